This design comes from an exercise in tuning for small area, a short achievable clock period and few clock cycles on the open sky130 flow, not from production work.
Only simulation tests tie the RTL to the original design; equivalence was not proved.
Runs are listed by start time; runs that overlapped did not see each other's results, and the first one shown may already differ from the original design.
The series may have gaps, and a smaller design here may also do less where the tests do not look.

==> design/flow/design.v <==
module b91_tab (
    input  wire [6:0] idx,
    output reg  [7:0] chr
);
    always @(*) begin
        case (idx)
            7'd0: chr = 8'h41;
            7'd1: chr = 8'h42;
            7'd2: chr = 8'h43;
            7'd3: chr = 8'h44;
            7'd4: chr = 8'h45;
            7'd5: chr = 8'h46;
            7'd6: chr = 8'h47;
            7'd7: chr = 8'h48;
            7'd8: chr = 8'h49;
            7'd9: chr = 8'h4A;
            7'd10: chr = 8'h4B;
            7'd11: chr = 8'h4C;
            7'd12: chr = 8'h4D;
            7'd13: chr = 8'h4E;
            7'd14: chr = 8'h4F;
            7'd15: chr = 8'h50;
            7'd16: chr = 8'h51;
            7'd17: chr = 8'h52;
            7'd18: chr = 8'h53;
            7'd19: chr = 8'h54;
            7'd20: chr = 8'h55;
            7'd21: chr = 8'h56;
            7'd22: chr = 8'h57;
            7'd23: chr = 8'h58;
            7'd24: chr = 8'h59;
            7'd25: chr = 8'h5A;
            7'd26: chr = 8'h61;
            7'd27: chr = 8'h62;
            7'd28: chr = 8'h63;
            7'd29: chr = 8'h64;
            7'd30: chr = 8'h65;
            7'd31: chr = 8'h66;
            7'd32: chr = 8'h67;
            7'd33: chr = 8'h68;
            7'd34: chr = 8'h69;
            7'd35: chr = 8'h6A;
            7'd36: chr = 8'h6B;
            7'd37: chr = 8'h6C;
            7'd38: chr = 8'h6D;
            7'd39: chr = 8'h6E;
            7'd40: chr = 8'h6F;
            7'd41: chr = 8'h70;
            7'd42: chr = 8'h71;
            7'd43: chr = 8'h72;
            7'd44: chr = 8'h73;
            7'd45: chr = 8'h74;
            7'd46: chr = 8'h75;
            7'd47: chr = 8'h76;
            7'd48: chr = 8'h77;
            7'd49: chr = 8'h78;
            7'd50: chr = 8'h79;
            7'd51: chr = 8'h7A;
            7'd52: chr = 8'h30;
            7'd53: chr = 8'h31;
            7'd54: chr = 8'h32;
            7'd55: chr = 8'h33;
            7'd56: chr = 8'h34;
            7'd57: chr = 8'h35;
            7'd58: chr = 8'h36;
            7'd59: chr = 8'h37;
            7'd60: chr = 8'h38;
            7'd61: chr = 8'h39;
            7'd62: chr = 8'h21;
            7'd63: chr = 8'h23;
            7'd64: chr = 8'h24;
            7'd65: chr = 8'h25;
            7'd66: chr = 8'h26;
            7'd67: chr = 8'h28;
            7'd68: chr = 8'h29;
            7'd69: chr = 8'h2A;
            7'd70: chr = 8'h2B;
            7'd71: chr = 8'h2C;
            7'd72: chr = 8'h2E;
            7'd73: chr = 8'h2F;
            7'd74: chr = 8'h3A;
            7'd75: chr = 8'h3B;
            7'd76: chr = 8'h3C;
            7'd77: chr = 8'h3D;
            7'd78: chr = 8'h3E;
            7'd79: chr = 8'h3F;
            7'd80: chr = 8'h40;
            7'd81: chr = 8'h5B;
            7'd82: chr = 8'h5D;
            7'd83: chr = 8'h5E;
            7'd84: chr = 8'h5F;
            7'd85: chr = 8'h60;
            7'd86: chr = 8'h7B;
            7'd87: chr = 8'h7C;
            7'd88: chr = 8'h7D;
            7'd89: chr = 8'h7E;
            7'd90: chr = 8'h22;
            default: chr = 8'h00;
        endcase
    end
endmodule
module b91_idx (
    input  wire [7:0] chr,
    output reg  [6:0] idx,
    output reg        valid
);
    always @(*) begin
        valid = 1'b1;
        case (chr)
            8'h41: idx = 7'd0;
            8'h42: idx = 7'd1;
            8'h43: idx = 7'd2;
            8'h44: idx = 7'd3;
            8'h45: idx = 7'd4;
            8'h46: idx = 7'd5;
            8'h47: idx = 7'd6;
            8'h48: idx = 7'd7;
            8'h49: idx = 7'd8;
            8'h4A: idx = 7'd9;
            8'h4B: idx = 7'd10;
            8'h4C: idx = 7'd11;
            8'h4D: idx = 7'd12;
            8'h4E: idx = 7'd13;
            8'h4F: idx = 7'd14;
            8'h50: idx = 7'd15;
            8'h51: idx = 7'd16;
            8'h52: idx = 7'd17;
            8'h53: idx = 7'd18;
            8'h54: idx = 7'd19;
            8'h55: idx = 7'd20;
            8'h56: idx = 7'd21;
            8'h57: idx = 7'd22;
            8'h58: idx = 7'd23;
            8'h59: idx = 7'd24;
            8'h5A: idx = 7'd25;
            8'h61: idx = 7'd26;
            8'h62: idx = 7'd27;
            8'h63: idx = 7'd28;
            8'h64: idx = 7'd29;
            8'h65: idx = 7'd30;
            8'h66: idx = 7'd31;
            8'h67: idx = 7'd32;
            8'h68: idx = 7'd33;
            8'h69: idx = 7'd34;
            8'h6A: idx = 7'd35;
            8'h6B: idx = 7'd36;
            8'h6C: idx = 7'd37;
            8'h6D: idx = 7'd38;
            8'h6E: idx = 7'd39;
            8'h6F: idx = 7'd40;
            8'h70: idx = 7'd41;
            8'h71: idx = 7'd42;
            8'h72: idx = 7'd43;
            8'h73: idx = 7'd44;
            8'h74: idx = 7'd45;
            8'h75: idx = 7'd46;
            8'h76: idx = 7'd47;
            8'h77: idx = 7'd48;
            8'h78: idx = 7'd49;
            8'h79: idx = 7'd50;
            8'h7A: idx = 7'd51;
            8'h30: idx = 7'd52;
            8'h31: idx = 7'd53;
            8'h32: idx = 7'd54;
            8'h33: idx = 7'd55;
            8'h34: idx = 7'd56;
            8'h35: idx = 7'd57;
            8'h36: idx = 7'd58;
            8'h37: idx = 7'd59;
            8'h38: idx = 7'd60;
            8'h39: idx = 7'd61;
            8'h21: idx = 7'd62;
            8'h23: idx = 7'd63;
            8'h24: idx = 7'd64;
            8'h25: idx = 7'd65;
            8'h26: idx = 7'd66;
            8'h28: idx = 7'd67;
            8'h29: idx = 7'd68;
            8'h2A: idx = 7'd69;
            8'h2B: idx = 7'd70;
            8'h2C: idx = 7'd71;
            8'h2E: idx = 7'd72;
            8'h2F: idx = 7'd73;
            8'h3A: idx = 7'd74;
            8'h3B: idx = 7'd75;
            8'h3C: idx = 7'd76;
            8'h3D: idx = 7'd77;
            8'h3E: idx = 7'd78;
            8'h3F: idx = 7'd79;
            8'h40: idx = 7'd80;
            8'h5B: idx = 7'd81;
            8'h5D: idx = 7'd82;
            8'h5E: idx = 7'd83;
            8'h5F: idx = 7'd84;
            8'h60: idx = 7'd85;
            8'h7B: idx = 7'd86;
            8'h7C: idx = 7'd87;
            8'h7D: idx = 7'd88;
            8'h7E: idx = 7'd89;
            8'h22: idx = 7'd90;
            default: begin idx = 7'd0; valid = 1'b0; end
        endcase
    end
endmodule
module codec (
    input  wire        clk,
    input  wire        rst,
    input  wire        cmd_valid,
    output wire        cmd_ready,
    input  wire [15:0] cmd,
    output wire        out_valid,
    output wire [7:0]  out_data,
    output wire [31:0] status,
    output wire [31:0] cfg
);
    localparam PH_IDLE   = 2'd0;
    localparam PH_ACTIVE = 2'd1;
    localparam PH_DONE   = 2'd2;
    localparam PH_FAULT  = 2'd3;
    localparam S_IDLE = 3'd0;
    localparam S_EXEC = 3'd1;
    localparam S_DIV  = 3'd2;
    localparam S_EMIT = 3'd3;
    localparam S_SEP0 = 3'd4;
    localparam S_SEP1 = 3'd5;
    localparam M_B02 = 3'd0;
    localparam M_B08 = 3'd1;
    localparam M_B10 = 3'd2;
    localparam M_B16 = 3'd3;
    localparam M_B32 = 3'd4;
    localparam M_B85 = 3'd6;
    localparam M_B91 = 3'd7;
    reg [2:0]  state;
    reg [15:0] cw;           
    reg [31:0] acc;
    reg [4:0]  cnt;
    reg [2:0]  gcnt;
    reg [11:0] lpos;
    reg [6:0]  pend;
    reg        pendv;
    reg        padseen;
    reg        dir;
    reg [2:0]  mode;
    reg [11:0] llen;
    reg [7:0]  sep0;
    reg [7:0]  sep1;
    reg [1:0]  seplen;
    reg [1:0]  phase;
    reg        cmderr;
    reg [1:0]  cecode;
    reg        fsticky;
    reg [2:0]  fcode;
    reg [7:0]  fchar;
    reg [63:0] ubuf;         
    reg [3:0]  un;           
    reg [3:0]  uidx;         
    reg        utext;        
    reg [31:0] dw;           
    reg [2:0]  dpos;         
    assign cmd_ready = (state == S_IDLE);
    assign status = {4'd0, dir, mode, fchar, 5'd0, fcode, 2'd0, fsticky,
                     cecode, cmderr, phase};
    assign cfg    = {sep1, sep0, 2'd0, seplen, llen};
    wire       is_open   = (cw[15:4] == 12'h100);
    wire       is_push   = (cw[15:8] == 8'h20);
    wire       is_flush  = (cw == 16'h3000);
    wire       is_setll  = (cw[15:12] == 4'h4);
    wire       is_setsep = (cw[15:9] == 7'b0101_000);
    wire [7:0] ch        = cw[7:0];
    wire skip_common = (ch == 8'h00) || (ch == 8'h09) || (ch == 8'h0A) ||
                       (ch == 8'h0D) || (ch == 8'h20);
    wire skip_extra  = (mode <= M_B32) && ((ch == 8'h2C) || (ch == 8'h2D));
    wire skip_ch     = skip_common || skip_extra;
    reg [4:0] dval;
    always @(*) begin
        if (ch >= 8'h30 && ch <= 8'h39)      dval = ch[4:0] - 5'd16;
        else if (ch >= 8'h41 && ch <= 8'h46) dval = ch[4:0] + 5'd9;
        else if (ch >= 8'h61 && ch <= 8'h66) dval = ch[4:0] + 5'd9;
        else                                 dval = 5'd31;
    end
    reg [4:0] idx32;
    reg       ok32;
    always @(*) begin
        ok32  = 1'b1;
        idx32 = 5'd0;
        if (ch >= 8'h41 && ch <= 8'h5A)      idx32 = ch[4:0] - 5'd1;
        else if (ch >= 8'h32 && ch <= 8'h37) idx32 = ch[4:0] + 5'd8;
        else                                 ok32  = 1'b0;
    end
    wire [6:0] idx91;
    wire       ok91;
    b91_idx u_b91_idx (.chr(ch), .idx(idx91), .valid(ok91));
    reg  [13:0] b91v;
    wire [13:0] b91_lo = b91v % 14'd91;
    wire [13:0] b91_hi = b91v / 14'd91;
    wire [7:0]  b91_c0;
    wire [7:0]  b91_c1;
    b91_tab u_b91_tab0 (.idx(b91_lo[6:0]), .chr(b91_c0));
    b91_tab u_b91_tab1 (.idx(b91_hi[6:0]), .chr(b91_c1));
    reg [31:0] p85_sel;
    reg [2:0]  p85_k;
    always @(*) begin
        case (p85_k)
            3'd0:    p85_sel = 32'd52200625;
            3'd1:    p85_sel = 32'd614125;
            3'd2:    p85_sel = 32'd7225;
            3'd3:    p85_sel = 32'd85;
            default: p85_sel = 32'd1;
        endcase
    end
    reg [31:0] n_acc;
    reg [4:0]  n_cnt;
    reg [2:0]  n_gcnt;
    reg        n_lpos_clr;
    reg [6:0]  n_pend;
    reg        n_pendv;
    reg        n_padseen;
    reg        n_dir;
    reg [2:0]  n_mode;
    reg [11:0] n_llen;
    reg [7:0]  n_sep0;
    reg [7:0]  n_sep1;
    reg [1:0]  n_seplen;
    reg [1:0]  n_phase;
    reg [1:0]  err_code;     
    reg        flt;          
    reg [2:0]  flt_code;
    reg [7:0]  flt_char;
    reg [63:0] e_buf;
    reg [3:0]  e_n;
    reg        e_text;
    reg        e_div;        
    reg [31:0] e_divw;
    reg [31:0] a;
    reg [4:0]  c;
    reg [3:0]  k;
    reg [9:0]  rv;
    reg [3:0]  rw;
    reg [4:0]  rr;
    reg [13:0] v91;
    reg [2:0]  g;
    integer    j;
    reg [4:0] b32i0, b32i1;
    wire [7:0] b32c0 = (b32i0 < 5'd26) ? (8'h41 + {3'd0, b32i0}) : (8'h18 + {3'd0, b32i0});
    wire [7:0] b32c1 = (b32i1 < 5'd26) ? (8'h41 + {3'd0, b32i1}) : (8'h18 + {3'd0, b32i1});
    always @(*) begin
        n_acc      = acc;
        n_cnt      = cnt;
        n_gcnt     = gcnt;
        n_lpos_clr = 1'b0;
        n_pend     = pend;
        n_pendv    = pendv;
        n_padseen  = padseen;
        n_dir      = dir;
        n_mode     = mode;
        n_llen     = llen;
        n_sep0     = sep0;
        n_sep1     = sep1;
        n_seplen   = seplen;
        n_phase    = phase;
        err_code   = 2'd0;
        flt        = 1'b0;
        flt_code   = 3'd0;
        flt_char   = 8'd0;
        e_buf      = 64'd0;
        e_n        = 4'd0;
        e_text     = 1'b0;
        e_div      = 1'b0;
        e_divw     = 32'd0;
        a          = 32'd0;
        c          = 5'd0;
        k          = 4'd0;
        rv         = 10'd0;
        rw         = 4'd0;
        rr         = 5'd0;
        v91        = 14'd0;
        g          = 3'd0;
        b32i0      = 5'd0;
        b32i1      = 5'd0;
        b91v       = 14'd0;
        p85_k      = gcnt;
        if (is_open) begin
            if (phase == PH_ACTIVE) begin
                err_code = 2'd2;
            end else if (cw[2:0] == 3'd5) begin
                err_code = 2'd3;
            end else begin
                n_dir      = cw[3];
                n_mode     = cw[2:0];
                n_acc      = 32'd0;
                n_cnt      = 5'd0;
                n_gcnt     = 3'd0;
                n_lpos_clr = 1'b1;
                n_pend     = 7'd0;
                n_pendv    = 1'b0;
                n_padseen  = 1'b0;
                n_phase    = PH_ACTIVE;
            end
        end else if (is_push) begin
            if (phase != PH_ACTIVE) begin
                err_code = 2'd2;
            end else if (!dir) begin
                e_text = 1'b1;
                case (mode)
                    M_B02: begin
                        for (j = 0; j < 8; j = j + 1)
                            e_buf[8*j +: 8] = 8'h30 + {7'd0, ch[7-j]};
                        e_n = 4'd8;
                    end
                    M_B08: begin
                        e_buf[7:0]   = 8'h30 + {6'd0, ch[7:6]};
                        e_buf[15:8]  = 8'h30 + {5'd0, ch[5:3]};
                        e_buf[23:16] = 8'h30 + {5'd0, ch[2:0]};
                        e_n = 4'd3;
                    end
                    M_B10: begin
                        e_buf[7:0]   = 8'h30 + (ch / 8'd100);
                        e_buf[15:8]  = 8'h30 + ((ch / 8'd10) % 8'd10);
                        e_buf[23:16] = 8'h30 + (ch % 8'd10);
                        e_n = 4'd3;
                    end
                    M_B16: begin
                        e_buf[7:0]  = (ch[7:4] < 4'd10) ? (8'h30 + {4'd0, ch[7:4]})
                                                        : (8'h37 + {4'd0, ch[7:4]});
                        e_buf[15:8] = (ch[3:0] < 4'd10) ? (8'h30 + {4'd0, ch[3:0]})
                                                        : (8'h37 + {4'd0, ch[3:0]});
                        e_n = 4'd2;
                    end
                    M_B32: begin
                        a = {acc[23:0], ch};
                        c = cnt + 5'd8;
                        b32i0 = a >> (c - 5'd5);
                        c = c - 5'd5;
                        e_n = 4'd1;
                        if (c >= 5'd5) begin
                            b32i1 = a >> (c - 5'd5);
                            c = c - 5'd5;
                            e_n = 4'd2;
                        end
                        e_buf[7:0]  = b32c0;
                        e_buf[15:8] = b32c1;
                        n_cnt  = c;
                        n_acc  = a & ((32'd1 << c) - 32'd1);
                        n_gcnt = gcnt + e_n[2:0];
                    end
                    M_B85: begin
                        a = {acc[23:0], ch};
                        if (gcnt == 3'd3) begin
                            if (a == 32'd0) begin
                                e_buf[7:0] = 8'h7A;    
                                e_n = 4'd1;
                            end else begin
                                e_div  = 1'b1;
                                e_divw = a;
                                e_n    = 4'd5;
                            end
                            n_acc  = 32'd0;
                            n_gcnt = 3'd0;
                        end else begin
                            n_acc  = a;
                            n_gcnt = gcnt + 3'd1;
                        end
                    end
                    M_B91: begin
                        a = acc | ({24'd0, ch} << cnt);
                        c = cnt + 5'd8;
                        if (c >= 5'd14) begin
                            if (a[12:0] > 13'd88) begin
                                b91v = {1'b0, a[12:0]};
                                a = a >> 13;
                                c = c - 5'd13;
                            end else begin
                                b91v = a[13:0];
                                a = a >> 14;
                                c = c - 5'd14;
                            end
                            e_buf[7:0]  = b91_c0;
                            e_buf[15:8] = b91_c1;
                            e_n = 4'd2;
                        end
                        n_acc = a;
                        n_cnt = c;
                    end
                    default: ;
                endcase
            end else begin
                if (mode == M_B32 && padseen) begin
                end else if (skip_ch) begin
                end else begin
                    case (mode)
                        M_B02, M_B08, M_B10, M_B16: begin
                            case (mode)
                                M_B02:   begin rr = 5'd2;  rw = 4'd8; end
                                M_B08:   begin rr = 5'd8;  rw = 4'd3; end
                                M_B10:   begin rr = 5'd10; rw = 4'd3; end
                                default: begin rr = 5'd16; rw = 4'd2; end
                            endcase
                            rv = acc[9:0] * rr + {5'd0, dval};
                            if (dval >= rr) begin
                                flt = 1'b1; flt_code = 3'd1; flt_char = ch;
                            end else if ({1'b0, gcnt} + 4'd1 == rw) begin
                                if (rv > 10'd255) begin
                                    flt = 1'b1; flt_code = 3'd5; flt_char = ch;
                                end else begin
                                    e_buf[7:0] = rv[7:0];
                                    e_n    = 4'd1;
                                    n_acc  = 32'd0;
                                    n_gcnt = 3'd0;
                                end
                            end else begin
                                n_acc  = {22'd0, rv};
                                n_gcnt = gcnt + 3'd1;
                            end
                        end
                        M_B32: begin
                            if (ch == 8'h3D) begin
                                n_padseen = 1'b1;
                            end else if (!ok32) begin
                                flt = 1'b1; flt_code = 3'd1; flt_char = ch;
                            end else begin
                                a = {acc[26:0], idx32};
                                c = cnt + 5'd5;
                                if (c >= 5'd8) begin
                                    e_buf[7:0] = a >> (c - 5'd8);
                                    e_n = 4'd1;
                                    c = c - 5'd8;
                                end
                                n_cnt = c;
                                n_acc = a & ((32'd1 << c) - 32'd1);
                            end
                        end
                        M_B85: begin
                            if (ch == 8'h7A) begin
                                if (gcnt == 3'd0) begin
                                    e_n = 4'd4;    
                                end else begin
                                    flt = 1'b1; flt_code = 3'd2; flt_char = ch;
                                end
                            end else if (ch < 8'd33 || ch > 8'd117) begin
                                flt = 1'b1; flt_code = 3'd1; flt_char = ch;
                            end else begin
                                a = acc + (ch - 8'd33) * p85_sel;
                                if (gcnt == 3'd4) begin
                                    e_buf[7:0]   = a[31:24];
                                    e_buf[15:8]  = a[23:16];
                                    e_buf[23:16] = a[15:8];
                                    e_buf[31:24] = a[7:0];
                                    e_n    = 4'd4;
                                    n_acc  = 32'd0;
                                    n_gcnt = 3'd0;
                                end else begin
                                    n_acc  = a;
                                    n_gcnt = gcnt + 3'd1;
                                end
                            end
                        end
                        M_B91: begin
                            if (!ok91) begin
                                flt = 1'b1; flt_code = 3'd1; flt_char = ch;
                            end else if (!pendv) begin
                                n_pend  = idx91;
                                n_pendv = 1'b1;
                            end else begin
                                v91 = {7'd0, pend} + idx91 * 14'd91;
                                a = acc | ({18'd0, v91} << cnt);
                                c = cnt + ((v91[12:0] > 13'd88) ? 5'd13 : 5'd14);
                                e_buf[7:0] = a[7:0];
                                a = a >> 8;
                                c = c - 5'd8;
                                e_n = 4'd1;
                                if (c > 5'd7) begin
                                    e_buf[15:8] = a[7:0];
                                    a = a >> 8;
                                    c = c - 5'd8;
                                    e_n = 4'd2;
                                end
                                n_acc   = a;
                                n_cnt   = c;
                                n_pend  = 7'd0;
                                n_pendv = 1'b0;
                            end
                        end
                        default: ;
                    endcase
                end
            end
        end else if (is_flush) begin
            if (phase != PH_ACTIVE) begin
                err_code = 2'd2;
            end else begin
                n_phase = PH_DONE;
                if (!dir) begin
                    e_text = 1'b1;
                    case (mode)
                        M_B32: begin
                            k = 4'd0;
                            g = gcnt;
                            if (cnt != 5'd0) begin
                                b32i0 = acc[4:0] << (5'd5 - cnt);
                                e_buf[7:0] = b32c0;
                                k = 4'd1;
                                g = g + 3'd1;
                            end
                            for (j = 0; j < 8; j = j + 1) begin
                                if (g != 3'd0) begin
                                    e_buf[8*k +: 8] = 8'h3D;    
                                    k = k + 4'd1;
                                    g = g + 3'd1;
                                end
                            end
                            e_n    = k;
                            n_acc  = 32'd0;
                            n_cnt  = 5'd0;
                            n_gcnt = 3'd0;
                        end
                        M_B85: begin
                            if (gcnt != 3'd0) begin
                                e_div  = 1'b1;
                                e_divw = acc << (6'd8 * (3'd4 - gcnt));
                                e_n    = {1'b0, gcnt} + 4'd1;
                            end
                            n_acc  = 32'd0;
                            n_gcnt = 3'd0;
                        end
                        M_B91: begin
                            if (cnt != 5'd0) begin
                                b91v = acc[13:0];
                                e_buf[7:0]  = b91_c0;
                                e_buf[15:8] = b91_c1;
                                e_n = (cnt >= 5'd8 || acc >= 32'd91) ? 4'd2 : 4'd1;
                            end
                            n_acc = 32'd0;
                            n_cnt = 5'd0;
                        end
                        default: ;    
                    endcase
                end else begin
                    case (mode)
                        M_B32: begin
                            if (cnt != 5'd0 && acc != 32'd0) begin
                                flt = 1'b1; flt_code = 3'd4; flt_char = 8'd0;
                            end else begin
                                n_acc = 32'd0;
                                n_cnt = 5'd0;
                            end
                        end
                        M_B85: begin
                            if (gcnt == 3'd1) begin
                                flt = 1'b1; flt_code = 3'd3; flt_char = 8'd0;
                            end else begin
                                if (gcnt >= 3'd2) begin
                                    p85_k = gcnt - 3'd1;
                                    a = acc + p85_sel;
                                    e_buf[7:0]   = a[31:24];
                                    e_buf[15:8]  = a[23:16];
                                    e_buf[23:16] = a[15:8];
                                    e_n = {1'b0, gcnt} - 4'd1;
                                end
                                n_acc  = 32'd0;
                                n_gcnt = 3'd0;
                            end
                        end
                        M_B91: begin
                            if (pendv) begin
                                a = acc | ({25'd0, pend} << cnt);
                                e_buf[7:0] = a[7:0];
                                e_n = 4'd1;
                            end
                            n_pend  = 7'd0;
                            n_pendv = 1'b0;
                            n_acc   = 32'd0;
                            n_cnt   = 5'd0;
                        end
                        default: begin    
                            n_acc  = 32'd0;
                            n_gcnt = 3'd0;
                        end
                    endcase
                end
            end
        end else if (is_setll) begin
            if (phase == PH_ACTIVE) err_code = 2'd2;
            else                    n_llen = cw[11:0];
        end else if (is_setsep) begin
            if (phase == PH_ACTIVE) begin
                err_code = 2'd2;
            end else if (cw[8]) begin
                n_sep1   = ch;
                n_seplen = 2'd2;
            end else begin
                n_sep0   = ch;
                n_seplen = 2'd1;
            end
        end else begin
            err_code = 2'd1;
        end
    end
    wire [7:0]  div_digit = dw % 32'd85;
    wire        framed    = utext && (llen != 12'd0);
    wire        line_end  = framed && (lpos + 12'd1 == llen);
    wire        last_unit = (uidx + 4'd1 == un);
    always @(posedge clk) begin
        if (rst) begin
            state   <= S_IDLE;
            cw      <= 16'd0;
            acc     <= 32'd0;
            cnt     <= 5'd0;
            gcnt    <= 3'd0;
            lpos    <= 12'd0;
            pend    <= 7'd0;
            pendv   <= 1'b0;
            padseen <= 1'b0;
            dir     <= 1'b0;
            mode    <= 3'd0;
            llen    <= 12'd0;
            sep0    <= 8'h0A;
            sep1    <= 8'h00;
            seplen  <= 2'd1;
            phase   <= PH_IDLE;
            cmderr  <= 1'b0;
            cecode  <= 2'd0;
            fsticky <= 1'b0;
            fcode   <= 3'd0;
            fchar   <= 8'd0;
            ubuf    <= 64'd0;
            un      <= 4'd0;
            uidx    <= 4'd0;
            utext   <= 1'b0;
            dw      <= 32'd0;
            dpos    <= 3'd0;
        end else begin
            case (state)
                S_IDLE: begin
                    if (cmd_valid) begin
                        cw    <= cmd;
                        state <= S_EXEC;
                    end
                end
                S_EXEC: begin
                    if (err_code != 2'd0) begin
                        if (!cmderr) begin
                            cmderr <= 1'b1;
                            cecode <= err_code;
                        end
                        state <= S_IDLE;
                    end else if (flt) begin
                        phase   <= PH_FAULT;
                        fcode   <= flt_code;
                        fchar   <= flt_char;
                        fsticky <= 1'b1;
                        state   <= S_IDLE;
                    end else begin
                        acc     <= n_acc;
                        cnt     <= n_cnt;
                        gcnt    <= n_gcnt;
                        pend    <= n_pend;
                        pendv   <= n_pendv;
                        padseen <= n_padseen;
                        dir     <= n_dir;
                        mode    <= n_mode;
                        llen    <= n_llen;
                        sep0    <= n_sep0;
                        sep1    <= n_sep1;
                        seplen  <= n_seplen;
                        phase   <= n_phase;
                        if (is_open) begin
                            fcode <= 3'd0;
                            fchar <= 8'd0;
                        end
                        if (n_lpos_clr)
                            lpos <= 12'd0;
                        ubuf  <= e_buf;
                        un    <= e_n;
                        uidx  <= 4'd0;
                        utext <= e_text;
                        if (e_div) begin
                            dw    <= e_divw;
                            dpos  <= 3'd4;
                            state <= S_DIV;
                        end else if (e_n != 4'd0) begin
                            state <= S_EMIT;
                        end else begin
                            state <= S_IDLE;
                        end
                    end
                end
                S_DIV: begin
                    ubuf[8*dpos +: 8] <= 8'd33 + div_digit;
                    dw   <= dw / 32'd85;
                    dpos <= dpos - 3'd1;
                    if (dpos == 3'd0)
                        state <= S_EMIT;
                end
                S_EMIT: begin
                    if (line_end) begin
                        lpos  <= 12'd0;
                        state <= S_SEP0;
                    end else begin
                        if (framed)
                            lpos <= lpos + 12'd1;
                        uidx <= uidx + 4'd1;
                        if (last_unit)
                            state <= S_IDLE;
                    end
                end
                S_SEP0: begin
                    if (seplen == 2'd2) begin
                        state <= S_SEP1;
                    end else begin
                        uidx <= uidx + 4'd1;
                        state <= last_unit ? S_IDLE : S_EMIT;
                    end
                end
                S_SEP1: begin
                    uidx <= uidx + 4'd1;
                    state <= last_unit ? S_IDLE : S_EMIT;
                end
                default: state <= S_IDLE;
            endcase
        end
    end
    assign out_valid = (state == S_EMIT) || (state == S_SEP0) || (state == S_SEP1);
    assign out_data  = (state == S_SEP0) ? sep0 :
                       (state == S_SEP1) ? sep1 :
                       ubuf[8*uidx[2:0] +: 8];
endmodule
==> design/flow/run.sh <==
#!/bin/bash
# synth_recipe.tcl (not shown) runs the flow's synth.tcl, then flattens the netlist and writes it again
# the make line also repeats each setting of config.mk as NAME=value (left out here)
make -C /OpenROAD-flow-scripts/flow DESIGN_CONFIG=/design/flow/config.mk WORK_HOME=/design/flow/orfs CLKGATE_MAP_FILE= SYNTH_SCRIPT=/design/flow/synth_recipe.tcl finish
==> design/flow/config.mk <==
export PLATFORM = sky130hd
export DESIGN_NAME = codec
export DESIGN_NICKNAME = codec
export VERILOG_FILES = /design/flow/design.v
export SDC_FILE = /design/flow/constraint.sdc
export NUM_CORES = 4
export LEC_CHECK = 0
export CAP_MARGIN = 20
export CORE_MARGIN = 2
export CORE_UTILIZATION = 40
export SLEW_MARGIN = 20
==> design/flow/constraint.sdc <==
create_clock -name core_clock -period 24.0 [get_ports {clk}]
set_input_delay 4.8000 -clock core_clock [delete_from_list [all_inputs] [get_ports {clk}]]
set_output_delay 4.8000 -clock core_clock [all_outputs]
set_load 0.01 [all_outputs]
==> flow_metrics.tcl, run 1 <==
set metrics [dict create \
    status "finished clean" \
    crit-reg2reg-launch "dw[25]" \
    port_buffers 79 \
    netlist_instances 7355 \
    place.detailed.hpwl_mm 171 \
    worstRegToRegCells 88 \
    grt_first_pass_wirelength_mm 342 \
    die_area_um2 130000 \
    hp-start "ubuf[55]" \
    synth_edf_count 0 \
    drv_slew 0 \
    routed_via_density 6.50 \
    cap_viol_max_count 0 \
    ys_ff_latch 247 \
    holdPathEnd "ubuf[55]" \
    synth.yosys.warnings 3 \
    final_cycle_utilization_of_the_critical_path_pct 95.0 \
    global_route_total_usage_across_every_layer_pct 33.8 \
    cell_count_after_placement 8825 \
    grt_overflow 0 \
    worst_hold_path_type "flip-flop to flip-flop" \
    cpMaxStageDelayCell "sky130_fd_sc_hd__or4_4" \
    critical_path.most_common_cell "sky130_fd_sc_hd__buf_4" \
    fillerInstances 13000 \
    grt_pass1_vias 53600 \
    clock_latency_ns 0.62 \
    required_ns 24.43 \
    cts_inserted_buffers 35 \
    yosys.cell_types.count 135 \
    max_clock_skew_ns 0.0584 \
    netlist_area_um2 50900 \
    via_count 58000 \
    clockRootBuffer "sky130_fd_sc_hd__clkbuf_16" \
    avgRoutedWirePerCell_um 25.7 \
    number_of_sinks_on_the_clock_net 247 \
    finalWorstPathRequiredPeriod_ns 22.81 \
    detail_route.wirelength_mm 230 \
    die_w_um 361 \
    setup-violations-final 0 \
    max-clock-path-buffers 3 \
    die_h_um 361 \
    timing_worst_setup_path_type "flip-flop to flip-flop" \
    initial_drt_markers 7549 \
    timing.rr.end "ubuf[61]" \
    startpoint_type "flip-flop" \
    crit_path_end_kind "flip-flop" \
    initial_antenna_violation_count 7 \
    num_io_pins 93 \
    timing.slew.headroom_pct 11.7 \
    rows 130 \
    drive_gt1_share_pct 10.1 \
    tightestPinTransition_ns 1.31 \
    crit_path_max_fo 15 \
    cts_max_level 2 \
    final_nets 7767 \
    regToRegSetupSlack_ns 1.19 \
    tritoncts "built" \
    seq_area_frac_synth_pct 9.71 \
    cts.reportedPaths.clkPinSlew_ns 0.06 \
    final_antenna_net_count 0 \
    area_of_the_core_um2 126000 \
    achievable_clock_frequency_ghz 0.0438 \
    place.gp.congestion 1.07 \
    first_pass_iters 7 \
    post-route-drc-count 0 \
    synthToLayoutAreaGrowth_pct 9.88 \
    instances_no_fill 8927 \
    timing.critical_path.arrival_ns 23.24 \
    synth_flop_cell "sky130_fd_sc_hd__dfxtp_1" \
    ys_async_sr_fraction_pct 0 \
    mean_syn_cell_area_um2 6.93 \
    grt_max_degree 120 \
    cpPeakStageDelay_ns 0.60 \
    floorplan.initialDensity_pct 40.4 \
    timing_hold_violations_final 0 \
    worst_hold_path_stage_count 2 \
]
cells in the mapped netlist, types with 25 or more instances:
cell type,instances,area share (%)
sky130_fd_sc_hd__a211o_1,30,0.52
sky130_fd_sc_hd__a211oi_1,84,1.2
sky130_fd_sc_hd__a21o_1,69,1.0
sky130_fd_sc_hd__a21oi_1,675,6.6
sky130_fd_sc_hd__a221oi_1,92,1.6
sky130_fd_sc_hd__a22o_1,27,0.46
sky130_fd_sc_hd__a22oi_1,88,1.3
sky130_fd_sc_hd__a311oi_1,37,0.64
sky130_fd_sc_hd__a31oi_1,96,1.2
sky130_fd_sc_hd__a32oi_1,26,0.45
sky130_fd_sc_hd__and2_1,67,0.82
sky130_fd_sc_hd__and3_1,59,0.72
sky130_fd_sc_hd__buf_1,47,0.35
sky130_fd_sc_hd__clkbuf_1,433,3.2
sky130_fd_sc_hd__dfxtp_1,247,9.7
sky130_fd_sc_hd__fa_1,166,6.5
sky130_fd_sc_hd__ha_1,332,8.2
sky130_fd_sc_hd__inv_1,419,3.1
sky130_fd_sc_hd__mux2_2,49,1.1
sky130_fd_sc_hd__mux2i_1,199,3.9
sky130_fd_sc_hd__mux4_2,51,2.3
sky130_fd_sc_hd__nand2_1,761,5.6
sky130_fd_sc_hd__nand2b_1,72,0.88
sky130_fd_sc_hd__nand3_1,213,2.1
sky130_fd_sc_hd__nand4_1,43,0.53
sky130_fd_sc_hd__nor2_1,849,6.3
sky130_fd_sc_hd__nor2b_1,80,0.98
sky130_fd_sc_hd__nor3_1,188,1.8
sky130_fd_sc_hd__nor4_1,52,0.64
sky130_fd_sc_hd__o211ai_1,84,1.2
sky130_fd_sc_hd__o21a_1,53,0.78
sky130_fd_sc_hd__o21ai_0,449,4.4
sky130_fd_sc_hd__o21ai_1,69,0.68
sky130_fd_sc_hd__o21bai_1,27,0.40
sky130_fd_sc_hd__o221ai_1,38,0.65
sky130_fd_sc_hd__o22ai_1,102,1.3
sky130_fd_sc_hd__o31ai_1,35,0.52
sky130_fd_sc_hd__o32ai_1,25,0.43
sky130_fd_sc_hd__or2_2,34,0.42
sky130_fd_sc_hd__or3_1,53,0.65
sky130_fd_sc_hd__xnor2_1,233,4.0
sky130_fd_sc_hd__xor2_1,90,1.5
sequential cells by signal, summed over array words and instances, names as in the netlist, 5 cells and up, named ones only:
signal	flops
sep1	8
fchar	8
llen	12
lpos	12
acc	32
pend	7
dw	32
ubuf	64
sep0	8
cw	16
cnt	5
critical path: cells and delay by family (launching register included):
family	cells	cell delay [ns]
XOR/XNOR	3	0.71
flip-flops	1	0.43
AND/OR/NAND/NOR	29	8.37
AO/OA/AOI/OAI	41	9.47
multiplexers	6	2.01
adder cells (fa/ha/maj)	2	0.44
buffers and inverters	7	1.19
final cells by class:
type,instances,area [µm²],area share [%]
Inverter,433,1630,2.90
Tap cell,1650,2060,3.69
Clock buffer,44,950,1.70
Clock inverter,19,235,0.420
Multi-Input combinational cell,6156,43100,77.0
Timing Repair Buffer,377,3040,5.43
Antenna cell,1,2.50,0.00447
Sequential cell,247,4960,8.87
worst max path at each step:
stage	slack [ns]	endpoint	cells after the start	from
2_1_floorplan	1.88	ubuf[61]	91	dw[27]
3_3_place_gp	-0.05	ubuf[26]	87	dw[25]
3_5_place_dp	-0.62	ubuf[42]	83	dw[25]
4_1_cts	0.07	ubuf[61]	86	dw[25]
5_1_grt	-0.13	ubuf[53]	89	dw[25]
6_report	1.19	ubuf[61]	88	dw[25]
per-layer routing:
layer,vias up,track usage [%],wire [µm]
met2,3054,50.7,96700
met5,-,0,40
li1,26500,-,-
met4,6,18.0,14600
met3,716,7.27,23000
met1,27700,45.1,95300
per-stage QoR:
stage	setup TNS, ns	util (%)	setup slack [ns]	hold WS, ns	instance area [µm²]
global placement	-0.193	42.7	-0.0529	0.437	53800
global route	-1.14	44.4	-0.126	0.472	56000
detailed placement	-23.67	42.7	-0.618	0.441	53800
floorplan	0	-	1.88	0.422	51000
CTS	0	43.7	0.0743	0.450	55100
finish	0	44.4	1.19	0.451	56000
layout by cell type, fill, tap and decap left out, types with 101 or more instances in the layout:
cell	n
sky130_fd_sc_hd__nand3_1	211
sky130_fd_sc_hd__o22ai_1	101
sky130_fd_sc_hd__fa_1	166
sky130_fd_sc_hd__inv_1	418
sky130_fd_sc_hd__a21oi_1	669
sky130_fd_sc_hd__nor3_1	184
sky130_fd_sc_hd__o21ai_0	447
sky130_fd_sc_hd__nor2_1	839
sky130_fd_sc_hd__dfxtp_1	235
sky130_fd_sc_hd__mux2i_1	185
sky130_fd_sc_hd__nand2_1	759
sky130_fd_sc_hd__buf_4	296
sky130_fd_sc_hd__xnor2_1	221
sky130_fd_sc_hd__ha_1	330
cells by family after synthesis:
logic type      share of synthesized area [%]
flops                                    9.71
xor+xnor                                 5.87
other cells                            0.0147
simple gates                             23.4
fa+ha+maj                                14.8
compound gates                           31.2
buf+inv                                  7.42
mux                                      7.56
repair_timing:
action	CTS	global route
setup endpoints to repair	64	65
hold buffers	0	0
gates cloned	1	1
pin swaps	1	29
resized for setup	11	112
setup buffers	3	33
Testbench counts, summed over its fixed seeds: cycles 27,211.
Power of run 1 is not shown: the default activity estimate is doubtful for this run.
==> run 2: changes to the inputs <==
==> design/flow/design.v (replaced) <==
module b91_tab (
    input  wire [6:0] idx,
    output reg  [7:0] chr
);
    always @(*) begin
        case (idx)
            7'd0: chr = 8'h41;
            7'd1: chr = 8'h42;
            7'd2: chr = 8'h43;
            7'd3: chr = 8'h44;
            7'd4: chr = 8'h45;
            7'd5: chr = 8'h46;
            7'd6: chr = 8'h47;
            7'd7: chr = 8'h48;
            7'd8: chr = 8'h49;
            7'd9: chr = 8'h4A;
            7'd10: chr = 8'h4B;
            7'd11: chr = 8'h4C;
            7'd12: chr = 8'h4D;
            7'd13: chr = 8'h4E;
            7'd14: chr = 8'h4F;
            7'd15: chr = 8'h50;
            7'd16: chr = 8'h51;
            7'd17: chr = 8'h52;
            7'd18: chr = 8'h53;
            7'd19: chr = 8'h54;
            7'd20: chr = 8'h55;
            7'd21: chr = 8'h56;
            7'd22: chr = 8'h57;
            7'd23: chr = 8'h58;
            7'd24: chr = 8'h59;
            7'd25: chr = 8'h5A;
            7'd26: chr = 8'h61;
            7'd27: chr = 8'h62;
            7'd28: chr = 8'h63;
            7'd29: chr = 8'h64;
            7'd30: chr = 8'h65;
            7'd31: chr = 8'h66;
            7'd32: chr = 8'h67;
            7'd33: chr = 8'h68;
            7'd34: chr = 8'h69;
            7'd35: chr = 8'h6A;
            7'd36: chr = 8'h6B;
            7'd37: chr = 8'h6C;
            7'd38: chr = 8'h6D;
            7'd39: chr = 8'h6E;
            7'd40: chr = 8'h6F;
            7'd41: chr = 8'h70;
            7'd42: chr = 8'h71;
            7'd43: chr = 8'h72;
            7'd44: chr = 8'h73;
            7'd45: chr = 8'h74;
            7'd46: chr = 8'h75;
            7'd47: chr = 8'h76;
            7'd48: chr = 8'h77;
            7'd49: chr = 8'h78;
            7'd50: chr = 8'h79;
            7'd51: chr = 8'h7A;
            7'd52: chr = 8'h30;
            7'd53: chr = 8'h31;
            7'd54: chr = 8'h32;
            7'd55: chr = 8'h33;
            7'd56: chr = 8'h34;
            7'd57: chr = 8'h35;
            7'd58: chr = 8'h36;
            7'd59: chr = 8'h37;
            7'd60: chr = 8'h38;
            7'd61: chr = 8'h39;
            7'd62: chr = 8'h21;
            7'd63: chr = 8'h23;
            7'd64: chr = 8'h24;
            7'd65: chr = 8'h25;
            7'd66: chr = 8'h26;
            7'd67: chr = 8'h28;
            7'd68: chr = 8'h29;
            7'd69: chr = 8'h2A;
            7'd70: chr = 8'h2B;
            7'd71: chr = 8'h2C;
            7'd72: chr = 8'h2E;
            7'd73: chr = 8'h2F;
            7'd74: chr = 8'h3A;
            7'd75: chr = 8'h3B;
            7'd76: chr = 8'h3C;
            7'd77: chr = 8'h3D;
            7'd78: chr = 8'h3E;
            7'd79: chr = 8'h3F;
            7'd80: chr = 8'h40;
            7'd81: chr = 8'h5B;
            7'd82: chr = 8'h5D;
            7'd83: chr = 8'h5E;
            7'd84: chr = 8'h5F;
            7'd85: chr = 8'h60;
            7'd86: chr = 8'h7B;
            7'd87: chr = 8'h7C;
            7'd88: chr = 8'h7D;
            7'd89: chr = 8'h7E;
            7'd90: chr = 8'h22;
            default: chr = 8'h00;
        endcase
    end
endmodule
module b91_idx (
    input  wire [7:0] chr,
    output reg  [6:0] idx,
    output reg        valid
);
    always @(*) begin
        valid = 1'b1;
        case (chr)
            8'h41: idx = 7'd0;
            8'h42: idx = 7'd1;
            8'h43: idx = 7'd2;
            8'h44: idx = 7'd3;
            8'h45: idx = 7'd4;
            8'h46: idx = 7'd5;
            8'h47: idx = 7'd6;
            8'h48: idx = 7'd7;
            8'h49: idx = 7'd8;
            8'h4A: idx = 7'd9;
            8'h4B: idx = 7'd10;
            8'h4C: idx = 7'd11;
            8'h4D: idx = 7'd12;
            8'h4E: idx = 7'd13;
            8'h4F: idx = 7'd14;
            8'h50: idx = 7'd15;
            8'h51: idx = 7'd16;
            8'h52: idx = 7'd17;
            8'h53: idx = 7'd18;
            8'h54: idx = 7'd19;
            8'h55: idx = 7'd20;
            8'h56: idx = 7'd21;
            8'h57: idx = 7'd22;
            8'h58: idx = 7'd23;
            8'h59: idx = 7'd24;
            8'h5A: idx = 7'd25;
            8'h61: idx = 7'd26;
            8'h62: idx = 7'd27;
            8'h63: idx = 7'd28;
            8'h64: idx = 7'd29;
            8'h65: idx = 7'd30;
            8'h66: idx = 7'd31;
            8'h67: idx = 7'd32;
            8'h68: idx = 7'd33;
            8'h69: idx = 7'd34;
            8'h6A: idx = 7'd35;
            8'h6B: idx = 7'd36;
            8'h6C: idx = 7'd37;
            8'h6D: idx = 7'd38;
            8'h6E: idx = 7'd39;
            8'h6F: idx = 7'd40;
            8'h70: idx = 7'd41;
            8'h71: idx = 7'd42;
            8'h72: idx = 7'd43;
            8'h73: idx = 7'd44;
            8'h74: idx = 7'd45;
            8'h75: idx = 7'd46;
            8'h76: idx = 7'd47;
            8'h77: idx = 7'd48;
            8'h78: idx = 7'd49;
            8'h79: idx = 7'd50;
            8'h7A: idx = 7'd51;
            8'h30: idx = 7'd52;
            8'h31: idx = 7'd53;
            8'h32: idx = 7'd54;
            8'h33: idx = 7'd55;
            8'h34: idx = 7'd56;
            8'h35: idx = 7'd57;
            8'h36: idx = 7'd58;
            8'h37: idx = 7'd59;
            8'h38: idx = 7'd60;
            8'h39: idx = 7'd61;
            8'h21: idx = 7'd62;
            8'h23: idx = 7'd63;
            8'h24: idx = 7'd64;
            8'h25: idx = 7'd65;
            8'h26: idx = 7'd66;
            8'h28: idx = 7'd67;
            8'h29: idx = 7'd68;
            8'h2A: idx = 7'd69;
            8'h2B: idx = 7'd70;
            8'h2C: idx = 7'd71;
            8'h2E: idx = 7'd72;
            8'h2F: idx = 7'd73;
            8'h3A: idx = 7'd74;
            8'h3B: idx = 7'd75;
            8'h3C: idx = 7'd76;
            8'h3D: idx = 7'd77;
            8'h3E: idx = 7'd78;
            8'h3F: idx = 7'd79;
            8'h40: idx = 7'd80;
            8'h5B: idx = 7'd81;
            8'h5D: idx = 7'd82;
            8'h5E: idx = 7'd83;
            8'h5F: idx = 7'd84;
            8'h60: idx = 7'd85;
            8'h7B: idx = 7'd86;
            8'h7C: idx = 7'd87;
            8'h7D: idx = 7'd88;
            8'h7E: idx = 7'd89;
            8'h22: idx = 7'd90;
            default: begin idx = 7'd0; valid = 1'b0; end
        endcase
    end
endmodule
module codec (
    input  wire        clk,
    input  wire        rst,
    input  wire        cmd_valid,
    output wire        cmd_ready,
    input  wire [15:0] cmd,
    output wire        out_valid,
    output wire [7:0]  out_data,
    output wire [31:0] status,
    output wire [31:0] cfg
);
    localparam PH_IDLE   = 2'd0;
    localparam PH_ACTIVE = 2'd1;
    localparam PH_DONE   = 2'd2;
    localparam PH_FAULT  = 2'd3;
    localparam M_B02 = 3'd0;
    localparam M_B08 = 3'd1;
    localparam M_B10 = 3'd2;
    localparam M_B16 = 3'd3;
    localparam M_B32 = 3'd4;
    localparam M_B85 = 3'd6;
    localparam M_B91 = 3'd7;
    localparam G_NONE  = 5'd0;
    localparam G_RAD   = 5'd1;    
    localparam G_B32   = 5'd2;    
    localparam G_B32F  = 5'd3;    
    localparam G_BYT   = 5'd4;    
    localparam G_EDIV  = 5'd5;    
    localparam G_EOUT  = 5'd6;    
    localparam G_NPREP = 5'd7;    
    localparam G_NDIV  = 5'd8;    
    localparam G_NO1   = 5'd9;    
    localparam G_NO2   = 5'd10;   
    localparam G_DM5   = 5'd11;   
    localparam G_DM17  = 5'd12;   
    localparam G_DADD  = 5'd13;   
    localparam G_DADD1 = 5'd14;   
    localparam G_VSUB  = 5'd15;   
    localparam G_VO1   = 5'd16;   
    localparam G_VO2   = 5'd17;   
    reg [31:0] acc;
    reg [4:0]  cnt;
    reg [2:0]  gcnt;
    reg        pendv;
    reg        padseen;
    reg        dir;
    reg [2:0]  mode;
    reg [11:0] llen;
    reg [7:0]  sep0;
    reg [7:0]  sep1;
    reg        sl2;
    reg [1:0]  phase;
    reg        cmderr;
    reg [1:0]  cecode;
    reg        fsticky;
    reg [2:0]  fcode;
    reg [7:0]  fchar;
    reg [11:0] lpos;         
    reg        ov;           
    reg [7:0]  od;           
    reg [1:0]  nsep;         
    reg        rdy;          
    reg [4:0]  gk;
    reg        gtext;        
    reg [6:0]  q;
    reg [2:0]  j;
    reg [2:0]  k;
    reg [6:0]  opb;
    reg        fl;
    assign cmd_ready = rdy;
    assign out_valid = ov;
    assign out_data  = od;
    assign status = {4'd0, dir, mode, fchar, 5'd0, fcode, 2'd0, fsticky,
                     cecode, cmderr, phase};
    assign cfg    = {sep1, sep0, 2'd0, sl2, ~sl2, llen};
    function [7:0] b32c;
        input [4:0] i;
        b32c = (i < 5'd26) ? (8'h41 + {3'd0, i}) : (8'h18 + {3'd0, i});
    endfunction
    function [7:0] hexc;
        input [3:0] d;
        hexc = (d < 4'd10) ? (8'h30 + {4'd0, d}) : (8'h37 + {4'd0, d});
    endfunction
    function [3:0] rdig;
        input [2:0] m;
        input [7:0] b;
        input [2:0] i;
        begin
            case (m)
                M_B02: rdig = {3'd0, b[3'd7 - i]};
                M_B08: rdig = (i == 3'd0) ? {2'd0, b[7:6]} :
                              (i == 3'd1) ? {1'd0, b[5:3]} : {1'd0, b[2:0]};
                M_B10: rdig = (i == 3'd0) ? b / 8'd100 :
                              (i == 3'd1) ? (b / 8'd10) % 8'd10 : b % 8'd10;
                default: rdig = (i == 3'd0) ? b[7:4] : b[3:0];
            endcase
        end
    endfunction
    function [7:0] ext;
        input [22:0] w;
        input [2:0]  o;
        ext = w >> o;
    endfunction
    wire [7:0] ch = cmd[7:0];
    wire skip_common = (ch == 8'h00) || (ch == 8'h09) || (ch == 8'h0A) ||
                       (ch == 8'h0D) || (ch == 8'h20);
    wire skip_extra  = (mode <= M_B32) && ((ch == 8'h2C) || (ch == 8'h2D));
    wire skip_ch     = skip_common || skip_extra;
    reg [4:0] dval;
    always @(*) begin
        if (ch >= 8'h30 && ch <= 8'h39)      dval = ch[4:0] - 5'd16;
        else if (ch >= 8'h41 && ch <= 8'h46) dval = ch[4:0] + 5'd9;
        else if (ch >= 8'h61 && ch <= 8'h66) dval = ch[4:0] + 5'd9;
        else                                 dval = 5'd31;
    end
    reg [4:0] idx32;
    reg       ok32;
    always @(*) begin
        ok32  = 1'b1;
        idx32 = 5'd0;
        if (ch >= 8'h41 && ch <= 8'h5A)      idx32 = ch[4:0] - 5'd1;
        else if (ch >= 8'h32 && ch <= 8'h37) idx32 = ch[4:0] + 5'd8;
        else                                 ok32  = 1'b0;
    end
    wire [6:0] idx91;
    wire       ok91;
    b91_idx u_b91_idx (.chr(ch), .idx(idx91), .valid(ok91));
    reg  [31:0] p85;
    always @(*) begin
        case (k[1:0])
            2'd0:    p85 = 32'd52200625;
            2'd1:    p85 = 32'd614125;
            2'd2:    p85 = 32'd7225;
            default: p85 = 32'd85;
        endcase
    end
    reg  [31:0] bop;
    reg         cin;
    always @(*) begin
        bop = 32'd0;
        cin = 1'b0;
        case (gk)
            G_EDIV: begin bop = ~(p85 << j); cin = 1'b1; end
            G_NDIV: begin bop = ~({18'd0, 14'd91 << j} << 18); cin = 1'b1; end
            G_DM5:  bop = acc << 2;
            G_DM17: bop = acc << 4;
            G_DADD: bop = {25'd0, opb};
            G_DADD1: bop = 32'd1;
            G_VSUB: begin
                cin = 1'b1;
                case (k[1:0])
                    2'd0:    bop = ~({18'd0, opb, 7'd0} << 5);
                    2'd1:    bop = ~({18'd0, opb, 7'd0} << 2);
                    default: bop = ~{18'd0, opb, 7'd0};
                endcase
            end
            default: ;
        endcase
    end
    wire [32:0] sum = {1'b0, acc} + {1'b0, bop} + {32'd0, cin};
    wire [6:0] tab_i = (gk == G_NO1) ? acc[24:18] : q;
    wire [7:0] tab_c;
    b91_tab u_b91_tab (.idx(tab_i), .chr(tab_c));
    wire        framed_ll = (llen != 12'd0);
    wire [11:0] lpos1     = lpos + 12'd1;
    wire        le_pre    = framed_ll && (lpos1 == llen);
    wire [13:0] v91   = acc[20:7];
    wire        v14   = !(v91[12:0] > 13'd88);
    wire [4:0]  cntp  = cnt + (v14 ? 5'd6 : 5'd5);    
    reg [31:0] n_acc;
    reg [4:0]  n_cnt;
    reg [2:0]  n_gcnt;
    reg        n_pendv;
    reg        n_padseen;
    reg        n_dir;
    reg [2:0]  n_mode;
    reg [11:0] n_llen;
    reg [7:0]  n_sep0;
    reg [7:0]  n_sep1;
    reg        n_sl2;
    reg [1:0]  n_phase;
    reg        n_cmderr;
    reg [1:0]  n_cecode;
    reg        n_fsticky;
    reg [2:0]  n_fcode;
    reg [7:0]  n_fchar;
    reg [11:0] n_lpos;
    reg        n_ov;
    reg [7:0]  n_od;
    reg [1:0]  n_nsep;
    reg        n_rdy;
    reg [4:0]  n_gk;
    reg        n_gtext;
    reg [6:0]  n_q;
    reg [2:0]  n_j;
    reg [2:0]  n_k;
    reg [6:0]  n_opb;
    reg        n_fl;
    reg        emit;
    reg [7:0]  echar;
    reg        elast;
    reg        etext;
    reg        le;
    reg [1:0]  err;
    reg        flt;
    reg [2:0]  fc;
    reg [7:0]  fch;
    reg [3:0]  rr;
    reg [2:0]  rw;
    reg [9:0]  rv;
    reg [11:0] w12;
    reg [4:0]  bi;
    reg [31:0] w32;
    reg [4:0]  c5;
    reg [2:0]  ndig;
    wire [9:0] acc10 = {acc[6:0], 3'd0} + {2'd0, acc[6:0], 1'b0};
    always @(*) begin
        n_acc     = acc;
        n_cnt     = cnt;
        n_gcnt    = gcnt;
        n_pendv   = pendv;
        n_padseen = padseen;
        n_dir     = dir;
        n_mode    = mode;
        n_llen    = llen;
        n_sep0    = sep0;
        n_sep1    = sep1;
        n_sl2     = sl2;
        n_phase   = phase;
        n_cmderr  = cmderr;
        n_cecode  = cecode;
        n_fsticky = fsticky;
        n_fcode   = fcode;
        n_fchar   = fchar;
        n_lpos    = lpos;
        n_ov      = 1'b0;
        n_od      = od;
        n_nsep    = 2'd0;
        n_rdy     = 1'b0;
        n_gk      = gk;
        n_gtext   = gtext;
        n_q       = q;
        n_j       = j;
        n_k       = k;
        n_opb     = opb;
        n_fl      = fl;
        emit  = 1'b0;
        echar = 8'd0;
        elast = 1'b0;
        etext = gtext;
        le    = 1'b0;
        err   = 2'd0;
        flt   = 1'b0;
        fc    = 3'd0;
        fch   = 8'd0;
        rr    = 4'd0;
        rw    = 3'd0;
        rv    = 10'd0;
        w12   = 12'd0;
        bi    = 5'd0;
        w32   = 32'd0;
        c5    = 5'd0;
        ndig  = 3'd0;
        case (mode)
            M_B02:   ndig = 3'd7;
            M_B16:   ndig = 3'd1;
            default: ndig = 3'd2;
        endcase
        case (gk)
            G_RAD: if (nsep == 2'd0) begin
                emit  = 1'b1;
                echar = hexc(rdig(mode, acc[7:0], j));
                elast = (j == ndig);
                n_j   = j + 3'd1;
                if (elast) n_gk = G_NONE;
            end
            G_B32: if (nsep == 2'd0) begin
                emit   = 1'b1;
                echar  = b32c(ext({11'd0, acc[11:0]}, cnt[2:0] - 3'd5));
                elast  = 1'b1;
                n_cnt  = cnt - 5'd5;
                n_gcnt = gcnt + 3'd1;
                n_gk   = G_NONE;
            end
            G_B32F: if (nsep == 2'd0) begin
                if (cnt != 5'd0) begin
                    emit   = 1'b1;
                    echar  = b32c(acc[4:0] << (3'd5 - cnt[2:0]));
                    n_cnt  = 5'd0;
                    n_gcnt = gcnt + 3'd1;
                end else if (gcnt != 3'd0) begin
                    emit   = 1'b1;
                    echar  = 8'h3D;
                    n_gcnt = gcnt + 3'd1;
                end
                elast = (n_gcnt == 3'd0);
                if (n_gcnt == 3'd0) n_gk = G_NONE;
            end
            G_BYT: begin
                emit  = 1'b1;
                echar = acc[31:24];
                elast = (k == 3'd1);
                n_acc = acc << 8;
                n_k   = k - 3'd1;
                if (elast) n_gk = G_NONE;
            end
            G_EDIV: begin
                if (sum[32]) n_acc = sum[31:0];
                n_q[j] = sum[32];
                n_j = j - 3'd1;
                if (j == 3'd0) n_gk = G_EOUT;
            end
            G_EOUT: if (nsep == 2'd0) begin
                emit  = 1'b1;
                echar = 8'd33 + {1'b0, (k == 3'd4) ? acc[6:0] : q};
                elast = (k + 3'd1 == cnt[2:0]);
                n_k   = k + 3'd1;
                n_q   = 7'd0;
                n_j   = 3'd6;
                n_gk  = elast ? G_NONE : (k == 3'd3) ? G_EOUT : G_EDIV;
            end
            G_NPREP: begin
                if (fl) begin
                    n_acc = {acc[13:0], 18'd0};
                    n_k   = {2'd0, (cnt >= 5'd8) || (acc >= 32'd91)};
                    n_cnt = 5'd0;
                end else if (acc[12:0] > 13'd88) begin
                    n_acc = {1'b0, acc[12:0], 10'd0, acc[20:13]};
                    n_cnt = cnt - 5'd13;
                end else begin
                    n_acc = {acc[13:0], 10'd0, 1'b0, acc[20:14]};
                    n_cnt = cnt - 5'd14;
                end
                n_j  = 3'd6;
                n_q  = 7'd0;
                n_gk = G_NDIV;
            end
            G_NDIV: begin
                if (sum[32]) n_acc = sum[31:0];
                n_q[j] = sum[32];
                n_j = j - 3'd1;
                if (j == 3'd0) n_gk = G_NO1;
            end
            G_NO1: if (nsep == 2'd0) begin
                emit  = 1'b1;
                echar = tab_c;
                elast = fl && !k[0];
                if (elast) begin
                    n_acc = {14'd0, acc[17:0]};
                    n_gk  = G_NONE;
                end else begin
                    n_gk  = G_NO2;
                end
            end
            G_NO2: if (nsep == 2'd0) begin
                emit  = 1'b1;
                echar = tab_c;
                elast = 1'b1;
                n_acc = {14'd0, acc[17:0]};
                n_gk  = G_NONE;
            end
            G_DM5: begin
                n_acc = sum[31:0];
                n_gk  = G_DM17;
            end
            G_DM17: begin
                if (!fl) begin
                    n_acc = sum[31:0];
                    n_gk  = G_DADD;
                end else if (k != 3'd1) begin
                    n_acc = sum[31:0];
                    n_k   = k - 3'd1;
                    n_gk  = G_DM5;
                end else begin
                    emit  = 1'b1;
                    echar = sum[31:24];
                    elast = (q == 7'd1);
                    n_acc = {sum[23:0], 8'd0};
                    n_k   = q[2:0] - 3'd1;
                    n_gk  = elast ? G_NONE : G_BYT;
                end
            end
            G_DADD: begin
                if (gcnt == 3'd5) begin
                    emit   = 1'b1;
                    echar  = sum[31:24];
                    n_acc  = {sum[23:0], 8'd0};
                    n_k    = 3'd3;
                    n_gcnt = 3'd0;
                    n_gk   = G_BYT;
                end else begin
                    n_acc  = sum[31:0];
                    n_gk   = G_NONE;
                end
            end
            G_DADD1: begin
                n_acc = sum[31:0];
                n_gk  = G_DM5;
            end
            G_VSUB: begin
                n_acc = sum[31:0];
                n_k   = k + 3'd1;
                if (k == 3'd2) n_gk = G_VO1;
            end
            G_VO1: begin
                emit  = 1'b1;
                echar = ext(acc[22:0], j);
                n_cnt = cntp;
                if (cntp > 5'd7) begin
                    n_acc = acc >> 8;
                    n_fl  = v14;
                    n_gk  = G_VO2;
                end else begin
                    elast = 1'b1;
                    n_acc = {25'd0, v14 ? acc[20:14] : acc[19:13]};
                    n_gk  = G_NONE;
                end
            end
            G_VO2: begin
                emit  = 1'b1;
                echar = ext(acc[22:0], j);
                elast = 1'b1;
                n_cnt = cnt - 5'd8;
                n_acc = {25'd0, fl ? acc[12:6] : acc[11:5]};
                n_gk  = G_NONE;
            end
            default: ;
        endcase
        if (nsep == 2'd1) begin
            n_ov   = 1'b1;
            n_od   = sep0;
            n_nsep = sl2 ? 2'd2 : 2'd0;
            n_rdy  = !sl2 && (n_gk == G_NONE);
        end else if (nsep == 2'd2) begin
            n_ov   = 1'b1;
            n_od   = sep1;
            n_rdy  = (n_gk == G_NONE);
        end else if (emit) begin
            n_ov = 1'b1;
            n_od = echar;
            if (etext && framed_ll) begin
                le     = le_pre;
                n_lpos = le_pre ? 12'd0 : lpos1;
            end
            n_nsep = le ? 2'd1 : 2'd0;
            n_rdy  = elast && !le;
        end else begin
            n_rdy  = (n_gk == G_NONE);
        end
        if (rdy && cmd_valid) begin
            n_ov    = 1'b0;
            n_nsep  = 2'd0;
            n_rdy   = 1'b1;
            n_gk    = G_NONE;
            n_lpos  = lpos;
            emit    = 1'b0;
            etext   = 1'b0;
            elast   = 1'b1;
            echar   = 8'd0;
            if (cmd[15:4] == 12'h100) begin
                if (phase == PH_ACTIVE)      err = 2'd2;
                else if (cmd[2:0] == 3'd5)   err = 2'd3;
                else begin
                    n_dir     = cmd[3];
                    n_mode    = cmd[2:0];
                    n_phase   = PH_ACTIVE;
                    n_acc     = 32'd0;
                    n_cnt     = 5'd0;
                    n_gcnt    = 3'd0;
                    n_lpos    = 12'd0;
                    n_pendv   = 1'b0;
                    n_padseen = 1'b0;
                    n_fcode   = 3'd0;
                    n_fchar   = 8'd0;
                end
            end else if (cmd[15:8] == 8'h20) begin
                if (phase != PH_ACTIVE) begin
                    err = 2'd2;
                end else if (!dir) begin
                    etext   = 1'b1;
                    n_gtext = 1'b1;
                    case (mode)
                        M_B32: begin
                            w12   = {acc[3:0], ch};
                            bi    = ext({11'd0, w12}, cnt[2:0] + 3'd3);
                            emit  = 1'b1;
                            echar = b32c(bi);
                            n_acc = {acc[23:0], ch};
                            n_cnt = cnt + 5'd3;
                            n_gcnt = gcnt + 3'd1;
                            if (cnt >= 5'd2) begin
                                elast = 1'b0;
                                n_gk  = G_B32;
                            end
                        end
                        M_B85: begin
                            w32   = {acc[23:0], ch};
                            n_acc = w32;
                            if (gcnt != 3'd3) begin
                                n_gcnt = gcnt + 3'd1;
                            end else begin
                                n_gcnt = 3'd0;
                                if (w32 == 32'd0) begin
                                    emit  = 1'b1;
                                    echar = 8'h7A;
                                end else begin
                                    elast = 1'b0;
                                    n_k   = 3'd0;
                                    n_j   = 3'd6;
                                    n_q   = 7'd0;
                                    n_cnt = 5'd5;
                                    n_gk  = G_EDIV;
                                end
                            end
                        end
                        M_B91: begin
                            n_acc = acc | ({24'd0, ch} << cnt);
                            n_cnt = cnt + 5'd8;
                            if (cnt >= 5'd6) begin
                                elast = 1'b0;
                                n_fl  = 1'b0;
                                n_gk  = G_NPREP;
                            end
                        end
                        default: begin    
                            emit  = 1'b1;
                            echar = hexc(rdig(mode, ch, 3'd0));
                            elast = 1'b0;
                            n_acc = {24'd0, ch};
                            n_j   = 3'd1;
                            n_gk  = G_RAD;
                        end
                    endcase
                end else begin
                    n_gtext = 1'b0;
                    if (mode == M_B32 && padseen) begin
                    end else if (skip_ch) begin
                    end else begin
                        case (mode)
                            M_B32: begin
                                if (ch == 8'h3D) begin
                                    n_padseen = 1'b1;
                                end else if (!ok32) begin
                                    flt = 1'b1; fc = 3'd1; fch = ch;
                                end else begin
                                    n_acc = {acc[26:0], idx32};
                                    if (cnt >= 5'd3) begin
                                        emit  = 1'b1;
                                        echar = ext({11'd0, acc[6:0], idx32}, cnt[2:0] - 3'd3);
                                        n_cnt = cnt - 5'd3;
                                    end else begin
                                        n_cnt = cnt + 5'd5;
                                    end
                                end
                            end
                            M_B85: begin
                                if (ch == 8'h7A) begin
                                    if (gcnt == 3'd0) begin
                                        emit  = 1'b1;
                                        echar = 8'd0;
                                        elast = 1'b0;
                                        n_acc = 32'd0;
                                        n_k   = 3'd3;
                                        n_gk  = G_BYT;
                                    end else begin
                                        flt = 1'b1; fc = 3'd2; fch = ch;
                                    end
                                end else if (ch < 8'd33 || ch > 8'd117) begin
                                    flt = 1'b1; fc = 3'd1; fch = ch;
                                end else if (gcnt == 3'd0) begin
                                    n_acc  = {25'd0, ch[6:0] - 7'd33};
                                    n_gcnt = 3'd1;
                                end else begin
                                    elast  = 1'b0;
                                    n_opb  = ch[6:0] - 7'd33;
                                    n_gcnt = gcnt + 3'd1;
                                    n_fl   = 1'b0;
                                    n_gk   = G_DM5;
                                end
                            end
                            M_B91: begin
                                if (!ok91) begin
                                    flt = 1'b1; fc = 3'd1; fch = ch;
                                end else if (!pendv) begin
                                    n_acc   = {18'd0, idx91, acc[6:0]};
                                    n_pendv = 1'b1;
                                end else begin
                                    n_acc   = {11'd0, idx91, acc[13:0]};
                                    n_opb   = idx91;
                                    n_pendv = 1'b0;
                                    n_k     = 3'd0;
                                    n_j     = 3'd7 - cnt[2:0];
                                    elast   = 1'b0;
                                    n_gk    = G_VSUB;
                                end
                            end
                            default: begin    
                                case (mode)
                                    M_B02:   begin rr = 4'd1;  rw = 3'd7; rv = {acc[8:0], dval[0]}; end
                                    M_B08:   begin rr = 4'd7;  rw = 3'd2; rv = {acc[6:0], dval[2:0]}; end
                                    M_B10:   begin rr = 4'd9;  rw = 3'd2; rv = acc10 + {6'd0, dval[3:0]}; end
                                    default: begin rr = 4'd15; rw = 3'd1; rv = {acc[5:0], dval[3:0]}; end
                                endcase
                                if (dval > {1'b0, rr}) begin
                                    flt = 1'b1; fc = 3'd1; fch = ch;
                                end else if (gcnt == rw) begin
                                    if (rv > 10'd255) begin
                                        flt = 1'b1; fc = 3'd5; fch = ch;
                                    end else begin
                                        emit   = 1'b1;
                                        echar  = rv[7:0];
                                        n_acc  = 32'd0;
                                        n_gcnt = 3'd0;
                                    end
                                end else begin
                                    n_acc  = {22'd0, rv};
                                    n_gcnt = gcnt + 3'd1;
                                end
                            end
                        endcase
                    end
                end
            end else if (cmd == 16'h3000) begin
                if (phase != PH_ACTIVE) begin
                    err = 2'd2;
                end else begin
                    n_phase = PH_DONE;
                    if (!dir) begin
                        etext   = 1'b1;
                        n_gtext = 1'b1;
                        case (mode)
                            M_B32: begin
                                if (cnt != 5'd0) begin
                                    emit   = 1'b1;
                                    echar  = b32c(acc[4:0] << (3'd5 - cnt[2:0]));
                                    n_cnt  = 5'd0;
                                    n_gcnt = gcnt + 3'd1;
                                end else if (gcnt != 3'd0) begin
                                    emit   = 1'b1;
                                    echar  = 8'h3D;
                                    n_gcnt = gcnt + 3'd1;
                                end
                                if (n_gcnt != 3'd0) begin
                                    elast = 1'b0;
                                    n_gk  = G_B32F;
                                end
                            end
                            M_B85: begin
                                if (gcnt != 3'd0) begin
                                    case (gcnt)
                                        3'd1:    n_acc = {acc[7:0], 24'd0};
                                        3'd2:    n_acc = {acc[15:0], 16'd0};
                                        default: n_acc = {acc[23:0], 8'd0};
                                    endcase
                                    elast  = 1'b0;
                                    n_k    = 3'd0;
                                    n_j    = 3'd6;
                                    n_q    = 7'd0;
                                    n_cnt  = {2'd0, gcnt} + 5'd1;
                                    n_gcnt = 3'd0;
                                    n_gk   = G_EDIV;
                                end
                            end
                            M_B91: begin
                                if (cnt != 5'd0) begin
                                    elast = 1'b0;
                                    n_fl  = 1'b1;
                                    n_gk  = G_NPREP;
                                end
                            end
                            default: ;
                        endcase
                    end else begin
                        n_gtext = 1'b0;
                        case (mode)
                            M_B32: begin
                                if (cnt != 5'd0 &&
                                    (acc[6:0] & ~(7'h7F << cnt[2:0])) != 7'd0) begin
                                    flt = 1'b1; fc = 3'd4; fch = 8'd0;
                                end
                            end
                            M_B85: begin
                                if (gcnt == 3'd1) begin
                                    flt = 1'b1; fc = 3'd3; fch = 8'd0;
                                end else if (gcnt != 3'd0) begin
                                    elast  = 1'b0;
                                    n_fl   = 1'b1;
                                    n_k    = 3'd5 - gcnt;
                                    n_q    = {4'd0, gcnt - 3'd1};
                                    n_gcnt = 3'd0;
                                    n_gk   = G_DADD1;
                                end
                            end
                            M_B91: begin
                                if (pendv) begin
                                    emit  = 1'b1;
                                    echar = ext(acc[22:0], 3'd7 - cnt[2:0]);
                                end
                                n_pendv = 1'b0;
                            end
                            default: ;
                        endcase
                    end
                end
            end else if (cmd[15:12] == 4'h4) begin
                if (phase == PH_ACTIVE) err = 2'd2;
                else                    n_llen = cmd[11:0];
            end else if (cmd[15:9] == 7'b0101_000) begin
                if (phase == PH_ACTIVE) begin
                    err = 2'd2;
                end else if (cmd[8]) begin
                    n_sep1 = ch;
                    n_sl2  = 1'b1;
                end else begin
                    n_sep0 = ch;
                    n_sl2  = 1'b0;
                end
            end else begin
                err = 2'd1;
            end
            if (err != 2'd0) begin
                if (!cmderr) begin
                    n_cmderr = 1'b1;
                    n_cecode = err;
                end
            end else if (flt) begin
                n_acc     = acc;
                n_cnt     = cnt;
                n_gcnt    = gcnt;
                n_pendv   = pendv;
                n_padseen = padseen;
                n_phase   = PH_FAULT;
                n_fcode   = fc;
                n_fchar   = fch;
                n_fsticky = 1'b1;
            end else begin
                if (emit) begin
                    n_ov = 1'b1;
                    n_od = echar;
                    if (etext && framed_ll) begin
                        le     = le_pre;
                        n_lpos = le_pre ? 12'd0 : lpos1;
                    end
                    n_nsep = le ? 2'd1 : 2'd0;
                end
                n_rdy = elast && !le;
            end
        end
    end
    always @(posedge clk) begin
        if (rst) begin
            acc     <= 32'd0;
            cnt     <= 5'd0;
            gcnt    <= 3'd0;
            pendv   <= 1'b0;
            padseen <= 1'b0;
            dir     <= 1'b0;
            mode    <= 3'd0;
            llen    <= 12'd0;
            sep0    <= 8'h0A;
            sep1    <= 8'h00;
            sl2     <= 1'b0;
            phase   <= PH_IDLE;
            cmderr  <= 1'b0;
            cecode  <= 2'd0;
            fsticky <= 1'b0;
            fcode   <= 3'd0;
            fchar   <= 8'd0;
            lpos    <= 12'd0;
            ov      <= 1'b0;
            od      <= 8'd0;
            nsep    <= 2'd0;
            rdy     <= 1'b1;
            gk      <= G_NONE;
            gtext   <= 1'b0;
            q       <= 7'd0;
            j       <= 3'd0;
            k       <= 3'd0;
            opb     <= 7'd0;
            fl      <= 1'b0;
        end else begin
            acc     <= n_acc;
            cnt     <= n_cnt;
            gcnt    <= n_gcnt;
            pendv   <= n_pendv;
            padseen <= n_padseen;
            dir     <= n_dir;
            mode    <= n_mode;
            llen    <= n_llen;
            sep0    <= n_sep0;
            sep1    <= n_sep1;
            sl2     <= n_sl2;
            phase   <= n_phase;
            cmderr  <= n_cmderr;
            cecode  <= n_cecode;
            fsticky <= n_fsticky;
            fcode   <= n_fcode;
            fchar   <= n_fchar;
            lpos    <= n_lpos;
            ov      <= n_ov;
            od      <= n_od;
            nsep    <= n_nsep;
            rdy     <= n_rdy;
            gk      <= n_gk;
            gtext   <= n_gtext;
            q       <= n_q;
            j       <= n_j;
            k       <= n_k;
            opb     <= n_opb;
            fl      <= n_fl;
        end
    end
endmodule
==> run 2 against run 1 <==
Synthesized area fell by 47%. Fmax rose by 84%. Routed wire length fell by 26%. Die area fell by 47%. Flip-flop and latch count fell by 104. Setup slack improved by 10 ns. Clock skew fell by 0.031 ns. Core utilization fell by 0.81 points. Design area fell by 48%. Register-to-register slack improved by 16 ns. Global-route usage rose by 13 points. Cell count fell by 45%. Critical endpoint is now lpos[4]. Largest cell class unchanged. Highest routed layer unchanged.
==> flow_metrics.tcl, run 2 <==
set metrics [dict create \
    timing.slew.headroom_pct 14.2 \
    cts-hold-fix-buffers 0 \
    initial_antenna_violation_count 8 \
    multi_input_gate_area_um2 22100 \
    regToRegSetupSlack_ns 16.74 \
    synth_edf_count 0 \
    final_cycle_utilization_of_the_critical_path_pct 51.6 \
    die_area_um2 69300 \
    setup-violations-final 0 \
    instances_no_fill 4936 \
    status "finished clean" \
    layout_commonest_cell "sky130_fd_sc_hd__nand2_1" \
    place.detailed.hpwl_mm 122 \
    clock_latency_ns 0.53 \
    largest_registers "acc: 32 flops, llen: 12 flops, lpos: 12 flops" \
    post-cts-setup-buffers 0 \
    via_count 36300 \
    regArea_um2 2880 \
    cell_count_after_placement 4892 \
    post-route-drc-count 0 \
    seq_area_frac_synth_pct 10.7 \
    die_h_um 263 \
    cp_cell_sequence "clkdlybuf4s50_1 > buf_4 > clkinv_1 > ha_1 > and4b_1 > o221ai_2 > nor2_1 > a21oi_1 > inv_1 > fa_1 > fa_1 > nor2b_1 > o21ai_1 > a2111oi_0 > nor3_2 > a41oi_1 > nor2_1 > a211oi_2 > o22ai_1 > a211oi_2 > o21ai_0 > o31ai_1" \
    crit-reg2reg-launch "j[0]" \
    crit_path_max_fo 40 \
    crit_path_end_kind "flip-flop" \
    synth_flop_cell "sky130_fd_sc_hd__dfxtp_1" \
    path_depth 22 \
    cts_inserted_buffers 17 \
    gr-max-usage-layer "met2" \
    yosys.area_share.xor_xnor_pct 2.67 \
    cpMaxStageDelayCell "sky130_fd_sc_hd__a41oi_1" \
    grt_first_pass_wirelength_mm 241 \
    worst_hold_path_type "flip-flop to flip-flop" \
    mostFrequentLayoutCells "sky130_fd_sc_hd__nand2_1 (487), sky130_fd_sc_hd__a21oi_1 (448), sky130_fd_sc_hd__nor2_1 (446)" \
    synthMuxAreaShare_pct 5.59 \
    grt_use_met3_pct 16.5 \
    floorplan.initialDensity_pct 40.2 \
    post-synth-top-count-cell "sky130_fd_sc_hd__nand2_1" \
    cts.repair.resized 0 \
    port_buffers 79 \
    finalWorstPathRequiredPeriod_ns 12.37 \
    largest-register "acc" \
    grt_overflow 0 \
    ys_top_cells_by_area "sky130_fd_sc_hd__dfxtp_1 (11%), sky130_fd_sc_hd__a21oi_1 (8.4%), sky130_fd_sc_hd__nand2_1 (6.8%)" \
    synth_adder_area_share_pct 6.56 \
    netlist_instances 4164 \
    cts.reportedPaths.clkPinSlew_ns 0.08 \
    die_w_um 263 \
    yosys.area_share.simple_pct 25.2 \
    fillerInstances 7299 \
    place.gp.congestion 1.12 \
    max-clock-path-buffers 2 \
    timing_hold_violations_final 0 \
    area_of_the_core_um2 66800 \
    largest_register_ff_count 32 \
    tightestPinTransition_ns 1.27 \
    avgRoutedWirePerCell_um 34.3 \
    yosys.cell_types.count 113 \
    number_of_sinks_on_the_clock_net 143 \
    synth_comb_area_leader "compound AO/OA/AOI/OAI gates" \
    grt_pass1_vias 32800 \
    use_met1_pct 59.2 \
    ys_top_cells_by_count "sky130_fd_sc_hd__nand2_1 (487), sky130_fd_sc_hd__nor2_1 (458), sky130_fd_sc_hd__a21oi_1 (449)" \
    drv_slew 0 \
    rows 95 \
    sum_of_negative_setup_slack_ns 0 \
    drive_gt1_share_pct 8.68 \
    cap_viol_max_count 0 \
    ys_ff_latch 143 \
    startpoint_type "input port" \
    final_antenna_net_count 0 \
    grt_max_degree 72 \
    critical-path-top-delay-family "compound AO/OA/AOI/OAI gates" \
    cpPeakStageDelay_ns 0.94 \
    clockRootBuffer "sky130_fd_sc_hd__clkbuf_16" \
    hp-start "fcode[2]" \
    synth_largest_type_area_fraction_pct 10.7 \
    max_clock_skew_ns 0.0271 \
    global_route_total_usage_across_every_layer_pct 47.2 \
    critical_path_end "lpos[4]" \
    setup_repair_after_global_routing_missed_its_margin "no" \
    ys_async_sr_fraction_pct 0 \
    final_cell_area_um2 29100 \
    crit_start "cmd[4]" \
    achievable_clock_frequency_ghz 0.0808 \
    first_pass_iters 8 \
    timing.critical_path.buf_inv 4 \
    synth.yosys.warnings 3 \
    timing.hold.ws_ns 0.482 \
    cts_max_level 4 \
    tritoncts "built" \
    timing_worst_setup_path_type "input port to flip-flop" \
    timing.rr.end "acc[8]" \
    synth_top_area_cell "sky130_fd_sc_hd__dfxtp_1" \
    required_ns 24.44 \
    worstRegToRegCells 23 \
    final_nets 4199 \
    grt_use_met2_pct 65.9 \
    dpl-instance-area_um2 28400 \
    netlist_area_um2 26900 \
    detail_route.wirelength_mm 169 \
    initial_drt_markers 5913 \
    mean_syn_cell_area_um2 6.45 \
    routed_via_density 7.36 \
    num_io_pins 93 \
    synth_compound_area_share_pct 41.6 \
    timing.critical_path.arrival_ns 12.81 \
    synthToLayoutAreaGrowth_pct 8.38 \
]
## run 2: changes by cell type after synthesis, moves of 161 or more
cell and delta:
sky130_fd_sc_hd__nor2_1 -391, sky130_fd_sc_hd__inv_1 -322, sky130_fd_sc_hd__nand2_1 -274, sky130_fd_sc_hd__a21oi_1 -226
sky130_fd_sc_hd__ha_1 -200, sky130_fd_sc_hd__xnor2_1 -183, sky130_fd_sc_hd__clkbuf_1 -167, sky130_fd_sc_hd__fa_1 -161
## run 2: layout make-up
type	instances	area share, %
clock buffers	17	1.46
well taps	873	3.75
clock inverters	15	0.606
repair buffers	240	6.91
flip-flops and latches	143	9.88
diodes	7	0.0602
inverters	108	1.39
multi-input cells	3533	75.9
## run 2: worst reg2reg max path: stages (launching register included)
cell                        delay (ns)
sky130_fd_sc_hd__dfxtp_2          0.32
sky130_fd_sc_hd__buf_4            0.55
sky130_fd_sc_hd__inv_2            0.45
sky130_fd_sc_hd__ha_1             0.36
sky130_fd_sc_hd__ha_1             0.18
sky130_fd_sc_hd__buf_4            0.24
sky130_fd_sc_hd__nor2_1           0.21
sky130_fd_sc_hd__or3_1            0.29
sky130_fd_sc_hd__fa_1             0.31
sky130_fd_sc_hd__inv_1            0.08
sky130_fd_sc_hd__fa_1             0.41
sky130_fd_sc_hd__nor2b_1          0.13
sky130_fd_sc_hd__o21a_1           0.16
sky130_fd_sc_hd__o21ai_0          0.15
sky130_fd_sc_hd__a2111oi_2        0.66
sky130_fd_sc_hd__o31ai_1          0.36
sky130_fd_sc_hd__a211o_1          0.54
sky130_fd_sc_hd__nand2_1          0.13
sky130_fd_sc_hd__buf_4            0.34
sky130_fd_sc_hd__a21oi_1          0.11
sky130_fd_sc_hd__o22ai_1          0.46
sky130_fd_sc_hd__o31ai_1          0.16
sky130_fd_sc_hd__a221oi_1         0.39
sky130_fd_sc_hd__o22ai_1          0.15
## run 2: kinds of logic after synthesis
logic type	Yosys count
xor+xnor	82
fa+ha+maj	138
mux	125
simple gates	1475
flops	143
other cells	1
compound gates	1700
buf+inv	500
## run 2: worst min-delay path by stage
| stage | endpoint | slack (ns) | cells past startpoint |
|---|---|---|---|
| global placement | fcode[2] | 0.45 | 2 |
| floorplan | padseen | 0.43 | 2 |
| detailed placement | fcode[2] | 0.46 | 2 |
| global route | fcode[2] | 0.50 | 2 |
| finish | fcode[2] | 0.48 | 2 |
| CTS | fcode[2] | 0.48 | 2 |
## run 2: metrics by stage
step	setup slack (ns)	util [%]
after floorplan	14.02	-
after global placement	11.80	42.5
after detailed placement	11.73	42.5
after CTS	12.22	43.4
after global routing	11.30	43.6
final	11.63	43.6
## run 2: metal layers
layer  vias to the layer above  share of wire, %
met5                         -             0.025
met4                         6               9.3
met3                       835                14
met2                      2996                40
met1                     17100                38
li1                      15400                 -
Testbench counts for the RTL of run 2, summed over its fixed seeds: cycles 17,051.
Power of run 2 is not shown: the default activity estimate is doubtful for this run.
==> run 3: changes to the inputs <==
--- a/design/flow/design.v
+++ b/design/flow/design.v
@@ -261,3 +261,3 @@
     reg [7:0]  fchar;
-    reg [11:0] lpos;         
+    reg [11:0] lrem;         
     reg        ov;           
@@ -314,6 +314,17 @@
     always @(*) begin
-        if (ch >= 8'h30 && ch <= 8'h39)      dval = ch[4:0] - 5'd16;
-        else if (ch >= 8'h41 && ch <= 8'h46) dval = ch[4:0] + 5'd9;
-        else if (ch >= 8'h61 && ch <= 8'h66) dval = ch[4:0] + 5'd9;
-        else                                 dval = 5'd31;
+        if (ch[7:4] == 4'h3 && ch[3:0] <= 4'h9) begin
+            dval = {1'b0, ch[3:0]};
+        end else if ((ch[7:4] == 4'h4 || ch[7:4] == 4'h6) &&
+                     ch[3:0] >= 4'h1 && ch[3:0] <= 4'h6) begin
+            case (ch[2:0])
+                3'd1:    dval = 5'd10;
+                3'd2:    dval = 5'd11;
+                3'd3:    dval = 5'd12;
+                3'd4:    dval = 5'd13;
+                3'd5:    dval = 5'd14;
+                default: dval = 5'd15;
+            endcase
+        end else begin
+            dval = 5'd31;
+        end
     end
@@ -368,4 +379,4 @@
     wire        framed_ll = (llen != 12'd0);
-    wire [11:0] lpos1     = lpos + 12'd1;
-    wire        le_pre    = framed_ll && (lpos1 == llen);
+    wire        le_pre    = framed_ll && (lrem == 12'd1);
+    wire [11:0] lrem1     = le_pre ? llen : lrem - 12'd1;
     wire [13:0] v91   = acc[20:7];
@@ -390,3 +401,3 @@
     reg [7:0]  n_fchar;
-    reg [11:0] n_lpos;
+    reg [11:0] n_lrem;
     reg        n_ov;
@@ -420,2 +431,9 @@
     wire [9:0] acc10 = {acc[6:0], 3'd0} + {2'd0, acc[6:0], 1'b0};
+    wire [5:0] acc10h1 = acc10[9:4] + 6'd1;
+    wire [4:0] rv10l = {1'b0, acc10[3:0]} + {1'b0, ch[3:0]};
+    wire [9:0] rv10  = {rv10l[4] ? acc10h1 : acc10[9:4], rv10l[3:0]};
+    wire       b10hi = (acc[6:0] > 7'd25);
+    wire       b10eq = (acc[6:0] == 7'd25);
+    wire       big5  = (mode == M_B08) ? acc[5] :
+                       (mode == M_B10) ? (b10hi || (b10eq && ch[3:0] > 4'd5)) : 1'b0;
     always @(*) begin
@@ -438,3 +456,3 @@
         n_fchar   = fchar;
-        n_lpos    = lpos;
+        n_lrem    = lrem;
         n_ov      = 1'b0;
@@ -646,3 +664,3 @@
                 le     = le_pre;
-                n_lpos = le_pre ? 12'd0 : lpos1;
+                n_lrem = lrem1;
             end
@@ -658,3 +676,3 @@
             n_gk    = G_NONE;
-            n_lpos  = lpos;
+            n_lrem  = lrem;
             emit    = 1'b0;
@@ -673,3 +691,3 @@
                     n_gcnt    = 3'd0;
-                    n_lpos    = 12'd0;
+                    n_lrem    = llen;
                     n_pendv   = 1'b0;
@@ -720,3 +738,3 @@
                         M_B91: begin
-                            n_acc = acc | ({24'd0, ch} << cnt);
+                            n_acc = acc | {10'd0, {14'd0, ch} << cnt[3:0]};
                             n_cnt = cnt + 5'd8;
@@ -732,3 +750,3 @@
                             elast = 1'b0;
-                            n_acc = {24'd0, ch};
+                            n_acc = {acc[23:0], ch};
                             n_j   = 3'd1;
@@ -802,5 +820,5 @@
                                 case (mode)
-                                    M_B02:   begin rr = 4'd1;  rw = 3'd7; rv = {acc[8:0], dval[0]}; end
-                                    M_B08:   begin rr = 4'd7;  rw = 3'd2; rv = {acc[6:0], dval[2:0]}; end
-                                    M_B10:   begin rr = 4'd9;  rw = 3'd2; rv = acc10 + {6'd0, dval[3:0]}; end
+                                    M_B02:   begin rr = 4'd1;  rw = 3'd7; rv = {acc[8:0], ch[0]}; end
+                                    M_B08:   begin rr = 4'd7;  rw = 3'd2; rv = {acc[6:0], ch[2:0]}; end
+                                    M_B10:   begin rr = 4'd9;  rw = 3'd2; rv = rv10; end
                                     default: begin rr = 4'd15; rw = 3'd1; rv = {acc[5:0], dval[3:0]}; end
@@ -810,3 +828,3 @@
                                 end else if (gcnt == rw) begin
-                                    if (rv > 10'd255) begin
+                                    if (big5) begin
                                         flt = 1'b1; fc = 3'd5; fch = ch;
@@ -930,7 +948,2 @@
             end else if (flt) begin
-                n_acc     = acc;
-                n_cnt     = cnt;
-                n_gcnt    = gcnt;
-                n_pendv   = pendv;
-                n_padseen = padseen;
                 n_phase   = PH_FAULT;
@@ -945,3 +958,3 @@
                         le     = le_pre;
-                        n_lpos = le_pre ? 12'd0 : lpos1;
+                        n_lrem = lrem1;
                     end
@@ -972,3 +985,3 @@
             fchar   <= 8'd0;
-            lpos    <= 12'd0;
+            lrem    <= 12'd0;
             ov      <= 1'b0;
@@ -1002,3 +1015,3 @@
             fchar   <= n_fchar;
-            lpos    <= n_lpos;
+            lrem    <= n_lrem;
             ov      <= n_ov;
--- a/design/flow/config.mk
+++ b/design/flow/config.mk
@@ -7,2 +7,3 @@
 export LEC_CHECK = 0
+export ABC_AREA = 1
 export CAP_MARGIN = 20
==> run 3 against run 2 <==
Largest cell class unchanged. Highest routed layer is now met4. Count of clock-buffer cells in the layout is the same. Synthesized cell count grew 3.8%. Global-route usage shrank 2.0 points. Clock skew grew 0.0078 ns.
==> flow_metrics.tcl, run 3 <==
set metrics [dict create \
    status "finished clean" \
    cts_inserted_buffers 17 \
    startpoint_type "input port" \
    hp-start "sep1[4]" \
    seq_area_frac_synth_pct 11.6 \
    grt_first_pass_wirelength_mm 213 \
    initial_drt_markers 5361 \
    post-synth-top-count-cell "sky130_fd_sc_hd__nand2_1" \
    cp_cell_sequence "clkdlybuf4s50_1 > buf_4 > inv_1 > ha_1 > inv_2 > nor2_4 > inv_1 > nor2_1 > nand2_1 > inv_1 > nand2_1 > inv_1 > nor2_1 > nor2_2 > buf_4 > inv_1 > o21ai_0 > a22oi_1 > o21ai_0 > a221oi_1" \
    layout_commonest_cell "sky130_fd_sc_hd__nand2_1" \
    floorplan.initialDensity_pct 40.3 \
    tritoncts "built" \
    synthToLayoutAreaGrowth_pct 8.81 \
    timing_worst_setup_path_type "input port to flip-flop" \
    drv_slew 0 \
    cts-hold-fix-buffers 0 \
    largest-register "acc" \
    grt_overflow 0 \
    drive_gt1_share_pct 6.15 \
    netlist_area_um2 24700 \
    crit_start "cmd[0]" \
    cts.reportedPaths.clkPinSlew_ns 0.07 \
    cpPeakStageDelay_ns 0.64 \
    achievable_clock_frequency_ghz 0.0990 \
    ys_ff_latch 143 \
    tightestPinTransition_ns 1.22 \
    critical_path.most_common_cell "sky130_fd_sc_hd__inv_1" \
    required_ns 24.34 \
    crit_path_end_kind "flip-flop" \
    ys_top_cells_by_area "sky130_fd_sc_hd__nand2_1 (12%), sky130_fd_sc_hd__dfxtp_1 (12%), sky130_fd_sc_hd__o21ai_0 (11%)" \
    fillerInstances 6828 \
    first_pass_iters 9 \
    synth_top_area_cell "sky130_fd_sc_hd__nand2_1" \
    ys_async_sr_fraction_pct 0 \
    cpMaxStageDelayCell "sky130_fd_sc_hd__nor2_1" \
    synth_edf_count 0 \
    timing_hold_violations_final 0 \
    synth_compound_area_share_pct 38.5 \
    yosys.cell_types.count 73 \
    clock_latency_ns 0.53 \
    rows 91 \
    synth.yosys.warnings 3 \
    worst_hold_path_type "flip-flop to flip-flop" \
    post-cts-setup-buffers 0 \
    final_antenna_net_count 0 \
    finalWorstPathRequiredPeriod_ns 10.10 \
    max-clock-path-buffers 2 \
    grt_max_degree 67 \
    mostFrequentLayoutCells "sky130_fd_sc_hd__nand2_1 (773), sky130_fd_sc_hd__o21ai_0 (555), sky130_fd_sc_hd__inv_1 (472)" \
    multi_input_gate_area_um2 18800 \
    avgRoutedWirePerCell_um 29.3 \
    post-route-drc-count 0 \
    setup_repair_after_global_routing_missed_its_margin "no" \
    synth_comb_area_leader "compound AO/OA/AOI/OAI gates" \
    timing.hold.ws_ns 0.474 \
    yosys.area_share.xor_xnor_pct 2.47 \
    port_buffers 79 \
    regArea_um2 2860 \
    place.detailed.hpwl_mm 109 \
    synth_flop_cell "sky130_fd_sc_hd__dfxtp_1" \
    detail_route.wirelength_mm 149 \
    initial_antenna_violation_count 8 \
    ys_top_cells_by_count "sky130_fd_sc_hd__nand2_1 (773), sky130_fd_sc_hd__o21ai_0 (555), sky130_fd_sc_hd__inv_1 (473)" \
    cap_viol_max_count 0 \
    cts.repair.resized 0 \
    mean_syn_cell_area_um2 5.72 \
    place.gp.congestion 1.07 \
    crit-reg2reg-launch "j[0]" \
    die_w_um 253 \
    setup-violations-final 0 \
    final_cycle_utilization_of_the_critical_path_pct 42.1 \
    synth_largest_type_area_fraction_pct 11.7 \
    netlist_instances 4321 \
    yosys.area_share.simple_pct 27.7 \
    global_route_total_usage_across_every_layer_pct 45.2 \
    synth_adder_area_share_pct 7.04 \
    final_nets 4419 \
    grt_pass1_vias 31400 \
    die_h_um 253 \
    cts_max_level 4 \
    routed_via_density 6.74 \
    sum_of_negative_setup_slack_ns 0 \
    die_area_um2 63800 \
    num_io_pins 93 \
    place_ws_ns 13.57 \
    crit_path_max_fo 27 \
    timing.slew.headroom_pct 18.2 \
    max_clock_skew_ns 0.0348 \
    area_of_the_core_um2 61400 \
    largest_register_ff_count 32 \
    clockRootBuffer "sky130_fd_sc_hd__clkbuf_16" \
    number_of_sinks_on_the_clock_net 143 \
    worst_slack_ns 13.90 \
    synthMuxAreaShare_pct 0.0405 \
    via_count 34200 \
    largest_registers "acc: 32 flops, llen: 12 flops, lrem: 12 flops" \
    timing.critical_path.arrival_ns 10.44 \
]
[run 3: kinds of logic (layout without fill, tap and decap cells)]
group | count (synthesis) | in the layout
and+or+nand+nor | 1603 | 1603
AOI/OAI and AO/OA | 1564 | 1564
buffers and inverters | 805 | 749
DFF | 143 | 143
adders and majority gates | 136 | 136
xor gates and xnor gates | 68 | 68
other | 1 | 19
muxes | 1 | 1
[run 3: critical path, delay by kind of cell]
| kind | cells | cell delay, ns |
|---|---|---|
| adders and majority gates | 1 | 0.42 |
| buffers and inverters | 9 | 2.81 |
| and+or+nand+nor | 6 | 1.77 |
| AOI/OAI and AO/OA | 4 | 0.62 |
[run 3: layout make-up]
| cell class | count | share of cell area, % |
|---|---|---|
| antenna | 6 | 0.0558 |
| inverter | 525 | 7.34 |
| tap | 790 | 3.68 |
| clock buffer | 17 | 1.58 |
| sequential | 143 | 10.7 |
| timing repair buffer | 192 | 6.08 |
| multi-input combinational | 3385 | 69.9 |
| clock inverter | 15 | 0.735 |
[run 3: through the flow]
stage	utilization [%]	cell area, µm²	std cells
after floorplan	-	24800	4333
after global placement	42.7	26200	5035
after detailed placement	42.7	26200	5035
after CTS	43.8	26900	5067
after global routing	43.8	26900	5068
final	43.8	26900	5073
[run 3: worst paths after layout]
path                  end  slack, ns  cells past startpoint
setup reg to reg    od[2]      16.70                     37
setup / recovery  acc[28]      13.90                     20
hold / removal    sep1[4]       0.47                      2
hold reg to reg   sep1[4]       0.47                      2
[run 3: routing by layer]
| layer | up-vias | track usage, % | wire, µm |
|---|---|---|---|
| met5 | - | 0.309 | 0 |
| met4 | 0 | 38.6 | 15100 |
| met3 | 804 | 15.0 | 19600 |
| met2 | 2778 | 63.9 | 58800 |
| met1 | 15600 | 54.7 | 54900 |
| li1 | 15100 | - | - |
Testbench counts for the RTL of run 3, summed over its fixed seeds: cycles 17,051.
Power of run 3 is not shown: the default activity estimate is doubtful for this run.
==> run 4: changes to the inputs <==
--- a/design/flow/design.v
+++ b/design/flow/design.v
@@ -244,2 +244,3 @@
     localparam G_VO2   = 5'd17;   
+    localparam G_ESH   = 5'd18;   
     reg [31:0] acc;
@@ -271,3 +272,2 @@
     reg [2:0]  k;
-    reg [6:0]  opb;
     reg        fl;
@@ -361,3 +361,3 @@
             G_DM17: bop = acc << 4;
-            G_DADD: bop = {25'd0, opb};
+            G_DADD: bop = {25'd0, q};
             G_DADD1: bop = 32'd1;
@@ -366,5 +366,5 @@
                 case (k[1:0])
-                    2'd0:    bop = ~({18'd0, opb, 7'd0} << 5);
-                    2'd1:    bop = ~({18'd0, opb, 7'd0} << 2);
-                    default: bop = ~{18'd0, opb, 7'd0};
+                    2'd0:    bop = ~({18'd0, q, 7'd0} << 5);
+                    2'd1:    bop = ~({18'd0, q, 7'd0} << 2);
+                    default: bop = ~{18'd0, q, 7'd0};
                 endcase
@@ -411,3 +411,2 @@
     reg [2:0]  n_k;
-    reg [6:0]  n_opb;
     reg        n_fl;
@@ -466,3 +465,2 @@
         n_k       = k;
-        n_opb     = opb;
         n_fl      = fl;
@@ -528,2 +526,10 @@
             end
+            G_ESH: begin
+                n_acc = acc << 8;
+                n_j   = j - 3'd1;
+                if (j == 3'd1) begin
+                    n_j  = 3'd6;
+                    n_gk = G_EDIV;
+                end
+            end
             G_EDIV: begin
@@ -596,8 +602,5 @@
                 end else begin
-                    emit  = 1'b1;
-                    echar = sum[31:24];
-                    elast = (q == 7'd1);
-                    n_acc = {sum[23:0], 8'd0};
-                    n_k   = q[2:0] - 3'd1;
-                    n_gk  = elast ? G_NONE : G_BYT;
+                    n_acc = sum[31:0];
+                    n_k   = q[2:0];
+                    n_gk  = G_BYT;
                 end
@@ -606,6 +609,4 @@
                 if (gcnt == 3'd5) begin
-                    emit   = 1'b1;
-                    echar  = sum[31:24];
-                    n_acc  = {sum[23:0], 8'd0};
-                    n_k    = 3'd3;
+                    n_acc  = sum[31:0];
+                    n_k    = 3'd4;
                     n_gcnt = 3'd0;
@@ -796,3 +797,3 @@
                                     elast  = 1'b0;
-                                    n_opb  = ch[6:0] - 7'd33;
+                                    n_q    = ch[6:0] - 7'd33;
                                     n_gcnt = gcnt + 3'd1;
@@ -810,3 +811,3 @@
                                     n_acc   = {11'd0, idx91, acc[13:0]};
-                                    n_opb   = idx91;
+                                    n_q     = idx91;
                                     n_pendv = 1'b0;
@@ -871,10 +872,5 @@
                                 if (gcnt != 3'd0) begin
-                                    case (gcnt)
-                                        3'd1:    n_acc = {acc[7:0], 24'd0};
-                                        3'd2:    n_acc = {acc[15:0], 16'd0};
-                                        default: n_acc = {acc[23:0], 8'd0};
-                                    endcase
                                     elast  = 1'b0;
                                     n_k    = 3'd0;
-                                    n_j    = 3'd6;
+                                    n_j    = 3'd4 - gcnt;
                                     n_q    = 7'd0;
@@ -882,3 +878,3 @@
                                     n_gcnt = 3'd0;
-                                    n_gk   = G_EDIV;
+                                    n_gk   = G_ESH;
                                 end
@@ -995,3 +991,2 @@
             k       <= 3'd0;
-            opb     <= 7'd0;
             fl      <= 1'b0;
@@ -1025,3 +1020,2 @@
             k       <= n_k;
-            opb     <= n_opb;
             fl      <= n_fl;
==> design/flow/flow/run.sh (new file) <==
#!/bin/bash
set -uo pipefail
bash standard.sh SETUP_SLACK_MARGIN=16 finish > flow_make.log 2>&1
status=$?
tail -n 20 flow_make.log
exit $status
==> design/flow/standard.sh (new file) <==
#!/bin/bash
# synth_recipe.tcl (not shown) runs the flow's synth.tcl, then flattens the netlist and writes it again
# the make line also repeats each setting of config.mk as NAME=value (left out here)
make -C /OpenROAD-flow-scripts/flow DESIGN_CONFIG=/design/flow/config.mk WORK_HOME=/design/flow/orfs CLKGATE_MAP_FILE= SYNTH_SCRIPT=/design/flow/synth_recipe.tcl "${@:-finish}"
removed: design/flow/run.sh
==> run 4 against run 3 <==
Routed wire length decreased by 6.9%. Critical endpoint is now acc[12]. Flip-flop and latch count down 7. Synthesized area shrank 3.0%. Still clean. First-iteration DRC count decreased by 5.2%. Die area shrank 2.9%. Setup slack improved by 2.2 ns. Cell count decreased by 1.0%. Fmax increased by 27%.
==> flow_metrics.tcl, run 4 <==
set metrics [dict create \
    final_antenna_net_count 0 \
    tightestPinTransition_ns 1.20 \
    ys_top_cells_by_count "sky130_fd_sc_hd__nand2_1 (800), sky130_fd_sc_hd__o21ai_0 (513), sky130_fd_sc_hd__inv_1 (485)" \
    timing.critical_path.arrival_ns 8.31 \
    finalWorstPathRequiredPeriod_ns 7.93 \
    worst_hold_path_type "flip-flop to flip-flop" \
    required_ns 24.39 \
    ys_top_cells_by_area "sky130_fd_sc_hd__nand2_1 (13%), sky130_fd_sc_hd__dfxtp_1 (11%), sky130_fd_sc_hd__o21ai_0 (11%)" \
    detail_route.wirelength_mm 138 \
    grt_first_pass_wirelength_mm 199 \
    sum_of_negative_setup_slack_ns 0 \
    clockRootBuffer "sky130_fd_sc_hd__clkbuf_16" \
    die_h_um 249 \
    floorplan.initialDensity_pct 40.5 \
    ys_ff_latch 136 \
    largest_registers "acc: 32 flops, llen: 12 flops, lrem: 12 flops" \
    crit_path_max_fo 15 \
    grt_pass1_vias 29600 \
    number_of_sinks_on_the_clock_net 136 \
    routed_via_density 6.59 \
    fillerInstances 6537 \
    synth_top_area_cell "sky130_fd_sc_hd__nand2_1" \
    crit-reg2reg-launch "gk[4]" \
    setup_repair_after_global_routing_missed_its_margin "no" \
    crit_path_end_kind "flip-flop" \
    port_buffers 79 \
    holdPathEnd "cmderr" \
    die_area_um2 61900 \
    status "finished clean" \
    final_cycle_utilization_of_the_critical_path_pct 33.0 \
    synth.yosys.warnings 3 \
    max_clock_skew_ns 0.0215 \
    drv_slew 0 \
    post-route-drc-count 0 \
    post-synth-top-count-cell "sky130_fd_sc_hd__nand2_1" \
    global_route_total_usage_across_every_layer_pct 42.6 \
    via_count 33100 \
    cts_inserted_buffers 17 \
    drive_gt1_share_pct 9.35 \
    place.gp.congestion 1.09 \
    timing_hold_violations_final 0 \
    clock_latency_ns 0.52 \
    die_w_um 249 \
    cap_viol_max_count 0 \
    startpoint_type "input port" \
    cts_max_level 4 \
    hp-start "cmderr" \
    max-clock-path-buffers 2 \
    largest-register "acc" \
    tritoncts "built" \
    mostFrequentLayoutCells "sky130_fd_sc_hd__nand2_1 (790), sky130_fd_sc_hd__o21ai_0 (501), sky130_fd_sc_hd__inv_1 (465)" \
    worstRegToRegCells 32 \
    initial_drt_markers 5081 \
    synth_largest_type_area_fraction_pct 12.5 \
    cts-hold-fix-buffers 0 \
    netlist_area_um2 24000 \
    final_nets 4391 \
    synth_flop_cell "sky130_fd_sc_hd__dfxtp_1" \
    netlist_instances 4221 \
    area_of_the_core_um2 59100 \
    first_pass_iters 9 \
    grt_max_degree 64 \
    seq_area_frac_synth_pct 11.4 \
    rows 89 \
    avgRoutedWirePerCell_um 27.5 \
    yosys.cell_types.count 78 \
    achievable_clock_frequency_ghz 0.126 \
    synthToLayoutAreaGrowth_pct 13.3 \
    ys_async_sr_fraction_pct 0 \
    place.detailed.hpwl_mm 99.7 \
    timing.rr.end "acc[13]" \
    layout_commonest_cell "sky130_fd_sc_hd__nand2_1" \
    grt_overflow 0 \
    largest_register_ff_count 32 \
    timing.slew.headroom_pct 19.1 \
    regToRegSetupSlack_ns 16.28 \
    cts.reportedPaths.clkPinSlew_ns 0.07 \
    num_io_pins 93 \
    mean_syn_cell_area_um2 5.68 \
    worst_hold_path_stage_count 2 \
    initial_antenna_violation_count 3 \
    timing_worst_setup_path_type "input port to flip-flop" \
    synth_edf_count 0 \
    setup-violations-final 0 \
]
==> run 4: changes by cell type in the layout (fill, tap and decap cells not counted), sizes merged, moves of 23 or more <==
cell,before,now
o211ai,97,120
o21ai,577,540
nand2,796,832
o22ai,90,54
a211oi,59,29
buf,114,164
==> run 4: how the worst max path moves through the flow <==
stage	from	endpoint	slack [ns]
floorplan	cmd[1]	lrem[0]	16.01
CTS	cmd[6]	od[7]	16.01
global placement	cmd[0]	fchar[5]	13.65
global route	cmd[0]	acc[5]	15.91
detailed placement	cmd[0]	fchar[2]	13.49
finish	cmd[0]	acc[12]	16.07
==> run 4: stage by stage <==
| step | instances | instance area, µm² | setup slack, ns | hold WS [ns] | util [%] |
|---|---|---|---|---|---|
| floorplan | 4233 | 24100 | 16.01 | 0.430 | - |
| global placement | 4922 | 25500 | 13.65 | 0.461 | 43.0 |
| detailed placement | 4922 | 25500 | 13.49 | 0.467 | 43.1 |
| CTS | 4996 | 26800 | 16.01 | 0.478 | 45.3 |
| global route | 5019 | 27100 | 15.91 | 0.515 | 45.9 |
| finish | 5022 | 27200 | 16.07 | 0.477 | 45.9 |
==> run 4: timing repair <==
item / 4_1_cts / 5_1_grt
cloned: 4 / 3
resized for setup: 111 / 65
pin swaps: 21 / 19
setup endpoints to repair: 135 / 101
setup buffers: 38 / 19
==> run 4: cell families after synthesis <==
kind of cell,after synthesis,share of synthesized area [%]
muxes,3,0.125
AOI/OAI and AO/OA,1462,37.0
other,1,0.0156
xor gates and xnor gates,63,2.30
adders and majority gates,139,7.41
and+or+nand+nor,1618,28.6
DFF,136,11.4
buffers and inverters,799,13.1
==> run 4: layout make-up <==
type,count,area (µm²),share of cell area (%)
diodes,3,7.51,0.0276
clock buffers,17,425,1.57
clock inverters,15,178,0.654
inverters,533,2050,7.56
multi-input cells,3300,18600,68.4
flip-flops and latches,136,2720,10.0
well taps,773,967,3.56
repair buffers,244,2210,8.14
repair inverters,1,7.51,0.0276
==> run 4: critical path: stages <==
cell	delay, ns
sky130_fd_sc_hd__buf_16	0.13
sky130_fd_sc_hd__clkinvlp_4	0.12
sky130_fd_sc_hd__buf_4	0.16
sky130_fd_sc_hd__ha_4	0.17
sky130_fd_sc_hd__buf_4	0.15
sky130_fd_sc_hd__ha_1	0.17
sky130_fd_sc_hd__nand2_1	0.06
sky130_fd_sc_hd__nor2_1	0.05
sky130_fd_sc_hd__a21oi_1	0.15
sky130_fd_sc_hd__o21ai_0	0.10
sky130_fd_sc_hd__nand2_1	0.12
sky130_fd_sc_hd__nand2_2	0.15
sky130_fd_sc_hd__nor2_1	0.46
sky130_fd_sc_hd__clkinv_1	0.43
sky130_fd_sc_hd__nor3_1	0.43
sky130_fd_sc_hd__buf_4	0.24
sky130_fd_sc_hd__inv_1	0.13
sky130_fd_sc_hd__o21ai_0	0.19
sky130_fd_sc_hd__a31oi_1	0.06
==> run 4: routing by layer <==
layer,track usage [%],vias to the layer above,share of wire (%)
met1,52.4,14900,37
met2,61.7,2658,40
li1,-,14700,-
met5,0,-,0.0094
met4,33.9,2,10
met3,12.5,764,13
Testbench counts for the RTL of run 4, summed over its fixed seeds: cycles 17,079.
Power of run 4 is not shown: the default activity estimate is doubtful for this run.
==> run 5: changes to the inputs <==
--- a/design/flow/design.v
+++ b/design/flow/design.v
@@ -2,100 +2,39 @@
     input  wire [6:0] idx,
-    output reg  [7:0] chr
+    output wire [7:0] chr
 );
-    always @(*) begin
-        case (idx)
-            7'd0: chr = 8'h41;
-            7'd1: chr = 8'h42;
-            7'd2: chr = 8'h43;
-            7'd3: chr = 8'h44;
-            7'd4: chr = 8'h45;
-            7'd5: chr = 8'h46;
-            7'd6: chr = 8'h47;
-            7'd7: chr = 8'h48;
-            7'd8: chr = 8'h49;
-            7'd9: chr = 8'h4A;
-            7'd10: chr = 8'h4B;
-            7'd11: chr = 8'h4C;
-            7'd12: chr = 8'h4D;
-            7'd13: chr = 8'h4E;
-            7'd14: chr = 8'h4F;
-            7'd15: chr = 8'h50;
-            7'd16: chr = 8'h51;
-            7'd17: chr = 8'h52;
-            7'd18: chr = 8'h53;
-            7'd19: chr = 8'h54;
-            7'd20: chr = 8'h55;
-            7'd21: chr = 8'h56;
-            7'd22: chr = 8'h57;
-            7'd23: chr = 8'h58;
-            7'd24: chr = 8'h59;
-            7'd25: chr = 8'h5A;
-            7'd26: chr = 8'h61;
-            7'd27: chr = 8'h62;
-            7'd28: chr = 8'h63;
-            7'd29: chr = 8'h64;
-            7'd30: chr = 8'h65;
-            7'd31: chr = 8'h66;
-            7'd32: chr = 8'h67;
-            7'd33: chr = 8'h68;
-            7'd34: chr = 8'h69;
-            7'd35: chr = 8'h6A;
-            7'd36: chr = 8'h6B;
-            7'd37: chr = 8'h6C;
-            7'd38: chr = 8'h6D;
-            7'd39: chr = 8'h6E;
-            7'd40: chr = 8'h6F;
-            7'd41: chr = 8'h70;
-            7'd42: chr = 8'h71;
-            7'd43: chr = 8'h72;
-            7'd44: chr = 8'h73;
-            7'd45: chr = 8'h74;
-            7'd46: chr = 8'h75;
-            7'd47: chr = 8'h76;
-            7'd48: chr = 8'h77;
-            7'd49: chr = 8'h78;
-            7'd50: chr = 8'h79;
-            7'd51: chr = 8'h7A;
-            7'd52: chr = 8'h30;
-            7'd53: chr = 8'h31;
-            7'd54: chr = 8'h32;
-            7'd55: chr = 8'h33;
-            7'd56: chr = 8'h34;
-            7'd57: chr = 8'h35;
-            7'd58: chr = 8'h36;
-            7'd59: chr = 8'h37;
-            7'd60: chr = 8'h38;
-            7'd61: chr = 8'h39;
-            7'd62: chr = 8'h21;
-            7'd63: chr = 8'h23;
-            7'd64: chr = 8'h24;
-            7'd65: chr = 8'h25;
-            7'd66: chr = 8'h26;
-            7'd67: chr = 8'h28;
-            7'd68: chr = 8'h29;
-            7'd69: chr = 8'h2A;
-            7'd70: chr = 8'h2B;
-            7'd71: chr = 8'h2C;
-            7'd72: chr = 8'h2E;
-            7'd73: chr = 8'h2F;
-            7'd74: chr = 8'h3A;
-            7'd75: chr = 8'h3B;
-            7'd76: chr = 8'h3C;
-            7'd77: chr = 8'h3D;
-            7'd78: chr = 8'h3E;
-            7'd79: chr = 8'h3F;
-            7'd80: chr = 8'h40;
-            7'd81: chr = 8'h5B;
-            7'd82: chr = 8'h5D;
-            7'd83: chr = 8'h5E;
-            7'd84: chr = 8'h5F;
-            7'd85: chr = 8'h60;
-            7'd86: chr = 8'h7B;
-            7'd87: chr = 8'h7C;
-            7'd88: chr = 8'h7D;
-            7'd89: chr = 8'h7E;
-            7'd90: chr = 8'h22;
-            default: chr = 8'h00;
-        endcase
-    end
+    wire [7:0] pun =
+        (idx == 7'd62) ? 8'h21 :
+        (idx == 7'd63) ? 8'h23 :
+        (idx == 7'd64) ? 8'h24 :
+        (idx == 7'd65) ? 8'h25 :
+        (idx == 7'd66) ? 8'h26 :
+        (idx == 7'd67) ? 8'h28 :
+        (idx == 7'd68) ? 8'h29 :
+        (idx == 7'd69) ? 8'h2A :
+        (idx == 7'd70) ? 8'h2B :
+        (idx == 7'd71) ? 8'h2C :
+        (idx == 7'd72) ? 8'h2E :
+        (idx == 7'd73) ? 8'h2F :
+        (idx == 7'd74) ? 8'h3A :
+        (idx == 7'd75) ? 8'h3B :
+        (idx == 7'd76) ? 8'h3C :
+        (idx == 7'd77) ? 8'h3D :
+        (idx == 7'd78) ? 8'h3E :
+        (idx == 7'd79) ? 8'h3F :
+        (idx == 7'd80) ? 8'h40 :
+        (idx == 7'd81) ? 8'h5B :
+        (idx == 7'd82) ? 8'h5D :
+        (idx == 7'd83) ? 8'h5E :
+        (idx == 7'd84) ? 8'h5F :
+        (idx == 7'd85) ? 8'h60 :
+        (idx == 7'd86) ? 8'h7B :
+        (idx == 7'd87) ? 8'h7C :
+        (idx == 7'd88) ? 8'h7D :
+        (idx == 7'd89) ? 8'h7E :
+        (idx == 7'd90) ? 8'h22 :
+        8'h00;
+    assign chr = (idx < 7'd26) ? {1'b0, idx} + 8'h41 :
+                 (idx < 7'd52) ? {1'b0, idx} + 8'h47 :
+                 (idx < 7'd62) ? {1'b0, idx} - 8'h04 :
+                 pun;
 endmodule
@@ -103,102 +42,45 @@
     input  wire [7:0] chr,
-    output reg  [6:0] idx,
-    output reg        valid
+    output wire [6:0] idx,
+    output wire       valid
 );
-    always @(*) begin
-        valid = 1'b1;
-        case (chr)
-            8'h41: idx = 7'd0;
-            8'h42: idx = 7'd1;
-            8'h43: idx = 7'd2;
-            8'h44: idx = 7'd3;
-            8'h45: idx = 7'd4;
-            8'h46: idx = 7'd5;
-            8'h47: idx = 7'd6;
-            8'h48: idx = 7'd7;
-            8'h49: idx = 7'd8;
-            8'h4A: idx = 7'd9;
-            8'h4B: idx = 7'd10;
-            8'h4C: idx = 7'd11;
-            8'h4D: idx = 7'd12;
-            8'h4E: idx = 7'd13;
-            8'h4F: idx = 7'd14;
-            8'h50: idx = 7'd15;
-            8'h51: idx = 7'd16;
-            8'h52: idx = 7'd17;
-            8'h53: idx = 7'd18;
-            8'h54: idx = 7'd19;
-            8'h55: idx = 7'd20;
-            8'h56: idx = 7'd21;
-            8'h57: idx = 7'd22;
-            8'h58: idx = 7'd23;
-            8'h59: idx = 7'd24;
-            8'h5A: idx = 7'd25;
-            8'h61: idx = 7'd26;
-            8'h62: idx = 7'd27;
-            8'h63: idx = 7'd28;
-            8'h64: idx = 7'd29;
-            8'h65: idx = 7'd30;
-            8'h66: idx = 7'd31;
-            8'h67: idx = 7'd32;
-            8'h68: idx = 7'd33;
-            8'h69: idx = 7'd34;
-            8'h6A: idx = 7'd35;
-            8'h6B: idx = 7'd36;
-            8'h6C: idx = 7'd37;
-            8'h6D: idx = 7'd38;
-            8'h6E: idx = 7'd39;
-            8'h6F: idx = 7'd40;
-            8'h70: idx = 7'd41;
-            8'h71: idx = 7'd42;
-            8'h72: idx = 7'd43;
-            8'h73: idx = 7'd44;
-            8'h74: idx = 7'd45;
-            8'h75: idx = 7'd46;
-            8'h76: idx = 7'd47;
-            8'h77: idx = 7'd48;
-            8'h78: idx = 7'd49;
-            8'h79: idx = 7'd50;
-            8'h7A: idx = 7'd51;
-            8'h30: idx = 7'd52;
-            8'h31: idx = 7'd53;
-            8'h32: idx = 7'd54;
-            8'h33: idx = 7'd55;
-            8'h34: idx = 7'd56;
-            8'h35: idx = 7'd57;
-            8'h36: idx = 7'd58;
-            8'h37: idx = 7'd59;
-            8'h38: idx = 7'd60;
-            8'h39: idx = 7'd61;
-            8'h21: idx = 7'd62;
-            8'h23: idx = 7'd63;
-            8'h24: idx = 7'd64;
-            8'h25: idx = 7'd65;
-            8'h26: idx = 7'd66;
-            8'h28: idx = 7'd67;
-            8'h29: idx = 7'd68;
-            8'h2A: idx = 7'd69;
-            8'h2B: idx = 7'd70;
-            8'h2C: idx = 7'd71;
-            8'h2E: idx = 7'd72;
-            8'h2F: idx = 7'd73;
-            8'h3A: idx = 7'd74;
-            8'h3B: idx = 7'd75;
-            8'h3C: idx = 7'd76;
-            8'h3D: idx = 7'd77;
-            8'h3E: idx = 7'd78;
-            8'h3F: idx = 7'd79;
-            8'h40: idx = 7'd80;
-            8'h5B: idx = 7'd81;
-            8'h5D: idx = 7'd82;
-            8'h5E: idx = 7'd83;
-            8'h5F: idx = 7'd84;
-            8'h60: idx = 7'd85;
-            8'h7B: idx = 7'd86;
-            8'h7C: idx = 7'd87;
-            8'h7D: idx = 7'd88;
-            8'h7E: idx = 7'd89;
-            8'h22: idx = 7'd90;
-            default: begin idx = 7'd0; valid = 1'b0; end
-        endcase
-    end
+    wire [6:0] pun =
+        (chr == 8'h21) ? 7'd62 :
+        (chr == 8'h23) ? 7'd63 :
+        (chr == 8'h24) ? 7'd64 :
+        (chr == 8'h25) ? 7'd65 :
+        (chr == 8'h26) ? 7'd66 :
+        (chr == 8'h28) ? 7'd67 :
+        (chr == 8'h29) ? 7'd68 :
+        (chr == 8'h2A) ? 7'd69 :
+        (chr == 8'h2B) ? 7'd70 :
+        (chr == 8'h2C) ? 7'd71 :
+        (chr == 8'h2E) ? 7'd72 :
+        (chr == 8'h2F) ? 7'd73 :
+        (chr == 8'h3A) ? 7'd74 :
+        (chr == 8'h3B) ? 7'd75 :
+        (chr == 8'h3C) ? 7'd76 :
+        (chr == 8'h3D) ? 7'd77 :
+        (chr == 8'h3E) ? 7'd78 :
+        (chr == 8'h3F) ? 7'd79 :
+        (chr == 8'h40) ? 7'd80 :
+        (chr == 8'h5B) ? 7'd81 :
+        (chr == 8'h5D) ? 7'd82 :
+        (chr == 8'h5E) ? 7'd83 :
+        (chr == 8'h5F) ? 7'd84 :
+        (chr == 8'h60) ? 7'd85 :
+        (chr == 8'h7B) ? 7'd86 :
+        (chr == 8'h7C) ? 7'd87 :
+        (chr == 8'h7D) ? 7'd88 :
+        (chr == 8'h7E) ? 7'd89 :
+        (chr == 8'h22) ? 7'd90 :
+        7'd0;
+    wire upper = (chr[7:5] == 3'b010) && (chr[4:0] != 5'd0) && (chr[4:0] <= 5'd26);
+    wire lower = (chr[7:5] == 3'b011) && (chr[4:0] != 5'd0) && (chr[4:0] <= 5'd26);
+    wire digit = (chr[7:4] == 4'h3) && (chr[3:0] <= 4'h9);
+    assign valid = (chr[7:5] != 3'b000) && (chr[7] == 1'b0) && (chr != 8'h7F) &&
+                   (chr != 8'h27) && (chr != 8'h2D) && (chr != 8'h5C);
+    assign idx = upper ? chr[6:0] - 7'd65 :
+                 lower ? chr[6:0] - 7'd71 :
+                 digit ? chr[6:0] + 7'd4 :
+                 pun;
 endmodule
@@ -262,2 +144,6 @@
     reg [7:0]  fchar;
+    reg [15:0] cw;           
+    reg        cv;           
+    reg        cok;          
+    reg        cpre;         
     reg [11:0] lrem;         
@@ -307,3 +193,39 @@
     endfunction
-    wire [7:0] ch = cmd[7:0];
+    function skipc;
+        input [7:0] x;
+        input [2:0] m;
+        skipc = (x == 8'h00) || (x == 8'h09) || (x == 8'h0A) ||
+                (x == 8'h0D) || (x == 8'h20) ||
+                ((m <= M_B32) && ((x == 8'h2C) || (x == 8'h2D)));
+    endfunction
+    function digok;
+        input [7:0] x;
+        input [1:0] m;
+        begin
+            case (m)
+                2'd0:    digok = (x[7:1] == 7'b0011_000);
+                2'd1:    digok = (x[7:3] == 5'b00110);
+                2'd2:    digok = (x[7:4] == 4'h3) && (x[3:0] <= 4'h9);
+                default: digok = ((x[7:4] == 4'h3) && (x[3:0] <= 4'h9)) ||
+                                 ((x[7:4] == 4'h4 || x[7:4] == 4'h6) &&
+                                  x[3:0] >= 4'h1 && x[3:0] <= 4'h6);
+            endcase
+        end
+    endfunction
+    function b32ok;
+        input [7:0] x;
+        b32ok = (x[7:5] == 3'b010 && x[4:0] != 5'd0 && x[4:0] <= 5'd26) ||
+                (x[7:3] == 5'b00110 && x[2:1] != 2'd0);
+    endfunction
+    function b85c;
+        input [7:0] x;
+        b85c = (x[7:5] == 3'b001 && x[4:0] != 5'd0) || (x[7:5] == 3'b010) ||
+               (x[7:5] == 3'b011 && x[4:0] <= 5'h15);
+    endfunction
+    function b91c;
+        input [7:0] x;
+        b91c = (x[7:5] != 3'b000) && (x[7] == 1'b0) && (x != 8'h7F) &&
+               (x != 8'h20) && (x != 8'h27) && (x != 8'h2D) && (x != 8'h5C);
+    endfunction
+    wire [7:0] ch = cw[7:0];
     wire skip_common = (ch == 8'h00) || (ch == 8'h09) || (ch == 8'h0A) ||
@@ -383,3 +305,13 @@
     wire        v14   = !(v91[12:0] > 13'd88);
-    wire [4:0]  cntp  = cnt + (v14 ? 5'd6 : 5'd5);    
+    wire        n13   = !fl && (acc[12:0] > 13'd88);
+    reg  [4:0]  cdelta;
+    always @(*) begin
+        case (gk)
+            G_B32:   cdelta = -5'd5;
+            G_NPREP: cdelta = n13 ? -5'd13 : -5'd14;
+            G_VO1:   cdelta = v14 ? 5'd6 : 5'd5;      
+            default: cdelta = -5'd8;                   
+        endcase
+    end
+    wire [4:0]  cadj  = cnt + cdelta;
     reg [31:0] n_acc;
@@ -429,2 +361,13 @@
     reg [2:0]  ndig;
+    reg [15:0] n_cw;
+    reg        n_cok;
+    reg        n_cpre;
+    reg [1:0]  aerr;
+    reg        fe;
+    reg [2:0]  frw;
+    reg [7:0]  frv;
+    reg        fbig;
+    reg        n_cv;
+    reg        pd;
+    wire [7:0] c = cmd[7:0];
     wire [9:0] acc10 = {acc[6:0], 3'd0} + {2'd0, acc[6:0], 1'b0};
@@ -500,3 +443,3 @@
                 elast  = 1'b1;
-                n_cnt  = cnt - 5'd5;
+                n_cnt  = cadj;
                 n_gcnt = gcnt + 3'd1;
@@ -550,13 +493,9 @@
             G_NPREP: begin
-                if (fl) begin
-                    n_acc = {acc[13:0], 18'd0};
-                    n_k   = {2'd0, (cnt >= 5'd8) || (acc >= 32'd91)};
-                    n_cnt = 5'd0;
-                end else if (acc[12:0] > 13'd88) begin
+                if (n13) begin
                     n_acc = {1'b0, acc[12:0], 10'd0, acc[20:13]};
-                    n_cnt = cnt - 5'd13;
                 end else begin
                     n_acc = {acc[13:0], 10'd0, 1'b0, acc[20:14]};
-                    n_cnt = cnt - 5'd14;
                 end
+                n_cnt = cadj;
+                if (fl) n_k = {2'd0, (cnt >= 5'd8) || (acc >= 32'd91)};
                 n_j  = 3'd6;
@@ -630,4 +569,4 @@
                 echar = ext(acc[22:0], j);
-                n_cnt = cntp;
-                if (cntp > 5'd7) begin
+                n_cnt = cadj;
+                if (cadj > 5'd7) begin
                     n_acc = acc >> 8;
@@ -645,3 +584,3 @@
                 elast = 1'b1;
-                n_cnt = cnt - 5'd8;
+                n_cnt = cadj;
                 n_acc = {25'd0, fl ? acc[12:6] : acc[11:5]};
@@ -672,3 +611,3 @@
         end
-        if (rdy && cmd_valid) begin
+        if (cv && cok) begin
             n_ov    = 1'b0;
@@ -682,22 +621,11 @@
             echar   = 8'd0;
-            if (cmd[15:4] == 12'h100) begin
-                if (phase == PH_ACTIVE)      err = 2'd2;
-                else if (cmd[2:0] == 3'd5)   err = 2'd3;
-                else begin
-                    n_dir     = cmd[3];
-                    n_mode    = cmd[2:0];
-                    n_phase   = PH_ACTIVE;
-                    n_acc     = 32'd0;
-                    n_cnt     = 5'd0;
-                    n_gcnt    = 3'd0;
-                    n_lrem    = llen;
-                    n_pendv   = 1'b0;
-                    n_padseen = 1'b0;
-                    n_fcode   = 3'd0;
-                    n_fchar   = 8'd0;
-                end
-            end else if (cmd[15:8] == 8'h20) begin
-                if (phase != PH_ACTIVE) begin
-                    err = 2'd2;
-                end else if (!dir) begin
+            if (cw[15:12] == 4'h1) begin
+                n_acc     = 32'd0;
+                n_cnt     = 5'd0;
+                n_gcnt    = 3'd0;
+                n_lrem    = llen;
+                n_pendv   = 1'b0;
+                n_padseen = 1'b0;
+            end else if (cw[15:12] == 4'h2) begin
+                if (!dir) begin
                     etext   = 1'b1;
@@ -832,3 +760,3 @@
                                     end else begin
-                                        emit   = 1'b1;
+                                        emit   = !cpre;
                                         echar  = rv[7:0];
@@ -845,6 +773,4 @@
                 end
-            end else if (cmd == 16'h3000) begin
-                if (phase != PH_ACTIVE) begin
-                    err = 2'd2;
-                end else begin
+            end else begin
+                begin
                     n_phase = PH_DONE;
@@ -922,17 +848,2 @@
                 end
-            end else if (cmd[15:12] == 4'h4) begin
-                if (phase == PH_ACTIVE) err = 2'd2;
-                else                    n_llen = cmd[11:0];
-            end else if (cmd[15:9] == 7'b0101_000) begin
-                if (phase == PH_ACTIVE) begin
-                    err = 2'd2;
-                end else if (cmd[8]) begin
-                    n_sep1 = ch;
-                    n_sl2  = 1'b1;
-                end else begin
-                    n_sep0 = ch;
-                    n_sl2  = 1'b0;
-                end
-            end else begin
-                err = 2'd1;
             end
@@ -961,2 +872,95 @@
         end
+        n_cw = cw;
+        n_cv = 1'b0;
+        pd   = 1'b0;
+        if (cmd[15:8] == 8'h20 && phase == PH_ACTIVE) begin
+            if (dir) begin
+                if ((mode == M_B32 && n_padseen) || skipc(c, mode)) begin
+                    pd = 1'b1;
+                end else begin
+                    case (mode)
+                        M_B32:   pd = (c == 8'h3D) || (b32ok(c) && n_cnt < 5'd3);
+                        M_B85:   pd = (n_gcnt == 3'd0) && b85c(c);
+                        M_B91:   pd = !n_pendv && b91c(c);
+                        M_B02:   pd = (n_gcnt != 3'd7) && digok(c, 2'd0);
+                        M_B08:   pd = (n_gcnt != 3'd2) && digok(c, 2'd1);
+                        M_B10:   pd = (n_gcnt != 3'd2) && digok(c, 2'd2);
+                        M_B16:   pd = (n_gcnt != 3'd1) && digok(c, 2'd3);
+                        default: pd = 1'b0;
+                    endcase
+                end
+            end else begin
+                case (mode)
+                    M_B85:   pd = (n_gcnt != 3'd3);
+                    M_B91:   pd = (n_cnt < 5'd6);
+                    default: pd = 1'b0;
+                endcase
+            end
+        end
+        case (mode)
+            M_B02:   begin frw = 3'd7; frv = {n_acc[6:0], c[0]};         fbig = 1'b0; end
+            M_B08:   begin frw = 3'd2; frv = {n_acc[4:0], c[2:0]};       fbig = n_acc[5]; end
+            M_B10:   begin frw = 3'd7; frv = 8'd0;                       fbig = 1'b0; end
+            default: begin frw = 3'd1; frv = {n_acc[3:0], c[6] ? ({1'b0, c[2:0]} + 4'd9) : c[3:0]}; fbig = 1'b0; end
+        endcase
+        fe = (cmd[15:8] == 8'h20) && (phase == PH_ACTIVE) && dir && !mode[2] &&
+             mode != M_B10 && digok(c, mode[1:0]) && (n_gcnt == frw) && !fbig;
+        if (!mode[2] && mode != M_B10 && (n_gcnt == frw) && fbig) pd = 1'b0;
+        n_cok  = 1'b0;
+        n_cpre = 1'b0;
+        aerr   = 2'd0;
+        if (rdy && cmd_valid) begin
+            n_cw  = cmd;
+            n_cv  = 1'b1;
+            if (cmd[15:4] == 12'h100) begin
+                pd = 1'b1;
+                if (phase == PH_ACTIVE)     aerr = 2'd2;
+                else if (cmd[2:0] == 3'd5)  aerr = 2'd3;
+                else begin
+                    n_cok   = 1'b1;
+                    n_dir   = cmd[3];
+                    n_mode  = cmd[2:0];
+                    n_phase = PH_ACTIVE;
+                    n_fcode = 3'd0;
+                    n_fchar = 8'd0;
+                end
+            end else if (cmd[15:8] == 8'h20 || cmd == 16'h3000) begin
+                if (phase != PH_ACTIVE) begin
+                    aerr = 2'd2;
+                    pd   = 1'b1;
+                end else begin
+                    n_cok = 1'b1;
+                end
+            end else if (cmd[15:12] == 4'h4) begin
+                pd = 1'b1;
+                if (phase == PH_ACTIVE) aerr = 2'd2;
+                else                    n_llen = cmd[11:0];
+            end else if (cmd[15:9] == 7'b0101_000) begin
+                pd = 1'b1;
+                if (phase == PH_ACTIVE) begin
+                    aerr = 2'd2;
+                end else if (cmd[8]) begin
+                    n_sep1 = c;
+                    n_sl2  = 1'b1;
+                end else begin
+                    n_sep0 = c;
+                    n_sl2  = 1'b0;
+                end
+            end else begin
+                pd   = 1'b1;
+                aerr = 2'd1;
+            end
+            if (aerr != 2'd0 && !cmderr) begin
+                n_cmderr = 1'b1;
+                n_cecode = aerr;
+            end
+            if (fe) begin
+                n_od   = frv;
+                n_ov   = 1'b1;
+                n_nsep = 2'd0;
+                n_cpre = 1'b1;
+                pd     = 1'b1;
+            end
+            n_rdy = pd;
+        end
     end
@@ -964,2 +968,6 @@
         if (rst) begin
+            cw      <= 16'd0;
+            cv      <= 1'b0;
+            cok     <= 1'b0;
+            cpre    <= 1'b0;
             acc     <= 32'd0;
@@ -993,2 +1001,6 @@
         end else begin
+            cw      <= n_cw;
+            cv      <= n_cv;
+            cok     <= n_cok;
+            cpre    <= n_cpre;
             acc     <= n_acc;
==> design/flow/flow/run.sh (replaced) <==
#!/bin/bash
set -uo pipefail
bash standard.sh SETUP_SLACK_MARGIN=18 finish > flow_make.log 2>&1
status=$?
tail -n 20 flow_make.log
exit $status
==> run 5 against run 4 <==
Still clean on timing, DRC and antenna. Setup slack better by 1.7 ns. Synthesized area increased by 5.7%. Routed wire length grew 9.5%. Non-clock buffer count rose by 12. Fmax up 26%. First-iteration DRC count rose by 8.8%. Via count grew 6.9%. Hold slack got worse by 0.011 ns. Critical path depth down 2. Critical endpoint is now od[1].
==> flow_metrics.tcl, run 5 <==
set metrics [dict create \
    final_nets 4666 \
    fillerInstances 6950 \
    crit_path_end_kind "flip-flop" \
    cts-hold-fix-buffers 0 \
    die_h_um 256 \
    drive_gt1_share_pct 12.1 \
    startpoint_type "input port" \
    sum_of_negative_setup_slack_ns 0 \
    cts_max_level 4 \
    rows 92 \
    clockRootBuffer "sky130_fd_sc_hd__clkbuf_16" \
    synth_edf_count 0 \
    number_of_sinks_on_the_clock_net 151 \
    cts.reportedPaths.clkPinSlew_ns 0.08 \
    cts_inserted_buffers 17 \
    die_w_um 256 \
    synth_flop_cell "sky130_fd_sc_hd__dfxtp_1" \
    synth.yosys.warnings 1 \
    seq_area_frac_synth_pct 11.9 \
    synth_top_area_cell "sky130_fd_sc_hd__nand2_1" \
    floorplan.initialDensity_pct 40.3 \
    mostFrequentLayoutCells "sky130_fd_sc_hd__nand2_1 (893), sky130_fd_sc_hd__inv_1 (464), sky130_fd_sc_hd__o21ai_0 (463)" \
    max-clock-path-buffers 2 \
    detail_route.wirelength_mm 151 \
    num_io_pins 93 \
    yosys.cell_types.count 80 \
    timing_hold_violations_final 0 \
    grt_first_pass_wirelength_mm 217 \
    post-route-drc-count 0 \
    drv_slew 0 \
    ys_top_cells_by_area "sky130_fd_sc_hd__nand2_1 (13%), sky130_fd_sc_hd__dfxtp_1 (12%), sky130_fd_sc_hd__o21ai_0 (9.8%)" \
    ys_ff_latch 151 \
    largest_register_ff_count 32 \
    die_area_um2 65400 \
    layout_commonest_cell "sky130_fd_sc_hd__nand2_1" \
    via_count 35400 \
    final_cycle_utilization_of_the_critical_path_pct 26.1 \
    timing.slew.headroom_pct 13.5 \
    grt_max_degree 61 \
    initial_drt_markers 5527 \
    post-synth-top-count-cell "sky130_fd_sc_hd__nand2_1" \
    avgRoutedWirePerCell_um 28.2 \
    grt_pass1_vias 32200 \
    synth_largest_type_area_fraction_pct 13.4 \
    required_ns 24.40 \
    tritoncts "built" \
    clock_latency_ns 0.52 \
    finalWorstPathRequiredPeriod_ns 6.27 \
    crit_path_max_fo 5 \
    timing_worst_setup_path_type "input port to flip-flop" \
    initial_antenna_violation_count 12 \
    netlist_instances 4469 \
    max_clock_skew_ns 0.0290 \
    setup-violations-final 0 \
    synthToLayoutAreaGrowth_pct 14.9 \
    first_pass_iters 14 \
    grt_overflow 0 \
    netlist_area_um2 25300 \
    setup_repair_after_global_routing_missed_its_margin "yes" \
    place.detailed.hpwl_mm 109 \
    worst_hold_path_type "flip-flop to flip-flop" \
    place.gp.congestion 1.08 \
    mean_syn_cell_area_um2 5.67 \
    port_buffers 79 \
    final_antenna_net_count 0 \
    area_of_the_core_um2 62900 \
    global_route_total_usage_across_every_layer_pct 44.2 \
    largest-register "acc" \
    ys_top_cells_by_count "sky130_fd_sc_hd__nand2_1 (906), sky130_fd_sc_hd__o21ai_0 (497), sky130_fd_sc_hd__inv_1 (496)" \
    achievable_clock_frequency_ghz 0.159 \
    routed_via_density 6.58 \
    status "finished clean" \
    tightestPinTransition_ns 1.28 \
    cap_viol_max_count 0 \
    ys_async_sr_fraction_pct 0 \
    timing.critical_path.arrival_ns 6.67 \
]
## run 5: worst paths after layout
path / end / slack, ns / depth (start not counted) / startpoint
setup / recovery: od[1] / 17.73 / 17 / cmd[6]
hold / removal: fchar[3] / 0.47 / 2 / fchar[3]
setup reg to reg: od[7] / 17.74 / 28 / acc[11]
hold reg to reg: fchar[3] / 0.47 / 2 / fchar[3]
## run 5: critical path, stage by stage
cell and delay [ns]:
sky130_fd_sc_hd__buf_12 0.11, sky130_fd_sc_hd__inv_8 0.04, sky130_fd_sc_hd__nor2_4 0.07, sky130_fd_sc_hd__inv_2 0.06, sky130_fd_sc_hd__nor4_4 0.27, sky130_fd_sc_hd__a22o_1 0.22, sky130_fd_sc_hd__nor2_1 0.06, sky130_fd_sc_hd__inv_1 0.07
sky130_fd_sc_hd__nand3_1 0.06, sky130_fd_sc_hd__nor2_1 0.09, sky130_fd_sc_hd__nand2_1 0.09, sky130_fd_sc_hd__nor3_4 0.27, sky130_fd_sc_hd__nand2_4 0.15, sky130_fd_sc_hd__nand2_8 0.12, sky130_fd_sc_hd__inv_8 0.05, sky130_fd_sc_hd__nor2_4 0.08
sky130_fd_sc_hd__a21oi_2 0.04
## run 5: metrics by stage
step,std cells,util (%),worst slack (ns),instance area (µm²),hold WS [ns]
floorplan,4481,-,17.43,25400,0.442
global placement,5239,42.7,15.98,26800,0.452
detailed placement,5239,42.7,15.91,26800,0.455
CTS,5330,45.2,17.78,28400,0.471
global route,5370,46.3,17.59,29100,0.484
finish,5374,46.3,17.73,29100,0.466
## run 5: kinds of logic (layout without fill, tap and decap cells)
group / after synthesis / after routing / synth area share, %
flip-flops: 151 / 151 / 11.9
multiplexers: 6 / 6 / 0.237
adder cells (fa/ha/maj): 137 / 137 / 6.91
AND/OR/NAND/NOR: 1806 / 1812 / 30.4
other: 1 / 18 / 0.0148
buffers and inverters: 815 / 851 / 12.6
AO/OA/AOI/OAI: 1482 / 1482 / 35.4
XOR/XNOR: 71 / 71 / 2.51
## run 5: per-layer routing
metal / track usage, % / vias up / wire (µm)
met2: 62.4 / 2878 / 59600
met3: 16.1 / 880 / 20900
met5: 0 / - / 106
met1: 52.9 / 16000 / 55000
met4: 37.8 / 14 / 15800
li1: - / 15600 / -
## run 5: cell type report
type                    count  area (µm²)  share of cell area [%]
multi-input cells        3521       19900                    68.3
flip-flops and latches    151        3080                    10.6
repair buffers            256        2310                    7.94
inverters                 563        2200                    7.57
well taps                 846        1060                    3.63
clock buffers              18         429                    1.47
clock inverters            14         130                   0.447
diodes                      5        12.5                  0.0430
## run 5: repair_timing
| item | in CTS | in global routing |
|---|---|---|
| setup buffers | 52 | 34 |
| gates resized for setup | 329 | 149 |
| gates cloned | 7 | 3 |
| pin swaps | 44 | 45 |
| endpoints found under the setup margin | 163 | 106 |
Testbench counts for the RTL of run 5, summed over its fixed seeds: cycles 19,718.
Power of run 5 is not shown: the default activity estimate is doubtful for this run.
==> run 6: changes to the inputs <==
--- a/design/flow/design.v
+++ b/design/flow/design.v
@@ -2,39 +2,100 @@
     input  wire [6:0] idx,
-    output wire [7:0] chr
+    output reg  [7:0] chr
 );
-    wire [7:0] pun =
-        (idx == 7'd62) ? 8'h21 :
-        (idx == 7'd63) ? 8'h23 :
-        (idx == 7'd64) ? 8'h24 :
-        (idx == 7'd65) ? 8'h25 :
-        (idx == 7'd66) ? 8'h26 :
-        (idx == 7'd67) ? 8'h28 :
-        (idx == 7'd68) ? 8'h29 :
-        (idx == 7'd69) ? 8'h2A :
-        (idx == 7'd70) ? 8'h2B :
-        (idx == 7'd71) ? 8'h2C :
-        (idx == 7'd72) ? 8'h2E :
-        (idx == 7'd73) ? 8'h2F :
-        (idx == 7'd74) ? 8'h3A :
-        (idx == 7'd75) ? 8'h3B :
-        (idx == 7'd76) ? 8'h3C :
-        (idx == 7'd77) ? 8'h3D :
-        (idx == 7'd78) ? 8'h3E :
-        (idx == 7'd79) ? 8'h3F :
-        (idx == 7'd80) ? 8'h40 :
-        (idx == 7'd81) ? 8'h5B :
-        (idx == 7'd82) ? 8'h5D :
-        (idx == 7'd83) ? 8'h5E :
-        (idx == 7'd84) ? 8'h5F :
-        (idx == 7'd85) ? 8'h60 :
-        (idx == 7'd86) ? 8'h7B :
-        (idx == 7'd87) ? 8'h7C :
-        (idx == 7'd88) ? 8'h7D :
-        (idx == 7'd89) ? 8'h7E :
-        (idx == 7'd90) ? 8'h22 :
-        8'h00;
-    assign chr = (idx < 7'd26) ? {1'b0, idx} + 8'h41 :
-                 (idx < 7'd52) ? {1'b0, idx} + 8'h47 :
-                 (idx < 7'd62) ? {1'b0, idx} - 8'h04 :
-                 pun;
+    always @(*) begin
+        case (idx)
+            7'd0: chr = 8'h41;
+            7'd1: chr = 8'h42;
+            7'd2: chr = 8'h43;
+            7'd3: chr = 8'h44;
+            7'd4: chr = 8'h45;
+            7'd5: chr = 8'h46;
+            7'd6: chr = 8'h47;
+            7'd7: chr = 8'h48;
+            7'd8: chr = 8'h49;
+            7'd9: chr = 8'h4A;
+            7'd10: chr = 8'h4B;
+            7'd11: chr = 8'h4C;
+            7'd12: chr = 8'h4D;
+            7'd13: chr = 8'h4E;
+            7'd14: chr = 8'h4F;
+            7'd15: chr = 8'h50;
+            7'd16: chr = 8'h51;
+            7'd17: chr = 8'h52;
+            7'd18: chr = 8'h53;
+            7'd19: chr = 8'h54;
+            7'd20: chr = 8'h55;
+            7'd21: chr = 8'h56;
+            7'd22: chr = 8'h57;
+            7'd23: chr = 8'h58;
+            7'd24: chr = 8'h59;
+            7'd25: chr = 8'h5A;
+            7'd26: chr = 8'h61;
+            7'd27: chr = 8'h62;
+            7'd28: chr = 8'h63;
+            7'd29: chr = 8'h64;
+            7'd30: chr = 8'h65;
+            7'd31: chr = 8'h66;
+            7'd32: chr = 8'h67;
+            7'd33: chr = 8'h68;
+            7'd34: chr = 8'h69;
+            7'd35: chr = 8'h6A;
+            7'd36: chr = 8'h6B;
+            7'd37: chr = 8'h6C;
+            7'd38: chr = 8'h6D;
+            7'd39: chr = 8'h6E;
+            7'd40: chr = 8'h6F;
+            7'd41: chr = 8'h70;
+            7'd42: chr = 8'h71;
+            7'd43: chr = 8'h72;
+            7'd44: chr = 8'h73;
+            7'd45: chr = 8'h74;
+            7'd46: chr = 8'h75;
+            7'd47: chr = 8'h76;
+            7'd48: chr = 8'h77;
+            7'd49: chr = 8'h78;
+            7'd50: chr = 8'h79;
+            7'd51: chr = 8'h7A;
+            7'd52: chr = 8'h30;
+            7'd53: chr = 8'h31;
+            7'd54: chr = 8'h32;
+            7'd55: chr = 8'h33;
+            7'd56: chr = 8'h34;
+            7'd57: chr = 8'h35;
+            7'd58: chr = 8'h36;
+            7'd59: chr = 8'h37;
+            7'd60: chr = 8'h38;
+            7'd61: chr = 8'h39;
+            7'd62: chr = 8'h21;
+            7'd63: chr = 8'h23;
+            7'd64: chr = 8'h24;
+            7'd65: chr = 8'h25;
+            7'd66: chr = 8'h26;
+            7'd67: chr = 8'h28;
+            7'd68: chr = 8'h29;
+            7'd69: chr = 8'h2A;
+            7'd70: chr = 8'h2B;
+            7'd71: chr = 8'h2C;
+            7'd72: chr = 8'h2E;
+            7'd73: chr = 8'h2F;
+            7'd74: chr = 8'h3A;
+            7'd75: chr = 8'h3B;
+            7'd76: chr = 8'h3C;
+            7'd77: chr = 8'h3D;
+            7'd78: chr = 8'h3E;
+            7'd79: chr = 8'h3F;
+            7'd80: chr = 8'h40;
+            7'd81: chr = 8'h5B;
+            7'd82: chr = 8'h5D;
+            7'd83: chr = 8'h5E;
+            7'd84: chr = 8'h5F;
+            7'd85: chr = 8'h60;
+            7'd86: chr = 8'h7B;
+            7'd87: chr = 8'h7C;
+            7'd88: chr = 8'h7D;
+            7'd89: chr = 8'h7E;
+            7'd90: chr = 8'h22;
+            default: chr = 8'h00;
+        endcase
+    end
 endmodule
@@ -148,2 +209,7 @@
     reg        cpre;         
+    reg        cskip;        
+    reg        cdig;         
+    reg        c32;          
+    reg        c85;          
+    reg        c91;          
     reg [11:0] lrem;         
@@ -230,2 +296,4 @@
     wire [7:0] ch = cw[7:0];
+    wire       radx = cv && cok && cpre && (cw[15:12] == 4'h2) && !dir && !mode[2];
+    wire [2:0] rj   = radx ? 3'd1 : j;
     wire skip_common = (ch == 8'h00) || (ch == 8'h09) || (ch == 8'h0A) ||
@@ -362,2 +430,10 @@
     reg [15:0] n_cw;
+    reg        e_ov;
+    reg [7:0]  e_od;
+    reg [1:0]  e_nsep;
+    reg        e_rdy;
+    reg [4:0]  e_gk;
+    reg [2:0]  e_j;
+    reg [11:0] e_lrem;
+    reg        keep;
     reg        n_cok;
@@ -432,9 +508,2 @@
         case (gk)
-            G_RAD: if (nsep == 2'd0) begin
-                emit  = 1'b1;
-                echar = hexc(rdig(mode, acc[7:0], j));
-                elast = (j == ndig);
-                n_j   = j + 3'd1;
-                if (elast) n_gk = G_NONE;
-            end
             G_B32: if (nsep == 2'd0) begin
@@ -590,2 +659,10 @@
         endcase
+        if ((gk == G_RAD || radx) && nsep == 2'd0) begin
+            emit  = 1'b1;
+            etext = 1'b1;
+            echar = hexc(rdig(mode, radx ? ch : acc[7:0], rj));
+            elast = (rj == ndig);
+            n_j   = rj + 3'd1;
+            n_gk  = elast ? G_NONE : G_RAD;
+        end
         if (nsep == 2'd1) begin
@@ -611,2 +688,10 @@
         end
+        e_ov   = n_ov;
+        e_od   = n_od;
+        e_nsep = n_nsep;
+        e_rdy  = n_rdy;
+        e_gk   = n_gk;
+        e_j    = n_j;
+        e_lrem = n_lrem;
+        keep   = 1'b0;
         if (cv && cok) begin
@@ -676,8 +761,12 @@
                         default: begin    
-                            emit  = 1'b1;
-                            echar = hexc(rdig(mode, ch, 3'd0));
-                            elast = 1'b0;
                             n_acc = {acc[23:0], ch};
-                            n_j   = 3'd1;
-                            n_gk  = G_RAD;
+                            if (cpre) begin
+                                keep = 1'b1;
+                            end else begin
+                                emit  = 1'b1;
+                                echar = hexc(rdig(mode, ch, 3'd0));
+                                elast = 1'b0;
+                                n_j   = 3'd1;
+                                n_gk  = G_RAD;
+                            end
                         end
@@ -687,3 +776,3 @@
                     if (mode == M_B32 && padseen) begin
-                    end else if (skip_ch) begin
+                    end else if (cskip) begin
                     end else begin
@@ -693,3 +782,3 @@
                                     n_padseen = 1'b1;
-                                end else if (!ok32) begin
+                                end else if (!c32) begin
                                     flt = 1'b1; fc = 3'd1; fch = ch;
@@ -718,3 +807,3 @@
                                     end
-                                end else if (ch < 8'd33 || ch > 8'd117) begin
+                                end else if (!c85) begin
                                     flt = 1'b1; fc = 3'd1; fch = ch;
@@ -732,3 +821,3 @@
                             M_B91: begin
-                                if (!ok91) begin
+                                if (!c91) begin
                                     flt = 1'b1; fc = 3'd1; fch = ch;
@@ -754,3 +843,3 @@
                                 endcase
-                                if (dval > {1'b0, rr}) begin
+                                if (!cdig) begin
                                     flt = 1'b1; fc = 3'd1; fch = ch;
@@ -870,2 +959,16 @@
                 n_rdy = elast && !le;
+                if (keep) begin
+                    n_ov   = e_ov;
+                    n_od   = e_od;
+                    n_nsep = e_nsep;
+                    n_rdy  = e_rdy;
+                    n_gk   = e_gk;
+                    n_j    = e_j;
+                    n_lrem = e_lrem;
+                    if (nsep != 2'd0) begin
+                        n_gk  = G_RAD;
+                        n_j   = 3'd1;
+                        n_rdy = 1'b0;
+                    end
+                end
             end
@@ -963,2 +1066,14 @@
             end
+            if (cmd[15:8] == 8'h20 && phase == PH_ACTIVE && !dir && !mode[2] &&
+                !(cv && cok && cw[15:12] == 4'h1)) begin
+                n_od   = hexc(rdig(mode, c, 3'd0));
+                n_ov   = 1'b1;
+                n_cpre = 1'b1;
+                n_nsep = 2'd0;
+                if (framed_ll) begin
+                    n_nsep = le_pre ? 2'd1 : 2'd0;
+                    n_lrem = lrem1;
+                end
+                pd = 1'b0;
+            end
             n_rdy = pd;
@@ -966,2 +1081,9 @@
     end
+    always @(posedge clk) begin
+        cskip <= skipc(c, mode);
+        cdig  <= digok(c, mode[1:0]);
+        c32   <= b32ok(c);
+        c85   <= b85c(c);
+        c91   <= b91c(c);
+    end
     always @(posedge clk) begin
==> run 6 against run 5 <==
Sequential share of layout area is 0.11 points lower. Clock skew is 0.0050 ns lower. Synthesized cell count increased by 0.49%. Synthesized area grew 1.2%.
==> flow_metrics.tcl, run 6 <==
set metrics [dict create \
    status "finished clean" \
    final_nets 4770 \
    routed_via_density 6.61 \
    die_h_um 257 \
    global_route_total_usage_across_every_layer_pct 44.4 \
    yosys.cell_types.count 76 \
    avgRoutedWirePerCell_um 28.4 \
    place.gp.congestion 1.06 \
    port_buffers 79 \
    drv_slew 0 \
    timing_hold_violations_final 0 \
    grt_overflow 0 \
    drive_gt1_share_pct 14.1 \
    max-clock-path-buffers 2 \
    grt_first_pass_wirelength_mm 220 \
    timing.critical_path.arrival_ns 7.00 \
    cap_viol_max_count 0 \
    setup_repair_after_global_routing_missed_its_margin "yes" \
    cts-hold-fix-buffers 0 \
    worstRegToRegCells 31 \
    achievable_clock_frequency_ghz 0.153 \
    largest-register "acc" \
    tritoncts "built" \
    initial_antenna_violation_count 7 \
    worst_hold_path_type "flip-flop to flip-flop" \
    max_clock_skew_ns 0.0241 \
    required_ns 24.45 \
    cpPeakStageDelay_ns 0.32 \
    ys_top_cells_by_count "sky130_fd_sc_hd__nand2_1 (871), sky130_fd_sc_hd__o21ai_0 (543), sky130_fd_sc_hd__inv_1 (518)" \
    floorplan.initialDensity_pct 40.6 \
    tightestPinTransition_ns 1.19 \
    sum_of_negative_setup_slack_ns 0 \
    synthToLayoutAreaGrowth_pct 19.3 \
    grt_use_met3_pct 11.9 \
    grt_pass1_vias 32300 \
    via_count 36200 \
    die_w_um 257 \
    largest_register_ff_count 32 \
    cts.reportedPaths.clkPinSlew_ns 0.09 \
    finalWorstPathRequiredPeriod_ns 6.56 \
    path_depth 16 \
    synth_flop_cell "sky130_fd_sc_hd__dfxtp_1" \
    ys_top_cells_by_area "sky130_fd_sc_hd__nand2_1 (13%), sky130_fd_sc_hd__dfxtp_1 (12%), sky130_fd_sc_hd__o21ai_0 (11%)" \
    ys_async_sr_fraction_pct 0 \
    initial_drt_markers 6145 \
    final_antenna_net_count 0 \
    regToRegSetupSlack_ns 17.74 \
    synth_top_area_cell "sky130_fd_sc_hd__nand2_1" \
    timing_worst_setup_path_type "input port to flip-flop" \
    use_met1_pct 58.0 \
    netlist_area_um2 25700 \
    setup-violations-final 0 \
    ys_ff_latch 156 \
    die_area_um2 66200 \
    netlist_instances 4491 \
    seq_area_frac_synth_pct 12.2 \
    first_pass_iters 12 \
    worst_hold_path_stage_count 2 \
    crit_path_end_kind "flip-flop" \
    grt_use_met2_pct 64.1 \
    post-synth-top-count-cell "sky130_fd_sc_hd__nand2_1" \
    gr-max-usage-layer "met2" \
    cts_max_level 4 \
    cp_cell_sequence "buf_6 > nor3_4 > nand2_2 > buf_6 > nor3_4 > inv_2 > o41ai_4 > nor2_2 > buf_4 > nand3_2 > buf_4 > nor2_4 > buf_12 > inv_4 > o21ai_1 > a21oi_1" \
    startpoint_type "input port" \
    layout_commonest_cell "sky130_fd_sc_hd__nand2_1" \
    timing.slew.headroom_pct 19.9 \
    number_of_sinks_on_the_clock_net 156 \
    post-route-drc-count 0 \
    crit_path_max_fo 10 \
    clockRootBuffer "sky130_fd_sc_hd__clkbuf_16" \
    grt_max_degree 57 \
    synth.yosys.warnings 2 \
    mostFrequentLayoutCells "sky130_fd_sc_hd__nand2_1 (852), sky130_fd_sc_hd__o21ai_0 (490), sky130_fd_sc_hd__inv_1 (478)" \
    final_cycle_utilization_of_the_critical_path_pct 27.3 \
    rows 92 \
    place.detailed.hpwl_mm 113 \
    area_of_the_core_um2 63200 \
    critical-path-top-delay-family "buffers and inverters" \
    timing.critical_path.buf_inv 7 \
    cpMaxStageDelayCell "sky130_fd_sc_hd__o41ai_4" \
    synth_largest_type_area_fraction_pct 12.7 \
    detail_route.wirelength_mm 156 \
    num_io_pins 93 \
    mean_syn_cell_area_um2 5.71 \
    clock_latency_ns 0.52 \
    synth_edf_count 0 \
    cts_inserted_buffers 17 \
]
## run 6: repair_timing
action | in CTS | in global routing
pin swaps | 36 | 66
gates cloned | 7 | 7
hold endpoints to repair | 0 | 0
setup buffers | 73 | 73
endpoints found under the setup margin | 183 | 120
resized for setup | 321 | 193
## run 6: cell families after synthesis
family	after synthesis	synth area share, %
other	1	0.0146
adders and majority gates	136	6.78
AOI/OAI and AO/OA	1572	37.4
xor gates and xnor gates	67	2.35
buffers and inverters	821	12.4
muxes	7	0.273
DFF	156	12.2
and+or+nand+nor	1731	28.6
## run 6: layer usage
layer  part of all wire, %  wire length, µm  vias to the layer above
met4                   8.0            12400                        4
met5                 0.024               38                        -
met3                    14            21500                      740
met1                    38            59600                    16600
li1                      -                -                    16000
met2                    40            62000                     2878
## run 6: final cells by class
cell class | count | area (µm²)
Multi-Input combinational cell | 3530 | 20400
Sequential cell | 156 | 3200
Timing Repair inverter | 2 | 12.5
Clock buffer | 17 | 425
Fill cell | 6823 | 32600
Tap cell | 846 | 1060
Timing Repair Buffer | 341 | 3070
Antenna cell | 4 | 10.0
Clock inverter | 15 | 206
Inverter | 567 | 2210
## run 6: through the flow
step	utilization [%]	instance area [µm²]	instances	setup WS (ns)	hold WS, ns
finish	48.4	30600	5478	17.44	0.460
CTS	46.2	29200	5394	17.50	0.462
global route	48.4	30600	5474	17.35	0.476
global placement	43.5	27500	5282	16.00	0.444
floorplan	-	25900	4503	17.23	0.429
detailed placement	43.5	27500	5282	15.88	0.448
## run 6: worst min-delay path, stage by stage (launching register included)
cell,delay (ns)
sky130_fd_sc_hd__dfxtp_1,0.31
sky130_fd_sc_hd__inv_1,0.06
sky130_fd_sc_hd__a21oi_1,0.05
## run 6: final timing paths
check	from	end
worst max-delay path	cmd[9]	llen[11]
worst min-delay path	cw[15]	cw[15]
worst max register to register	acc[10]	od[6]
worst min register to register	cw[15]	cw[15]
Testbench counts for the RTL of run 6, summed over its fixed seeds: cycles 18,535.
Power of run 6 is not shown: the default activity estimate is doubtful for this run.
==> run 7: changes to the inputs <==
--- a/design/flow/design.v
+++ b/design/flow/design.v
@@ -296,4 +296,2 @@
     wire [7:0] ch = cw[7:0];
-    wire       radx = cv && cok && cpre && (cw[15:12] == 4'h2) && !dir && !mode[2];
-    wire [2:0] rj   = radx ? 3'd1 : j;
     wire skip_common = (ch == 8'h00) || (ch == 8'h09) || (ch == 8'h0A) ||
@@ -430,10 +428,2 @@
     reg [15:0] n_cw;
-    reg        e_ov;
-    reg [7:0]  e_od;
-    reg [1:0]  e_nsep;
-    reg        e_rdy;
-    reg [4:0]  e_gk;
-    reg [2:0]  e_j;
-    reg [11:0] e_lrem;
-    reg        keep;
     reg        n_cok;
@@ -508,2 +498,9 @@
         case (gk)
+            G_RAD: if (nsep == 2'd0) begin
+                emit  = 1'b1;
+                echar = hexc(rdig(mode, acc[7:0], j));
+                elast = (j == ndig);
+                n_j   = j + 3'd1;
+                if (elast) n_gk = G_NONE;
+            end
             G_B32: if (nsep == 2'd0) begin
@@ -659,10 +656,2 @@
         endcase
-        if ((gk == G_RAD || radx) && nsep == 2'd0) begin
-            emit  = 1'b1;
-            etext = 1'b1;
-            echar = hexc(rdig(mode, radx ? ch : acc[7:0], rj));
-            elast = (rj == ndig);
-            n_j   = rj + 3'd1;
-            n_gk  = elast ? G_NONE : G_RAD;
-        end
         if (nsep == 2'd1) begin
@@ -688,10 +677,2 @@
         end
-        e_ov   = n_ov;
-        e_od   = n_od;
-        e_nsep = n_nsep;
-        e_rdy  = n_rdy;
-        e_gk   = n_gk;
-        e_j    = n_j;
-        e_lrem = n_lrem;
-        keep   = 1'b0;
         if (cv && cok) begin
@@ -761,12 +742,8 @@
                         default: begin    
+                            emit  = 1'b1;
+                            echar = hexc(rdig(mode, ch, 3'd0));
+                            elast = 1'b0;
                             n_acc = {acc[23:0], ch};
-                            if (cpre) begin
-                                keep = 1'b1;
-                            end else begin
-                                emit  = 1'b1;
-                                echar = hexc(rdig(mode, ch, 3'd0));
-                                elast = 1'b0;
-                                n_j   = 3'd1;
-                                n_gk  = G_RAD;
-                            end
+                            n_j   = 3'd1;
+                            n_gk  = G_RAD;
                         end
@@ -959,16 +936,2 @@
                 n_rdy = elast && !le;
-                if (keep) begin
-                    n_ov   = e_ov;
-                    n_od   = e_od;
-                    n_nsep = e_nsep;
-                    n_rdy  = e_rdy;
-                    n_gk   = e_gk;
-                    n_j    = e_j;
-                    n_lrem = e_lrem;
-                    if (nsep != 2'd0) begin
-                        n_gk  = G_RAD;
-                        n_j   = 3'd1;
-                        n_rdy = 1'b0;
-                    end
-                end
             end
@@ -1066,14 +1029,2 @@
             end
-            if (cmd[15:8] == 8'h20 && phase == PH_ACTIVE && !dir && !mode[2] &&
-                !(cv && cok && cw[15:12] == 4'h1)) begin
-                n_od   = hexc(rdig(mode, c, 3'd0));
-                n_ov   = 1'b1;
-                n_cpre = 1'b1;
-                n_nsep = 2'd0;
-                if (framed_ll) begin
-                    n_nsep = le_pre ? 2'd1 : 2'd0;
-                    n_lrem = lrem1;
-                end
-                pd = 1'b0;
-            end
             n_rdy = pd;
==> run 7 against run 6 <==
Synthesized cell count decreased by 2.3%. Global-route usage decreased by 1.8 points. Synthesized area decreased by 2.5%. Count of clock-buffer cells in the layout unchanged. Critical path type is now flip-flop to flip-flop. Highest routed layer unchanged.
==> flow_metrics.tcl, run 7 <==
set metrics [dict create \
    crit_path_max_fo 10 \
    setup_repair_after_global_routing_missed_its_margin "yes" \
    place.detailed.hpwl_mm 104 \
    initial_drt_markers 6072 \
    final_antenna_net_count 0 \
    die_area_um2 64600 \
    timing.critical_path.arrival_ns 6.73 \
    layout_commonest_cell "sky130_fd_sc_hd__nand2_1" \
    yosys.cell_types.count 73 \
    rows 91 \
    routed_via_density 6.64 \
    netlist_instances 4387 \
    detail_route.wirelength_mm 143 \
    mostFrequentLayoutCells "sky130_fd_sc_hd__nand2_1 (831), sky130_fd_sc_hd__o21ai_0 (543), sky130_fd_sc_hd__inv_1 (461)" \
    tightestPinTransition_ns 1.31 \
    place.gp.congestion 1.09 \
    die_w_um 254 \
    worst_hold_path_type "flip-flop to flip-flop" \
    seq_area_frac_synth_pct 12.5 \
    floorplan.initialDensity_pct 40.5 \
    max_clock_skew_ns 0.0159 \
    via_count 35100 \
    post-synth-top-count-cell "sky130_fd_sc_hd__nand2_1" \
    max-clock-path-buffers 2 \
    required_ns 24.38 \
    timing.slew.headroom_pct 11.8 \
    netlist_area_um2 25000 \
    setup-violations-final 0 \
    largest_register_ff_count 32 \
    largest-register "acc" \
    startpoint_type "flip-flop" \
    synth_edf_count 0 \
    cts.reportedPaths.clkPinSlew_ns 0.07 \
    mean_syn_cell_area_um2 5.70 \
    port_buffers 79 \
    regToRegSetupSlack_ns 17.64 \
    clock_latency_ns 0.49 \
    sum_of_negative_setup_slack_ns 0 \
    timing_worst_setup_path_type "flip-flop to flip-flop" \
    cap_viol_max_count 0 \
    grt_pass1_vias 31300 \
    die_h_um 254 \
    tritoncts "built" \
    ys_top_cells_by_count "sky130_fd_sc_hd__nand2_1 (839), sky130_fd_sc_hd__o21ai_0 (601), sky130_fd_sc_hd__inv_1 (487)" \
    first_pass_iters 10 \
    area_of_the_core_um2 61800 \
    synth_largest_type_area_fraction_pct 12.6 \
    clockRootBuffer "sky130_fd_sc_hd__clkbuf_16" \
    synth.yosys.warnings 2 \
    global_route_total_usage_across_every_layer_pct 42.6 \
    drv_slew 0 \
    synth_top_area_cell "sky130_fd_sc_hd__nand2_1" \
    grt_first_pass_wirelength_mm 206 \
    finalWorstPathRequiredPeriod_ns 6.36 \
    avgRoutedWirePerCell_um 27.0 \
    synthToLayoutAreaGrowth_pct 15.5 \
    grt_overflow 0 \
    ys_ff_latch 156 \
    num_io_pins 93 \
    timing_hold_violations_final 0 \
    grt_max_degree 70 \
    achievable_clock_frequency_ghz 0.157 \
    initial_antenna_violation_count 4 \
    final_cycle_utilization_of_the_critical_path_pct 26.5 \
    final_nets 4586 \
    post-route-drc-count 0 \
    synth_flop_cell "sky130_fd_sc_hd__dfxtp_1" \
    status "finished clean" \
    crit_path_end_kind "flip-flop" \
    cts_inserted_buffers 17 \
    cts_max_level 4 \
    drive_gt1_share_pct 11.7 \
    ys_top_cells_by_area "sky130_fd_sc_hd__nand2_1 (13%), sky130_fd_sc_hd__dfxtp_1 (12%), sky130_fd_sc_hd__o21ai_0 (12%)" \
    cts-hold-fix-buffers 0 \
    number_of_sinks_on_the_clock_net 156 \
    ys_async_sr_fraction_pct 0 \
]
-- run 7: worst max-delay path, cell delays in order, from the launching register on --
cell and delay (ns):
sky130_fd_sc_hd__dfxtp_1 0.32, sky130_fd_sc_hd__buf_4 0.20, sky130_fd_sc_hd__nor2_2 0.15, sky130_fd_sc_hd__inv_1 0.09
sky130_fd_sc_hd__nor2_4 0.36, sky130_fd_sc_hd__inv_1 0.39, sky130_fd_sc_hd__nand2_1 0.25, sky130_fd_sc_hd__xor2_1 0.17
sky130_fd_sc_hd__nor3_1 0.13, sky130_fd_sc_hd__nor2_1 0.68, sky130_fd_sc_hd__clkinv_1 0.64, sky130_fd_sc_hd__o21ai_1 0.68
sky130_fd_sc_hd__a32oi_1 0.18, sky130_fd_sc_hd__o22ai_1 0.12, sky130_fd_sc_hd__o21ai_0 0.11, sky130_fd_sc_hd__o21ai_1 0.41
sky130_fd_sc_hd__xor2_1 0.20, sky130_fd_sc_hd__nor4_2 0.37, sky130_fd_sc_hd__nand3_4 0.15, sky130_fd_sc_hd__nor2_4 0.23
sky130_fd_sc_hd__o211ai_1 0.15, sky130_fd_sc_hd__a21oi_2 0.21, sky130_fd_sc_hd__a21oi_2 0.04
-- run 7: layer usage --
metal,GRT usage (%),vias to the layer above,wire (µm)
li1,-,15400,-
met1,52.4,16000,52400
met2,61.0,2851,56500
met3,13.6,807,19800
met4,33.9,4,14100
met5,0,-,40
-- run 7: cell type report --
cell class | instances | area, µm²
timing repair inverter | 1 | 5.00
tap | 837 | 1050
timing repair buffer | 266 | 2290
antenna | 6 | 15.0
clock inverter | 15 | 184
clock buffer | 17 | 425
sequential | 156 | 3160
multi-input combinational | 3451 | 19700
inverter | 533 | 2080
fill | 6742 | 32900
-- run 7: logic make-up (layout without fill, tap and decap cells) --
kind of cell	count (synthesis)	after routing	share of synthesized area [%]
simple gates	1668	1674	28.2
xor+xnor	74	74	2.59
mux	3	3	0.120
fa+ha+maj	141	141	7.20
other cells	1	19	0.0150
compound gates	1546	1546	37.0
buf+inv	798	832	12.4
flops	156	156	12.5
-- run 7: worst paths after layout --
kind / from / endpoint / cells after the start
max: mode[0] / od[5] / 22
min: fchar[5] / fchar[5] / 2
max reg2reg: mode[0] / od[5] / 22
min reg2reg: fchar[5] / fchar[5] / 2
-- run 7: per-stage QoR --
stage          setup slack [ns]  hold WS, ns  area (µm²)  utilization, %  cells
3_5_place_dp              16.27        0.459       26700            43.2   5145
6_report                  17.64        0.468       28900            46.7   5282
5_1_grt                   17.60        0.482       28900            46.7   5276
3_3_place_gp              16.35        0.458       26700            43.2   5145
4_1_cts                   17.72        0.466       28000            45.2   5229
2_1_floorplan             17.68        0.442       25300               -   4399
-- run 7: repair_timing --
action                     4_1_cts  5_1_grt
resized for setup              257      169
setup endpoints to repair      188      102
setup buffers                   48       42
pin swaps                       32       33
cloned                           4        5
Testbench counts for the RTL of run 7, summed over its fixed seeds: cycles 19,718.
Power of run 7 is not shown: the default activity estimate is doubtful for this run.
==> run 8: changes to the inputs <==
--- a/design/flow/config.mk
+++ b/design/flow/config.mk
@@ -8,5 +8,5 @@
 export ABC_AREA = 1
-export CAP_MARGIN = 20
+export CAP_MARGIN = 10
 export CORE_MARGIN = 2
 export CORE_UTILIZATION = 40
-export SLEW_MARGIN = 20
+export SLEW_MARGIN = 10
==> run 8 against run 7 <==
Still clean on timing, DRC and antenna. Sequential share of layout area hardly changed. Cell count hardly changed. Core utilization hardly changed. Routed wire length hardly changed. Critical endpoint unchanged.
==> flow_metrics.tcl, run 8 <==
set metrics [dict create \
    drv_slew 0 \
    avgRoutedWirePerCell_um 27.1 \
    port_buffers 79 \
    timing_worst_setup_path_type "flip-flop to flip-flop" \
    setup-violations-final 0 \
    cap_viol_max_count 0 \
    ys_top_cells_by_area "sky130_fd_sc_hd__nand2_1 (13%), sky130_fd_sc_hd__dfxtp_1 (12%), sky130_fd_sc_hd__o21ai_0 (12%)" \
    max-clock-path-buffers 2 \
    crit-reg2reg-launch "mode[0]" \
    worstRegToRegCells 22 \
    drive_gt1_share_pct 11.7 \
    die_area_um2 64600 \
    post-synth-top-count-cell "sky130_fd_sc_hd__nand2_1" \
    routed_via_density 6.63 \
    required_ns 24.38 \
    mostFrequentLayoutCells "sky130_fd_sc_hd__nand2_1 (831), sky130_fd_sc_hd__o21ai_0 (544), sky130_fd_sc_hd__inv_1 (461)" \
    floorplan.initialDensity_pct 40.5 \
    holdPathEnd "fchar[5]" \
    cts_inserted_buffers 17 \
    cts.reportedPaths.clkPinSlew_ns 0.07 \
    initial_antenna_violation_count 4 \
    timing.critical_path.arrival_ns 6.74 \
    post-route-drc-count 0 \
    detail_route.wirelength_mm 143 \
    grt_pass1_vias 31300 \
    die_w_um 254 \
    synth_flop_cell "sky130_fd_sc_hd__dfxtp_1" \
    grt_max_degree 70 \
    max_clock_skew_ns 0.0157 \
    timing_hold_violations_final 0 \
    area_of_the_core_um2 61800 \
    via_count 35000 \
    initial_drt_markers 6081 \
    grt_overflow 0 \
    ys_ff_latch 156 \
    timing.rr.end "od[5]" \
    place.detailed.hpwl_mm 104 \
    clockRootBuffer "sky130_fd_sc_hd__clkbuf_16" \
    final_nets 4586 \
    largest_register_ff_count 32 \
    ys_async_sr_fraction_pct 0 \
    global_route_total_usage_across_every_layer_pct 42.6 \
    rows 91 \
    worst_hold_path_type "flip-flop to flip-flop" \
    crit_path_end_kind "flip-flop" \
    number_of_sinks_on_the_clock_net 156 \
    final_cycle_utilization_of_the_critical_path_pct 26.5 \
    startpoint_type "flip-flop" \
    hp-start "fchar[5]" \
    timing.slew.headroom_pct 11.6 \
    synthToLayoutAreaGrowth_pct 15.4 \
    seq_area_frac_synth_pct 12.5 \
    place.gp.congestion 1.09 \
    synth_largest_type_area_fraction_pct 12.6 \
    netlist_instances 4387 \
    tritoncts "built" \
    tightestPinTransition_ns 1.31 \
    layout_commonest_cell "sky130_fd_sc_hd__nand2_1" \
    die_h_um 254 \
    num_io_pins 93 \
    final_antenna_net_count 0 \
    ys_top_cells_by_count "sky130_fd_sc_hd__nand2_1 (839), sky130_fd_sc_hd__o21ai_0 (601), sky130_fd_sc_hd__inv_1 (487)" \
    achievable_clock_frequency_ghz 0.157 \
    status "finished clean" \
    worst_hold_path_stage_count 2 \
    cts-hold-fix-buffers 0 \
    grt_first_pass_wirelength_mm 206 \
    synth_edf_count 0 \
    setup_repair_after_global_routing_missed_its_margin "yes" \
    cts_max_level 4 \
    largest-register "acc" \
    regToRegSetupSlack_ns 17.64 \
    synth.yosys.warnings 2 \
    yosys.cell_types.count 73 \
    netlist_area_um2 25000 \
    mean_syn_cell_area_um2 5.70 \
    clock_latency_ns 0.49 \
    first_pass_iters 7 \
    finalWorstPathRequiredPeriod_ns 6.36 \
    sum_of_negative_setup_slack_ns 0 \
    synth_top_area_cell "sky130_fd_sc_hd__nand2_1" \
    crit_path_max_fo 10 \
]
run 8: stage by stage:
step	util, %	worst slack, ns	std cells	area [µm²]	hold slack [ns]
finish	46.7	17.64	5280	28900	0.468
global route	46.7	17.60	5276	28900	0.482
floorplan	-	17.68	4399	25300	0.442
CTS	45.2	17.72	5229	28000	0.466
detailed placement	43.2	16.27	5145	26700	0.459
global placement	43.2	16.35	5145	26700	0.458
run 8: kinds of logic after synthesis:
group                    Yosys count  share of synthesized area [%]
other                              1                         0.0150
AO/OA/AOI/OAI                   1546                           37.0
XOR/XNOR                          74                           2.59
adder cells (fa/ha/maj)          141                           7.20
buffers and inverters            798                           12.4
multiplexers                       3                          0.120
AND/OR/NAND/NOR                 1668                           28.2
flip-flops                       156                           12.5
run 8: area by class of cell:
| cell class | instances | area [µm²] |
|---|---|---|
| clock inverters | 15 | 184 |
| flip-flops and latches | 156 | 3160 |
| well taps | 837 | 1050 |
| repair inverters | 1 | 5.00 |
| fillers | 6744 | 32900 |
| repair buffers | 266 | 2290 |
| inverters | 533 | 2080 |
| diodes | 4 | 10.0 |
| multi-input cells | 3451 | 19700 |
| clock buffers | 17 | 425 |
run 8: worst max path at each step:
stage               endpoint  slack [ns]  depth (start not counted)  startpoint
floorplan                rdy       17.68                         19      cmd[6]
global placement       od[7]       16.35                         14      cmd[0]
detailed placement     od[5]       16.27                         13      cmd[0]
CTS                    od[5]       17.72                         11     cmd[11]
global route           od[7]       17.60                         28      acc[5]
finish                 od[5]       17.64                         22     mode[0]
run 8: per-layer routing:
metal	share of wire, %	track usage (%)	vias to the layer above	wire [µm]
met2	39	61.0	2860	56300
met3	14	13.6	790	20100
met1	37	52.4	15900	52200
met4	10	33.9	4	14200
li1	-	-	15400	-
met5	0.028	0	-	40
run 8: worst max-delay path, cell delays in order (launching register included):
cell and delay (ns):
sky130_fd_sc_hd__dfxtp_1 0.32, sky130_fd_sc_hd__buf_4 0.19, sky130_fd_sc_hd__nor2_2 0.15, sky130_fd_sc_hd__inv_1 0.09, sky130_fd_sc_hd__nor2_4 0.37, sky130_fd_sc_hd__inv_1 0.39, sky130_fd_sc_hd__nand2_1 0.25, sky130_fd_sc_hd__xor2_1 0.17
sky130_fd_sc_hd__nor3_1 0.12, sky130_fd_sc_hd__nor2_1 0.67, sky130_fd_sc_hd__clkinv_1 0.64, sky130_fd_sc_hd__o21ai_1 0.69, sky130_fd_sc_hd__a32oi_1 0.18, sky130_fd_sc_hd__o22ai_1 0.12, sky130_fd_sc_hd__o21ai_0 0.11, sky130_fd_sc_hd__o21ai_1 0.40
sky130_fd_sc_hd__xor2_1 0.20, sky130_fd_sc_hd__nor4_2 0.38, sky130_fd_sc_hd__nand3_4 0.15, sky130_fd_sc_hd__nor2_4 0.23, sky130_fd_sc_hd__o211ai_1 0.15, sky130_fd_sc_hd__a21oi_2 0.21, sky130_fd_sc_hd__a21oi_2 0.04
run 8: repair_timing:
| action | CTS | global route |
|---|---|---|
| resized for setup | 257 | 169 |
| cloned | 4 | 5 |
| pin swaps | 32 | 33 |
| setup buffers | 48 | 42 |
| setup endpoints to repair | 188 | 102 |
Power of run 8 is not shown: the default activity estimate is doubtful for this run.

port drivers added, routing unchanged:
The results above use ideal ports. As a check the final layouts listed here were re-extracted and re-timed, cells and wires unchanged. Step 1: set_driving_cell puts a clkbuf_16 on clk and a buf_2 on each other input, an assumption about the parent block. Step 2 times the ports against the registers' clock, not the clock port: input delays grow and output delays shrink by t, the midpoint of the rising clock arrivals with the driver on. Slacks: ideal / step 1 / step 2; pairs: ideal / step 1.
run	shift t [ns]	slack for setup (ns)	worst setup path at the end	clock arrival spread, ns
run 1	0.671	1.193 / 1.193 / 1.193	register to register	0.058 / 0.058
run 2	0.589	11.625 / 11.672 / 11.084	input to register	0.027 / 0.027
run 3	0.576	13.902 / 13.946 / 13.370	input to register	0.035 / 0.034
run 4	0.568	16.073 / 16.050 / 15.482	input to register	0.021 / 0.022
run 5	0.567	17.730 / 17.660 / 17.094	input to register	0.029 / 0.029
run 6	0.584	17.443 / 17.481 / 16.897	input to register	0.024 / 0.024
run 7	0.543	17.644 / 17.644 / 17.183	input to register	0.016 / 0.016
run 8	0.543	17.635 / 17.635 / 17.183	input to register	0.015 / 0.016
After both steps every run listed still meets setup and hold. For run 5, which loses most, drivers alone change the setup slack by -0.070 ns; drivers and shift together by -0.636 ns.
